Source: an optimization exercise on an open RTL-to-GDS flow (aim: small area, a short achievable clock period and few clock cycles). Production flows keep margins and buffers that such runs may drop.
The RTL was checked by simulation tests, not by an equivalence proof against the original design.
The runs stand in the order in which they began. Some may have run side by side, so a run need not build on the results above it, and the first need not be the original design.
The series may have gaps, and a smaller design here may also do less where the tests do not look.

## flow/design.v

```verilog
module skc_mod_step (
    input  wire [3:0] r_in,
    input  wire [7:0] bits,
    input  wire [3:0] d,
    output wire [3:0] r_out
);
    reg [4:0] acc;
    integer i;
    always @(*) begin
        acc = {1'b0, r_in};
        for (i = 7; i >= 0; i = i - 1) begin
            acc = {acc[3:0], bits[i]};
            if (acc >= {1'b0, d})
                acc = acc - {1'b0, d};
        end
    end
    assign r_out = acc[3:0];
endmodule
module skc_thr_ge (
    input  wire [15:0] a,
    input  wire [15:0] v,
    input  wire [63:0] thr,
    output wire        ge
);
    wire [10:0] e_field = thr[62:52];
    wire [51:0] f_field = thr[51:0];
    wire [52:0] sig     = (e_field == 11'd0) ? {1'b0, f_field} : {1'b1, f_field};
    wire [68:0] prod    = v * sig;
    wire        e_pos   = (e_field >= 11'd1075);
    wire [10:0] e_up    = e_field - 11'd1075;                        
    wire [10:0] e_dn    = (e_field == 11'd0) ? 11'd1074 : (11'd1075 - e_field);  
    wire [85:0] prod_up = {17'd0, prod} << e_up[4:0];
    wire        ge_pos  = (prod == 69'd0) || ((e_up < 11'd17) && (prod_up <= {70'd0, a}));
    wire [6:0]  k       = (e_dn >= 11'd70) ? 7'd70 : e_dn[6:0];
    wire [68:0] q       = prod >> k;
    wire        sticky  = ((q << k) != prod);
    wire [69:0] q_ceil  = {1'b0, q} + {69'd0, sticky};
    wire        ge_neg  = ({54'd0, a} >= q_ceil);
    assign ge = e_pos ? ge_pos : ge_neg;
endmodule
module skc_top (
    input  wire         clk,
    input  wire         rst,
    input  wire         csr_valid,
    input  wire         csr_write,
    input  wire [7:0]   csr_addr,
    input  wire [31:0]  csr_wdata,
    output wire         csr_ready,
    output reg  [31:0]  csr_rdata,
    input  wire         cmd_valid,
    output wire         cmd_ready,
    input  wire [63:0]  cmd_word,
    input  wire [31:0]  cmd_key,
    output wire         rsp_valid,
    input  wire         rsp_ready,
    output wire [3:0]   rsp_status,
    output wire [63:0]  rsp_est,
    output wire         hreq_valid,
    input  wire         hreq_ready,
    output wire [31:0]  hreq_key,
    output wire [7:0]   hreq_klen,
    output wire [7:0]   hreq_seed,
    input  wire         hrsp_valid,
    output wire         hrsp_ready,
    input  wire [31:0]  hrsp_value
);
    localparam L_MAX  = 4;
    localparam M_MAX  = 4;
    localparam LL_MAX = 4;
    localparam B_MAX  = 4;
    localparam H_MAX  = 4;
    localparam N8_MAX = 4;
    localparam N16_MAX = 2;
    localparam KEY_MAX_LEN = 4;
    localparam [3:0] ST_OK        = 4'h0;
    localparam [3:0] ST_OPCODE    = 4'h1;
    localparam [3:0] ST_RESERVED  = 4'h2;
    localparam [3:0] ST_NOT_CFG   = 4'h3;
    localparam [3:0] ST_ALR_CFG   = 4'h4;
    localparam [3:0] ST_CONFIG    = 4'h5;
    localparam [3:0] ST_KEY_LEN   = 4'h6;
    localparam [3:0] S_UNCFG  = 4'h0;
    localparam [3:0] S_CLEAR  = 4'h1;
    localparam [3:0] S_IDLE   = 4'h2;
    localparam [3:0] S_HASH   = 4'h3;
    localparam [3:0] S_LIGHT  = 4'h4;
    localparam [3:0] S_MID8   = 4'h5;
    localparam [3:0] S_KV     = 4'h6;
    localparam [3:0] S_MID16  = 4'h7;
    localparam [3:0] S_HEAVY  = 4'h8;
    localparam [3:0] S_EVICT  = 4'h9;
    localparam [3:0] S_RESP   = 4'hA;
    reg [31:0] cfg_l, cfg_m, cfg_ll, cfg_b, cfg_h, cfg_n8, cfg_n16, thr_lo, thr_hi;
    reg        configured;
    reg        cfg_lock;
    reg [3:0]  last_status;
    reg [3:0]  fsm;
    reg        is_insert;
    reg [2:0]  klen;
    reg [31:0] key;
    reg [31:0] count;
    reg [2:0]  req_cnt;
    reg [2:0]  rsp_cnt;
    reg [2:0]  nl [0:3];
    reg [1:0]  bi [0:3];
    reg [1:0]  hi;
    reg [34:0] rem;
    reg [34:0] xadd;
    reg        hv_next_evict;
    reg [32:0] res;
    reg [15:0] m16r;
    reg [3:0]  rsp_status_r;
    reg [32:0] rsp_est_r;
    reg [3:0]  nib   [0:L_MAX*2*LL_MAX-1];           
    reg [7:0]  c8    [0:M_MAX*B_MAX*N8_MAX-1];        
    reg [15:0] c16   [0:M_MAX*B_MAX*N16_MAX-1];       
    reg        occ   [0:M_MAX*B_MAX-1];               
    reg [2:0]  kls   [0:M_MAX*B_MAX-1];
    reg [31:0] keyb  [0:M_MAX*B_MAX-1];
    reg [15:0] val   [0:M_MAX*B_MAX-1];
    reg [31:0] heavy [0:H_MAX-1];
    wire [2:0] n_l   = cfg_l[2:0];
    wire [2:0] n_m   = cfg_m[2:0];
    wire [2:0] n_s   = (n_l > n_m) ? n_l : n_m;
    wire [3:0] two_ll = {cfg_ll[2:0], 1'b0};
    wire [63:0] thr  = {thr_hi, thr_lo};
    assign csr_ready = ~rst;
    wire   busy = (fsm != S_UNCFG) && (fsm != S_IDLE);
    always @(*) begin
        csr_rdata = 32'd0;
        if (csr_addr[1:0] == 2'b00) begin
            case (csr_addr[7:2])
                6'h00: csr_rdata = 32'h534B4331;
                6'h01: csr_rdata = {20'd0, last_status, 5'd0, cfg_lock, busy, configured};
                6'h02: csr_rdata = cfg_l;
                6'h03: csr_rdata = cfg_m;
                6'h04: csr_rdata = cfg_ll;
                6'h05: csr_rdata = cfg_b;
                6'h06: csr_rdata = cfg_h;
                6'h07: csr_rdata = cfg_n8;
                6'h08: csr_rdata = cfg_n16;
                6'h09: csr_rdata = thr_lo;
                6'h0A: csr_rdata = thr_hi;
                default: csr_rdata = 32'd0;
            endcase
        end
    end
    wire csr_wr = csr_valid && csr_write && !cfg_lock && (csr_addr[1:0] == 2'b00);
    assign cmd_ready = !rst && ((fsm == S_UNCFG) || (fsm == S_IDLE));
    wire       accept = cmd_valid && cmd_ready;
    wire [3:0] opc    = cmd_word[3:0];
    wire [7:0] cklen  = cmd_word[15:8];
    wire       opc_ins = (opc == 4'h1);
    wire       opc_qry = (opc == 4'h2);
    wire       opc_cfg = (opc == 4'h3);
    wire       rsv_bad = (cmd_word[7:4] != 4'd0) || (cmd_word[31:16] != 16'd0) ||
                         ((opc_qry || opc_cfg) && (cmd_word[63:32] != 32'd0)) ||
                         (opc_cfg && (cklen != 8'd0));
    reg [3:0] dec_status;
    always @(*) begin
        if (!(opc_ins || opc_qry || opc_cfg))                 dec_status = ST_OPCODE;
        else if (rsv_bad)                                      dec_status = ST_RESERVED;
        else if ((opc_ins || opc_qry) && !configured)          dec_status = ST_NOT_CFG;
        else if (opc_cfg && configured)                        dec_status = ST_ALR_CFG;
        else if ((opc_ins || opc_qry) && ((cklen == 8'd0) || (cklen > KEY_MAX_LEN)))
                                                               dec_status = ST_KEY_LEN;
        else                                                   dec_status = ST_OK;
    end
    reg [31:0] cmd_key_masked;
    integer kb;
    always @(*) begin
        for (kb = 0; kb < 4; kb = kb + 1)
            cmd_key_masked[8*kb +: 8] = (kb < cklen) ? cmd_key[8*kb +: 8] : 8'd0;
    end
    wire thr_ok = (thr_hi[31] == 1'b0) && (thr_hi[30:20] != 11'h7FF) &&
                  ({thr_hi[30:0], thr_lo} != 63'd0);
    wire cfg_valid = (cfg_l   >= 32'd1) && (cfg_l   <= L_MAX)  &&
                     (cfg_m   >= 32'd1) && (cfg_m   <= M_MAX)  &&
                     (cfg_ll  >= 32'd1) && (cfg_ll  <= LL_MAX) &&
                     (cfg_b   >= 32'd1) && (cfg_b   <= B_MAX)  &&
                     (cfg_h   >= 32'd1) && (cfg_h   <= H_MAX)  &&
                     (cfg_n8  >= 32'd1) && (cfg_n8  <= N8_MAX) &&
                     (cfg_n16 >= 32'd1) && (cfg_n16 <= N16_MAX) && thr_ok;
    assign hreq_valid = !rst && (fsm == S_HASH) && (req_cnt < n_s);
    assign hreq_key   = key;
    assign hreq_klen  = {5'd0, klen};
    assign hreq_seed  = {5'd0, req_cnt};
    assign hrsp_ready = !rst && (fsm == S_HASH) && !mod_busy && (rsp_cnt < n_s);
    wire   hreq_fire  = hreq_valid && hreq_ready;
    wire   hrsp_fire  = hrsp_valid && hrsp_ready;
    reg [31:0] hv_sh;
    reg [1:0]  mod_it;
    reg        mod_busy;
    reg [1:0]  mod_seed;
    reg [3:0]  r_nl, r_bi, r_hi;
    wire [3:0] nx_nl, nx_bi, nx_hi;
    skc_mod_step u_mod_nl (.r_in(r_nl), .bits(hv_sh[31:24]), .d(two_ll),             .r_out(nx_nl));
    skc_mod_step u_mod_bi (.r_in(r_bi), .bits(hv_sh[31:24]), .d({1'b0, cfg_b[2:0]}), .r_out(nx_bi));
    skc_mod_step u_mod_hi (.r_in(r_hi), .bits(hv_sh[31:24]), .d({1'b0, cfg_h[2:0]}), .r_out(nx_hi));
    reg [1:0] s8  [0:3];
    reg       s16 [0:3];
    reg [3:0]  lv   [0:3];
    reg [7:0]  v8   [0:3];
    reg [15:0] v16  [0:3];
    reg        bocc [0:3];
    reg [15:0] bval [0:3];
    reg        beq  [0:3];
    integer j;
    always @(*) begin
        for (j = 0; j < 4; j = j + 1) begin
            s8[j]   = bi[j] % cfg_n8[2:0];
            s16[j]  = bi[j] % cfg_n16[1:0];
            lv[j]   = nib[j*8 + nl[j]];
            v8[j]   = c8[j*16 + bi[j]*4 + s8[j]];
            v16[j]  = c16[j*8 + bi[j]*2 + s16[j]];
            bocc[j] = occ[j*4 + bi[j]];
            bval[j] = val[j*4 + bi[j]];
            beq[j]  = occ[j*4 + bi[j]] && (kls[j*4 + bi[j]] == klen) && (keyb[j*4 + bi[j]] == key);
        end
    end
    reg [3:0]  m_light;
    reg [7:0]  m_8;
    reg [15:0] m_16;
    reg [15:0] vmin;
    reg [1:0]  kmin;
    reg        match_found, free_found;
    reg [1:0]  match_idx, free_idx;
    always @(*) begin
        m_light = 4'hF;
        m_8     = 8'hFF;
        m_16    = 16'hFFFF;
        vmin    = 16'hFFFF;
        kmin    = 2'd0;
        match_found = 1'b0;
        free_found  = 1'b0;
        match_idx   = 2'd0;
        free_idx    = 2'd0;
        for (j = 0; j < 4; j = j + 1) begin
            if (j < n_l && lv[j] < m_light) m_light = lv[j];
            if (j < n_m) begin
                if (v8[j]  < m_8)  m_8  = v8[j];
                if (v16[j] < m_16) m_16 = v16[j];
                if (j == 0 || bval[j] < vmin) begin
                    vmin = bval[j];
                    kmin = j[1:0];
                end
                if (beq[j] && !match_found) begin
                    match_found = 1'b1;
                    match_idx   = j[1:0];
                end
                if (!bocc[j] && !free_found) begin
                    free_found = 1'b1;
                    free_idx   = j[1:0];
                end
            end
        end
    end
    wire [32:0] cand_l  = {29'd0, m_light} + {1'b0, count};
    wire [35:0] cand_8  = {28'd0, m_8} + {1'b0, rem};
    wire [1:0]  slot_f  = match_found ? match_idx : free_idx;
    wire        slot_ok = match_found || free_found;
    wire [15:0] val_f   = bval[slot_f];
    wire [35:0] nv      = {20'd0, val_f} + {1'b0, rem};
    wire [35:0] cand_16 = {20'd0, m_16} + {1'b0, rem};
    wire [31:0] heavy_cur = heavy[hi];
    wire [35:0] heavy_sum = {4'd0, heavy_cur} + {1'b0, xadd};
    wire [31:0] heavy_new = (heavy_sum > 36'hFFFFFFFF) ? 32'hFFFFFFFF : heavy_sum[31:0];
    wire evict_ge;
    skc_thr_ge u_thr (.a(m16r), .v(vmin), .thr(thr), .ge(evict_ge));
    assign rsp_valid  = !rst && (fsm == S_RESP);
    assign rsp_status = rsp_status_r;
    assign rsp_est    = {31'd0, rsp_est_r};
    integer i;
    always @(posedge clk) begin
        if (rst) begin
            cfg_l   <= 32'd0;
            cfg_m   <= 32'd0;
            cfg_ll  <= 32'd0;
            cfg_b   <= 32'd0;
            cfg_h   <= 32'd0;
            cfg_n8  <= 32'd0;
            cfg_n16 <= 32'd0;
            thr_lo  <= 32'd0;
            thr_hi  <= 32'h40000000;
            configured  <= 1'b0;
            cfg_lock    <= 1'b0;
            last_status <= 4'd0;
            fsm         <= S_UNCFG;
        end else begin
            if (csr_wr) begin
                case (csr_addr[7:2])
                    6'h02: cfg_l   <= csr_wdata;
                    6'h03: cfg_m   <= csr_wdata;
                    6'h04: cfg_ll  <= csr_wdata;
                    6'h05: cfg_b   <= csr_wdata;
                    6'h06: cfg_h   <= csr_wdata;
                    6'h07: cfg_n8  <= csr_wdata;
                    6'h08: cfg_n16 <= csr_wdata;
                    6'h09: thr_lo  <= csr_wdata;
                    6'h0A: thr_hi  <= csr_wdata;
                    default: ;
                endcase
            end
            case (fsm)
                S_UNCFG, S_IDLE: begin
                    if (accept) begin
                        is_insert <= opc_ins;
                        klen      <= cklen[2:0];
                        key       <= cmd_key_masked;
                        count     <= cmd_word[63:32];
                        req_cnt   <= 3'd0;
                        rsp_cnt   <= 3'd0;
                        mod_busy  <= 1'b0;
                        rsp_est_r <= 33'd0;
                        if (opc_cfg)
                            cfg_lock <= 1'b1;
                        if (dec_status != ST_OK) begin
                            rsp_status_r <= dec_status;
                            fsm <= S_RESP;
                        end else if (opc_cfg) begin
                            fsm <= S_CLEAR;
                        end else begin
                            fsm <= S_HASH;
                        end
                    end
                end
                S_CLEAR: begin
                    if (cfg_valid) begin
                        configured   <= 1'b1;
                        rsp_status_r <= ST_OK;
                    end else begin
                        rsp_status_r <= ST_CONFIG;
                    end
                    rsp_est_r <= 33'd0;
                    fsm <= S_RESP;
                end
                S_HASH: begin
                    if (hreq_fire)
                        req_cnt <= req_cnt + 3'd1;
                    if (hrsp_fire) begin
                        hv_sh    <= hrsp_value;
                        r_nl     <= 4'd0;
                        r_bi     <= 4'd0;
                        r_hi     <= 4'd0;
                        mod_it   <= 2'd0;
                        mod_busy <= 1'b1;
                        mod_seed <= rsp_cnt[1:0];
                        rsp_cnt  <= rsp_cnt + 3'd1;
                    end
                    if (mod_busy) begin
                        hv_sh  <= {hv_sh[23:0], 8'd0};
                        r_nl   <= nx_nl;
                        r_bi   <= nx_bi;
                        r_hi   <= nx_hi;
                        mod_it <= mod_it + 2'd1;
                        if (mod_it == 2'd3) begin
                            mod_busy <= 1'b0;
                            nl[mod_seed] <= nx_nl[2:0];
                            bi[mod_seed] <= nx_bi[1:0];
                            if (mod_seed == 2'd0)
                                hi <= nx_hi[1:0];
                            if (rsp_cnt == n_s)
                                fsm <= S_LIGHT;
                        end
                    end
                end
                S_LIGHT: begin
                    rsp_status_r <= ST_OK;
                    if (is_insert) begin
                        if (cand_l < 33'd15) begin
                            rsp_est_r <= {1'b0, cand_l[31:0]};
                            fsm <= S_RESP;
                        end else begin
                            rem <= {2'd0, cand_l} - 35'd14;
                            fsm <= S_MID8;
                        end
                    end else begin
                        if (m_light < 4'd15) begin
                            rsp_est_r <= {29'd0, m_light};
                            fsm <= S_RESP;
                        end else begin
                            fsm <= S_MID8;
                        end
                    end
                end
                S_MID8: begin
                    if (is_insert) begin
                        if (cand_8 < 36'd255) begin
                            rsp_est_r <= cand_8[32:0] + 33'd14;
                            fsm <= S_RESP;
                        end else begin
                            rem <= cand_8[34:0] - 35'd254;
                            fsm <= S_KV;
                        end
                    end else begin
                        if (m_8 < 8'd255) begin
                            rsp_est_r <= {25'd0, m_8} + 33'd14;
                            fsm <= S_RESP;
                        end else begin
                            fsm <= S_KV;
                        end
                    end
                end
                S_KV: begin
                    if (is_insert) begin
                        if (slot_ok) begin
                            if (nv < 36'd65535) begin
                                rsp_est_r <= nv[32:0] + 33'd268;
                                fsm <= S_RESP;
                            end else begin
                                xadd <= nv[34:0] - 35'd65534;
                                hv_next_evict <= 1'b0;
                                fsm <= S_HEAVY;
                            end
                        end else begin
                            fsm <= S_MID16;
                        end
                    end else begin
                        if (match_found) begin
                            if (bval[match_idx] < 16'hFFFF) begin
                                rsp_est_r <= {17'd0, bval[match_idx]} + 33'd268;
                                fsm <= S_RESP;
                            end else begin
                                hv_next_evict <= 1'b0;
                                fsm <= S_HEAVY;
                            end
                        end else begin
                            fsm <= S_MID16;
                        end
                    end
                end
                S_MID16: begin
                    if (is_insert) begin
                        if (cand_16 < 36'd65535) begin
                            res  <= cand_16[32:0] + 33'd268;
                            m16r <= cand_16[15:0];
                            fsm  <= S_EVICT;
                        end else begin
                            xadd <= cand_16[34:0] - 35'd65534;
                            m16r <= 16'hFFFF;
                            hv_next_evict <= 1'b1;
                            fsm  <= S_HEAVY;
                        end
                    end else begin
                        if (m_16 < 16'hFFFF) begin
                            rsp_est_r <= {17'd0, m_16} + 33'd268;
                            fsm <= S_RESP;
                        end else begin
                            fsm <= S_HEAVY;
                        end
                    end
                end
                S_HEAVY: begin
                    if (is_insert) begin
                        res       <= {1'b0, heavy_new} + 33'd65802;
                        rsp_est_r <= {1'b0, heavy_new} + 33'd65802;
                        fsm <= hv_next_evict ? S_EVICT : S_RESP;
                    end else begin
                        rsp_est_r <= {1'b0, heavy_cur} + 33'd65802;
                        fsm <= S_RESP;
                    end
                end
                S_EVICT: begin
                    rsp_est_r <= res;
                    fsm <= S_RESP;
                end
                S_RESP: begin
                    if (rsp_valid && rsp_ready) begin
                        last_status <= rsp_status_r;
                        cfg_lock    <= configured;
                        fsm <= configured ? S_IDLE : S_UNCFG;
                    end
                end
                default: fsm <= S_UNCFG;
            endcase
        end
    end
    always @(posedge clk) begin
        if (!rst) begin
            if (fsm == S_CLEAR && cfg_valid) begin
                for (i = 0; i < L_MAX*2*LL_MAX; i = i + 1) nib[i] <= 4'd0;
                for (i = 0; i < M_MAX*B_MAX*N8_MAX; i = i + 1) c8[i] <= 8'd0;
                for (i = 0; i < M_MAX*B_MAX*N16_MAX; i = i + 1) c16[i] <= 16'd0;
                for (i = 0; i < M_MAX*B_MAX; i = i + 1) begin
                    occ[i]  <= 1'b0;
                    kls[i]  <= 3'd0;
                    keyb[i] <= 32'd0;
                    val[i]  <= 16'd0;
                end
                for (i = 0; i < H_MAX; i = i + 1) heavy[i] <= 32'd0;
            end
            if (fsm == S_LIGHT && is_insert) begin
                for (j = 0; j < 4; j = j + 1) begin
                    if (j < n_l) begin
                        if (cand_l >= 33'd15)
                            nib[j*8 + nl[j]] <= 4'hF;
                        else if ({29'd0, lv[j]} < cand_l)
                            nib[j*8 + nl[j]] <= cand_l[3:0];
                    end
                end
            end
            if (fsm == S_MID8 && is_insert) begin
                for (j = 0; j < 4; j = j + 1) begin
                    if (j < n_m) begin
                        if (cand_8 >= 36'd255)
                            c8[j*16 + bi[j]*4 + s8[j]] <= 8'hFF;
                        else if ({28'd0, v8[j]} < cand_8)
                            c8[j*16 + bi[j]*4 + s8[j]] <= cand_8[7:0];
                    end
                end
            end
            if (fsm == S_KV && is_insert && slot_ok) begin
                occ [slot_f*4 + bi[slot_f]] <= 1'b1;
                kls [slot_f*4 + bi[slot_f]] <= klen;
                keyb[slot_f*4 + bi[slot_f]] <= key;
                val [slot_f*4 + bi[slot_f]] <= (nv < 36'd65535) ? nv[15:0] : 16'hFFFF;
            end
            if (fsm == S_MID16 && is_insert) begin
                for (j = 0; j < 4; j = j + 1) begin
                    if (j < n_m) begin
                        if (cand_16 >= 36'd65535)
                            c16[j*8 + bi[j]*2 + s16[j]] <= 16'hFFFF;
                        else if ({20'd0, v16[j]} < cand_16)
                            c16[j*8 + bi[j]*2 + s16[j]] <= cand_16[15:0];
                    end
                end
            end
            if (fsm == S_HEAVY && is_insert)
                heavy[hi] <= heavy_new;
            if (fsm == S_EVICT && evict_ge) begin
                occ [kmin*4 + bi[kmin]] <= 1'b1;
                kls [kmin*4 + bi[kmin]] <= klen;
                keyb[kmin*4 + bi[kmin]] <= key;
                val [kmin*4 + bi[kmin]] <= m16r;
                for (j = 0; j < 4; j = j + 1) begin
                    if (j < n_m)
                        c16[j*8 + bi[j]*2 + s16[j]] <=
                            ({1'b0, v16[j]} + {1'b0, vmin} > 17'hFFFF) ? 16'hFFFF : (v16[j] + vmin);
                end
            end
        end
    end
endmodule
```

## flow/run.sh

```bash
#!/bin/bash
# synth_recipe.tcl (not shown) runs the flow's synth.tcl, then flattens the netlist and writes it again
# the make line also repeats each setting of config.mk as NAME=value (left out here)
make -C /OpenROAD-flow-scripts/flow DESIGN_CONFIG=/design/flow/config.mk WORK_HOME=/design/flow/orfs CLKGATE_MAP_FILE= SYNTH_SCRIPT=/design/flow/synth_recipe.tcl finish
```

## flow/config.mk

```make
export PLATFORM = sky130hd
export DESIGN_NAME = skc_top
export DESIGN_NICKNAME = skc_top
export VERILOG_FILES = /design/flow/design.v
export SDC_FILE = /design/flow/constraint.sdc
export NUM_CORES = 4
export LEC_CHECK = 0
export CAP_MARGIN = 20
export CELL_PAD_IN_SITES_DETAIL_PLACEMENT = 2
export CELL_PAD_IN_SITES_GLOBAL_PLACEMENT = 2
export CORE_MARGIN = 2
export CORE_UTILIZATION = 25
export PLACE_DENSITY = 0.38
export SLEW_MARGIN = 20
```

## flow/constraint.sdc

```tcl
create_clock -name core_clock -period 34.0 [get_ports {clk}]
set_input_delay 6.8000 -clock core_clock [delete_from_list [all_inputs] [get_ports {clk}]]
set_output_delay 6.8000 -clock core_clock [all_outputs]
set_load 0.01 [all_outputs]
```

==> flow_summary.yaml, run 1 <==
clocking:
  ctsHoldBuffers: 0
  worstSkewPairLatency_ns: 1.09
  clock_sinks: 2717
  clk_pin_slew_ns: 0.06
  htree_levels: 5
  cts_setup_buffers: 0
  cts_tree: "built"
  cts-root-buf: "clkbuf_16"
  cts_buffer_depth: 4
  cts_buffers: 363
  cts_resized: 0
grt:
  gr-total-overflow: 0
  grt_max_degree: 151
  grt_pass1_vias: 174000
  grt_pass1_wl_um: 1490000
  antenna_found_initial: 93
  grtUsageTotal_pct: 26.2
yosys:
  synth_edf_count: 2397
  avgSynthCellArea_um2: 9.93
  synthArstFlopShare_pct: 0
  ys_warn_count: 12
  syn_inst: 19800
  synthDistinctLibCells: 115
  synthesis.area_um2: 196000
  yosysSeqAreaShare_pct: 39.9
  ys_ff_latch: 2717
  synthFlopType: "edfxtp_1"
setup_path:
  cp.required_ns: 34.71
  crit_buf_inv: 11
  critical-path-top-delay-family: "compound AO/OA/AOI/OAI gates"
  worstSetupPathType: "flop to flop"
  max_stage_delay_ns: 1.16
  worst-path-max-fanout: 45
  rr_worst_depth: 93
  r2r-end: "c16[28][0]"
  end_kind: "flop"
  reg2reg_from: "cfg_m[2]"
  startpoint_type: "flop"
  arrival_ns: 30.60
  crit_path_frequent_cell: "buf_4"
  reg2reg_setup_slack_ns: 4.11
  cp_slowest_cell: "a2111oi_0"
timing:
  finalClockSkew_ns: 0.138
  relSlewSlack_pct: 10.5
  setup_viol: 0
  clock.fmax_mhz: 33.5
  worst_slew_pin_slew_ns: 1.31
  report.final.slew_viol_count: 0
  rsz0062_at_grt: "no"
  timing.final.crit_share_pct: 87.9
  finalHoldViolCount: 0
  fin_crit_ns: 29.89
  setup_tns_ns: 0
floorplan:
  placeableCoreArea_um2: 783000
  dieArea_um2: 792000
  ios: 329
  die_h_um: 890
  rows: 325
  initial_core_util_pct: 25.1
  die_x_um: 890
drt:
  routedWlPerCell_um: 35.1
  ant_nets: 0
  drc: 0
  viasPerCell: 5.39
  firstDrtPassIters: 8
  num_vias: 165000
  wl_um: 1070000
  drt_iter0_drc: 12500
worst_hold_path:
  hold_end: "occ[14]"
  worstHoldStart: "occ[14]"
  min_path_type: "flop to flop"
  min_path_cells: 2
layout:
  nNetsFinal: 21300
  area_growth_pct: 14.9
  drive_above_1_share_pct: 12.6
status:
  outcome: "finished clean"
placement:
  io_buffers: 286
  dpl.hpwl_um: 786000
  gp_congestion: 0.917
run:
  cap_violations: 0
state kept, by name (all words and copies together), names as in the netlist, 33 cells and up, named ones only:
signal,flops
res,33
rem,35
c8,512
kls,48
val,256
rsp_est_r,33
nib,128
c16,512
heavy,128
xadd,35
keyb,512
per-stage QoR:
step	utilization, %	std cells	instance area, um2	hold WS, ns	setup slack (ns)
2_1_floorplan	-	19800	196000	0.418	10.52
3_3_place_gp	27.3	29800	214000	0.428	4.11
3_5_place_dp	27.3	29800	214000	0.436	4.45
4_1_cts	28.8	30500	225000	0.449	4.34
5_1_grt	28.8	30500	226000	0.471	2.71
6_report	28.8	30500	226000	0.446	4.11
cells in the final DEF (no fill, tap or decap), drive strengths merged, types with 562 or more instances in the layout:
| master | count |
|---|---|
| buf | 806 |
| and2 | 584 |
| inv | 1019 |
| edfxtp | 2397 |
| ha | 675 |
| nor3 | 562 |
| o21ai | 723 |
| a21oi | 1114 |
| nand2 | 2594 |
| fa | 745 |
| nor2 | 1751 |
logic make-up after synthesis:
family | share of synthesized area, %
compound gates | 14.6
xor+xnor | 3.11
fa+ha+maj | 11.9
buf+inv | 5.11
flops | 39.9
mux | 7.50
other cells | 0.00191
simple gates | 17.9
worst max path at each step:
stage,start,endpoint,cells after the start
after floorplan,bi[1][0],keyb[0][0],98
after global placement,cfg_m[2],keyb[13][3],92
after detailed placement,cfg_m[2],keyb[13][3],92
after CTS,cfg_m[2],keyb[13][9],92
after global routing,cfg_m[2],keyb[13][3],92
final,cfg_m[2],c16[28][0],93
synthesized netlist by cell type (55+ instances only):
library cell	number	area (um2)
a222oi_1	62	621
o31ai_1	61	458
and3_1	116	726
o22ai_1	81	507
nand3_1	380	1900
o21a_1	116	871
fa_1	745	14900
edfxtp_1	2397	72000
nor2_1	1750	6570
mux2i_1	340	3400
or3_1	111	694
nor4_1	193	1210
a21o_1	155	1160
a221oi_1	246	2150
o221ai_1	56	490
mux2_2	180	2030
buf_2	104	521
nor2b_1	479	3000
a22oi_1	97	728
nor3_2	111	1110
o21ai_0	687	3440
a211oi_1	147	1100
inv_1	1011	3790
nor3_1	448	2240
xnor2_1	468	4100
clkbuf_1	1234	4630
a32o_1	231	2310
dfxtp_1	320	6410
ha_1	675	8450
o221a_2	55	619
and2_1	576	3600
mux4_2	412	9280
a21oi_1	1110	5560
o211ai_1	151	1130
nand4_1	203	1270
a31oi_1	125	782
nand2_1	2592	9730
nand2b_1	127	795
or2_2	79	494
buf_1	158	593
xor2_1	230	2010
layout make-up:
cell class | instances | area, um2
diodes | 33 | 82.6
inverters | 1027 | 3850
repair buffers | 1088 | 8940
clock inverters | 170 | 1730
fillers | 85600 | 557000
clock buffers | 483 | 9800
flip-flops and latches | 2717 | 78400
well taps | 10500 | 13100
multi-input cells | 14500 | 110000
worst reg2reg max path: cells and delay by family (launching register included):
kind	cells	cell delay (ns)
DFF	1	0.51
and+or+nand+nor	26	6.78
xor gates and xnor gates	1	0.13
muxes	6	1.64
adders and majority gates	12	5.19
buffers and inverters	11	3.74
AOI/OAI and AO/OA	37	11.61
routing by layer:
layer / global-route usage, % / vias up / routed length (um)
met5: 0 / - / 123
met4: 5.25 / 20 / 25000
met3: 2.32 / 930 / 39000
met2: 42.6 / 3502 / 493000
met1: 38.0 / 88600 / 513000
li1: - / 71500 / -
Testbench counts, summed over its fixed seeds: cycles 217,464.
Power of run 1 is not shown: the default activity estimate is doubtful for this run.
==> inputs of run 2 (changes only) <==
==> flow/design.v (replaced) <==
module skc_mod_step (
    input  wire [31:0] hv,
    input  wire [2:0]  d_ll,    
    input  wire [2:0]  d_b,     
    input  wire [2:0]  d_h,     
    output reg  [2:0]  r_nl,    
    output reg  [1:0]  r_bi,    
    output reg  [1:0]  r_hi     
);
    function [1:0] add3(input [1:0] a, input [1:0] b);
        reg [2:0] s;
        begin
            s = a + b;
            add3 = (s >= 3'd3) ? s - 3'd3 : s[1:0];
        end
    endfunction
    reg [1:0] t [0:15];
    reg [1:0] r3;
    integer i;
    always @(*) begin
        for (i = 0; i < 16; i = i + 1)
            t[i] = (hv[2*i +: 2] == 2'd3) ? 2'd0 : hv[2*i +: 2];
        for (i = 0; i < 8; i = i + 1) t[i] = add3(t[2*i], t[2*i+1]);
        for (i = 0; i < 4; i = i + 1) t[i] = add3(t[2*i], t[2*i+1]);
        for (i = 0; i < 2; i = i + 1) t[i] = add3(t[2*i], t[2*i+1]);
        r3 = add3(t[0], t[1]);
    end
    reg [2:0] r6;
    always @(*) begin
        case ({hv[0], r3})
            3'b0_00: r6 = 3'd0;
            3'b1_01: r6 = 3'd1;
            3'b0_10: r6 = 3'd2;
            3'b1_00: r6 = 3'd3;
            3'b0_01: r6 = 3'd4;
            3'b1_10: r6 = 3'd5;
            default: r6 = 3'd0;
        endcase
    end
    function [1:0] small_mod(input [2:0] d);
        case (d)
            3'd2:    small_mod = {1'b0, hv[0]};
            3'd3:    small_mod = r3;
            3'd4:    small_mod = hv[1:0];
            default: small_mod = 2'd0;
        endcase
    endfunction
    always @(*) begin
        case (d_ll)
            3'd1:    r_nl = {2'b00, hv[0]};
            3'd2:    r_nl = {1'b0, hv[1:0]};
            3'd3:    r_nl = r6;
            default: r_nl = hv[2:0];
        endcase
        r_bi = small_mod(d_b);
        r_hi = small_mod(d_h);
    end
endmodule
module skc_thr_ge (
    input  wire [15:0] a,
    input  wire [15:0] v,
    input  wire [63:0] thr,
    output wire        ge
);
    wire [10:0] e_field = thr[62:52];
    wire [51:0] f_field = thr[51:0];
    wire [52:0] sig     = (e_field == 11'd0) ? {1'b0, f_field} : {1'b1, f_field};
    wire [68:0] prod    = v * sig;
    wire        e_pos   = (e_field >= 11'd1075);
    wire [10:0] e_up    = e_field - 11'd1075;                        
    wire [10:0] e_dn    = (e_field == 11'd0) ? 11'd1074 : (11'd1075 - e_field);  
    wire [85:0] prod_up = {17'd0, prod} << e_up[4:0];
    wire        ge_pos  = (prod == 69'd0) || ((e_up < 11'd17) && (prod_up <= {70'd0, a}));
    wire [6:0]  k       = (e_dn >= 11'd70) ? 7'd70 : e_dn[6:0];
    wire [68:0] q       = prod >> k;
    wire        sticky  = ((q << k) != prod);
    wire [69:0] q_ceil  = {1'b0, q} + {69'd0, sticky};
    wire        ge_neg  = ({54'd0, a} >= q_ceil);
    assign ge = e_pos ? ge_pos : ge_neg;
endmodule
module skc_top (
    input  wire         clk,
    input  wire         rst,
    input  wire         csr_valid,
    input  wire         csr_write,
    input  wire [7:0]   csr_addr,
    input  wire [31:0]  csr_wdata,
    output wire         csr_ready,
    output reg  [31:0]  csr_rdata,
    input  wire         cmd_valid,
    output wire         cmd_ready,
    input  wire [63:0]  cmd_word,
    input  wire [31:0]  cmd_key,
    output wire         rsp_valid,
    input  wire         rsp_ready,
    output wire [3:0]   rsp_status,
    output wire [63:0]  rsp_est,
    output wire         hreq_valid,
    input  wire         hreq_ready,
    output wire [31:0]  hreq_key,
    output wire [7:0]   hreq_klen,
    output wire [7:0]   hreq_seed,
    input  wire         hrsp_valid,
    output wire         hrsp_ready,
    input  wire [31:0]  hrsp_value
);
    localparam L_MAX  = 4;
    localparam M_MAX  = 4;
    localparam LL_MAX = 4;
    localparam B_MAX  = 4;
    localparam H_MAX  = 4;
    localparam N8_MAX = 4;
    localparam N16_MAX = 2;
    localparam KEY_MAX_LEN = 4;
    localparam [3:0] ST_OK        = 4'h0;
    localparam [3:0] ST_OPCODE    = 4'h1;
    localparam [3:0] ST_RESERVED  = 4'h2;
    localparam [3:0] ST_NOT_CFG   = 4'h3;
    localparam [3:0] ST_ALR_CFG   = 4'h4;
    localparam [3:0] ST_CONFIG    = 4'h5;
    localparam [3:0] ST_KEY_LEN   = 4'h6;
    localparam [2:0] S_IDLE = 3'd0;    
    localparam [2:0] S_CFG  = 3'd1;    
    localparam [2:0] S_HASH = 3'd2;    
    localparam [2:0] S_WAIT = 3'd3;    
    localparam [2:0] S_FIN  = 3'd4;    
    localparam [2:0] S_RESP = 3'd5;    
    reg [31:0] cfg_l, cfg_m, cfg_ll, cfg_b, cfg_h, cfg_n8, cfg_n16, thr_lo, thr_hi;
    reg        configured;
    reg        cfg_lock;
    reg [3:0]  last_status;
    reg [2:0]  fsm;
    reg        is_insert;
    reg [2:0]  klen;
    reg [31:0] key;
    reg [31:0] count;
    reg [2:0]  req_cnt;
    reg [2:0]  rsp_cnt;
    reg [2:0]  nl_r [0:3];
    reg [1:0]  bi_r [0:3];
    reg [1:0]  hi_r;
    reg        hc_pend;
    reg [32:0] hc;             
    reg [3:0]  rsp_status_r;
    reg        est_en;
    reg [3:0]  m_l;
    reg [7:0]  m8;
    reg [15:0] m16;
    reg [15:0] vmin;
    reg [1:0]  kmin;
    reg        mfound;
    reg [1:0]  midx;
    reg [15:0] mval;
    reg        ffound;
    reg [1:0]  fidx;
    reg [3:0]  nib   [0:L_MAX*2*LL_MAX-1];           
    reg [7:0]  c8    [0:M_MAX*B_MAX*N8_MAX-1];        
    reg [15:0] c16   [0:M_MAX*B_MAX*N16_MAX-1];       
    reg [2:0]  kls   [0:M_MAX*B_MAX-1];               
    reg [31:0] keyb  [0:M_MAX*B_MAX-1];
    reg [15:0] val   [0:M_MAX*B_MAX-1];
    reg [31:0] heavy [0:H_MAX-1];
    wire [2:0] n_l   = cfg_l[2:0];
    wire [2:0] n_m   = cfg_m[2:0];
    wire [2:0] n_s   = (n_l > n_m) ? n_l : n_m;
    wire [63:0] thr  = {thr_hi, thr_lo};
    assign csr_ready = ~rst;
    wire   busy = (fsm != S_IDLE);
    always @(*) begin
        csr_rdata = 32'd0;
        if (csr_addr[1:0] == 2'b00) begin
            case (csr_addr[7:2])
                6'h00: csr_rdata = 32'h534B4331;
                6'h01: csr_rdata = {20'd0, last_status, 5'd0, cfg_lock, busy, configured};
                6'h02: csr_rdata = cfg_l;
                6'h03: csr_rdata = cfg_m;
                6'h04: csr_rdata = cfg_ll;
                6'h05: csr_rdata = cfg_b;
                6'h06: csr_rdata = cfg_h;
                6'h07: csr_rdata = cfg_n8;
                6'h08: csr_rdata = cfg_n16;
                6'h09: csr_rdata = thr_lo;
                6'h0A: csr_rdata = thr_hi;
                default: csr_rdata = 32'd0;
            endcase
        end
    end
    wire csr_wr = csr_valid && csr_write && !cfg_lock && (csr_addr[1:0] == 2'b00);
    assign cmd_ready = !rst && (fsm == S_IDLE);
    wire       accept = cmd_valid && cmd_ready;
    wire [3:0] opc    = cmd_word[3:0];
    wire [7:0] cklen  = cmd_word[15:8];
    wire       opc_ins = (opc == 4'h1);
    wire       opc_qry = (opc == 4'h2);
    wire       opc_cfg = (opc == 4'h3);
    wire       rsv_bad = (cmd_word[7:4] != 4'd0) || (cmd_word[31:16] != 16'd0) ||
                         ((opc_qry || opc_cfg) && (cmd_word[63:32] != 32'd0)) ||
                         (opc_cfg && (cklen != 8'd0));
    reg [3:0] dec_status;
    always @(*) begin
        if (!(opc_ins || opc_qry || opc_cfg))                 dec_status = ST_OPCODE;
        else if (rsv_bad)                                      dec_status = ST_RESERVED;
        else if ((opc_ins || opc_qry) && !configured)          dec_status = ST_NOT_CFG;
        else if (opc_cfg && configured)                        dec_status = ST_ALR_CFG;
        else if ((opc_ins || opc_qry) && ((cklen == 8'd0) || (cklen > KEY_MAX_LEN)))
                                                               dec_status = ST_KEY_LEN;
        else                                                   dec_status = ST_OK;
    end
    reg [31:0] cmd_key_masked;
    integer kb;
    always @(*) begin
        for (kb = 0; kb < 4; kb = kb + 1)
            cmd_key_masked[8*kb +: 8] = (kb < cklen) ? cmd_key[8*kb +: 8] : 8'd0;
    end
    wire thr_ok = (thr_hi[31] == 1'b0) && (thr_hi[30:20] != 11'h7FF) &&
                  ({thr_hi[30:0], thr_lo} != 63'd0);
    wire cfg_valid = (cfg_l   >= 32'd1) && (cfg_l   <= L_MAX)  &&
                     (cfg_m   >= 32'd1) && (cfg_m   <= M_MAX)  &&
                     (cfg_ll  >= 32'd1) && (cfg_ll  <= LL_MAX) &&
                     (cfg_b   >= 32'd1) && (cfg_b   <= B_MAX)  &&
                     (cfg_h   >= 32'd1) && (cfg_h   <= H_MAX)  &&
                     (cfg_n8  >= 32'd1) && (cfg_n8  <= N8_MAX) &&
                     (cfg_n16 >= 32'd1) && (cfg_n16 <= N16_MAX) && thr_ok;
    assign hreq_valid = !rst && (fsm == S_HASH) && (req_cnt < n_s);
    assign hreq_key   = key;
    assign hreq_klen  = {5'd0, klen};
    assign hreq_seed  = {5'd0, req_cnt};
    assign hrsp_ready = !rst && (fsm == S_HASH) && (rsp_cnt < n_s);
    wire   hreq_fire  = hreq_valid && hreq_ready;
    wire   hrsp_fire  = hrsp_valid && hrsp_ready;
    wire   last_rsp   = hrsp_fire && (rsp_cnt + 3'd1 == n_s);
    wire [2:0] nl_new;
    wire [1:0] bi_new, hi_new;
    skc_mod_step u_mod (.hv(hrsp_value), .d_ll(cfg_ll[2:0]), .d_b(cfg_b[2:0]), .d_h(cfg_h[2:0]),
                        .r_nl(nl_new), .r_bi(bi_new), .r_hi(hi_new));
    reg [1:0]  s8b  [0:3];        
    reg        s16b [0:3];        
    reg        arr  [0:3];
    reg [2:0]  nl_rd [0:3];
    reg [1:0]  bi_rd [0:3];
    reg [3:0]  lv   [0:3];
    reg [7:0]  v8   [0:3];
    reg [15:0] v16  [0:3];
    reg        bocc [0:3];
    reg [15:0] bval [0:3];
    reg        beq  [0:3];
    integer j, b;
    always @(*) begin
        for (b = 0; b < 4; b = b + 1) begin
            s8b[b]  = b[1:0] % cfg_n8[2:0];
            s16b[b] = (cfg_n16[1:0] == 2'd2) ? b[0] : 1'b0;
        end
        for (j = 0; j < 4; j = j + 1) begin
            arr[j]   = (fsm == S_HASH) && hrsp_fire && (rsp_cnt[1:0] == j[1:0]);
            nl_rd[j] = arr[j] ? nl_new : nl_r[j];
            bi_rd[j] = arr[j] ? bi_new : bi_r[j];
            lv[j]    = nib[j*8 + nl_rd[j]];
            v8[j]    = c8[j*16 + bi_rd[j]*4 + s8b[bi_rd[j]]];
            v16[j]   = c16[j*8 + bi_rd[j]*2 + s16b[bi_rd[j]]];
            bocc[j]  = (kls[j*4 + bi_rd[j]] != 3'd0);
            bval[j]  = val[j*4 + bi_rd[j]];
            beq[j]   = (kls[j*4 + bi_rd[j]] == klen) && (keyb[j*4 + bi_rd[j]] == key);
        end
    end
    wire [1:0]  aj    = rsp_cnt[1:0];
    wire        a_lt  = (rsp_cnt < n_l);
    wire        a_mid = (rsp_cnt < n_m);
    wire [3:0]  a_lv  = lv[aj];
    wire [7:0]  a_v8  = v8[aj];
    wire [15:0] a_v16 = v16[aj];
    wire        a_occ = bocc[aj];
    wire [15:0] a_val = bval[aj];
    wire        a_eq  = beq[aj];
    wire        slot_ok = mfound || ffound;
    wire [1:0]  slot_f  = mfound ? midx : fidx;
    wire [15:0] v_ins   = mfound ? mval : (ffound ? 16'd0 : m16);
    wire [15:0] v_qry   = mfound ? mval : m16;
    wire [17:0] s_ins   = {14'd0, m_l} + {10'd0, m8} + {2'd0, v_ins};
    wire [32:0] a_sum   = {1'b0, count} + {29'd0, m_l};            
    wire [33:0] x_sum   = {2'd0, count} + {26'd0, m_l} + {26'd0, m8};
    wire [33:0] y_sum   = {2'd0, count} + {16'd0, s_ins};
    wire        a_sat   = (a_sum >= 33'd15);
    wire        x_sat   = (x_sum >= 34'd269);
    wire        y_sat   = (y_sum >= 34'd65803);
    wire [17:0] s_h     = is_insert ? s_ins : 18'd65802;
    wire [33:0] h_sum   = {1'b0, hc} + {16'd0, s_h};                 
    localparam [33:0] H_CAP = 34'hFFFFFFFF + 34'd65802;
    wire        h_sat   = (h_sum > H_CAP);
    wire [32:0] est_h   = h_sat ? H_CAP[32:0] : h_sum[32:0];
    wire [33:0] h_new_w = h_sum - 34'd65802;
    wire [31:0] heavy_new = h_sat ? 32'hFFFFFFFF : h_new_w[31:0];
    reg [32:0] est;
    always @(*) begin
        if (is_insert) begin
            if (!a_sat)      est = a_sum;
            else if (!x_sat) est = x_sum[32:0];
            else if (!y_sat) est = y_sum[32:0];
            else             est = est_h;
        end else begin
            if (m_l != 4'hF)          est = {29'd0, m_l};
            else if (m8 != 8'hFF)     est = {25'd0, m8} + 33'd14;
            else if (v_qry != 16'hFFFF) est = {17'd0, v_qry} + 33'd268;
            else                      est = est_h;
        end
    end
    wire [7:0]  c8_cand  = x_sum[7:0] - 8'd14;                      
    wire [15:0] c16_cand = y_sum[15:0] - 16'd268;                   
    wire [15:0] m16r     = y_sat ? 16'hFFFF : c16_cand;
    wire evict_ge;
    skc_thr_ge u_thr (.a(m16r), .v(vmin), .thr(thr), .ge(evict_ge));
    wire fin     = (fsm == S_FIN);
    wire fin_ins = fin && is_insert;
    wire do_kv   = fin_ins && a_sat && x_sat && slot_ok;
    wire do_16   = fin_ins && a_sat && x_sat && !slot_ok;
    wire do_ev   = do_16 && evict_ge;
    wire do_hv   = fin_ins && a_sat && x_sat && y_sat;
    assign rsp_valid  = !rst && ((fsm == S_FIN) || (fsm == S_RESP));
    assign rsp_status = rsp_status_r;
    assign rsp_est    = {31'd0, est_en ? est : 33'd0};
    wire   rsp_fire   = rsp_valid && rsp_ready;
    always @(posedge clk) begin
        if (rst) begin
            cfg_l   <= 32'd0;
            cfg_m   <= 32'd0;
            cfg_ll  <= 32'd0;
            cfg_b   <= 32'd0;
            cfg_h   <= 32'd0;
            cfg_n8  <= 32'd0;
            cfg_n16 <= 32'd0;
            thr_lo  <= 32'd0;
            thr_hi  <= 32'h40000000;
            configured  <= 1'b0;
            cfg_lock    <= 1'b0;
            last_status <= 4'd0;
            fsm         <= S_IDLE;
        end else begin
            if (csr_wr) begin
                case (csr_addr[7:2])
                    6'h02: cfg_l   <= csr_wdata;
                    6'h03: cfg_m   <= csr_wdata;
                    6'h04: cfg_ll  <= csr_wdata;
                    6'h05: cfg_b   <= csr_wdata;
                    6'h06: cfg_h   <= csr_wdata;
                    6'h07: cfg_n8  <= csr_wdata;
                    6'h08: cfg_n16 <= csr_wdata;
                    6'h09: thr_lo  <= csr_wdata;
                    6'h0A: thr_hi  <= csr_wdata;
                    default: ;
                endcase
            end
            case (fsm)
                S_IDLE: begin
                    if (accept) begin
                        is_insert <= opc_ins;
                        klen      <= cklen[2:0];
                        key       <= cmd_key_masked;
                        count     <= cmd_word[63:32];
                        req_cnt   <= 3'd0;
                        rsp_cnt   <= 3'd0;
                        est_en    <= 1'b0;
                        m_l       <= 4'hF;
                        m8        <= 8'hFF;
                        m16       <= 16'hFFFF;
                        mfound    <= 1'b0;
                        ffound    <= 1'b0;
                        if (opc_cfg)
                            cfg_lock <= 1'b1;
                        if (dec_status != ST_OK) begin
                            rsp_status_r <= dec_status;
                            fsm <= S_RESP;
                        end else if (opc_cfg) begin
                            fsm <= S_CFG;
                        end else begin
                            rsp_status_r <= ST_OK;
                            fsm <= S_HASH;
                        end
                    end
                end
                S_CFG: begin
                    if (cfg_valid) begin
                        configured   <= 1'b1;
                        rsp_status_r <= ST_OK;
                    end else begin
                        rsp_status_r <= ST_CONFIG;
                    end
                    fsm <= S_RESP;
                end
                S_HASH: begin
                    if (hreq_fire)
                        req_cnt <= req_cnt + 3'd1;
                    if (hrsp_fire) begin
                        rsp_cnt <= rsp_cnt + 3'd1;
                        nl_r[aj] <= nl_new;
                        bi_r[aj] <= bi_new;
                        if (rsp_cnt == 3'd0)
                            hi_r <= hi_new;
                        if (a_lt && a_lv < m_l)
                            m_l <= a_lv;
                        if (a_mid) begin
                            if (a_v8 < m8)   m8  <= a_v8;
                            if (a_v16 < m16) m16 <= a_v16;
                            if (rsp_cnt == 3'd0 || a_val < vmin) begin
                                vmin <= a_val;
                                kmin <= aj;
                            end
                            if (!mfound && a_occ && a_eq) begin
                                mfound <= 1'b1;
                                midx   <= aj;
                                mval   <= a_val;
                            end
                            if (!ffound && !a_occ) begin
                                ffound <= 1'b1;
                                fidx   <= aj;
                            end
                        end
                        if (last_rsp) begin
                            est_en <= 1'b1;
                            fsm <= (rsp_cnt == 3'd0) ? S_WAIT : S_FIN;
                        end
                    end
                end
                S_WAIT: fsm <= S_FIN;
                S_FIN: begin
                    if (rsp_ready) begin
                        last_status <= rsp_status_r;
                        cfg_lock    <= configured;
                        fsm <= S_IDLE;
                    end else begin
                        fsm <= S_RESP;
                    end
                end
                S_RESP: begin
                    if (rsp_ready) begin
                        last_status <= rsp_status_r;
                        cfg_lock    <= configured;
                        fsm <= S_IDLE;
                    end
                end
                default: fsm <= S_IDLE;
            endcase
        end
    end
    always @(posedge clk) begin
        hc_pend <= (fsm == S_HASH) && hrsp_fire && (rsp_cnt == 3'd0);
        if (hc_pend)
            hc <= {1'b0, heavy[hi_r]} + {1'b0, count};
    end
    wire clr = !rst && (fsm == S_CFG) && cfg_valid;
    integer i, n;
    always @(posedge clk) begin
        for (j = 0; j < 4; j = j + 1) begin
            for (n = 0; n < 8; n = n + 1) begin
                if (clr)
                    nib[j*8 + n] <= 4'd0;
                else if (fin_ins && (j < n_l) && (nl_r[j] == n) && (a_sat || (lv[j] < a_sum[3:0])))
                    nib[j*8 + n] <= a_sat ? 4'hF : a_sum[3:0];
            end
            for (n = 0; n < 16; n = n + 1) begin
                if (clr)
                    c8[j*16 + n] <= 8'd0;
                else if (fin_ins && a_sat && (j < n_m) && (bi_r[j] == n[3:2]) && (s8b[n[3:2]] == n[1:0]) &&
                         (x_sat || (v8[j] < c8_cand)))
                    c8[j*16 + n] <= x_sat ? 8'hFF : c8_cand;
            end
            for (n = 0; n < 8; n = n + 1) begin
                if (clr)
                    c16[j*8 + n] <= 16'd0;
                else if (do_16 && (j < n_m) && (bi_r[j] == n[2:1]) && (s16b[n[2:1]] == n[0]))
                    c16[j*8 + n] <= c16_new(v16[j]);
            end
            for (n = 0; n < 4; n = n + 1) begin
                if (clr) begin
                    kls [j*4 + n] <= 3'd0;
                    keyb[j*4 + n] <= 32'd0;
                    val [j*4 + n] <= 16'd0;
                end else if (do_kv && (slot_f == j) && (bi_r[j] == n)) begin
                    kls [j*4 + n] <= klen;
                    keyb[j*4 + n] <= key;
                    val [j*4 + n] <= y_sat ? 16'hFFFF : c16_cand;
                end else if (do_ev && (kmin == j) && (bi_r[j] == n)) begin
                    kls [j*4 + n] <= klen;
                    keyb[j*4 + n] <= key;
                    val [j*4 + n] <= m16r;
                end
            end
        end
        for (n = 0; n < 4; n = n + 1) begin
            if (clr)
                heavy[n] <= 32'd0;
            else if (do_hv && (hi_r == n))
                heavy[n] <= heavy_new;
        end
    end
    function [15:0] c16_new(input [15:0] p);
        reg [15:0] s4;
        reg [16:0] ad;
        begin
            s4 = y_sat ? 16'hFFFF : ((p < c16_cand) ? c16_cand : p);
            ad = {1'b0, s4} + {1'b0, vmin};
            c16_new = !evict_ge ? s4 : (ad[16] ? 16'hFFFF : ad[15:0]);
        end
    endfunction
endmodule
==> run 2 against run 1 <==
Maximum frequency is 36% higher; die area fell by 15%; register-to-register slack gained 7.9 ns; global-route usage up 0.79 points; final area decreased by 15%; sequential share of layout area decreased by 8.1 points; the layout now fails its checks (max-slew violations); non-clock buffer count is 111 lower; first-iteration DRC count decreased by 24%; hold slack improved by 0.014 ns; sequential cell count down 251.
==> flow_summary.yaml, run 2 <==
clocking:
  clk_pin_slew_ns: 0.06
  worstSkewPairLatency_ns: 1.03
  cts-root-buf: "clkbuf_16"
  clock_sinks: 2466
  cts_buffer_depth: 4
  cts_tree: "built"
  cts_resized: 0
  cts_buffers: 334
  htree_levels: 5
  ctsHoldBuffers: 0
  cts_setup_buffers: 0
layout:
  fin_cells: 28800
  drive_above_1_share_pct: 9.68
  final_common_cell: "nor2_1"
  nNetsFinal: 21000
  largestRegisters: "c8 x512, keyb x512, c16 x384"
  area_growth_pct: 15.1
  final_cell_mix: "nor2_1, dfxtp_1, nand2_1"
drt:
  num_vias: 154000
  viasPerCell: 5.35
  routedWlPerCell_um: 32.6
  drt_iter0_drc: 9465
  firstDrtPassIters: 7
  wl_um: 939000
  drc: 0
  ant_nets: 0
yosys:
  synth_common_cells: "nor2_1, dfxtp_1, nand2_1"
  synthFlopType: "dfxtp_1"
  synth_edf_count: 201
  syn_inst: 19800
  synthDistinctLibCells: 127
  ys_warn_count: 21
  yosysSeqAreaShare_pct: 30.7
  synth_area_leaders: "dfxtp_1, fa_1, mux2i_1, nor2_1, nand2_1"
  avgSynthCellArea_um2: 8.46
  synthesis.area_um2: 167000
  synth_top_area_share_pct: 27.1
  synth_top_cell_by_area: "dfxtp_1"
  synth_most_common_cell: "nor2_1"
  ys_ff_latch: 2466
  synthArstFlopShare_pct: 0
placement:
  io_buffers: 286
  dp_cells: 28100
  gp_congestion: 0.948
  dpl.hpwl_um: 695000
run:
  cap_violations: 0
setup_path:
  crit_buf_inv: 7
  critical-path-top-delay-family: "compound AO/OA/AOI/OAI gates"
  max_stage_delay_ns: 0.85
  rr_worst_depth: 60
  end_kind: "flop"
  arrival_ns: 22.84
  startpoint_type: "flop"
  reg2reg_setup_slack_ns: 11.99
  worstSetupPathType: "flop to flop"
  path_depth: 60
  cp.required_ns: 34.84
  cp_slowest_cell: "a211oi_1"
  worst-path-max-fanout: 35
timing:
  timing.final.crit_share_pct: 64.7
  setup_viol: 0
  setup_tns_ns: 0
  report.final.slew_viol_count: 20
  relSlewSlack_pct: -115
  finalClockSkew_ns: 0.0880
  rsz0062_at_grt: "no"
  worst_slew_pin_slew_ns: 3.20
  clock.fmax_mhz: 45.4
  finalHoldViolCount: 0
  fin_crit_ns: 22.01
floorplan:
  rows: 300
  ios: 329
  initial_core_util_pct: 25.1
  die_h_um: 822
  die_x_um: 822
  placeableCoreArea_um2: 667000
  dieArea_um2: 676000
grt:
  antenna_found_initial: 65
  grt_max_degree: 191
  grtUsageTotal_pct: 27.0
  grt_pass1_wl_um: 1330000
  grt_pass1_vias: 164000
  gr-total-overflow: 0
worst_hold_path:
  min_path_type: "flop to flop"
  min_path_cells: 2
status:
  so_faults: "max-slew violations"
  outcome: "finished with violations"
-- run 2: layer usage --
| metal | GRT usage [%] | part of all wire, % | vias to the layer above |
|---|---|---|---|
| met3 | 2.01 | 3.1 | 852 |
| met1 | 36.5 | 46 | 81500 |
| met5 | 0 | 0.0044 | - |
| li1 | - | - | 69000 |
| met2 | 46.3 | 48 | 2788 |
| met4 | 7.05 | 3.0 | 6 |
-- run 2: cell type report --
type                            instances  area, um2
Fill cell                           75300     474000
Clock buffer                          501       9890
Sequential cell                      2466      51400
Antenna cell                           39       97.6
Tap cell                             8909      11100
Inverter                              933       3500
Timing Repair Buffer                  977       8220
Multi-Input combinational cell      14900     107000
Clock inverter                        107       1370
-- run 2: logic make-up (layout without fill, tap and decap cells) --
kind of cell | Yosys count | count (layout) | share of synthesized area [%]
compound gates | 4257 | 4257 | 16.1
xor+xnor | 430 | 430 | 2.26
fa+ha+maj | 1285 | 1285 | 13.0
buf+inv | 2496 | 2518 | 6.16
flops | 2466 | 2466 | 30.7
mux | 1687 | 1687 | 12.4
other cells | 1 | 83 | 0.00224
simple gates | 7156 | 7156 | 19.4
-- run 2: path summary, 6_finish.rpt --
| check | from | endpoint |
|---|---|---|
| min | thr_hi[11] | thr_hi[11] |
| max | vmin[12] | keyb[2][13] |
| min reg2reg | thr_hi[11] | thr_hi[11] |
| max reg2reg | vmin[12] | keyb[2][13] |
-- run 2: stage by stage --
step / hold WS (ns) / cell area, um2 / utilization, % / setup slack [ns]
after floorplan: 0.433 / 167000 / - / 13.80
after global placement: 0.443 / 181000 / 27.1 / 11.05
after detailed placement: 0.455 / 181000 / 27.2 / 10.99
after CTS: 0.462 / 192000 / 28.8 / 11.99
after global routing: 0.480 / 192000 / 28.9 / 10.92
final: 0.461 / 193000 / 28.9 / 11.99
-- run 2: worst reg2reg max path, delay by kind of cell (launching register included) --
kind	cells	cell delay [ns]
fa+ha+maj	9	4.41
flops	1	0.74
mux	5	1.75
simple gates	19	5.16
buf+inv	7	3.40
xor+xnor	1	0.17
compound gates	19	6.19
Testbench counts for the RTL of run 2, summed over its fixed seeds: cycles 56,000.
Power of run 2 is not shown: the default activity estimate is doubtful for this run.
==> inputs of run 3 (changes only) <==
--- a/flow/design.v
+++ b/flow/design.v
@@ -58,4 +58,7 @@
 endmodule
 module skc_thr_ge (
+    input  wire        clk,
+    input  wire        start,
+    input  wire        step,
     input  wire [15:0] a,
     input  wire [15:0] v,
@@ -64,18 +67,21 @@
 );
     wire [10:0] e_field = thr[62:52];
-    wire [51:0] f_field = thr[51:0];
-    wire [52:0] sig     = (e_field == 11'd0) ? {1'b0, f_field} : {1'b1, f_field};
-    wire [68:0] prod    = v * sig;
-    wire        e_pos   = (e_field >= 11'd1075);
-    wire [10:0] e_up    = e_field - 11'd1075;                        
-    wire [10:0] e_dn    = (e_field == 11'd0) ? 11'd1074 : (11'd1075 - e_field);  
-    wire [85:0] prod_up = {17'd0, prod} << e_up[4:0];
-    wire        ge_pos  = (prod == 69'd0) || ((e_up < 11'd17) && (prod_up <= {70'd0, a}));
-    wire [6:0]  k       = (e_dn >= 11'd70) ? 7'd70 : e_dn[6:0];
-    wire [68:0] q       = prod >> k;
-    wire        sticky  = ((q << k) != prod);
-    wire [69:0] q_ceil  = {1'b0, q} + {69'd0, sticky};
-    wire        ge_neg  = ({54'd0, a} >= q_ceil);
-    assign ge = e_pos ? ge_pos : ge_neg;
+    wire [52:0] sig     = {1'b1, thr[51:0]};
+    reg  [63:0] acc;
+    wire [5:0]  chunk   = start ? v[15:10] : (step ? {1'b0, v[9:5]} : {1'b0, v[4:0]});
+    wire [68:0] base    = start ? 69'd0 : {acc, 5'd0};
+    wire [68:0] prod    = base + chunk * sig;
+    always @(posedge clk)
+        acc <= prod[63:0];
+    wire        big     = (e_field > 11'd1038);                     
+    wire        tiny    = (e_field < 11'd1007);                     
+    wire [4:0]  sh      = 5'd30 - e_field[4:0] + 5'd16;             
+    wire [46:0] a_sh    = {31'd0, a} << sh;
+    wire [31:0] p_hi    = prod[68:37];
+    wire        sticky  = (prod[36:0] != 37'd0);
+    wire        ge_mid  = (a_sh > {15'd0, p_hi}) || ((a_sh == {15'd0, p_hi}) && !sticky);
+    assign ge = big  ? (v == 16'd0) :
+                tiny ? ((v == 16'd0) || (a != 16'd0)) :
+                ge_mid;
 endmodule
 module skc_top (
@@ -234,15 +240,13 @@
     skc_mod_step u_mod (.hv(hrsp_value), .d_ll(cfg_ll[2:0]), .d_b(cfg_b[2:0]), .d_h(cfg_h[2:0]),
                         .r_nl(nl_new), .r_bi(bi_new), .r_hi(hi_new));
-    reg [1:0]  s8b  [0:3];        
+    wire [1:0] aj = rsp_cnt[1:0];
+    reg  [1:0] s8b  [0:3];        
     reg        s16b [0:3];        
-    reg        arr  [0:3];
-    reg [2:0]  nl_rd [0:3];
-    reg [1:0]  bi_rd [0:3];
-    reg [3:0]  lv   [0:3];
-    reg [7:0]  v8   [0:3];
-    reg [15:0] v16  [0:3];
-    reg        bocc [0:3];
-    reg [15:0] bval [0:3];
-    reg        beq  [0:3];
+    reg  [3:0]  l_nib [0:7];      
+    reg  [7:0]  l_c8  [0:3];      
+    reg  [15:0] l_c16 [0:3];
+    reg  [2:0]  l_kls [0:3];
+    reg  [31:0] l_key [0:3];
+    reg  [15:0] l_val [0:3];
     integer j, b;
     always @(*) begin
@@ -251,25 +255,25 @@
             s16b[b] = (cfg_n16[1:0] == 2'd2) ? b[0] : 1'b0;
         end
-        for (j = 0; j < 4; j = j + 1) begin
-            arr[j]   = (fsm == S_HASH) && hrsp_fire && (rsp_cnt[1:0] == j[1:0]);
-            nl_rd[j] = arr[j] ? nl_new : nl_r[j];
-            bi_rd[j] = arr[j] ? bi_new : bi_r[j];
-            lv[j]    = nib[j*8 + nl_rd[j]];
-            v8[j]    = c8[j*16 + bi_rd[j]*4 + s8b[bi_rd[j]]];
-            v16[j]   = c16[j*8 + bi_rd[j]*2 + s16b[bi_rd[j]]];
-            bocc[j]  = (kls[j*4 + bi_rd[j]] != 3'd0);
-            bval[j]  = val[j*4 + bi_rd[j]];
-            beq[j]   = (kls[j*4 + bi_rd[j]] == klen) && (keyb[j*4 + bi_rd[j]] == key);
+        for (b = 0; b < 8; b = b + 1)
+            l_nib[b] = nib[aj*8 + b];
+        for (b = 0; b < 4; b = b + 1) begin
+            l_c8[b]  = c8[aj*16 + b*4 + s8b[b]];
+            l_c16[b] = c16[aj*8 + b*2 + s16b[b]];
+            l_kls[b] = kls[aj*4 + b];
+            l_key[b] = keyb[aj*4 + b];
+            l_val[b] = val[aj*4 + b];
         end
     end
-    wire [1:0]  aj    = rsp_cnt[1:0];
     wire        a_lt  = (rsp_cnt < n_l);
     wire        a_mid = (rsp_cnt < n_m);
-    wire [3:0]  a_lv  = lv[aj];
-    wire [7:0]  a_v8  = v8[aj];
-    wire [15:0] a_v16 = v16[aj];
-    wire        a_occ = bocc[aj];
-    wire [15:0] a_val = bval[aj];
-    wire        a_eq  = beq[aj];
+    wire [3:0]  a_lv  = l_nib[nl_new];
+    wire [7:0]  a_v8  = l_c8[bi_new];
+    wire [15:0] a_v16 = l_c16[bi_new];
+    wire        a_occ = (l_kls[bi_new] != 3'd0);
+    wire [15:0] a_val = l_val[bi_new];
+    wire        a_eq  = (l_kls[bi_new] == klen) && (l_key[bi_new] == key);
+    reg [3:0]  cap_lv  [0:3];
+    reg [7:0]  cap_v8  [0:3];
+    reg [15:0] cap_v16 [0:3];
     wire        slot_ok = mfound || ffound;
     wire [1:0]  slot_f  = mfound ? midx : fidx;
@@ -277,42 +281,55 @@
     wire [15:0] v_qry   = mfound ? mval : m16;
     wire [17:0] s_ins   = {14'd0, m_l} + {10'd0, m8} + {2'd0, v_ins};
-    wire [32:0] a_sum   = {1'b0, count} + {29'd0, m_l};            
-    wire [33:0] x_sum   = {2'd0, count} + {26'd0, m_l} + {26'd0, m8};
-    wire [33:0] y_sum   = {2'd0, count} + {16'd0, s_ins};
-    wire        a_sat   = (a_sum >= 33'd15);
-    wire        x_sat   = (x_sum >= 34'd269);
-    wire        y_sat   = (y_sum >= 34'd65803);
+    wire [4:0]  lo_a    = {1'b0, count[3:0]} + {1'b0, m_l};
+    wire [9:0]  lo_x    = {1'b0, count[8:0]} + {6'd0, m_l} + {2'd0, m8};
+    wire [18:0] lo_y    = {1'b0, count[17:0]} + {1'b0, s_ins};
+    wire        a_sat   = (count[31:4] != 28'd0) || (lo_a >= 5'd15);
+    wire        x_sat   = (count[31:9] != 23'd0) || (lo_x >= 10'd269);
+    wire        y_sat   = (count[31:18] != 14'd0) || (lo_y >= 19'd65803);
     wire [17:0] s_h     = is_insert ? s_ins : 18'd65802;
-    wire [33:0] h_sum   = {1'b0, hc} + {16'd0, s_h};                 
+    wire [33:0] h_sum   = {1'b0, hc} + {16'd0, s_h};
     localparam [33:0] H_CAP = 34'hFFFFFFFF + 34'd65802;
     wire        h_sat   = (h_sum > H_CAP);
     wire [32:0] est_h   = h_sat ? H_CAP[32:0] : h_sum[32:0];
-    wire [33:0] h_new_w = h_sum - 34'd65802;
+    wire [33:0] h_new_w = {1'b0, hc} + {16'd0, s_ins} - 34'd65802;
     wire [31:0] heavy_new = h_sat ? 32'hFFFFFFFF : h_new_w[31:0];
     reg [32:0] est;
     always @(*) begin
         if (is_insert) begin
-            if (!a_sat)      est = a_sum;
-            else if (!x_sat) est = x_sum[32:0];
-            else if (!y_sat) est = y_sum[32:0];
+            if (!a_sat)      est = {28'd0, lo_a};
+            else if (!x_sat) est = {23'd0, lo_x};
+            else if (!y_sat) est = {14'd0, lo_y};
             else             est = est_h;
         end else begin
-            if (m_l != 4'hF)          est = {29'd0, m_l};
-            else if (m8 != 8'hFF)     est = {25'd0, m8} + 33'd14;
+            if (m_l != 4'hF)            est = {29'd0, m_l};
+            else if (m8 != 8'hFF)       est = {25'd0, m8} + 33'd14;
             else if (v_qry != 16'hFFFF) est = {17'd0, v_qry} + 33'd268;
-            else                      est = est_h;
+            else                        est = est_h;
         end
     end
-    wire [7:0]  c8_cand  = x_sum[7:0] - 8'd14;                      
-    wire [15:0] c16_cand = y_sum[15:0] - 16'd268;                   
-    wire [15:0] m16r     = y_sat ? 16'hFFFF : c16_cand;
-    wire evict_ge;
-    skc_thr_ge u_thr (.a(m16r), .v(vmin), .thr(thr), .ge(evict_ge));
+    wire [7:0]  c8_cand  = lo_x[7:0] - 8'd14;                       
+    wire [15:0] y_m268   = lo_y[15:0] - 16'd268;
+    wire [15:0] m16r     = y_sat ? 16'hFFFF : y_m268;               
     wire fin     = (fsm == S_FIN);
     wire fin_ins = fin && is_insert;
     wire do_kv   = fin_ins && a_sat && x_sat && slot_ok;
     wire do_16   = fin_ins && a_sat && x_sat && !slot_ok;
-    wire do_ev   = do_16 && evict_ge;
     wire do_hv   = fin_ins && a_sat && x_sat && y_sat;
+    reg        ev1, ev2;
+    reg [15:0] m16r_r;
+    reg [2:0]  ev_klen;
+    reg [31:0] ev_key;
+    always @(posedge clk) begin
+        ev1 <= !rst && do_16;
+        ev2 <= !rst && ev1;
+        if (do_16) begin
+            m16r_r  <= m16r;
+            ev_klen <= klen;
+            ev_key  <= key;
+        end
+    end
+    wire evict_ge;
+    skc_thr_ge u_thr (.clk(clk), .start(fin), .step(ev1), .a(m16r_r), .v(vmin), .thr(thr), .ge(evict_ge));
+    wire do_ev = ev2 && evict_ge;
     assign rsp_valid  = !rst && ((fsm == S_FIN) || (fsm == S_RESP));
     assign rsp_status = rsp_status_r;
@@ -391,6 +408,9 @@
                     if (hrsp_fire) begin
                         rsp_cnt <= rsp_cnt + 3'd1;
-                        nl_r[aj] <= nl_new;
-                        bi_r[aj] <= bi_new;
+                        nl_r[aj]    <= nl_new;
+                        bi_r[aj]    <= bi_new;
+                        cap_lv[aj]  <= a_lv;
+                        cap_v8[aj]  <= a_v8;
+                        cap_v16[aj] <= a_v16;
                         if (rsp_cnt == 3'd0)
                             hi_r <= hi_new;
@@ -447,57 +467,42 @@
     end
     wire clr = !rst && (fsm == S_CFG) && cfg_valid;
-    integer i, n;
+    wire [3:0]  wd_nib = (a_sat ? 4'hF : lo_a[3:0]) & {4{~clr}};
+    wire [7:0]  wd_c8  = (x_sat ? 8'hFF : c8_cand) & {8{~clr}};
+    wire [2:0]  wd_kls = (ev2 ? ev_klen : klen) & {3{~clr}};
+    wire [31:0] wd_key = (ev2 ? ev_key : key) & {32{~clr}};
+    wire [15:0] wd_val = (ev2 ? m16r_r : m16r) & {16{~clr}};
+    wire [31:0] wd_hv  = heavy_new & {32{~clr}};
+    reg  [15:0] wd_c16 [0:3];
+    reg  [15:0] st4;
+    reg  [16:0] ad;
+    always @(*)
+        for (j = 0; j < 4; j = j + 1) begin
+            st4 = (cap_v16[j] < m16r_r) ? m16r_r : cap_v16[j];
+            ad  = {1'b0, st4} + {1'b0, vmin};
+            wd_c16[j] = (!evict_ge ? st4 : (ad[16] ? 16'hFFFF : ad[15:0])) & {16{~clr}};
+        end
+    integer n;
     always @(posedge clk) begin
         for (j = 0; j < 4; j = j + 1) begin
-            for (n = 0; n < 8; n = n + 1) begin
-                if (clr)
-                    nib[j*8 + n] <= 4'd0;
-                else if (fin_ins && (j < n_l) && (nl_r[j] == n) && (a_sat || (lv[j] < a_sum[3:0])))
-                    nib[j*8 + n] <= a_sat ? 4'hF : a_sum[3:0];
-            end
-            for (n = 0; n < 16; n = n + 1) begin
-                if (clr)
-                    c8[j*16 + n] <= 8'd0;
-                else if (fin_ins && a_sat && (j < n_m) && (bi_r[j] == n[3:2]) && (s8b[n[3:2]] == n[1:0]) &&
-                         (x_sat || (v8[j] < c8_cand)))
-                    c8[j*16 + n] <= x_sat ? 8'hFF : c8_cand;
-            end
-            for (n = 0; n < 8; n = n + 1) begin
-                if (clr)
-                    c16[j*8 + n] <= 16'd0;
-                else if (do_16 && (j < n_m) && (bi_r[j] == n[2:1]) && (s16b[n[2:1]] == n[0]))
-                    c16[j*8 + n] <= c16_new(v16[j]);
-            end
-            for (n = 0; n < 4; n = n + 1) begin
-                if (clr) begin
-                    kls [j*4 + n] <= 3'd0;
-                    keyb[j*4 + n] <= 32'd0;
-                    val [j*4 + n] <= 16'd0;
-                end else if (do_kv && (slot_f == j) && (bi_r[j] == n)) begin
-                    kls [j*4 + n] <= klen;
-                    keyb[j*4 + n] <= key;
-                    val [j*4 + n] <= y_sat ? 16'hFFFF : c16_cand;
-                end else if (do_ev && (kmin == j) && (bi_r[j] == n)) begin
-                    kls [j*4 + n] <= klen;
-                    keyb[j*4 + n] <= key;
-                    val [j*4 + n] <= m16r;
+            for (n = 0; n < 8; n = n + 1)
+                if (clr || (fin_ins && (j < n_l) && (nl_r[j] == n) && (a_sat || (cap_lv[j] < lo_a[3:0]))))
+                    nib[j*8 + n] <= wd_nib;
+            for (n = 0; n < 16; n = n + 1)
+                if (clr || (fin_ins && a_sat && (j < n_m) && (bi_r[j] == n[3:2]) && (s8b[n[3:2]] == n[1:0]) &&
+                            (x_sat || (cap_v8[j] < c8_cand))))
+                    c8[j*16 + n] <= wd_c8;
+            for (n = 0; n < 8; n = n + 1)
+                if (clr || (ev2 && (j < n_m) && (bi_r[j] == n[2:1]) && (s16b[n[2:1]] == n[0])))
+                    c16[j*8 + n] <= wd_c16[j];
+            for (n = 0; n < 4; n = n + 1)
+                if (clr || ((bi_r[j] == n) && ((do_kv && (slot_f == j)) || (do_ev && (kmin == j))))) begin
+                    kls [j*4 + n] <= wd_kls;
+                    keyb[j*4 + n] <= wd_key;
+                    val [j*4 + n] <= wd_val;
                 end
-            end
-        end
-        for (n = 0; n < 4; n = n + 1) begin
-            if (clr)
-                heavy[n] <= 32'd0;
-            else if (do_hv && (hi_r == n))
-                heavy[n] <= heavy_new;
         end
+        for (n = 0; n < 4; n = n + 1)
+            if (clr || (do_hv && (hi_r == n)))
+                heavy[n] <= wd_hv;
     end
-    function [15:0] c16_new(input [15:0] p);
-        reg [15:0] s4;
-        reg [16:0] ad;
-        begin
-            s4 = y_sat ? 16'hFFFF : ((p < c16_cand) ? c16_cand : p);
-            ad = {1'b0, s4} + {1'b0, vmin};
-            c16_new = !evict_ge ? s4 : (ad[16] ? 16'hFFFF : ad[15:0]);
-        end
-    endfunction
 endmodule
==> run 3 against run 2 <==
Final area decreased by 18%; via count decreased by 35%; first-iteration DRC count decreased by 31%; the run now finishes clean; synthesized cell count decreased by 42%; sequential share of layout area increased by 20 points; register-to-register slack improved by 4.7 ns; wire length decreased by 32%; count of clock-buffer cells in the layout decreased by 70; die area decreased by 20%; critical path type is now input pin to flop; clock skew increased by 0.045 ns; non-clock buffer count decreased by 312.
==> flow_summary.yaml, run 3 <==
status:
  outcome: "finished clean"
drt:
  route.met2.wl_um: 311000
  wl_um: 643000
  drt_iter0_drc: 6559
  num_vias: 100000
  ant_nets: 0
  routedWlPerCell_um: 33.2
  wl_met1_um: 300000
  routed.top_layer: "met5"
  drc: 0
  wl_met3_um: 18900
  viasPerCell: 5.19
  firstDrtPassIters: 6
layout:
  drive_above_1_share_pct: 10.3
  largest_reg_flops: 512
  final_cell_mix: "edfxtp_1, nand2_1, a21oi_1"
  area_growth_pct: 18.0
  nNetsFinal: 12900
  top_register: "keyb"
  largestRegisters: "keyb x512, c8 x428, c16 x384"
  finish.utilization_pct: 29.6
  final_common_cell: "edfxtp_1"
yosys:
  syn_inst: 11600
  synthFlopType: "edfxtp_1"
  synth_top_cell_by_area: "edfxtp_1"
  synth_most_common_cell: "edfxtp_1"
  synthDistinctLibCells: 96
  synth_common_cells: "edfxtp_1, nand2_1, a21oi_1"
  yosysSeqAreaShare_pct: 55.6
  synthArstFlopShare_pct: 0
  ys_ff_latch: 2611
  ys_warn_count: 20
  synth_area_leaders: "edfxtp_1, ha_1, dfxtp_1, fa_1, nand2_1"
  synth_top_area_share_pct: 50.2
  avgSynthCellArea_um2: 11.6
  synth_edf_count: 2248
  synthesis.area_um2: 134000
clocking:
  clk_pin_slew_ns: 0.06
  clock_sinks: 2611
  cts_buffer_depth: 4
  htree_levels: 5
  cts-root-buf: "clkbuf_16"
  cts_tree: "built"
  cts_buffers: 336
  cts_resized: 0
  worstSkewPairLatency_ns: 1.01
  ctsHoldBuffers: 0
  cts_setup_buffers: 0
timing:
  setup_tns_ns: 0
  setup_viol: 0
  finalHoldViolCount: 0
  worst_slew_pin_slew_ns: 1.21
  rsz0062_at_grt: "no"
  finalClockSkew_ns: 0.133
  report.final.slew_viol_count: 0
  clock.fmax_mhz: 55.1
  relSlewSlack_pct: 19.5
  timing.hold.ws_ns: 0.465
  fin_crit_ns: 18.16
  timing.final.crit_share_pct: 53.4
setup_path:
  cp_slowest_cell: "o21ai_0"
  end_kind: "flop"
  crit_path_frequent_cell: "ha_1"
  cp.required_ns: 34.65
  startpoint_type: "input pin"
  arrival_ns: 18.82
  max_stage_delay_ns: 0.81
  worst-path-max-fanout: 32
  worstSetupPathType: "input pin to flop"
floorplan:
  dieArea_um2: 544000
  die_h_um: 737
  die_x_um: 737
  ios: 329
  initial_core_util_pct: 25.1
  placeableCoreArea_um2: 536000
  rows: 269
grt:
  antenna_found_initial: 44
  grt_pass1_wl_um: 901000
  gr-total-overflow: 0
  grt_max_degree: 166
  grt_pass1_vias: 109000
  grtUsageTotal_pct: 23.2
placement:
  io_buffers: 286
  dpl.hpwl_um: 464000
  gp_congestion: 0.818
run:
  cap_violations: 0
worst_hold_path:
  min_path_type: "flop to flop"
run 3: cell families after synthesis:
logic type | share of synthesized area, %
multiplexers | 3.04
adder cells (fa/ha/maj) | 8.98
AND/OR/NAND/NOR | 11.1
XOR/XNOR | 2.02
AO/OA/AOI/OAI | 15.6
buffers and inverters | 3.71
other | 0.00279
flip-flops | 55.6
run 3: area by class of cell:
class                      count  area [um2]
fill                       56900      377000
sequential                  2611       74800
multi-input combinational   7732       56100
tap                         7181        8980
clock buffer                 431        8920
timing repair buffer         665        5920
inverter                     548        2070
clock inverter               184        1870
antenna                       13        32.5
run 3: through the flow:
stage          std cells  setup WS (ns)  cell area, um2
2_1_floorplan      11600          16.95          135000
3_3_place_gp       18700          14.46          147000
3_5_place_dp       18700          14.50          148000
4_1_cts            19300          15.56          158000
5_1_grt            19400          15.31          159000
6_report           19400          15.84          159000
run 3: metal layers:
| layer | vias up | GRT usage (%) |
|---|---|---|
| li1 | 44200 | - |
| met3 | 547 | 1.84 |
| met5 | - | 0 |
| met2 | 1627 | 39.8 |
| met4 | 2 | 4.34 |
| met1 | 54000 | 32.1 |
run 3: path summary, 6_finish.rpt:
check,slack (ns),cells past startpoint,to,from
max,15.84,35,mval[0],hrsp_value[18]
max reg2reg,16.66,47,val[5][1],fsm[0]
min,0.46,2,last_status[0],last_status[0]
min reg2reg,0.46,2,last_status[0],last_status[0]
run 3: worst max-delay path, delay by kind of cell:
family,cells,cell delay (ns)
AND/OR/NAND/NOR,10,3.35
adder cells (fa/ha/maj),12,3.66
buffers and inverters,5,2.07
multiplexers,2,0.89
AO/OA/AOI/OAI,6,1.90
Testbench counts for the RTL of run 3, summed over its fixed seeds: cycles 56,000.
Power of run 3 is not shown: the default activity estimate is doubtful for this run.
==> inputs of run 4 (changes only) <==
--- a/flow/design.v
+++ b/flow/design.v
@@ -9,17 +9,29 @@
 );
     function [1:0] add3(input [1:0] a, input [1:0] b);
-        reg [2:0] s;
-        begin
-            s = a + b;
-            add3 = (s >= 3'd3) ? s - 3'd3 : s[1:0];
-        end
+        case ({a, b})
+            4'b00_00: add3 = 2'd0;
+            4'b00_01: add3 = 2'd1;
+            4'b00_10: add3 = 2'd2;
+            4'b01_00: add3 = 2'd1;
+            4'b01_01: add3 = 2'd2;
+            4'b01_10: add3 = 2'd0;
+            4'b10_00: add3 = 2'd2;
+            4'b10_01: add3 = 2'd0;
+            4'b10_10: add3 = 2'd1;
+            default:  add3 = 2'd0;
+        endcase
+    endfunction
+    function [1:0] mod3_4(input [3:0] x);
+        case (x)
+            4'd0, 4'd3, 4'd6, 4'd9, 4'd12, 4'd15: mod3_4 = 2'd0;
+            4'd1, 4'd4, 4'd7, 4'd10, 4'd13:       mod3_4 = 2'd1;
+            default:                              mod3_4 = 2'd2;
+        endcase
     endfunction
-    reg [1:0] t [0:15];
+    reg [1:0] t [0:7];
     reg [1:0] r3;
     integer i;
     always @(*) begin
-        for (i = 0; i < 16; i = i + 1)
-            t[i] = (hv[2*i +: 2] == 2'd3) ? 2'd0 : hv[2*i +: 2];
-        for (i = 0; i < 8; i = i + 1) t[i] = add3(t[2*i], t[2*i+1]);
+        for (i = 0; i < 8; i = i + 1) t[i] = mod3_4(hv[4*i +: 4]);
         for (i = 0; i < 4; i = i + 1) t[i] = add3(t[2*i], t[2*i+1]);
         for (i = 0; i < 2; i = i + 1) t[i] = add3(t[2*i], t[2*i+1]);
@@ -68,16 +80,19 @@
     wire [10:0] e_field = thr[62:52];
     wire [52:0] sig     = {1'b1, thr[51:0]};
-    reg  [63:0] acc;
-    wire [5:0]  chunk   = start ? v[15:10] : (step ? {1'b0, v[9:5]} : {1'b0, v[4:0]});
-    wire [68:0] base    = start ? 69'd0 : {acc, 5'd0};
-    wire [68:0] prod    = base + chunk * sig;
-    always @(posedge clk)
-        acc <= prod[63:0];
+    reg  [60:0] acc;               
+    reg  [31:0] p_hi;              
+    reg         sticky;            
+    wire [7:0]  chunk   = start ? v[15:8] : v[7:0];
+    wire [60:0] pp      = chunk * sig;
+    wire [68:0] prod    = {acc, 8'd0} + {8'd0, pp};
+    always @(posedge clk) begin
+        acc    <= pp;
+        p_hi   <= prod[68:37];
+        sticky <= (prod[36:0] != 37'd0);
+    end
     wire        big     = (e_field > 11'd1038);                     
     wire        tiny    = (e_field < 11'd1007);                     
     wire [4:0]  sh      = 5'd30 - e_field[4:0] + 5'd16;             
     wire [46:0] a_sh    = {31'd0, a} << sh;
-    wire [31:0] p_hi    = prod[68:37];
-    wire        sticky  = (prod[36:0] != 37'd0);
     wire        ge_mid  = (a_sh > {15'd0, p_hi}) || ((a_sh == {15'd0, p_hi}) && !sticky);
     assign ge = big  ? (v == 16'd0) :
@@ -161,10 +176,28 @@
     reg [1:0]  fidx;
     reg [3:0]  nib   [0:L_MAX*2*LL_MAX-1];           
-    reg [7:0]  c8    [0:M_MAX*B_MAX*N8_MAX-1];        
-    reg [15:0] c16   [0:M_MAX*B_MAX*N16_MAX-1];       
+    reg [7:0]  c8    [0:M_MAX*8-1];                   
+    reg [15:0] c16   [0:M_MAX*6-1];                   
     reg [2:0]  kls   [0:M_MAX*B_MAX-1];               
     reg [31:0] keyb  [0:M_MAX*B_MAX-1];
     reg [15:0] val   [0:M_MAX*B_MAX-1];
     reg [31:0] heavy [0:H_MAX-1];
+    function [1:0] c8_b(input integer e);
+        case (e)
+            0: c8_b = 2'd0;  1, 2: c8_b = 2'd1;  3, 4: c8_b = 2'd2;  default: c8_b = 2'd3;
+        endcase
+    endfunction
+    function [1:0] c8_s(input integer e);
+        case (e)
+            2, 6: c8_s = 2'd1;  4: c8_s = 2'd2;  7: c8_s = 2'd3;  default: c8_s = 2'd0;
+        endcase
+    endfunction
+    function [1:0] c16_b(input integer e);
+        case (e)
+            0: c16_b = 2'd0;  1, 2: c16_b = 2'd1;  3: c16_b = 2'd2;  default: c16_b = 2'd3;
+        endcase
+    endfunction
+    function c16_s(input integer e);
+        c16_s = (e == 2) || (e == 5);
+    endfunction
     wire [2:0] n_l   = cfg_l[2:0];
     wire [2:0] n_m   = cfg_m[2:0];
@@ -221,11 +254,11 @@
     wire thr_ok = (thr_hi[31] == 1'b0) && (thr_hi[30:20] != 11'h7FF) &&
                   ({thr_hi[30:0], thr_lo} != 63'd0);
-    wire cfg_valid = (cfg_l   >= 32'd1) && (cfg_l   <= L_MAX)  &&
-                     (cfg_m   >= 32'd1) && (cfg_m   <= M_MAX)  &&
-                     (cfg_ll  >= 32'd1) && (cfg_ll  <= LL_MAX) &&
-                     (cfg_b   >= 32'd1) && (cfg_b   <= B_MAX)  &&
-                     (cfg_h   >= 32'd1) && (cfg_h   <= H_MAX)  &&
-                     (cfg_n8  >= 32'd1) && (cfg_n8  <= N8_MAX) &&
-                     (cfg_n16 >= 32'd1) && (cfg_n16 <= N16_MAX) && thr_ok;
+    function in_range(input [31:0] r, input [2:0] mx);
+        in_range = (r[31:3] == 29'd0) && (r[2:0] != 3'd0) && (r[2:0] <= mx);
+    endfunction
+    wire cfg_valid = in_range(cfg_l, L_MAX) && in_range(cfg_m, M_MAX) &&
+                     in_range(cfg_ll, LL_MAX) && in_range(cfg_b, B_MAX) &&
+                     in_range(cfg_h, H_MAX) && in_range(cfg_n8, N8_MAX) &&
+                     in_range(cfg_n16, N16_MAX) && thr_ok;
     assign hreq_valid = !rst && (fsm == S_HASH) && (req_cnt < n_s);
     assign hreq_key   = key;
@@ -249,15 +282,23 @@
     reg  [31:0] l_key [0:3];
     reg  [15:0] l_val [0:3];
-    integer j, b;
+    integer j, b, e;
     always @(*) begin
-        for (b = 0; b < 4; b = b + 1) begin
-            s8b[b]  = b[1:0] % cfg_n8[2:0];
+        s8b[0] = 2'd0;
+        s8b[1] = (cfg_n8[2:0] == 3'd1) ? 2'd0 : 2'd1;
+        s8b[2] = (cfg_n8[2:0] <= 3'd2) ? 2'd0 : 2'd2;
+        s8b[3] = (cfg_n8[2:0] == 3'd2) ? 2'd1 : (cfg_n8[2:0] == 3'd4) ? 2'd3 : 2'd0;
+        for (b = 0; b < 4; b = b + 1)
             s16b[b] = (cfg_n16[1:0] == 2'd2) ? b[0] : 1'b0;
-        end
         for (b = 0; b < 8; b = b + 1)
             l_nib[b] = nib[aj*8 + b];
         for (b = 0; b < 4; b = b + 1) begin
-            l_c8[b]  = c8[aj*16 + b*4 + s8b[b]];
-            l_c16[b] = c16[aj*8 + b*2 + s16b[b]];
+            l_c8[b]  = 8'd0;
+            for (e = 0; e < 8; e = e + 1)
+                if (c8_b(e) == b[1:0] && c8_s(e) == s8b[b])
+                    l_c8[b] = c8[aj*8 + e];
+            l_c16[b] = 16'd0;
+            for (e = 0; e < 6; e = e + 1)
+                if (c16_b(e) == b[1:0] && c16_s(e) == s16b[b])
+                    l_c16[b] = c16[aj*6 + e];
             l_kls[b] = kls[aj*4 + b];
             l_key[b] = keyb[aj*4 + b];
@@ -272,5 +313,24 @@
     wire        a_occ = (l_kls[bi_new] != 3'd0);
     wire [15:0] a_val = l_val[bi_new];
-    wire        a_eq  = (l_kls[bi_new] == klen) && (l_key[bi_new] == key);
+    reg  [3:0]  l_eq;
+    always @(*)
+        for (b = 0; b < 4; b = b + 1)
+            l_eq[b] = (l_kls[b] == klen) && (l_key[b] == key);
+    wire        a_eq  = l_eq[bi_new];
+    reg  [7:0]  l_ltl;
+    reg  [3:0]  l_lt8, l_lt16, l_ltv;
+    always @(*) begin
+        for (b = 0; b < 8; b = b + 1)
+            l_ltl[b] = (l_nib[b] < m_l);
+        for (b = 0; b < 4; b = b + 1) begin
+            l_lt8[b]  = (l_c8[b] < m8);
+            l_lt16[b] = (l_c16[b] < m16);
+            l_ltv[b]  = (l_val[b] < vmin);
+        end
+    end
+    wire        a_ltl  = l_ltl[nl_new];
+    wire        a_lt8  = l_lt8[bi_new];
+    wire        a_lt16 = l_lt16[bi_new];
+    wire        a_ltv  = l_ltv[bi_new];
     reg [3:0]  cap_lv  [0:3];
     reg [7:0]  cap_v8  [0:3];
@@ -311,9 +371,10 @@
     wire [15:0] y_m268   = lo_y[15:0] - 16'd268;
     wire [15:0] m16r     = y_sat ? 16'hFFFF : y_m268;               
-    wire fin     = (fsm == S_FIN);
+    wire fin     = fin_q;              
     wire fin_ins = fin && is_insert;
     wire do_kv   = fin_ins && a_sat && x_sat && slot_ok;
     wire do_16   = fin_ins && a_sat && x_sat && !slot_ok;
     wire do_hv   = fin_ins && a_sat && x_sat && y_sat;
+    reg        fin_q;
     reg        ev1, ev2;
     reg [15:0] m16r_r;
@@ -321,4 +382,5 @@
     reg [31:0] ev_key;
     always @(posedge clk) begin
+        fin_q <= !rst && (((fsm == S_HASH) && last_rsp && (rsp_cnt != 3'd0)) || (fsm == S_WAIT));
         ev1 <= !rst && do_16;
         ev2 <= !rst && ev1;
@@ -415,10 +477,10 @@
                         if (rsp_cnt == 3'd0)
                             hi_r <= hi_new;
-                        if (a_lt && a_lv < m_l)
+                        if (a_lt && a_ltl)
                             m_l <= a_lv;
                         if (a_mid) begin
-                            if (a_v8 < m8)   m8  <= a_v8;
-                            if (a_v16 < m16) m16 <= a_v16;
-                            if (rsp_cnt == 3'd0 || a_val < vmin) begin
+                            if (a_lt8)  m8  <= a_v8;
+                            if (a_lt16) m16 <= a_v16;
+                            if (rsp_cnt == 3'd0 || a_ltv) begin
                                 vmin <= a_val;
                                 kmin <= aj;
@@ -488,11 +550,11 @@
                 if (clr || (fin_ins && (j < n_l) && (nl_r[j] == n) && (a_sat || (cap_lv[j] < lo_a[3:0]))))
                     nib[j*8 + n] <= wd_nib;
-            for (n = 0; n < 16; n = n + 1)
-                if (clr || (fin_ins && a_sat && (j < n_m) && (bi_r[j] == n[3:2]) && (s8b[n[3:2]] == n[1:0]) &&
-                            (x_sat || (cap_v8[j] < c8_cand))))
-                    c8[j*16 + n] <= wd_c8;
             for (n = 0; n < 8; n = n + 1)
-                if (clr || (ev2 && (j < n_m) && (bi_r[j] == n[2:1]) && (s16b[n[2:1]] == n[0])))
-                    c16[j*8 + n] <= wd_c16[j];
+                if (clr || (fin_ins && a_sat && (j < n_m) && (bi_r[j] == c8_b(n)) && (s8b[c8_b(n)] == c8_s(n)) &&
+                            (x_sat || (cap_v8[j] < c8_cand))))
+                    c8[j*8 + n] <= wd_c8;
+            for (n = 0; n < 6; n = n + 1)
+                if (clr || (ev2 && (j < n_m) && (bi_r[j] == c16_b(n)) && (s16b[c16_b(n)] == c16_s(n))))
+                    c16[j*6 + n] <= wd_c16[j];
             for (n = 0; n < 4; n = n + 1)
                 if (clr || ((bi_r[j] == n) && ((do_kv && (slot_f == j)) || (do_ev && (kmin == j))))) begin
==> run 4 against run 3 <==
Critical path type is now input pin to output pin; maximum frequency is 4.6% higher; largest cell class unchanged; final area is 2.3% higher; final cell count is 4.9% higher.
==> flow_summary.yaml, run 4 <==
status:
  outcome: "finished clean"
placement:
  io_buffers: 286
  dp_slack_ns: 16.71
  dp_cells: 19700
  dpl.hpwl_um: 511000
  gp_congestion: 0.855
layout:
  fin_cells: 20300
  n_fill_cell: 58800
  area_growth_pct: 17.5
  top_register: "keyb"
  final_cell_mix: "edfxtp_1, nand2_1, a21oi_1"
  largest_reg_flops: 512
  drive_above_1_share_pct: 10.0
  nNetsFinal: 14000
  final_common_cell: "edfxtp_1"
  largestRegisters: "keyb x512, c16 x384"
timing:
  clock.fmax_mhz: 57.6
  finalHoldViolCount: 0
  setup_viol: 0
  finalClockSkew_ns: 0.110
  relSlewSlack_pct: 20.2
  worst_slew_pin_slew_ns: 1.19
  timing.final.crit_share_pct: 51.1
  setup_ws_ns: 16.64
  report.final.slew_viol_count: 0
  rsz0062_at_grt: "no"
  setup_tns_ns: 0
  fin_crit_ns: 17.36
yosys:
  syn_inst: 12500
  synthDistinctLibCells: 101
  ys_ff_latch: 2470
  synthesis.area_um2: 138000
  synth_most_common_cell: "edfxtp_1"
  synth_top_area_share_pct: 45.1
  yosysSeqAreaShare_pct: 50.8
  synth_edf_count: 2076
  synth_common_cells: "edfxtp_1, nand2_1, a21oi_1"
  synth_area_leaders: "edfxtp_1, ha_1, dfxtp_1, fa_1, a21oi_1"
  synthFlopType: "edfxtp_1"
  ys_warn_count: 20
  synthArstFlopShare_pct: 0
  synth_top_cell_by_area: "edfxtp_1"
  avgSynthCellArea_um2: 11.1
clocking:
  clock_sinks: 2470
  htree_levels: 5
  cts_tree: "built"
  cts_buffers: 322
  ctsHoldBuffers: 0
  cts-root-buf: "clkbuf_16"
  worstSkewPairLatency_ns: 1.00
  cts_setup_buffers: 0
  cts_resized: 0
  cts_buffer_depth: 4
  clk_pin_slew_ns: 0.06
floorplan:
  rows: 273
  die_x_um: 747
  ios: 329
  die_h_um: 747
  placeableCoreArea_um2: 552000
  initial_core_util_pct: 25.0
  dieArea_um2: 559000
drt:
  routedWlPerCell_um: 35.3
  drc: 0
  viasPerCell: 5.34
  num_vias: 109000
  drt_iter0_drc: 7983
  ant_nets: 0
  firstDrtPassIters: 9
  wl_um: 718000
grt:
  grt_max_degree: 171
  grt_pass1_vias: 118000
  grtUsageTotal_pct: 25.0
  grt_pass1_wl_um: 992000
  gr-total-overflow: 0
  antenna_found_initial: 62
worst_hold_path:
  min_path_type: "flop to flop"
setup_path:
  cp.required_ns: 27.20
  worst-path-max-fanout: 48
  end_kind: "output pin"
  arrival_ns: 10.56
  worstSetupPathType: "input pin to output pin"
  startpoint_type: "input pin"
run:
  cap_violations: 0
-- run 4: logic make-up (layout without fill, tap and decap cells) --
kind of cell,count (synthesis),count (layout),synth area share (%)
AOI/OAI and AO/OA,3353,3353,16.1
xor gates and xnor gates,481,481,3.05
adders and majority gates,1031,1031,11.1
buffers and inverters,1394,1895,3.94
DFF,2470,2470,50.8
muxes,358,358,3.29
other,1,64,0.00271
and+or+nand+nor,3375,3375,11.7
-- run 4: layout make-up --
cell class | instances | area (um2) | area share [%]
antenna | 22 | 55.1 | 0.0339
timing repair buffer | 718 | 6300 | 3.88
clock buffer | 423 | 8720 | 5.37
tap | 7287 | 9120 | 5.61
sequential | 2470 | 70200 | 43.2
inverter | 592 | 2230 | 1.38
multi-input combinational | 8640 | 63900 | 39.3
clock inverter | 162 | 1830 | 1.13
-- run 4: stage by stage --
stage | instance area, um2 | utilization [%] | hold slack [ns]
6_report | 162000 | 29.4 | 0.432
5_1_grt | 162000 | 29.4 | 0.453
4_1_cts | 162000 | 29.4 | 0.438
3_5_place_dp | 152000 | 27.5 | 0.430
3_3_place_gp | 152000 | 27.5 | 0.429
2_1_floorplan | 138000 | - | 0.409
-- run 4: worst max-delay path, stage by stage --
cell and delay, ns:
buf_4 0.49, buf_4 0.69, nand2b_1 0.38, nor2_2 0.91
nand2_1 0.10, o21ai_0 0.11, a2111oi_0 0.13, nor2_1 0.25
clkdlybuf4s50_1 0.59
-- run 4: metal layers --
layer | vias up | global-route usage [%] | share of wire, %
met3 | 771 | 2.95 | 3.9
met4 | 12 | 5.90 | 2.6
met1 | 58100 | 34.2 | 46
met5 | - | 0 | 0.012
li1 | 47100 | - | -
met2 | 2475 | 42.2 | 48
-- run 4: final timing paths --
path	startpoint	endpoint	slack, ns	depth (start not counted)
max reg2reg	vmin[6]	u_thr.p_hi[29]	21.71	34
min reg2reg	u_thr.acc[60]	u_thr.p_hi[31]	0.43	1
max	csr_addr[3]	csr_rdata[17]	16.64	9
min	u_thr.acc[60]	u_thr.p_hi[31]	0.43	1
Testbench counts for the RTL of run 4, summed over its fixed seeds: cycles 56,000.
Power of run 4 is not shown: the default activity estimate is doubtful for this run.
==> inputs of run 5 (changes only) <==
--- a/flow/design.v
+++ b/flow/design.v
@@ -84,8 +84,25 @@
     reg         sticky;            
     wire [7:0]  chunk   = start ? v[15:8] : v[7:0];
-    wire [60:0] pp      = chunk * sig;
-    wire [68:0] prod    = {acc, 8'd0} + {8'd0, pp};
+    wire [68:0] base    = start ? 69'd0 : {acc, 8'd0};
+    reg  [68:0] r [0:8];
+    integer i;
+    always @(*) begin
+        for (i = 0; i < 8; i = i + 1)
+            r[i] = {16'd0, (chunk[i] ? sig : 53'd0)} << i;
+        r[8] = base;
+    end
+    function [137:0] csa(input [68:0] x, input [68:0] y, input [68:0] z);
+        csa = {((x & y) | (x & z) | (y & z)) << 1, x ^ y ^ z};
+    endfunction
+    wire [137:0] l1a = csa(r[0], r[1], r[2]);
+    wire [137:0] l1b = csa(r[3], r[4], r[5]);
+    wire [137:0] l1c = csa(r[6], r[7], r[8]);
+    wire [137:0] l2a = csa(l1a[68:0], l1a[137:69], l1b[68:0]);
+    wire [137:0] l2b = csa(l1b[137:69], l1c[68:0], l1c[137:69]);
+    wire [137:0] l3  = csa(l2a[68:0], l2a[137:69], l2b[68:0]);
+    wire [137:0] l4  = csa(l3[68:0], l3[137:69], l2b[137:69]);
+    wire [68:0]  prod = l4[68:0] + l4[137:69];
     always @(posedge clk) begin
-        acc    <= pp;
+        acc    <= prod[60:0];
         p_hi   <= prod[68:37];
         sticky <= (prod[36:0] != 37'd0);
==> flow/config.mk (replaced) <==
export PLATFORM = sky130hd
export DESIGN_NAME = skc_top
export DESIGN_NICKNAME = skc_top
export VERILOG_FILES = /design/flow/design.v
export SDC_FILE = /design/flow/constraint.sdc
export NUM_CORES = 4
export LEC_CHECK = 0
export CAP_MARGIN = 20
export CELL_PAD_IN_SITES_DETAIL_PLACEMENT = 0
export CELL_PAD_IN_SITES_GLOBAL_PLACEMENT = 0
export CORE_MARGIN = 2
export CORE_UTILIZATION = 55
export PLACE_DENSITY = 0.65
export SLEW_MARGIN = 20
==> run 5 against run 4 <==
Highest routed layer unchanged; non-clock buffer count decreased by 127; maximum frequency is 1.2% lower; synthesized cell count shrank 0.95%; critical endpoint is now csr_rdata[3]; clock skew increased by 0.012 ns.
==> flow_summary.yaml, run 5 <==
status:
  outcome: "finished clean"
clocking:
  cts_setup_buffers: 0
  clock_sinks: 2446
  cts_buffer_depth: 4
  cts-root-buf: "clkbuf_16"
  worstSkewPairLatency_ns: 0.99
  cts_tree: "built"
  cts_resized: 0
  cts_buffers: 278
  htree_levels: 5
  ctsHoldBuffers: 0
  clk_pin_slew_ns: 0.06
setup_path:
  startpoint_type: "input pin"
  crit_buf_inv: 4
  reg2reg_from: "rsp_cnt[0]"
  end_kind: "output pin"
  critical-path-top-delay-family: "buffers and inverters"
  worst-path-max-fanout: 52
  worstSetupPathType: "input pin to output pin"
  max_stage_delay_ns: 0.70
  arrival_ns: 10.77
  cp_slowest_cell: "nor2b_2"
  cp.required_ns: 27.20
  critPathLaunch: "csr_addr[2]"
  crit_path_frequent_cell: "a21oi_1"
  critical_path.cell_chain: "buf_2 > buf_4 > nor2b_2 > buf_4 > a21oi_1 > o22ai_1 > a21oi_1 > a21oi_1 > clkdlybuf4s50_1"
layout:
  largest_reg_flops: 512
  n_fill_cell: 19700
  final_cell_mix: "edfxtp_1, nand2_1, a21oi_1"
  final_common_cell: "edfxtp_1"
  finish.utilization_pct: 62.0
  fin_area_um2: 152000
  largestRegisters: "keyb x512, c16 x384"
  drive_above_1_share_pct: 7.98
  top_register: "keyb"
  area_growth_pct: 12.0
  nNetsFinal: 13600
drt:
  routedWlPerCell_um: 32.5
  ant_nets: 0
  viasPerCell: 6.78
  num_vias: 108000
  drc: 0
  wl_um: 516000
  drt_iter0_drc: 16100
  firstDrtPassIters: 9
timing:
  worst_slew_pin_slew_ns: 1.32
  setup_viol: 0
  finalHoldViolCount: 0
  clock.fmax_mhz: 56.9
  timing.final.crit_share_pct: 51.7
  rsz0062_at_grt: "no"
  relSlewSlack_pct: 11.5
  report.final.slew_viol_count: 0
  setup_tns_ns: 0
  fin_crit_ns: 17.57
  finalClockSkew_ns: 0.122
yosys:
  avgSynthCellArea_um2: 11.0
  ys_warn_count: 21
  synthFlopType: "edfxtp_1"
  yosysSeqAreaShare_pct: 51.3
  synth_top_cell_by_area: "edfxtp_1"
  synth_compound_area_share_pct: 16.1
  synth_comb_area_leader: "compound AO/OA/AOI/OAI gates"
  synth_area_leaders: "edfxtp_1, ha_1, fa_1, dfxtp_1, nand2_1"
  synthDistinctLibCells: 101
  synthArstFlopShare_pct: 0
  synthesis.area_um2: 136000
  syn_inst: 12300
  synth_top_area_share_pct: 45.8
  synth_fa_ha_area_share_pct: 11.5
  ys_ff_latch: 2446
  yosys.area_share.xor_xnor_pct: 2.74
  synthSimpleGateAreaFrac_pct: 11.6
  synth_most_common_cell: "edfxtp_1"
  synth_common_cells: "edfxtp_1, nand2_1, a21oi_1"
  synth_edf_count: 2076
  synthMuxAreaShare_pct: 2.52
floorplan:
  initial_core_util_pct: 55.3
  placeableCoreArea_um2: 246000
  die_x_um: 501
  die_h_um: 501
  dieArea_um2: 251000
  ios: 329
  rows: 182
grt:
  gr-total-overflow: 0
  grt_max_degree: 141
  grt_pass1_wl_um: 732000
  grt_pass1_vias: 103000
  antenna_found_initial: 32
  grtUsageTotal_pct: 40.2
worst_hold_path:
  min_path_type: "flop to flop"
  worstHoldStart: "thr_lo[16]"
run:
  cap_violations: 0
placement:
  dpl_cell_area_um2: 143000
  io_buffers: 286
  gp_congestion: 1.02
  dpl.hpwl_um: 359000
==> run 5: path summary, 6_finish.rpt <==
path | to | slack (ns) | cells after the start
max | csr_rdata[3] | 16.43 | 9
min | thr_lo[16] | 0.46 | 2
max reg2reg | mval[2] | 25.24 | 17
min reg2reg | thr_lo[16] | 0.46 | 2
==> run 5: logic make-up after synthesis <==
| kind of cell | after synthesis |
|---|---|
| buf+inv | 1457 |
| other cells | 1 |
| mux | 291 |
| compound gates | 3324 |
| simple gates | 3371 |
| fa+ha+maj | 1028 |
| flops | 2446 |
| xor+xnor | 426 |
==> run 5: layer usage <==
layer | up-vias | wire [um] | track usage, %
li1 | 45800 | - | -
met4 | 18 | 28700 | 19.2
met1 | 53100 | 203000 | 55.7
met2 | 7264 | 223000 | 59.5
met3 | 1398 | 61500 | 9.60
met5 | - | 128 | 0
==> run 5: per-stage QoR <==
stage          worst slack, ns  std cells  hold slack [ns]
5_1_grt                  16.01      15900            0.479
3_3_place_gp             16.53      15400            0.442
6_report                 16.43      15900            0.464
2_1_floorplan            18.66      12400            0.414
3_5_place_dp             16.52      15400            0.453
4_1_cts                  16.51      15900            0.461
==> run 5: layout make-up <==
type	instances	area, um2	share of cell area (%)
sequential	2446	69800	45.8
timing repair buffer	591	5260	3.45
multi-input combinational	8482	62000	40.7
clock buffer	341	7360	4.83
tap	3220	4030	2.64
clock inverter	140	1550	1.02
inverter	644	2420	1.59
antenna	9	22.5	0.0148
==> run 5: worst reg2reg max path, delay by kind of cell (launching register included) <==
family,cells,cell delay [ns]
compound gates,2,0.39
xor+xnor,1,0.24
fa+ha+maj,1,0.49
buf+inv,6,3.46
flops,1,0.35
mux,1,0.53
simple gates,6,2.86
Testbench counts for the RTL of run 5, summed over its fixed seeds: cycles 56,000.
Power of run 5 is not shown: the default activity estimate is doubtful for this run.
==> inputs of run 6 (changes only) <==
--- a/flow/design.v
+++ b/flow/design.v
@@ -179,5 +179,6 @@
     reg [1:0]  hi_r;
     reg        hc_pend;
-    reg [32:0] hc;             
+    reg [33:0] hc;             
+    reg [15:0] v_last;
     reg [3:0]  rsp_status_r;
     reg        est_en;
@@ -350,4 +351,9 @@
     wire        a_lt16 = l_lt16[bi_new];
     wire        a_ltv  = l_ltv[bi_new];
+    wire        n_mfound = mfound || (a_mid && a_eq);
+    wire [15:0] n_mval   = mfound ? mval : a_val;
+    wire        n_ffound = ffound || (a_mid && !a_occ);
+    wire [15:0] n_m16    = (a_mid && a_lt16) ? a_v16 : m16;
+    wire [15:0] v_next   = n_mfound ? n_mval : ((n_ffound && is_insert) ? 16'd0 : n_m16);
     reg [3:0]  cap_lv  [0:3];
     reg [7:0]  cap_v8  [0:3];
@@ -355,19 +361,26 @@
     wire        slot_ok = mfound || ffound;
     wire [1:0]  slot_f  = mfound ? midx : fidx;
-    wire [15:0] v_ins   = mfound ? mval : (ffound ? 16'd0 : m16);
-    wire [15:0] v_qry   = mfound ? mval : m16;
-    wire [17:0] s_ins   = {14'd0, m_l} + {10'd0, m8} + {2'd0, v_ins};
+    function [35:0] csa3(input [17:0] x, input [17:0] y, input [17:0] z);
+        csa3 = {((x & y) | (x & z) | (y & z)), x ^ y ^ z};
+    endfunction
+    wire [35:0] s_cs    = csa3({14'd0, m_l}, {10'd0, m8}, {2'd0, v_last});
+    wire [17:0] s_sum   = s_cs[17:0];
+    wire [17:0] s_cy    = {s_cs[34:18], 1'b0};
     wire [4:0]  lo_a    = {1'b0, count[3:0]} + {1'b0, m_l};
     wire [9:0]  lo_x    = {1'b0, count[8:0]} + {6'd0, m_l} + {2'd0, m8};
-    wire [18:0] lo_y    = {1'b0, count[17:0]} + {1'b0, s_ins};
+    wire [35:0] y_cs    = csa3(count[17:0], s_sum, s_cy);
+    wire [18:0] lo_y    = {1'b0, y_cs[17:0]} + {y_cs[35:18], 1'b0};
     wire        a_sat   = (count[31:4] != 28'd0) || (lo_a >= 5'd15);
     wire        x_sat   = (count[31:9] != 23'd0) || (lo_x >= 10'd269);
     wire        y_sat   = (count[31:18] != 14'd0) || (lo_y >= 19'd65803);
-    wire [17:0] s_h     = is_insert ? s_ins : 18'd65802;
-    wire [33:0] h_sum   = {1'b0, hc} + {16'd0, s_h};
+    wire [33:0] hs_sum  = {16'd0, s_sum};
+    wire [33:0] hs_cy   = {16'd0, s_cy};
+    wire [33:0] h_x     = hc ^ hs_sum ^ hs_cy;
+    wire [33:0] h_c     = {((hc & hs_sum) | (hc & hs_cy) | (hs_sum & hs_cy)), 1'b0};
+    wire [33:0] h_sum   = h_x + h_c;
     localparam [33:0] H_CAP = 34'hFFFFFFFF + 34'd65802;
     wire        h_sat   = (h_sum > H_CAP);
     wire [32:0] est_h   = h_sat ? H_CAP[32:0] : h_sum[32:0];
-    wire [33:0] h_new_w = {1'b0, hc} + {16'd0, s_ins} - 34'd65802;
+    wire [33:0] h_new_w = h_sum - 34'd65802;
     wire [31:0] heavy_new = h_sat ? 32'hFFFFFFFF : h_new_w[31:0];
     reg [32:0] est;
@@ -379,8 +392,8 @@
             else             est = est_h;
         end else begin
-            if (m_l != 4'hF)            est = {29'd0, m_l};
-            else if (m8 != 8'hFF)       est = {25'd0, m8} + 33'd14;
-            else if (v_qry != 16'hFFFF) est = {17'd0, v_qry} + 33'd268;
-            else                        est = est_h;
+            if (m_l != 4'hF)             est = {29'd0, m_l};
+            else if (m8 != 8'hFF)        est = {25'd0, m8} + 33'd14;
+            else if (v_last != 16'hFFFF) est = {17'd0, v_last} + 33'd268;
+            else                         est = est_h;
         end
     end
@@ -494,4 +507,5 @@
                         if (rsp_cnt == 3'd0)
                             hi_r <= hi_new;
+                        v_last <= v_next;
                         if (a_lt && a_ltl)
                             m_l <= a_lv;
@@ -543,5 +557,5 @@
         hc_pend <= (fsm == S_HASH) && hrsp_fire && (rsp_cnt == 3'd0);
         if (hc_pend)
-            hc <= {1'b0, heavy[hi_r]} + {1'b0, count};
+            hc <= {2'd0, heavy[hi_r]} + (is_insert ? {2'd0, count} : 34'h3FFFFFFFD);
     end
     wire clr = !rst && (fsm == S_CFG) && cfg_valid;
==> flow/flow/run.sh (new file) <==
#!/bin/bash
# The standard layout, with repair_timing aiming for setup slack of at least
# SETUP_SLACK_MARGIN at the design's clock period (the SDC is unchanged).
set -euo pipefail
bash standard.sh SETUP_SLACK_MARGIN=18.5 finish > make_finish.log 2>&1
==> flow/standard.sh (new file) <==
#!/bin/bash
# synth_recipe.tcl (not shown) runs the flow's synth.tcl, then flattens the netlist and writes it again
# the make line also repeats each setting of config.mk as NAME=value (left out here)
make -C /OpenROAD-flow-scripts/flow DESIGN_CONFIG=/design/flow/config.mk WORK_HOME=/design/flow/orfs CLKGATE_MAP_FILE= SYNTH_SCRIPT=/design/flow/synth_recipe.tcl "${@:-finish}"
removed: flow/run.sh
==> run 6 against run 5 <==
Die area is essentially flat; via count shrank 1.3%; sequential share of layout area grew 0.24 points; critical path type unchanged; first-iteration DRC count shrank 0.42%; count of clock-buffer cells in the layout grew 1; wire length shrank 1.8%.
==> flow_summary.yaml, run 6 <==
status:
  outcome: "finished clean"
placement:
  dp_slack_ns: 16.75
  gp_congestion: 1.01
  dpl.hpwl_um: 343000
  io_buffers: 286
timing:
  setup_viol: 0
  rsz0062_at_grt: "yes"
  finalClockSkew_ns: 0.115
  fin_crit_ns: 15.60
  setup_tns_ns: 0
  report.final.slew_viol_count: 0
  worst_slew_pin_slew_ns: 1.24
  setup_ws_ns: 18.40
  clock.fmax_mhz: 64.1
  finalHoldViolCount: 0
  timing.final.crit_share_pct: 45.9
  relSlewSlack_pct: 16.8
clocking:
  cts_tree: "built"
  worstSkewPairLatency_ns: 0.99
  ctsHoldBuffers: 0
  cts_buffer_depth: 4
  cts_buffers: 285
  htree_levels: 5
  clock_sinks: 2463
  cts-root-buf: "clkbuf_16"
  clk_pin_slew_ns: 0.07
yosys:
  synthSimpleGateAreaFrac_pct: 11.6
  synthMuxAreaShare_pct: 3.11
  synth_top_cell_by_area: "edfxtp_1"
  synth_comb_area_leader: "compound AO/OA/AOI/OAI gates"
  synth_area_leaders: "edfxtp_1, fa_1, ha_1, dfxtp_1, a21oi_1"
  yosysSeqAreaShare_pct: 51.7
  synth_top_area_share_pct: 46.2
  synth_most_common_cell: "edfxtp_1"
  synthesis.area_um2: 136000
  syn_inst: 12200
  synth_compound_area_share_pct: 15.7
  synth_fa_ha_area_share_pct: 11.3
  avgSynthCellArea_um2: 11.2
  synthFlopType: "edfxtp_1"
  ys_warn_count: 21
  synth_edf_count: 2093
  synth_common_cells: "edfxtp_1, nand2_1, a21oi_1"
  synthArstFlopShare_pct: 0
  ys_ff_latch: 2463
  synthDistinctLibCells: 110
  yosys.area_share.xor_xnor_pct: 2.61
layout:
  final_common_cell: "edfxtp_1"
  n_fill_cell: 19500
  largestRegisters: "keyb x512, c16 x384"
  final-seq-area_um2: 70300
  largest_reg_flops: 512
  top_register: "keyb"
  area_growth_pct: 12.3
  drive_above_1_share_pct: 9.06
  final_cell_mix: "edfxtp_1, nand2_1, a21oi_1"
  nNetsFinal: 13400
  multiInputGateArea_um2: 61600
floorplan:
  rows: 182
  dieArea_um2: 251000
  die_h_um: 501
  ios: 329
  placeableCoreArea_um2: 246000
  initial_core_util_pct: 55.3
  die_x_um: 501
drt:
  viasPerCell: 6.78
  firstDrtPassIters: 11
  ant_nets: 0
  drc: 0
  routedWlPerCell_um: 32.3
  wl_um: 507000
  drt_iter0_drc: 16000
  num_vias: 106000
worst_hold_path:
  min_path_cells: 1
  min_path_type: "flop to flop"
  hold_end: "ev2"
  worstHoldStart: "ev1"
grt:
  grt_max_degree: 121
  gr-total-overflow: 0
  grtUsageTotal_pct: 39.5
  grt_pass1_vias: 103000
  antenna_found_initial: 21
  grt_pass1_wl_um: 722000
setup_path:
  worstSetupPathType: "input pin to output pin"
  max_stage_delay_ns: 0.57
  end_kind: "output pin"
  r2r-end: "c16[8][11]"
  rr_worst_depth: 33
  arrival_ns: 8.80
  startpoint_type: "input pin"
  critical-path-top-delay-family: "buffers and inverters"
  cp.required_ns: 27.20
  reg2reg_setup_slack_ns: 24.82
  reg2reg_from: "m16r_r[1]"
  cp_slowest_cell: "clkdlybuf4s50_1"
  critical_path.cell_chain: "buf_16 > buf_16 > buf_4 > nor2_1 > a22oi_1 > nor2_1 > a221oi_2 > a21oi_4 > clkdlybuf4s50_1"
  crit_buf_inv: 4
  worst-path-max-fanout: 22
run:
  cap_violations: 0
[run 6: changes by cell type after synthesis, moves of 39 or more]
cell,before,now
inv_1,638,577
a221oi_1,154,278
a22oi_1,608,427
o31ai_1,75,36
a211oi_1,53,92
and2_1,53,309
ha_1,650,596
a21oi_1,1000,1167
a31oi_1,260,48
nor2_1,658,565
nor3_1,90,129
nor2b_1,410,143
[run 6: worst reg2reg max path: cells and delay by family, from the launching register on]
| kind | cells | cell delay, ns |
|---|---|---|
| AOI/OAI and AO/OA | 22 | 5.12 |
| buffers and inverters | 5 | 1.03 |
| adders and majority gates | 3 | 1.00 |
| DFF | 1 | 0.76 |
| and+or+nand+nor | 2 | 0.65 |
| muxes | 1 | 0.29 |
[run 6: per-stage QoR]
stage | utilization [%] | cell area [um2] | cells | hold WS (ns)
2_1_floorplan | - | 136000 | 12200 | 0.414
3_5_place_dp | 58.0 | 143000 | 15100 | 0.441
6_report | 62.1 | 153000 | 15700 | 0.458
4_1_cts | 62.0 | 152000 | 15700 | 0.457
3_3_place_gp | 57.9 | 143000 | 15100 | 0.443
5_1_grt | 62.1 | 153000 | 15700 | 0.466
[run 6: layout make-up]
cell class | instances | area share, %
repair buffers | 584 | 3.61
flip-flops and latches | 2463 | 46.0
inverters | 584 | 1.44
clock buffers | 342 | 4.92
well taps | 3220 | 2.64
diodes | 8 | 0.0131
clock inverters | 148 | 1.01
multi-input cells | 8340 | 40.4
[run 6: cell families after synthesis]
kind of cell / Yosys count
AND/OR/NAND/NOR: 3344
AO/OA/AOI/OAI: 3211
flip-flops: 2463
buffers and inverters: 1397
adder cells (fa/ha/maj): 988
XOR/XNOR: 406
multiplexers: 346
other: 1
[run 6: worst max path at each step]
| stage | start | endpoint | depth (start not counted) |
|---|---|---|---|
| finish | csr_addr[3] | csr_rdata[30] | 9 |
| global route | m_l[2] | rsp_est[3] | 22 |
| CTS | csr_addr[4] | csr_rdata[22] | 8 |
| detailed placement | csr_addr[2] | csr_rdata[22] | 8 |
| global placement | csr_addr[2] | csr_rdata[22] | 8 |
| floorplan | csr_addr[3] | csr_rdata[1] | 6 |
[run 6: repair_timing]
item / CTS / global route
setup endpoints to repair: 33 / 29
hold endpoints to repair: 0 / 0
gates resized for setup: 156 / 32
pin swaps: 18 / 5
setup buffers: 38 / 5
cloned: 8 / 1
[run 6: routing by layer]
layer	vias to the layer above	GRT usage, %	share of wire [%]
met2	7116	59.6	44
met3	1482	8.07	11
met5	-	0.135	0.020
met1	52500	54.0	39
li1	45200	-	-
met4	12	21.0	6.0
Testbench counts for the RTL of run 6, summed over its fixed seeds: cycles 56,000.
Power of run 6 is not shown: the default activity estimate is doubtful for this run.
==> inputs of run 7 (changes only) <==
==> flow/run.sh (new file) <==
#!/bin/bash
# synth_recipe.tcl (not shown) runs the flow's synth.tcl, then flattens the netlist and writes it again
# the make line also repeats each setting of config.mk as NAME=value (left out here)
make -C /OpenROAD-flow-scripts/flow DESIGN_CONFIG=/design/flow/config.mk WORK_HOME=/design/flow/orfs CLKGATE_MAP_FILE= SYNTH_SCRIPT=/design/flow/synth_recipe.tcl finish
--- a/flow/config.mk
+++ b/flow/config.mk
@@ -11,4 +11,5 @@
 export CORE_MARGIN = 2
 export CORE_UTILIZATION = 55
+export CTS_BUF_LIST = sky130_fd_sc_hd__clkbuf_8
 export PLACE_DENSITY = 0.65
 export SLEW_MARGIN = 20
removed: flow/flow/run.sh
removed: flow/standard.sh
==> run 7 against run 6 <==
Register-to-register slack worse by 0.02 ns; synthesized area unchanged; core utilization down 0.96 points; still clean; hold slack worse by 0.0013 ns; sequential share of layout area up 0.72 points; via count up 0.81%; non-clock buffer count down 50; sequential cell count unchanged; wire length down 0.18%.
==> flow_summary.yaml, run 7 <==
setup_path:
  r2r-end: "c16[8][11]"
  reg2reg_setup_slack_ns: 24.80
  cp.required_ns: 27.20
  reg2reg_from: "m16r_r[1]"
  worst-path-max-fanout: 49
  arrival_ns: 10.61
  worstSetupPathType: "input pin to output pin"
  startpoint_type: "input pin"
  end_kind: "output pin"
  critPathLaunch: "csr_addr[2]"
  cp-endpoint: "csr_rdata[22]"
  rr_worst_depth: 33
timing:
  worst_slew_pin_slew_ns: 1.20
  rsz0062_at_grt: "no"
  clock.fmax_mhz: 57.4
  relSlewSlack_pct: 19.8
  finalHoldViolCount: 0
  timing.final.crit_share_pct: 51.2
  report.final.slew_viol_count: 0
  finalClockSkew_ns: 0.181
  setup_ws_ns: 16.59
  setup_tns_ns: 0
  fin_crit_ns: 17.41
  setup_viol: 0
yosys:
  syn_inst: 12200
  ys_warn_count: 21
  synth_edf_count: 2093
  synth_top_area_share_pct: 46.2
  synthDistinctLibCells: 110
  synthArstFlopShare_pct: 0
  ys_ff_latch: 2463
  synth_area_leaders: "edfxtp_1, fa_1, ha_1, dfxtp_1, a21oi_1"
  synthFlopType: "edfxtp_1"
  synth_top_cell_by_area: "edfxtp_1"
  synthesis.area_um2: 136000
  synth_common_cells: "edfxtp_1, nand2_1, a21oi_1"
  avgSynthCellArea_um2: 11.2
  synth_most_common_cell: "edfxtp_1"
  yosysSeqAreaShare_pct: 51.7
layout:
  largestRegisters: "keyb x512, c16 x384"
  nNetsFinal: 13500
  top_register: "keyb"
  fin_area_um2: 150000
  final_cell_mix: "edfxtp_1, nand2_1, a21oi_1"
  fin_cells: 15900
  area_growth_pct: 10.5
  final_common_cell: "edfxtp_1"
  drive_above_1_share_pct: 9.02
  largest_reg_flops: 512
  multiInputGateArea_um2: 61300
  n_fill_cell: 19900
  final-seq-area_um2: 70300
clocking:
  worstSkewPairLatency_ns: 1.20
  cts_setup_buffers: 0
  cts_resized: 0
  cts_buffers: 414
  cts_buffer_depth: 4
  cts_tree: "built"
  cts-root-buf: "clkbuf_8"
  htree_levels: 5
  ctsHoldBuffers: 0
  clock_sinks: 2463
  clk_pin_slew_ns: 0.07
placement:
  gp_congestion: 1.01
  dp_slack_ns: 16.75
  dpl_cell_area_um2: 143000
  dpl.hpwl_um: 343000
  io_buffers: 286
  dp_cells: 15100
grt:
  gr-total-overflow: 0
  grt_max_degree: 121
  grt_pass1_wl_um: 721000
  grtUsageTotal_pct: 39.4
  grt_pass1_vias: 103000
  antenna_found_initial: 20
floorplan:
  die_x_um: 501
  rows: 182
  initial_core_util_pct: 55.3
  placeableCoreArea_um2: 246000
  ios: 329
  die_h_um: 501
  dieArea_um2: 251000
drt:
  ant_nets: 0
  wl_um: 506000
  routedWlPerCell_um: 31.9
  firstDrtPassIters: 12
  viasPerCell: 6.75
  num_vias: 107000
  drc: 0
  drt_iter0_drc: 15500
status:
  outcome: "finished clean"
run:
  cap_violations: 0
worst_hold_path:
  min_path_type: "flop to flop"
-- run 7: cell counts after synthesis --
No cell type changed its count.
-- run 7: worst min path at each step --
stage               startpoint  endpoint  slack [ns]  cells past startpoint
detailed placement         ev1       ev2        0.44                      1
global placement           ev1       ev2        0.44                      1
CTS                        ev1       ev2        0.46                      1
global route               ev1       ev2        0.47                      1
floorplan                  ev1       ev2        0.41                      1
finish                     ev1       ev2        0.46                      1
-- run 7: stage by stage --
stage | hold slack [ns] | util, %
2_1_floorplan | 0.414 | -
3_3_place_gp | 0.443 | 57.9
3_5_place_dp | 0.441 | 58.0
4_1_cts | 0.457 | 61.1
5_1_grt | 0.466 | 61.1
6_report | 0.457 | 61.1
-- run 7: area by class of cell --
type,instances,share of cell area [%]
Antenna cell,11,0.0183
Clock buffer,431,3.95
Clock inverter,306,1.13
Inverter,584,1.46
Multi-Input combinational cell,8337,40.8
Sequential cell,2463,46.7
Tap cell,3220,2.68
Timing Repair Buffer,534,3.25
-- run 7: logic make-up (layout without fill, tap and decap cells) --
group / count (synthesis) / after routing / share of synthesized area [%]
AOI/OAI and AO/OA: 3211 / 3211 / 15.7
muxes: 346 / 346 / 3.11
other: 1 / 53 / 0.00276
buffers and inverters: 1397 / 1855 / 4.05
xor gates and xnor gates: 406 / 406 / 2.61
adders and majority gates: 988 / 988 / 11.3
and+or+nand+nor: 3344 / 3344 / 11.6
DFF: 2463 / 2463 / 51.7
-- run 7: per-layer routing --
| layer | share of wire (%) | track usage [%] | up-vias |
|---|---|---|---|
| met3 | 11 | 7.74 | 1546 |
| met1 | 39 | 53.9 | 53000 |
| met4 | 6.2 | 20.7 | 8 |
| met2 | 44 | 59.7 | 7188 |
| met5 | 0.0091 | 0.0965 | - |
| li1 | - | - | 45400 |
-- run 7: worst max-delay path, stage by stage --
cell	delay, ns
buf_2	0.47
buf_4	0.62
nor2b_2	0.25
buf_4	0.44
and2_1	0.67
a221oi_1	0.17
a21oi_1	0.46
clkdlybuf4s50_1	0.63
Power of run 7 is not shown: the default activity estimate is doubtful for this run.
==> inputs of run 8 (changes only) <==
--- a/flow/design.v
+++ b/flow/design.v
@@ -71,49 +71,67 @@
 module skc_thr_ge (
     input  wire        clk,
+    input  wire        rst,
     input  wire        start,
-    input  wire        step,
     input  wire [15:0] a,
     input  wire [15:0] v,
     input  wire [63:0] thr,
-    output wire        ge
+    output wire        ge_fast,
+    output wire        amb,
+    output reg         busy,
+    output reg         done,
+    output wire        ge_slow
 );
     wire [10:0] e_field = thr[62:52];
-    wire [52:0] sig     = {1'b1, thr[51:0]};
-    reg  [60:0] acc;               
-    reg  [31:0] p_hi;              
-    reg         sticky;            
-    wire [7:0]  chunk   = start ? v[15:8] : v[7:0];
-    wire [68:0] base    = start ? 69'd0 : {acc, 8'd0};
-    reg  [68:0] r [0:8];
-    integer i;
-    always @(*) begin
-        for (i = 0; i < 8; i = i + 1)
-            r[i] = {16'd0, (chunk[i] ? sig : 53'd0)} << i;
-        r[8] = base;
-    end
-    function [137:0] csa(input [68:0] x, input [68:0] y, input [68:0] z);
-        csa = {((x & y) | (x & z) | (y & z)) << 1, x ^ y ^ z};
-    endfunction
-    wire [137:0] l1a = csa(r[0], r[1], r[2]);
-    wire [137:0] l1b = csa(r[3], r[4], r[5]);
-    wire [137:0] l1c = csa(r[6], r[7], r[8]);
-    wire [137:0] l2a = csa(l1a[68:0], l1a[137:69], l1b[68:0]);
-    wire [137:0] l2b = csa(l1b[137:69], l1c[68:0], l1c[137:69]);
-    wire [137:0] l3  = csa(l2a[68:0], l2a[137:69], l2b[68:0]);
-    wire [137:0] l4  = csa(l3[68:0], l3[137:69], l2b[137:69]);
-    wire [68:0]  prod = l4[68:0] + l4[137:69];
-    always @(posedge clk) begin
-        acc    <= prod[60:0];
-        p_hi   <= prod[68:37];
-        sticky <= (prod[36:0] != 37'd0);
-    end
     wire        big     = (e_field > 11'd1038);                     
     wire        tiny    = (e_field < 11'd1007);                     
     wire [4:0]  sh      = 5'd30 - e_field[4:0] + 5'd16;             
+    wire        v_zero  = (v == 16'd0);
+    reg  [2:0]  cnt;
+    reg  [8:0]  m;
+    always @(*) begin
+        case (cnt)
+            3'd4:    m = {1'b0, thr[43:36]};
+            3'd3:    m = thr[35:27];
+            3'd2:    m = thr[26:18];
+            3'd1:    m = thr[17:9];
+            3'd0:    m = thr[8:0];
+            default: m = 9'd0;
+        endcase
+        if (!busy)
+            m = {1'b1, thr[51:44]};
+    end
+    wire [24:0] q       = v * m;
     wire [46:0] a_sh    = {31'd0, a} << sh;
-    wire        ge_mid  = (a_sh > {15'd0, p_hi}) || ((a_sh == {15'd0, p_hi}) && !sticky);
-    assign ge = big  ? (v == 16'd0) :
-                tiny ? ((v == 16'd0) || (a != 16'd0)) :
-                ge_mid;
+    wire [47:0] d       = {1'b0, a_sh} - {16'd0, q, 7'd0};            
+    wire        d_neg   = d[47];
+    wire        le_lo   = d_neg || (d == 48'd0);
+    wire        ge_hi   = !d_neg && (d[46:0] >= {24'd0, v, 7'd0});
+    wire        exact   = v_zero || (thr[43:0] == 44'd0);
+    assign amb     = !big && !tiny && !exact && !le_lo && !ge_hi;
+    assign ge_fast = big  ? v_zero :
+                     tiny ? (v_zero || (a != 16'd0)) :
+                     exact ? !d_neg : ge_hi;
+    reg  [22:0] d_r;
+    reg  [59:0] acc;
+    always @(posedge clk) begin
+        if (rst) begin
+            busy <= 1'b0;
+            done <= 1'b0;
+        end else begin
+            done <= busy && (cnt == 3'd0);
+            if (start) begin
+                busy <= 1'b1;
+                cnt  <= 3'd4;
+                acc  <= 60'd0;
+                d_r  <= d[22:0];
+            end else if (busy) begin
+                acc  <= {acc[50:0], 9'd0} + {35'd0, q};
+                cnt  <= cnt - 3'd1;
+                if (cnt == 3'd0)
+                    busy <= 1'b0;
+            end
+        end
+    end
+    assign ge_slow = (d_r > acc[59:37]) || ((d_r == acc[59:37]) && (acc[36:0] == 37'd0));
 endmodule
 module skc_top (
@@ -169,4 +187,5 @@
     reg [3:0]  last_status;
     reg [2:0]  fsm;
+    wire       thr_busy;           
     reg        is_insert;
     reg [2:0]  klen;
@@ -244,5 +263,5 @@
     end
     wire csr_wr = csr_valid && csr_write && !cfg_lock && (csr_addr[1:0] == 2'b00);
-    assign cmd_ready = !rst && (fsm == S_IDLE);
+    assign cmd_ready = !rst && (fsm == S_IDLE) && !thr_busy;
     wire       accept = cmd_valid && cmd_ready;
     wire [3:0] opc    = cmd_word[3:0];
@@ -407,21 +426,12 @@
     wire do_hv   = fin_ins && a_sat && x_sat && y_sat;
     reg        fin_q;
-    reg        ev1, ev2;
-    reg [15:0] m16r_r;
-    reg [2:0]  ev_klen;
-    reg [31:0] ev_key;
-    always @(posedge clk) begin
+    always @(posedge clk)
         fin_q <= !rst && (((fsm == S_HASH) && last_rsp && (rsp_cnt != 3'd0)) || (fsm == S_WAIT));
-        ev1 <= !rst && do_16;
-        ev2 <= !rst && ev1;
-        if (do_16) begin
-            m16r_r  <= m16r;
-            ev_klen <= klen;
-            ev_key  <= key;
-        end
-    end
-    wire evict_ge;
-    skc_thr_ge u_thr (.clk(clk), .start(fin), .step(ev1), .a(m16r_r), .v(vmin), .thr(thr), .ge(evict_ge));
-    wire do_ev = ev2 && evict_ge;
+    wire thr_gef, thr_amb, thr_done, thr_ges;
+    skc_thr_ge u_thr (.clk(clk), .rst(rst), .start(do_16 && thr_amb), .a(m16r), .v(vmin), .thr(thr),
+                      .ge_fast(thr_gef), .amb(thr_amb), .busy(thr_busy), .done(thr_done), .ge_slow(thr_ges));
+    wire ev_wr    = (do_16 && !thr_amb) || thr_done;
+    wire evict_ge = thr_done ? thr_ges : thr_gef;
+    wire do_ev    = ev_wr && evict_ge;
     assign rsp_valid  = !rst && ((fsm == S_FIN) || (fsm == S_RESP));
     assign rsp_status = rsp_status_r;
@@ -562,7 +572,7 @@
     wire [3:0]  wd_nib = (a_sat ? 4'hF : lo_a[3:0]) & {4{~clr}};
     wire [7:0]  wd_c8  = (x_sat ? 8'hFF : c8_cand) & {8{~clr}};
-    wire [2:0]  wd_kls = (ev2 ? ev_klen : klen) & {3{~clr}};
-    wire [31:0] wd_key = (ev2 ? ev_key : key) & {32{~clr}};
-    wire [15:0] wd_val = (ev2 ? m16r_r : m16r) & {16{~clr}};
+    wire [2:0]  wd_kls = klen & {3{~clr}};
+    wire [31:0] wd_key = key & {32{~clr}};
+    wire [15:0] wd_val = m16r & {16{~clr}};
     wire [31:0] wd_hv  = heavy_new & {32{~clr}};
     reg  [15:0] wd_c16 [0:3];
@@ -571,5 +581,5 @@
     always @(*)
         for (j = 0; j < 4; j = j + 1) begin
-            st4 = (cap_v16[j] < m16r_r) ? m16r_r : cap_v16[j];
+            st4 = (cap_v16[j] < m16r) ? m16r : cap_v16[j];
             ad  = {1'b0, st4} + {1'b0, vmin};
             wd_c16[j] = (!evict_ge ? st4 : (ad[16] ? 16'hFFFF : ad[15:0])) & {16{~clr}};
@@ -586,5 +596,5 @@
                     c8[j*8 + n] <= wd_c8;
             for (n = 0; n < 6; n = n + 1)
-                if (clr || (ev2 && (j < n_m) && (bi_r[j] == c16_b(n)) && (s16b[c16_b(n)] == c16_s(n))))
+                if (clr || (ev_wr && (j < n_m) && (bi_r[j] == c16_b(n)) && (s16b[c16_b(n)] == c16_s(n))))
                     c16[j*6 + n] <= wd_c16[j];
             for (n = 0; n < 4; n = n + 1)
==> flow/flow/run.sh (new file) <==
#!/bin/bash
# The standard layout, with repair_timing aiming for setup slack of at least
# SETUP_SLACK_MARGIN at the design's clock period (the SDC is unchanged).
set -euo pipefail
bash standard.sh SETUP_SLACK_MARGIN=19.5 finish > make_finish.log 2>&1
==> flow/standard.sh (new file) <==
#!/bin/bash
# synth_recipe.tcl (not shown) runs the flow's synth.tcl, then flattens the netlist and writes it again
# the make line also repeats each setting of config.mk as NAME=value (left out here)
make -C /OpenROAD-flow-scripts/flow DESIGN_CONFIG=/design/flow/config.mk WORK_HOME=/design/flow/orfs CLKGATE_MAP_FILE= SYNTH_SCRIPT=/design/flow/synth_recipe.tcl "${@:-finish}"
--- a/flow/config.mk
+++ b/flow/config.mk
@@ -11,5 +11,4 @@
 export CORE_MARGIN = 2
 export CORE_UTILIZATION = 55
-export CTS_BUF_LIST = sky130_fd_sc_hd__clkbuf_8
 export PLACE_DENSITY = 0.65
 export SLEW_MARGIN = 20
removed: flow/run.sh
==> run 8 against run 7 <==
Global-route usage rose by 0.23 points; final area fell by 1.6%; first-iteration DRC count fell by 3.7%; synthesized cell count fell by 4.1%; final cell count fell by 3.9%; setup slack improved by 2.1 ns; register-to-register slack got worse by 4.7 ns; die area fell by 4.6%; synthesized area fell by 4.7%; count of clock-buffer cells in the layout fell by 96; maximum frequency rose by 14%; critical path type unchanged.
==> flow_summary.yaml, run 8 <==
grt:
  antenna_found_initial: 25
  gr-total-overflow: 0
  grt_max_degree: 142
  grt_pass1_vias: 98900
  grtUsageTotal_pct: 39.7
  grt_pass1_wl_um: 693000
worst_hold_path:
  min_path_type: "flop to flop"
layout:
  top_register: "keyb"
  nNetsFinal: 12800
  final_common_cell: "edfxtp_1"
  area_growth_pct: 14.1
  fin_area_um2: 148000
  largestRegisters: "keyb x512, c16 x384"
  final_cell_mix: "edfxtp_1, nand2_1, a21oi_1"
  largest_reg_flops: 512
  drive_above_1_share_pct: 10.8
timing:
  setup_tns_ns: 0
  relSlewSlack_pct: 14.9
  rsz0062_at_grt: "yes"
  report.final.slew_viol_count: 0
  finalClockSkew_ns: 0.0969
  clock.fmax_mhz: 65.4
  timing.final.crit_share_pct: 45.0
  worst_slew_pin_slew_ns: 1.27
  fin_crit_ns: 15.30
  setup_viol: 0
  finalHoldViolCount: 0
yosys:
  yosysSeqAreaShare_pct: 53.9
  ys_ff_latch: 2428
  synth_area_leaders: "edfxtp_1, ha_1, dfxtp_1, a21oi_1, nand2_1"
  synth_top_cell_by_area: "edfxtp_1"
  synthArstFlopShare_pct: 0
  synth_most_common_cell: "edfxtp_1"
  avgSynthCellArea_um2: 11.1
  synthesis.area_um2: 130000
  synth_edf_count: 2128
  syn_inst: 11700
  ys_warn_count: 20
  synth_top_area_share_pct: 49.3
  synthDistinctLibCells: 110
  synth_common_cells: "edfxtp_1, nand2_1, a21oi_1"
  synthFlopType: "edfxtp_1"
setup_path:
  cp.required_ns: 27.20
  worstSetupPathType: "input pin to output pin"
  arrival_ns: 8.50
  startpoint_type: "input pin"
  end_kind: "output pin"
  worst-path-max-fanout: 6
drt:
  firstDrtPassIters: 10
  ant_nets: 0
  viasPerCell: 6.85
  drc: 0
  drt_iter0_drc: 14900
  num_vias: 105000
  wl_um: 488000
  routedWlPerCell_um: 31.9
clocking:
  cts_buffers: 277
  clk_pin_slew_ns: 0.06
  worstSkewPairLatency_ns: 0.97
  htree_levels: 5
  cts_buffer_depth: 4
  ctsHoldBuffers: 0
  cts-root-buf: "clkbuf_16"
  cts_tree: "built"
  clock_sinks: 2428
floorplan:
  rows: 178
  dieArea_um2: 240000
  die_x_um: 490
  die_h_um: 490
  ios: 329
  placeableCoreArea_um2: 235000
  initial_core_util_pct: 55.2
placement:
  dpl_cell_area_um2: 137000
  gp_congestion: 1.01
  io_buffers: 286
  dpl.hpwl_um: 328000
run:
  cap_violations: 0
status:
  outcome: "finished clean"
run 8: cell types whose count changed in the layout (fill, tap and decap cells not counted), moves of 86 or more:
cell | before | now
clkbuf_16 | 0 | 283
mux2i_1 | 215 | 129
buf_4 | 236 | 327
inv_1 | 686 | 486
fa_1 | 392 | 131
nor2_1 | 551 | 655
and2_1 | 305 | 101
xnor2_1 | 241 | 336
clkbuf_8 | 432 | 8
nand2_1 | 1334 | 1185
run 8: through the flow:
stage	instances	util, %	hold WS [ns]	setup WS [ns]
final	15300	63.0	0.478	18.70
after global routing	15300	63.0	0.506	18.70
after detailed placement	14600	58.3	0.468	16.92
after global placement	14600	58.3	0.460	16.95
after CTS	15200	62.7	0.477	18.77
after floorplan	11700	-	0.439	19.08
run 8: worst max-delay path, stage by stage:
cell	delay, ns
buf_12	0.11
nor3_4	0.23
buf_4	0.15
buf_6	0.10
nand2b_4	0.10
buf_12	0.15
nor2_4	0.16
buf_12	0.16
buf_6	0.11
a221oi_2	0.05
a21oi_2	0.20
buf_4	0.17
run 8: cells by family (layout without fill, tap and decap cells):
family                     Yosys count  in the layout  synth area share (%)
other                                1             56               0.00289
AOI/OAI and AO/OA                 3361           3363                  17.2
xor gates and xnor gates           451            451                  3.05
DFF                               2428           2428                  53.9
muxes                              244            244                  2.57
adders and majority gates          747            747                  7.97
and+or+nand+nor                   3174           3179                  11.5
buffers and inverters             1257           1653                  3.82
run 8: final timing paths:
path | from | end | slack, ns | cells after the start
hold reg to reg | cfg_b[3] | cfg_b[3] | 0.48 | 2
setup reg to reg | m_l[1] | keyb[15][16] | 20.10 | 46
hold / removal | cfg_b[3] | cfg_b[3] | 0.48 | 2
setup / recovery | csr_addr[5] | csr_rdata[31] | 18.70 | 12
run 8: area by class of cell:
cell class              count  area, um2
inverters                 500       1920
well taps                3150       3940
repair buffers            685       6590
fillers                 18600      86800
clock inverters           133       1230
multi-input cells        8026      57000
diodes                     14       35.0
clock buffers             335       7310
flip-flops and latches   2428      69900
run 8: repair_timing:
item	4_1_cts	5_1_grt
setup buffers	88	30
pin swaps	66	46
gates cloned	18	2
resized for setup	333	101
setup endpoints to repair	71	1222
run 8: routing by layer:
| layer | track usage (%) | routed length [um] |
|---|---|---|
| met3 | 9.58 | 57700 |
| met4 | 18.6 | 27700 |
| met2 | 60.3 | 215000 |
| met5 | 0 | 122 |
| met1 | 53.7 | 187000 |
Testbench counts for the RTL of run 8, summed over its fixed seeds: cycles 56,000.
Power of run 8 is not shown: the default activity estimate is doubtful for this run.
==> inputs of run 9 (changes only) <==
==> flow/flow/run.sh (replaced) <==
#!/bin/bash
# The standard layout, with repair_timing aiming for setup slack of at least
# SETUP_SLACK_MARGIN at the design's clock period (the SDC is unchanged),
# and the port buffers made with buf_4 cells.
set -euo pipefail
bash standard.sh SETUP_SLACK_MARGIN=19.5 "BUFFER_PORTS_ARGS=-buffer_cell sky130_fd_sc_hd__buf_4" finish > make_finish.log 2>&1
--- a/flow/config.mk
+++ b/flow/config.mk
@@ -11,4 +11,5 @@
 export CORE_MARGIN = 2
 export CORE_UTILIZATION = 55
+export CTS_BUF_LIST = sky130_fd_sc_hd__clkbuf_8
 export PLACE_DENSITY = 0.65
 export SLEW_MARGIN = 20
==> run 9 against run 8 <==
Sequential share of layout area up 0.27 points; non-clock buffer count up 10; synthesized area unchanged; largest cell class unchanged; via count up 0.47%; sequential cell count unchanged; still clean.
==> flow_summary.yaml, run 9 <==
yosys:
  ys_ff_latch: 2428
  synthArstFlopShare_pct: 0
  yosysSeqAreaShare_pct: 53.9
  synth_area_leaders: "edfxtp_1, ha_1, dfxtp_1, a21oi_1, nand2_1"
  synth_edf_count: 2128
  synthDistinctLibCells: 110
  synth_most_common_cell: "edfxtp_1"
  synth_top_area_share_pct: 49.3
  synthesis.area_um2: 130000
  synth_top_cell_by_area: "edfxtp_1"
  synthFlopType: "edfxtp_1"
  syn_inst: 11700
  synth_common_cells: "edfxtp_1, nand2_1, a21oi_1"
  avgSynthCellArea_um2: 11.1
  ys_warn_count: 20
grt:
  grt_pass1_vias: 100000
  grt_pass1_wl_um: 697000
  grtUsageTotal_pct: 39.8
  grt_max_degree: 110
  gr-total-overflow: 0
  antenna_found_initial: 17
floorplan:
  placeableCoreArea_um2: 235000
  die_x_um: 490
  rows: 178
  die_h_um: 490
  ios: 329
  initial_core_util_pct: 55.2
  dieArea_um2: 240000
timing:
  setup_tns_ns: 0
  setup_viol: 0
  worst_slew_pin_slew_ns: 1.30
  timing.hold.ws_ns: 0.490
  finalClockSkew_ns: 0.190
  fin_crit_ns: 15.19
  finalHoldViolCount: 0
  setup_ws_ns: 18.81
  clock.fmax_mhz: 65.8
  relSlewSlack_pct: 12.4
  report.final.slew_viol_count: 0
  timing.final.crit_share_pct: 44.7
  rsz0062_at_grt: "yes"
clocking:
  clk_pin_slew_ns: 0.07
  cts_buffer_depth: 4
  cts_buffers: 415
  worstSkewPairLatency_ns: 1.19
  cts_tree: "built"
  clock_sinks: 2428
  htree_levels: 5
  cts-root-buf: "clkbuf_8"
setup_path:
  worst-path-max-fanout: 8
  arrival_ns: 8.39
  startpoint_type: "input pin"
  cp.required_ns: 27.20
  worstSetupPathType: "input pin to output pin"
  end_kind: "output pin"
layout:
  top_register: "keyb"
  final_common_cell: "edfxtp_1"
  area_growth_pct: 13.5
  fin_cells: 15500
  final_cell_mix: "edfxtp_1, nand2_1, a21oi_1"
  drive_above_1_share_pct: 14.0
  largestRegisters: "keyb x512, c16 x384"
  largest_reg_flops: 512
  nNetsFinal: 13000
placement:
  dpl.hpwl_um: 328000
  dp_slack_ns: 17.31
  dp_cells: 14600
  gp_congestion: 1.01
  io_buffers: 286
drt:
  routedWlPerCell_um: 31.5
  drc: 0
  num_vias: 105000
  firstDrtPassIters: 7
  viasPerCell: 6.77
  wl_um: 489000
  ant_nets: 0
  drt_iter0_drc: 14700
status:
  outcome: "finished clean"
run:
  cap_violations: 0
worst_hold_path:
  min_path_type: "flop to flop"
-- run 9: kinds of logic (layout without fill, tap and decap cells) --
group	Yosys count	after routing	synth area share (%)
AOI/OAI and AO/OA	3361	3363	17.2
and+or+nand+nor	3174	3180	11.5
DFF	2428	2428	53.9
buffers and inverters	1257	1910	3.82
adders and majority gates	747	747	7.97
xor gates and xnor gates	451	451	3.05
muxes	244	244	2.57
other	1	55	0.00289
-- run 9: area by class of cell --
type / count / area (um2)
multi-input combinational: 8027 / 57400
tap: 3150 / 3940
timing repair buffer: 695 / 6240
clock inverter: 280 / 1660
inverter: 500 / 1910
clock buffer: 435 / 5990
antenna: 13 / 32.5
fill: 18900 / 87600
sequential: 2428 / 69900
-- run 9: critical path, stage by stage --
cell and delay, ns:
buf_16 0.13, buf_16 0.14, and2_4 0.21, o21ai_4 0.21, buf_6 0.13, nand3_4 0.11, buf_12 0.22, a31oi_4 0.25
buf_4 0.17
-- run 9: per-stage QoR --
step                util, %  instance area [um2]
floorplan                 -               130000
global placement       58.0               136000
detailed placement     58.0               136000
CTS                    62.1               146000
global route           62.7               147000
finish                 62.7               147000
-- run 9: repair_timing --
item | CTS | global route
hold buffers | 0 | 0
gates resized for setup | 171 | 178
setup endpoints to repair | 75 | 1688
cloned | 22 | 2
setup buffers | 79 | 45
pin swaps | 50 | 64
-- run 9: path summary, 6_finish.rpt --
| kind | startpoint | end | slack [ns] | cells after the start |
|---|---|---|---|---|
| setup / recovery | csr_addr[2] | csr_rdata[2] | 18.81 | 9 |
| hold / removal | cfg_n16[26] | cfg_n16[26] | 0.49 | 2 |
| setup reg to reg | m_l[1] | keyb[14][18] | 20.27 | 46 |
| hold reg to reg | cfg_n16[26] | cfg_n16[26] | 0.49 | 2 |
-- run 9: routing by layer --
metal / share of wire, % / track usage, % / vias to the layer above
met5: 0.026 / 0.101 / -
met1: 38 / 54.0 / 51400
met2: 44 / 60.2 / 7276
li1: - / - / 45000
met3: 12 / 10.0 / 1427
met4: 5.4 / 18.4 / 14
Power of run 9 is not shown: the default activity estimate is doubtful for this run.
==> inputs of run 10 (changes only) <==
--- a/flow/design.v
+++ b/flow/design.v
@@ -243,22 +243,22 @@
     assign csr_ready = ~rst;
     wire   busy = (fsm != S_IDLE);
+    wire [31:0] csr_val [0:10];
+    assign csr_val[0]  = 32'h534B4331;
+    assign csr_val[1]  = {20'd0, last_status, 5'd0, cfg_lock, busy, configured};
+    assign csr_val[2]  = cfg_l;
+    assign csr_val[3]  = cfg_m;
+    assign csr_val[4]  = cfg_ll;
+    assign csr_val[5]  = cfg_b;
+    assign csr_val[6]  = cfg_h;
+    assign csr_val[7]  = cfg_n8;
+    assign csr_val[8]  = cfg_n16;
+    assign csr_val[9]  = thr_lo;
+    assign csr_val[10] = thr_hi;
+    integer ci;
     always @(*) begin
         csr_rdata = 32'd0;
-        if (csr_addr[1:0] == 2'b00) begin
-            case (csr_addr[7:2])
-                6'h00: csr_rdata = 32'h534B4331;
-                6'h01: csr_rdata = {20'd0, last_status, 5'd0, cfg_lock, busy, configured};
-                6'h02: csr_rdata = cfg_l;
-                6'h03: csr_rdata = cfg_m;
-                6'h04: csr_rdata = cfg_ll;
-                6'h05: csr_rdata = cfg_b;
-                6'h06: csr_rdata = cfg_h;
-                6'h07: csr_rdata = cfg_n8;
-                6'h08: csr_rdata = cfg_n16;
-                6'h09: csr_rdata = thr_lo;
-                6'h0A: csr_rdata = thr_hi;
-                default: csr_rdata = 32'd0;
-            endcase
-        end
+        for (ci = 0; ci < 11; ci = ci + 1)
+            if (csr_addr == ci * 4)
+                csr_rdata = csr_rdata | csr_val[ci];
     end
     wire csr_wr = csr_valid && csr_write && !cfg_lock && (csr_addr[1:0] == 2'b00);
==> run 10 against run 9 <==
Final cell count down 2.5%; setup slack got worse by 0.056 ns; register-to-register slack got worse by 0.04 ns; via count decreased by 1.3%; count of clock-buffer cells in the layout is 13 lower; core utilization decreased by 0.75 points; final area shrank 2.3%; critical endpoint is now csr_rdata[17].
==> flow_summary.yaml, run 10 <==
drt:
  firstDrtPassIters: 13
  routedWlPerCell_um: 31.3
  viasPerCell: 6.85
  drt_iter0_drc: 15600
  drc: 0
  wl_um: 474000
  num_vias: 104000
  ant_nets: 0
floorplan:
  placeableCoreArea_um2: 232000
  rows: 177
  die_h_um: 487
  die_x_um: 487
  ios: 329
  dieArea_um2: 237000
  initial_core_util_pct: 55.2
setup_path:
  crit_buf_inv: 4
  reg2reg_from: "m8[1]"
  worstSetupPathType: "input pin to output pin"
  cp_slowest_cell: "or4_4"
  startpoint_type: "input pin"
  end_kind: "output pin"
  r2r-end: "val[7][8]"
  cp.required_ns: 27.20
  reg2reg_setup_slack_ns: 20.23
  crit_path_frequent_cell: "buf_12"
  worst-path-max-fanout: 8
  max_stage_delay_ns: 0.62
  critical_path.cell_chain: "buf_6 > or4_4 > buf_12 > nor2_4 > buf_12 > a21oi_1 > nand3_1 > buf_4"
  rr_worst_depth: 51
  arrival_ns: 8.45
  critPathLaunch: "csr_addr[0]"
  critical-path-top-delay-family: "simple AND/OR/NAND/NOR gates"
placement:
  dpl.hpwl_um: 316000
  io_buffers: 286
  gp_congestion: 1.03
clocking:
  cts-root-buf: "clkbuf_8"
  clock_sinks: 2428
  clk_pin_slew_ns: 0.07
  htree_levels: 5
  worstSkewPairLatency_ns: 1.16
  cts_tree: "built"
  cts_buffers: 409
  cts_buffer_depth: 4
  ctsHoldBuffers: 0
layout:
  top_register: "keyb"
  largest_reg_flops: 512
  largestRegisters: "keyb x512, c16 x384"
  final_common_cell: "edfxtp_1"
  area_growth_pct: 12.1
  final_cell_mix: "edfxtp_1, nand2_1, a21oi_1"
  nNetsFinal: 12700
  drive_above_1_share_pct: 13.5
grt:
  gr-total-overflow: 0
  grtUsageTotal_pct: 38.8
  grt_max_degree: 136
  grt_pass1_vias: 98300
  antenna_found_initial: 33
  grt_pass1_wl_um: 675000
yosys:
  synth_edf_count: 2128
  ys_ff_latch: 2428
  synth_common_cells: "edfxtp_1, nand2_1, a21oi_1"
  synthesis.area_um2: 128000
  synthFlopType: "edfxtp_1"
  synth_most_common_cell: "edfxtp_1"
  syn_inst: 11400
  synth_top_area_share_pct: 49.8
  synth_top_cell_by_area: "edfxtp_1"
  avgSynthCellArea_um2: 11.2
  synth_area_leaders: "edfxtp_1, ha_1, dfxtp_1, a21oi_1, a22oi_1"
  synthArstFlopShare_pct: 0
  ys_warn_count: 20
  yosysSeqAreaShare_pct: 54.5
  synthDistinctLibCells: 108
timing:
  finalHoldViolCount: 0
  worst_slew_pin_slew_ns: 1.27
  setup_tns_ns: 0
  relSlewSlack_pct: 14.2
  setup_viol: 0
  clock.fmax_mhz: 65.6
  timing.final.crit_share_pct: 44.8
  report.final.slew_viol_count: 0
  finalClockSkew_ns: 0.127
  fin_crit_ns: 15.25
  rsz0062_at_grt: "yes"
worst_hold_path:
  min_path_cells: 2
  hold_end: "cfg_h[28]"
  min_path_type: "flop to flop"
  worstHoldStart: "cfg_h[28]"
status:
  outcome: "finished clean"
run:
  cap_violations: 0
==> run 10: worst max-delay path by stage <==
| stage | to | slack [ns] | depth (start not counted) |
|---|---|---|---|
| 5_1_grt | csr_rdata[9] | 18.78 | 8 |
| 2_1_floorplan | csr_rdata[25] | 19.22 | 6 |
| 6_report | csr_rdata[17] | 18.75 | 8 |
| 3_3_place_gp | csr_rdata[28] | 18.07 | 7 |
| 3_5_place_dp | csr_rdata[28] | 18.14 | 7 |
| 4_1_cts | csr_rdata[9] | 18.81 | 8 |
==> run 10: per-layer routing <==
layer	vias to the layer above	global-route usage, %	part of all wire (%)
li1	44100	-	-
met1	50800	53.9	39
met2	7344	57.2	43
met3	1436	10.2	13
met4	26	17.1	5.1
met5	-	0	0.038
==> run 10: metrics by stage <==
stage	setup slack (ns)	area (um2)	util [%]	std cells	hold slack (ns)
6_report	18.75	144000	61.9	15100	0.483
5_1_grt	18.78	144000	61.9	15100	0.484
4_1_cts	18.81	143000	61.6	15100	0.477
3_5_place_dp	18.14	134000	57.9	14300	0.466
3_3_place_gp	18.07	134000	57.9	14300	0.459
2_1_floorplan	19.22	129000	-	11500	0.448
==> run 10: area by class of cell <==
type | instances | area [um2]
fill | 18500 | 88400
clock buffer | 422 | 5810
timing repair buffer | 637 | 5360
multi-input combinational | 7835 | 55400
antenna | 20 | 50.0
sequential | 2428 | 69900
clock inverter | 300 | 1640
inverter | 455 | 1740
tap | 3043 | 3810
==> run 10: repair_timing <==
| action | in CTS | in global routing |
|---|---|---|
| setup buffers | 56 | 32 |
| cloned | 10 | 4 |
| pin swaps | 36 | 25 |
| resized for setup | 60 | 68 |
| endpoints found under the setup margin | 636 | 1003 |
==> run 10: worst register-to-register path: cells and delay by family, from the launching register on <==
kind | cells | cell delay, ns
DFF | 1 | 0.46
adders and majority gates | 6 | 2.34
and+or+nand+nor | 19 | 4.70
xor gates and xnor gates | 2 | 0.39
buffers and inverters | 8 | 1.81
AOI/OAI and AO/OA | 16 | 3.76
==> run 10: logic make-up after synthesis <==
logic type | synth area share [%]
AOI/OAI and AO/OA | 17.5
muxes | 2.03
xor gates and xnor gates | 3.03
adders and majority gates | 8.06
other | 0.00293
and+or+nand+nor | 11.2
buffers and inverters | 3.71
DFF | 54.5
Testbench counts for the RTL of run 10, summed over its fixed seeds: cycles 56,000.
Power of run 10 is not shown: the default activity estimate is doubtful for this run.
==> inputs of run 11 (changes only) <==
--- a/flow/design.v
+++ b/flow/design.v
@@ -80,5 +80,5 @@
     output reg         busy,
     output reg         done,
-    output wire        ge_slow
+    output reg         ge_slow
 );
     wire [10:0] e_field = thr[62:52];
@@ -87,19 +87,5 @@
     wire [4:0]  sh      = 5'd30 - e_field[4:0] + 5'd16;             
     wire        v_zero  = (v == 16'd0);
-    reg  [2:0]  cnt;
-    reg  [8:0]  m;
-    always @(*) begin
-        case (cnt)
-            3'd4:    m = {1'b0, thr[43:36]};
-            3'd3:    m = thr[35:27];
-            3'd2:    m = thr[26:18];
-            3'd1:    m = thr[17:9];
-            3'd0:    m = thr[8:0];
-            default: m = 9'd0;
-        endcase
-        if (!busy)
-            m = {1'b1, thr[51:44]};
-    end
-    wire [24:0] q       = v * m;
+    wire [24:0] q       = v * {1'b1, thr[51:44]};                   
     wire [46:0] a_sh    = {31'd0, a} << sh;
     wire [47:0] d       = {1'b0, a_sh} - {16'd0, q, 7'd0};            
@@ -112,6 +98,9 @@
                      tiny ? (v_zero || (a != 16'd0)) :
                      exact ? !d_neg : ge_hi;
-    reg  [22:0] d_r;
-    reg  [59:0] acc;
+    reg  [24:0] h;                  
+    reg  [5:0]  bit_i;              
+    wire [24:0] h_next = {h[23:0], 1'b0} - (thr[bit_i] ? {2'd0, v, 7'd0} : 25'd0);
+    wire        h_neg  = h_next[24];
+    wire        h_big  = !h_neg && (h_next[23:0] >= {1'b0, v, 7'd0});
     always @(posedge clk) begin
         if (rst) begin
@@ -119,19 +108,20 @@
             done <= 1'b0;
         end else begin
-            done <= busy && (cnt == 3'd0);
+            done <= 1'b0;
             if (start) begin
-                busy <= 1'b1;
-                cnt  <= 3'd4;
-                acc  <= 60'd0;
-                d_r  <= d[22:0];
+                busy  <= 1'b1;
+                h     <= {2'd0, d[22:0]};
+                bit_i <= 6'd43;
             end else if (busy) begin
-                acc  <= {acc[50:0], 9'd0} + {35'd0, q};
-                cnt  <= cnt - 3'd1;
-                if (cnt == 3'd0)
-                    busy <= 1'b0;
+                h     <= h_next;
+                bit_i <= bit_i - 6'd1;
+                if (h_neg || h_big || (bit_i == 6'd0)) begin
+                    busy    <= 1'b0;
+                    done    <= 1'b1;
+                    ge_slow <= !h_neg;
+                end
             end
         end
     end
-    assign ge_slow = (d_r > acc[59:37]) || ((d_r == acc[59:37]) && (acc[36:0] == 37'd0));
 endmodule
 module skc_top (
==> run 11 against run 10 <==
Still clean; register-to-register slack got worse by 0.11 ns; global-route usage increased by 0.25 points; clock skew increased by 0.043 ns; critical path depth increased by 2.
==> flow_summary.yaml, run 11 <==
status:
  outcome: "finished clean"
yosys:
  synth_top_area_share_pct: 49.4
  ys_ff_latch: 2373
  synth_top_cell_by_area: "edfxtp_1"
  avgSynthCellArea_um2: 11.3
  synth_edf_count: 2073
  synthesis.area_um2: 126000
  synth_area_leaders: "edfxtp_1, ha_1, dfxtp_1, a21oi_1, a22oi_1"
  synthFlopType: "edfxtp_1"
  synth_common_cells: "edfxtp_1, nand2_1, a21oi_1"
  synthArstFlopShare_pct: 0
  syn_inst: 11100
  synth_most_common_cell: "edfxtp_1"
  yosysSeqAreaShare_pct: 54.2
  ys_warn_count: 20
  synthDistinctLibCells: 114
grt:
  grt_max_degree: 127
  busiest_layer: "met2"
  gr-total-overflow: 0
  gr-usage-met2_pct: 59.6
  grtUsageTotal_pct: 39.0
  grt_pass1_wl_um: 665000
  grtUsageMet1_pct: 52.4
  grt_pass1_vias: 96300
  antenna_found_initial: 16
  use_met3_pct: 9.94
drt:
  firstDrtPassIters: 10
  routedWlPerCell_um: 31.6
  drc: 0
  num_vias: 100000
  viasPerCell: 6.80
  wl_um: 467000
  drt_iter0_drc: 14700
  ant_nets: 0
timing:
  finalClockSkew_ns: 0.170
  clock.fmax_mhz: 65.3
  setup_tns_ns: 0
  report.final.slew_viol_count: 0
  fin_crit_ns: 15.32
  worst_slew_pin_slew_ns: 1.20
  finalHoldViolCount: 0
  setup_viol: 0
  timing.final.crit_share_pct: 45.1
  relSlewSlack_pct: 19.4
  rsz0062_at_grt: "yes"
clocking:
  cts-root-buf: "clkbuf_8"
  ctsHoldBuffers: 0
  cts_buffers: 404
  cts_buffer_depth: 4
  cts_tree: "built"
  clk_pin_slew_ns: 0.06
  htree_levels: 5
  clock_sinks: 2373
  worstSkewPairLatency_ns: 1.16
placement:
  gp_congestion: 1.00
  dpl.hpwl_um: 306000
  io_buffers: 286
  dp_cells: 14000
setup_path:
  startpoint_type: "input pin"
  worst-path-max-fanout: 17
  worstSetupPathType: "input pin to output pin"
  crit_path_frequent_cell: "buf_4"
  max_stage_delay_ns: 0.23
  cp_slowest_cell: "nor2_4"
  end_kind: "output pin"
  critical_path.cell_chain: "buf_4 > nor2_2 > nand3b_1 > buf_4 > nor2_4 > buf_12 > a22o_1 > a221oi_2 > nand3_1 > buf_6"
  cp.required_ns: 27.20
  arrival_ns: 8.52
layout:
  final_common_cell: "edfxtp_1"
  multiInputGateArea_um2: 54800
  largestRegisters: "keyb x512, c16 x384"
  n_fill_cell: 18100
  drive_above_1_share_pct: 13.5
  top_register: "keyb"
  largest_reg_flops: 512
  nNetsFinal: 12400
  final-seq-area_um2: 68300
  fin_cells: 14800
  area_growth_pct: 12.3
  final_cell_mix: "edfxtp_1, nand2_1, a21oi_1"
floorplan:
  initial_core_util_pct: 55.4
  ios: 329
  placeableCoreArea_um2: 227000
  dieArea_um2: 233000
  die_x_um: 483
  rows: 175
  die_h_um: 483
worst_hold_path:
  min_path_type: "flop to flop"
run:
  cap_violations: 0
run 11: changes by cell type in the layout (fill, tap and decap cells not counted), sizes merged, moves of 21 or more:
cell / before / now
nor2: 779 / 512
a221oi: 169 / 135
nand2: 1093 / 1180
nor2b: 117 / 157
nand3: 233 / 212
o21bai: 73 / 126
mux2i: 65 / 138
clkinv: 175 / 139
edfxtp: 2128 / 2073
and2: 90 / 125
o22ai: 106 / 41
run 11: metrics by stage:
stage / utilization [%] / hold slack (ns) / cell area [um2] / setup WS [ns]
after floorplan: - / 0.436 / 126000 / 19.05
after global placement: 58.0 / 0.461 / 132000 / 17.95
after detailed placement: 58.0 / 0.468 / 132000 / 18.04
after CTS: 61.8 / 0.476 / 141000 / 18.78
after global routing: 62.1 / 0.497 / 141000 / 18.69
final: 62.1 / 0.477 / 141000 / 18.68
run 11: layout make-up:
| type | count | share of cell area [%] |
|---|---|---|
| clock inverters | 291 | 1.19 |
| flip-flops and latches | 2373 | 48.3 |
| repair buffers | 633 | 3.92 |
| inverters | 425 | 1.14 |
| multi-input cells | 7624 | 38.8 |
| diodes | 7 | 0.0124 |
| clock buffers | 415 | 4.04 |
| well taps | 3009 | 2.66 |
run 11: worst paths after layout:
check             depth (start not counted)         from  slack [ns]             to
setup / recovery                         10  csr_addr[1]       18.68  csr_rdata[19]
hold / removal                            2     cfg_b[6]        0.48       cfg_b[6]
setup reg to reg                         45       m_l[1]       20.12     val[1][15]
hold reg to reg                           2     cfg_b[6]        0.48       cfg_b[6]
run 11: worst max-delay path, delay by kind of cell:
kind | cells | cell delay [ns]
AND/OR/NAND/NOR | 4 | 0.82
AO/OA/AOI/OAI | 2 | 0.21
buffers and inverters | 4 | 0.68
run 11: cells by family after synthesis:
family	share of synthesized area [%]
fa+ha+maj	8.11
mux	3.03
compound gates	17.3
xor+xnor	2.90
buf+inv	3.69
flops	54.2
simple gates	10.8
other cells	0.00298
run 11: per-layer routing:
layer  share of wire [%]  up-vias
li1                    -    42900
met1                  38    49300
met2                  45     6709
met3                  12     1441
met4                 5.2       10
met5               0.013        -
run 11: timing repair:
action                     in CTS  in global routing
pin swaps                      50                 51
hold endpoints to repair        0                  0
setup buffers                  53                 34
gates resized for setup        89                 97
setup endpoints to repair      70                392
gates cloned                   13                  4
Testbench counts for the RTL of run 11, summed over its fixed seeds: cycles 56,000.
Power of run 11 is not shown: the default activity estimate is doubtful for this run.
==> inputs of run 12 (changes only) <==
--- a/flow/design.v
+++ b/flow/design.v
@@ -345,17 +345,13 @@
             l_eq[b] = (l_kls[b] == klen) && (l_key[b] == key);
     wire        a_eq  = l_eq[bi_new];
-    reg  [7:0]  l_ltl;
-    reg  [3:0]  l_lt8, l_lt16, l_ltv;
+    reg  [3:0]  l_lt16, l_ltv;
     always @(*) begin
-        for (b = 0; b < 8; b = b + 1)
-            l_ltl[b] = (l_nib[b] < m_l);
         for (b = 0; b < 4; b = b + 1) begin
-            l_lt8[b]  = (l_c8[b] < m8);
             l_lt16[b] = (l_c16[b] < m16);
             l_ltv[b]  = (l_val[b] < vmin);
         end
     end
-    wire        a_ltl  = l_ltl[nl_new];
-    wire        a_lt8  = l_lt8[bi_new];
+    wire        a_ltl  = (a_lv < m_l);
+    wire        a_lt8  = (a_v8 < m8);
     wire        a_lt16 = l_lt16[bi_new];
     wire        a_ltv  = l_ltv[bi_new];
==> run 12 against run 11 <==
Sequential cell count unchanged; synthesized cell count down 0.25%; non-clock buffer count up 86; core utilization up 0.49 points; die area down 0.86%; critical endpoint is now csr_rdata[5].
==> flow_summary.yaml, run 12 <==
status:
  outcome: "finished clean"
floorplan:
  dieArea_um2: 231000
  ios: 329
  die_h_um: 480
  die_x_um: 480
  placeableCoreArea_um2: 225000
  rows: 174
  initial_core_util_pct: 55.4
yosys:
  ys_warn_count: 20
  ys_ff_latch: 2373
  synth_most_common_cell: "edfxtp_1"
  synth_area_leaders: "edfxtp_1, ha_1, dfxtp_1, a21oi_1, a22oi_1"
  yosysSeqAreaShare_pct: 54.7
  synthDistinctLibCells: 107
  synth_top_cell_by_area: "edfxtp_1"
  synth_top_area_share_pct: 49.9
  synth_common_cells: "edfxtp_1, nand2_1, a21oi_1"
  avgSynthCellArea_um2: 11.3
  synth_edf_count: 2073
  syn_inst: 11100
  synthesis.area_um2: 125000
  synthFlopType: "edfxtp_1"
  synthArstFlopShare_pct: 0
setup_path:
  reg2reg_setup_slack_ns: 20.62
  crit_path_frequent_cell: "buf_8"
  startpoint_type: "input pin"
  cp.required_ns: 27.20
  end_kind: "output pin"
  rr_worst_depth: 45
  max_stage_delay_ns: 0.63
  worst-path-max-fanout: 8
  arrival_ns: 8.49
  reg2reg_from: "m8[1]"
  critical_path.cell_chain: "buf_8 > or4_4 > buf_12 > nor2_4 > buf_8 > a221oi_1 > nand3_1 > buf_4"
  cp_slowest_cell: "or4_4"
  worstSetupPathType: "input pin to output pin"
  r2r-end: "keyb[9][20]"
clocking:
  cts_tree: "built"
  htree_levels: 5
  clock_sinks: 2373
  cts-root-buf: "clkbuf_8"
  cts_buffer_depth: 4
  worstSkewPairLatency_ns: 1.21
  clk_pin_slew_ns: 0.06
  cts_buffers: 402
layout:
  nNetsFinal: 12400
  largestRegisters: "keyb x512, c16 x384"
  finish.utilization_pct: 62.6
  top_register: "keyb"
  area_growth_pct: 13.0
  drive_above_1_share_pct: 14.2
  final_common_cell: "edfxtp_1"
  final_cell_mix: "edfxtp_1, nand2_1, a21oi_1"
  largest_reg_flops: 512
worst_hold_path:
  min_path_cells: 2
  min_path_type: "flop to flop"
  worstHoldStart: "cfg_m[16]"
  hold_end: "cfg_m[16]"
timing:
  timing.final.crit_share_pct: 45.0
  setup_tns_ns: 0
  relSlewSlack_pct: 9.61
  rsz0062_at_grt: "yes"
  report.final.slew_viol_count: 0
  worst_slew_pin_slew_ns: 1.35
  clock.fmax_mhz: 65.4
  fin_crit_ns: 15.29
  finalClockSkew_ns: 0.206
  finalHoldViolCount: 0
  setup_viol: 0
grt:
  grt_max_degree: 128
  grt_pass1_wl_um: 655000
  grt_pass1_vias: 97100
  gr-total-overflow: 0
  grtUsageTotal_pct: 38.4
  antenna_found_initial: 18
drt:
  num_vias: 100000
  wl_um: 456000
  firstDrtPassIters: 17
  drc: 0
  drt_iter0_drc: 15000
  viasPerCell: 6.78
  routedWlPerCell_um: 30.8
  ant_nets: 0
placement:
  gp_congestion: 0.969
  dpl.hpwl_um: 297000
  io_buffers: 286
run:
  cap_violations: 0
run 12: changes by cell type in the layout (fill, tap and decap cells not counted), sizes merged, moves of 42 or more:
cell   change
nand3     +43
buf       +92
ha        -42
inv       -87
nor2     +113
mux2      -44
nor3     +101
nand2     -82
xnor2     -58
xor2      +62
run 12: cell families (layout without fill, tap and decap cells):
logic type	count (synthesis)	after routing	share of synthesized area [%]
AO/OA/AOI/OAI	3252	3253	17.4
XOR/XNOR	418	418	2.93
adder cells (fa/ha/maj)	695	695	7.76
buffers and inverters	1117	1775	3.53
flip-flops	2373	2373	54.7
multiplexers	212	212	2.29
other	1	47	0.00300
AND/OR/NAND/NOR	3023	3030	11.4
run 12: critical path, delay by kind of cell:
kind	cells	cell delay, ns
AOI/OAI and AO/OA	1	0.08
and+or+nand+nor	3	0.98
buffers and inverters	4	0.61
run 12: repair_timing:
item	in CTS	in global routing
resized for setup	102	80
setup endpoints to repair	69	67
setup buffers	75	56
pin swaps	39	70
hold buffers	0	0
gates cloned	10	5
run 12: per-layer routing:
| metal | share of wire, % | global-route usage, % | vias to the layer above |
|---|---|---|---|
| met1 | 38 | 51.0 | 48800 |
| met5 | 0.036 | 0 | - |
| met2 | 45 | 59.1 | 6786 |
| met3 | 11 | 8.28 | 1594 |
| met4 | 6.2 | 20.6 | 24 |
| li1 | - | - | 43000 |
run 12: cell type report:
cell class,count,area [um2]
diodes,5,12.5
inverters,356,1350
clock inverters,277,1760
flip-flops and latches,2373,68300
clock buffers,423,5820
fillers,17800,84200
repair buffers,719,6060
well taps,2992,3740
multi-input cells,7650,54100
run 12: how the worst max path moves through the flow:
stage	start	endpoint	slack, ns	cells after the start
floorplan	csr_addr[1]	csr_rdata[29]	19.17	6
global placement	csr_addr[1]	csr_rdata[1]	18.08	9
detailed placement	csr_addr[1]	csr_rdata[1]	18.02	9
CTS	csr_addr[2]	csr_rdata[2]	18.80	8
global route	csr_addr[1]	csr_rdata[2]	18.71	8
finish	csr_addr[1]	csr_rdata[5]	18.71	8
run 12: per-stage QoR:
step | instance area, um2 | hold WS, ns | setup WS (ns) | instances
finish | 141000 | 0.476 | 18.71 | 14800
global route | 141000 | 0.500 | 18.71 | 14800
CTS | 140000 | 0.471 | 18.80 | 14700
detailed placement | 131000 | 0.462 | 18.02 | 13900
global placement | 131000 | 0.459 | 18.08 | 13900
floorplan | 125000 | 0.448 | 19.17 | 11100
Testbench counts for the RTL of run 12, summed over its fixed seeds: cycles 56,000.
Power of run 12 is not shown: the default activity estimate is doubtful for this run.
==> inputs of run 13 (changes only) <==
--- a/flow/design.v
+++ b/flow/design.v
@@ -345,13 +345,17 @@
             l_eq[b] = (l_kls[b] == klen) && (l_key[b] == key);
     wire        a_eq  = l_eq[bi_new];
-    reg  [3:0]  l_lt16, l_ltv;
+    reg  [7:0]  l_ltl;
+    reg  [3:0]  l_lt8, l_lt16, l_ltv;
     always @(*) begin
+        for (b = 0; b < 8; b = b + 1)
+            l_ltl[b] = (l_nib[b] < m_l);
         for (b = 0; b < 4; b = b + 1) begin
+            l_lt8[b]  = (l_c8[b] < m8);
             l_lt16[b] = (l_c16[b] < m16);
             l_ltv[b]  = (l_val[b] < vmin);
         end
     end
-    wire        a_ltl  = (a_lv < m_l);
-    wire        a_lt8  = (a_v8 < m8);
+    wire        a_ltl  = l_ltl[nl_new];
+    wire        a_lt8  = l_lt8[bi_new];
     wire        a_lt16 = l_lt16[bi_new];
     wire        a_ltv  = l_ltv[bi_new];
--- a/flow/config.mk
+++ b/flow/config.mk
@@ -6,10 +6,12 @@
 export NUM_CORES = 4
 export LEC_CHECK = 0
-export CAP_MARGIN = 20
+export CAP_MARGIN = 10
 export CELL_PAD_IN_SITES_DETAIL_PLACEMENT = 0
 export CELL_PAD_IN_SITES_GLOBAL_PLACEMENT = 0
 export CORE_MARGIN = 2
 export CORE_UTILIZATION = 55
-export CTS_BUF_LIST = sky130_fd_sc_hd__clkbuf_8
+export CTS_BUF_LIST = sky130_fd_sc_hd__clkbuf_16
+export CTS_CLUSTER_DIAMETER = 80
+export CTS_CLUSTER_SIZE = 20
 export PLACE_DENSITY = 0.65
-export SLEW_MARGIN = 20
+export SLEW_MARGIN = 10
==> run 13 against run 12 <==
Final area down 2.0%; count of clock-buffer cells in the layout down 272; die area increased by 0.87%; core utilization shrank 1.8 points; still clean on timing, DRC and antenna; via count down 1.6%; register-to-register slack worse by 0.33 ns; final cell count is 3.3% lower; critical path depth is the same; setup slack worse by 0.017 ns; highest routed layer unchanged; global-route usage rose by 0.19 points.
==> flow_summary.yaml, run 13 <==
status:
  outcome: "finished clean"
layout:
  largestRegisters: "keyb x512, c16 x384"
  top_register: "keyb"
  drive_above_1_share_pct: 11.2
  final_common_cell: "edfxtp_1"
  final_cell_mix: "edfxtp_1, nand2_1, a21oi_1"
  n_fill_cell: 18200
  nNetsFinal: 12100
  largest_reg_flops: 512
  area_growth_pct: 9.85
  fin_area_um2: 138000
floorplan:
  die_x_um: 483
  dieArea_um2: 233000
  placeableCoreArea_um2: 227000
  die_h_um: 483
  initial_core_util_pct: 55.4
  rows: 175
  ios: 329
timing:
  setup_tns_ns: 0
  setup_ws_ns: 18.69
  fin_crit_ns: 15.31
  worst_slew_pin_slew_ns: 1.22
  relSlewSlack_pct: 17.8
  report.final.slew_viol_count: 0
  rsz0062_at_grt: "yes"
  clock.fmax_mhz: 65.3
  timing.final.crit_share_pct: 45.0
  timing.hold.ws_ns: 0.481
  finalClockSkew_ns: 0.0770
  finalHoldViolCount: 0
  setup_viol: 0
grt:
  grtUsageTotal_pct: 38.6
  antenna_found_initial: 21
  grt_max_degree: 127
  grt_pass1_vias: 94100
  grt_pass1_wl_um: 657000
  gr-total-overflow: 0
yosys:
  synthFlopType: "edfxtp_1"
  synth_top_cell_by_area: "edfxtp_1"
  synth_most_common_cell: "edfxtp_1"
  synthesis.area_um2: 126000
  synth_compound_area_share_pct: 17.3
  synth_fa_ha_area_share_pct: 8.11
  avgSynthCellArea_um2: 11.3
  synth_comb_area_leader: "compound AO/OA/AOI/OAI gates"
  synthMuxAreaShare_pct: 3.03
  ys_ff_latch: 2373
  synthSimpleGateAreaFrac_pct: 10.8
  synth_common_cells: "edfxtp_1, nand2_1, a21oi_1"
  synthDistinctLibCells: 114
  yosysSeqAreaShare_pct: 54.2
  synth_area_leaders: "edfxtp_1, ha_1, dfxtp_1, a21oi_1, a22oi_1"
  synth_top_area_share_pct: 49.4
  syn_inst: 11100
  synth_edf_count: 2073
  synthArstFlopShare_pct: 0
  ys_warn_count: 20
  yosys.area_share.xor_xnor_pct: 2.90
setup_path:
  end_kind: "output pin"
  path_depth: 8
  arrival_ns: 8.51
  crit_path_frequent_cell: "buf_4"
  crit_buf_inv: 4
  critical-path-top-delay-family: "simple AND/OR/NAND/NOR gates"
  worst-path-max-fanout: 5
  cp_slowest_cell: "or4b_4"
  critical_path.cell_chain: "buf_8 > or4b_4 > buf_12 > nor2_4 > buf_4 > a21oi_1 > nand3_1 > buf_4"
  cp.required_ns: 27.20
  worstSetupPathType: "input pin to output pin"
  max_stage_delay_ns: 0.62
  startpoint_type: "input pin"
  rr_worst_depth: 45
placement:
  io_buffers: 286
  gp_congestion: 1.00
  dp_slack_ns: 18.06
  dpl_cell_area_um2: 132000
  dpl.hpwl_um: 306000
drt:
  drt_iter0_drc: 14200
  ant_nets: 0
  viasPerCell: 6.89
  num_vias: 98600
  drc: 0
  wl_um: 461000
  routedWlPerCell_um: 32.2
  firstDrtPassIters: 7
worst_hold_path:
  min_path_type: "flop to flop"
  min_path_cells: 2
clocking:
  worstSkewPairLatency_ns: 0.87
  cts_buffers: 151
  cts_tree: "built"
  htree_levels: 4
  clk_pin_slew_ns: 0.08
  cts_buffer_depth: 3
  cts-root-buf: "clkbuf_16"
  clock_sinks: 2373
run:
  cap_violations: 0
run 13: stage by stage:
step                      utilization (%)  std cells
after global routing                 60.8      14300
after CTS                            60.6      14300
after detailed placement             58.0      14000
after global placement               58.0      14000
after floorplan                         -      11200
final                                60.8      14300
run 13: final timing paths:
check              start             to  slack, ns
max          csr_addr[7]  csr_rdata[30]      18.69
min           cfg_n8[31]     cfg_n8[31]       0.48
max reg2reg        m8[0]    keyb[5][19]      20.29
min reg2reg   cfg_n8[31]     cfg_n8[31]       0.48
run 13: what timing repair did:
| item | 4_1_cts | 5_1_grt |
|---|---|---|
| pin swaps | 28 | 42 |
| hold buffers | 0 | 0 |
| setup endpoints to repair | 69 | 801 |
| resized for setup | 71 | 39 |
| cloned | 12 | 3 |
| endpoints found under the hold margin | 0 | 0 |
| setup buffers | 55 | 36 |
run 13: area by class of cell:
cell class	instances	area [um2]	share of cell area [%]
Antenna cell	9	22.5	0.0163
Clock buffer	151	3780	2.73
Clock inverter	79	961	0.695
Inverter	425	1610	1.17
Multi-Input combinational cell	7624	54500	39.4
Sequential cell	2373	68300	49.3
Tap cell	3009	3760	2.72
Timing Repair Buffer	635	5420	3.91
run 13: cell families after synthesis:
logic type,Yosys count
AO/OA/AOI/OAI,3261
XOR/XNOR,415
adder cells (fa/ha/maj),737
buffers and inverters,1166
flip-flops,2373
multiplexers,285
other,1
AND/OR/NAND/NOR,2881
run 13: layer usage:
metal | part of all wire (%) | track usage, % | routed length (um) | vias up
met5 | 0.034 | 0 | 158 | -
met4 | 5.0 | 16.5 | 23200 | 24
met3 | 12 | 9.15 | 54100 | 1209
met2 | 45 | 59.6 | 206000 | 6508
met1 | 38 | 52.3 | 177000 | 48700
li1 | - | - | - | 42200
run 13: tightest hold or removal path: cells and delay by family, from the launching register on:
| family | cells | cell delay [ns] |
|---|---|---|
| AOI/OAI and AO/OA | 1 | 0.05 |
| and+or+nand+nor | 1 | 0.06 |
| DFF | 1 | 0.33 |
Testbench counts for the RTL of run 13, summed over its fixed seeds: cycles 56,000.
Power of run 13 is not shown: the default activity estimate is doubtful for this run.
==> inputs of run 14 (changes only) <==
--- a/flow/design.v
+++ b/flow/design.v
@@ -345,17 +345,13 @@
             l_eq[b] = (l_kls[b] == klen) && (l_key[b] == key);
     wire        a_eq  = l_eq[bi_new];
-    reg  [7:0]  l_ltl;
-    reg  [3:0]  l_lt8, l_lt16, l_ltv;
+    reg  [3:0]  l_lt16, l_ltv;
     always @(*) begin
-        for (b = 0; b < 8; b = b + 1)
-            l_ltl[b] = (l_nib[b] < m_l);
         for (b = 0; b < 4; b = b + 1) begin
-            l_lt8[b]  = (l_c8[b] < m8);
             l_lt16[b] = (l_c16[b] < m16);
             l_ltv[b]  = (l_val[b] < vmin);
         end
     end
-    wire        a_ltl  = l_ltl[nl_new];
-    wire        a_lt8  = l_lt8[bi_new];
+    wire        a_ltl  = (a_lv < m_l);
+    wire        a_lt8  = (a_v8 < m8);
     wire        a_lt16 = l_lt16[bi_new];
     wire        a_ltv  = l_ltv[bi_new];
==> flow/run.sh (new file) <==
#!/bin/bash
# synth_recipe.tcl (not shown) runs the flow's synth.tcl, then flattens the netlist and writes it again
# the make line also repeats each setting of config.mk as NAME=value (left out here)
make -C /OpenROAD-flow-scripts/flow DESIGN_CONFIG=/design/flow/config.mk WORK_HOME=/design/flow/orfs CLKGATE_MAP_FILE= SYNTH_SCRIPT=/design/flow/synth_recipe.tcl finish
==> flow/config.mk (replaced) <==
export PLATFORM = sky130hd
export DESIGN_NAME = skc_top
export DESIGN_NICKNAME = skc_top
export VERILOG_FILES = /design/flow/design.v
export SDC_FILE = /design/flow/constraint.sdc
export NUM_CORES = 4
export LEC_CHECK = 0
export CAP_MARGIN = 20
export CELL_PAD_IN_SITES_DETAIL_PLACEMENT = 0
export CELL_PAD_IN_SITES_GLOBAL_PLACEMENT = 0
export CORE_MARGIN = 2
export CORE_UTILIZATION = 55
export CTS_BUF_LIST = sky130_fd_sc_hd__clkbuf_8
export PLACE_DENSITY = 0.65
export SLEW_MARGIN = 20
removed: flow/flow/run.sh
removed: flow/standard.sh
==> run 14 against run 13 <==
Clock skew rose by 0.11 ns; highest routed layer unchanged; still clean on timing, DRC and antenna; maximum frequency fell by 7.5%; first-iteration DRC count rose by 2.5%; critical path type is now flop to output pin.
==> flow_summary.yaml, run 14 <==
placement:
  gp_congestion: 0.998
  dpl.hpwl_um: 294000
  io_buffers: 286
  dp_cells: 13900
  dp_slack_ns: 17.71
setup_path:
  worst-path-max-fanout: 28
  arrival_ns: 9.75
  cp.required_ns: 27.20
  max_stage_delay_ns: 0.83
  critical-path-top-delay-family: "compound AO/OA/AOI/OAI gates"
  end_kind: "output pin"
  cp_slowest_cell: "a2111oi_1"
  startpoint_type: "flop"
  worstSetupPathType: "flop to output pin"
  crit_path_frequent_cell: "a21oi_1"
  crit_buf_inv: 4
timing:
  fin_crit_ns: 16.55
  finalClockSkew_ns: 0.182
  rsz0062_at_grt: "no"
  relSlewSlack_pct: 13.2
  timing.final.crit_share_pct: 48.7
  clock.fmax_mhz: 60.4
  setup_ws_ns: 17.45
  worst_slew_pin_slew_ns: 1.29
  setup_tns_ns: 0
  report.final.slew_viol_count: 0
  setup_viol: 0
  finalHoldViolCount: 0
yosys:
  synth_edf_count: 2073
  yosysSeqAreaShare_pct: 54.7
  syn_inst: 11100
  synthArstFlopShare_pct: 0
  avgSynthCellArea_um2: 11.3
  synthesis.area_um2: 125000
  ys_ff_latch: 2373
  synthFlopType: "edfxtp_1"
  synth_top_area_share_pct: 49.9
  synth_top_cell_by_area: "edfxtp_1"
  synth_common_cells: "edfxtp_1, nand2_1, a21oi_1"
  synth_most_common_cell: "edfxtp_1"
  synth_area_leaders: "edfxtp_1, ha_1, dfxtp_1, a21oi_1, a22oi_1"
  ys_warn_count: 20
  synthDistinctLibCells: 107
layout:
  fin_cells: 14700
  final_common_cell: "edfxtp_1"
  top_register: "keyb"
  area_growth_pct: 11.5
  nNetsFinal: 12200
  largestRegisters: "keyb x512, c16 x384"
  largest_reg_flops: 512
  drive_above_1_share_pct: 9.72
  final_cell_mix: "edfxtp_1, nand2_1, a21oi_1"
grt:
  grt_max_degree: 140
  gr-total-overflow: 0
  grt_pass1_wl_um: 642000
  antenna_found_initial: 20
  grt_pass1_vias: 95100
  grtUsageTotal_pct: 37.5
clocking:
  cts_tree: "built"
  cts_buffer_depth: 4
  cts_setup_buffers: 0
  clk_pin_slew_ns: 0.06
  htree_levels: 5
  cts_buffers: 399
  ctsHoldBuffers: 0
  worstSkewPairLatency_ns: 1.18
  cts_resized: 0
  cts-root-buf: "clkbuf_8"
  clock_sinks: 2373
floorplan:
  dieArea_um2: 231000
  die_h_um: 480
  placeableCoreArea_um2: 225000
  die_x_um: 480
  initial_core_util_pct: 55.4
  rows: 174
  ios: 329
drt:
  drc: 0
  routedWlPerCell_um: 30.3
  ant_nets: 0
  drt_iter0_drc: 14600
  firstDrtPassIters: 10
  num_vias: 99200
  wl_um: 444000
  viasPerCell: 6.77
status:
  outcome: "finished clean"
run:
  cap_violations: 0
worst_hold_path:
  min_path_type: "flop to flop"
[run 14: cell count changes after synthesis, moves of 27 or more]
cell and change:
xnor2_1 -58, inv_1 -71, nor3_1 +99, mux2_2 -33, a221oi_1 +27, xor2_1 +63, nand4_1 -28, a31oi_1 -35
o21bai_1 -42, nor2_1 +110, nand2_1 -83, nand3_1 +44, ha_1 -42, clkbuf_1 +36
[run 14: area by class of cell]
class	instances	area [um2]
Antenna cell	11	27.5
Multi-Input combinational cell	7642	53400
Clock inverter	285	1600
Timing Repair Buffer	585	5190
Tap cell	2992	3740
Sequential cell	2373	68300
Fill cell	18100	86100
Clock buffer	412	5670
Inverter	356	1340
[run 14: logic make-up after synthesis]
logic type | Yosys count | share of synthesized area [%]
mux | 212 | 2.29
buf+inv | 1117 | 3.53
flops | 2373 | 54.7
fa+ha+maj | 695 | 7.76
simple gates | 3023 | 11.4
xor+xnor | 418 | 2.93
other cells | 1 | 0.00300
compound gates | 3252 | 17.4
[run 14: tightest hold or removal path: stages (launching register included)]
cell	delay, ns
dfxtp_1	0.32
nand2_1	0.06
a21oi_1	0.05
[run 14: final timing paths]
| kind | startpoint | cells past startpoint | slack (ns) | endpoint |
|---|---|---|---|---|
| max | m_l[1] | 25 | 17.45 | rsp_est[11] |
| min | cfg_h[28] | 2 | 0.48 | cfg_h[28] |
| max reg2reg | m_l[1] | 43 | 20.01 | keyb[5][8] |
| min reg2reg | cfg_h[28] | 2 | 0.48 | cfg_h[28] |
[run 14: metal layers]
layer  track usage, %  wire [um]  up-vias
li1                 -          -    42700
met1             50.4     169000    48300
met2             56.4     195000     6764
met3             8.43      50900     1393
met4             20.9      28400       12
met5                0         79        -
[run 14: per-stage QoR]
step                      area (um2)  utilization, %  hold slack [ns]
after floorplan               125000               -            0.448
after global placement        132000            58.5            0.463
after detailed placement      132000            58.5            0.466
after CTS                     139000            61.8            0.477
after global routing          139000            61.8            0.497
final                         139000            61.8            0.481
Testbench counts for the RTL of run 14, summed over its fixed seeds: cycles 56,000.
Power of run 14 is not shown: the default activity estimate is doubtful for this run.
==> inputs of run 15 (changes only) <==
==> flow/flow/run.sh (new file) <==
#!/bin/bash
# The standard layout, with repair_timing aiming for setup slack of at least
# SETUP_SLACK_MARGIN at the design's clock period (the SDC is unchanged),
# and the port buffers made with buf_4 cells.
set -euo pipefail
bash standard.sh SETUP_SLACK_MARGIN=19.5 "BUFFER_PORTS_ARGS=-buffer_cell sky130_fd_sc_hd__buf_4" finish > make_finish.log 2>&1
==> flow/standard.sh (new file) <==
#!/bin/bash
# synth_recipe.tcl (not shown) runs the flow's synth.tcl, then flattens the netlist and writes it again
# the make line also repeats each setting of config.mk as NAME=value (left out here)
make -C /OpenROAD-flow-scripts/flow DESIGN_CONFIG=/design/flow/config.mk WORK_HOME=/design/flow/orfs CLKGATE_MAP_FILE= SYNTH_SCRIPT=/design/flow/synth_recipe.tcl "${@:-finish}"
--- a/flow/config.mk
+++ b/flow/config.mk
@@ -6,10 +6,12 @@
 export NUM_CORES = 4
 export LEC_CHECK = 0
-export CAP_MARGIN = 20
+export CAP_MARGIN = 10
 export CELL_PAD_IN_SITES_DETAIL_PLACEMENT = 0
 export CELL_PAD_IN_SITES_GLOBAL_PLACEMENT = 0
 export CORE_MARGIN = 2
 export CORE_UTILIZATION = 55
-export CTS_BUF_LIST = sky130_fd_sc_hd__clkbuf_8
+export CTS_BUF_LIST = sky130_fd_sc_hd__clkbuf_16
+export CTS_CLUSTER_DIAMETER = 80
+export CTS_CLUSTER_SIZE = 20
 export PLACE_DENSITY = 0.65
-export SLEW_MARGIN = 20
+export SLEW_MARGIN = 10
removed: flow/run.sh
==> run 15 against run 14 <==
Count of clock-buffer cells in the layout fell by 260; clock skew decreased by 0.11 ns; sequential cell count is the same; synthesized cell count did not move; critical path depth shrank 17; synthesized area stayed put; final cell count fell by 2.4%; die area unchanged; via count fell by 0.19%; core utilization is 0.41 points lower; largest cell class unchanged.
==> flow_summary.yaml, run 15 <==
layout:
  drive_above_1_share_pct: 12.0
  largestRegisters: "keyb x512, c16 x384"
  n_fill_cell: 17900
  fin_area_um2: 138000
  final_common_cell: "edfxtp_1"
  area_growth_pct: 10.8
  largest_reg_flops: 512
  top_register: "keyb"
  multiInputGateArea_um2: 54200
  final-seq-area_um2: 68300
  final_cell_mix: "edfxtp_1, nand2_1, a21oi_1"
  nNetsFinal: 12100
clocking:
  htree_levels: 4
  cts_buffer_depth: 3
  cts_buffers: 150
  clock_sinks: 2373
  worstSkewPairLatency_ns: 0.90
  clk_pin_slew_ns: 0.09
  cts_tree: "built"
  ctsHoldBuffers: 0
  cts-root-buf: "clkbuf_16"
drt:
  viasPerCell: 6.92
  routedWlPerCell_um: 31.6
  ant_nets: 0
  drt_iter0_drc: 14900
  wl_um: 453000
  firstDrtPassIters: 22
  num_vias: 99100
  drc: 0
worst_hold_path:
  worstHoldStart: "cfg_n16[29]"
  min_path_type: "flop to flop"
  hold_end: "cfg_n16[29]"
  min_path_cells: 2
floorplan:
  placeableCoreArea_um2: 225000
  ios: 329
  die_x_um: 480
  rows: 174
  die_h_um: 480
  dieArea_um2: 231000
  initial_core_util_pct: 55.4
setup_path:
  worstSetupPathType: "input pin to output pin"
  max_stage_delay_ns: 0.61
  worst-path-max-fanout: 6
  critical_path.cell_chain: "buf_8 > or4_4 > nor2_4 > buf_12 > a22o_1 > a221oi_2 > nand4_1 > buf_4"
  cp_slowest_cell: "or4_4"
  end_kind: "output pin"
  rr_worst_depth: 47
  critPathLaunch: "csr_addr[1]"
  reg2reg_setup_slack_ns: 20.15
  startpoint_type: "input pin"
  cp.required_ns: 27.20
  arrival_ns: 8.51
  r2r-end: "c16[18][13]"
  reg2reg_from: "m8[1]"
timing:
  setup_viol: 0
  finalClockSkew_ns: 0.0772
  clock.fmax_mhz: 65.3
  fin_crit_ns: 15.31
  setup_tns_ns: 0
  rsz0062_at_grt: "yes"
  finalHoldViolCount: 0
  relSlewSlack_pct: 7.19
  report.final.slew_viol_count: 0
  timing.final.crit_share_pct: 45.0
  worst_slew_pin_slew_ns: 1.38
yosys:
  ys_warn_count: 20
  synthArstFlopShare_pct: 0
  syn_inst: 11100
  synthesis.area_um2: 125000
  ys_ff_latch: 2373
  yosysSeqAreaShare_pct: 54.7
  synthFlopType: "edfxtp_1"
  synth_edf_count: 2073
  synth_most_common_cell: "edfxtp_1"
  synth_top_area_share_pct: 49.9
  synthDistinctLibCells: 107
  synth_top_cell_by_area: "edfxtp_1"
  synth_common_cells: "edfxtp_1, nand2_1, a21oi_1"
  avgSynthCellArea_um2: 11.3
  synth_area_leaders: "edfxtp_1, ha_1, dfxtp_1, a21oi_1, a22oi_1"
placement:
  dpl_cell_area_um2: 131000
  dpl.hpwl_um: 297000
  gp_congestion: 0.969
  io_buffers: 286
run:
  cap_violations: 0
grt:
  antenna_found_initial: 21
  grtUsageTotal_pct: 38.0
  grt_pass1_vias: 94300
  gr-total-overflow: 0
  grt_max_degree: 128
  grt_pass1_wl_um: 646000
status:
  outcome: "finished clean"
[run 15: cell counts after synthesis]
No cell type changed its count.
[run 15: what timing repair did]
item                       4_1_cts  5_1_grt
resized for setup              105      109
gates cloned                    12        7
setup endpoints to repair       69       70
pin swaps                       56       65
setup buffers                   68       51
[run 15: how the worst max path moves through the flow]
stage                     to  slack, ns  depth (start not counted)
2_1_floorplan  csr_rdata[29]      19.17                          6
3_3_place_gp    csr_rdata[1]      18.08                          9
3_5_place_dp    csr_rdata[1]      18.06                          9
4_1_cts        csr_rdata[12]      18.79                          9
5_1_grt         csr_rdata[2]      18.69                          8
6_report        csr_rdata[2]      18.69                          8
[run 15: area by class of cell]
type | instances | area share (%)
clock buffers | 152 | 2.75
clock inverters | 71 | 0.649
diodes | 8 | 0.0145
repair buffers | 709 | 4.41
multi-input cells | 7649 | 39.2
well taps | 2992 | 2.71
inverters | 356 | 0.972
flip-flops and latches | 2373 | 49.3
[run 15: worst max-delay path, delay by kind of cell]
family,cells,cell delay (ns)
AND/OR/NAND/NOR,3,1.09
buffers and inverters,3,0.42
AO/OA/AOI/OAI,2,0.19
[run 15: routing by layer]
layer  GRT usage, %  part of all wire, %  vias to the layer above
li1               -                    -                    42300
met1           50.7                   38                    48600
met2           58.7                   45                     6690
met3           8.02                   11                     1421
met4           19.5                  6.2                       26
met5              0                0.037                        -
[run 15: stage by stage]
| step | hold slack, ns | std cells | worst slack [ns] | utilization [%] |
|---|---|---|---|---|
| floorplan | 0.448 | 11100 | 19.17 | - |
| global placement | 0.459 | 13900 | 18.08 | 58.2 |
| detailed placement | 0.462 | 13900 | 18.06 | 58.2 |
| CTS | 0.474 | 14200 | 18.79 | 60.9 |
| global route | 0.501 | 14300 | 18.69 | 61.4 |
| finish | 0.479 | 14300 | 18.69 | 61.4 |
[run 15: cells by family (layout without fill, tap and decap cells)]
family | count (synthesis) | in the layout | synth area share, %
buffers and inverters | 1117 | 1288 | 3.53
AND/OR/NAND/NOR | 3023 | 3030 | 11.4
other | 1 | 50 | 0.00300
adder cells (fa/ha/maj) | 695 | 695 | 7.76
XOR/XNOR | 418 | 418 | 2.93
flip-flops | 2373 | 2373 | 54.7
AO/OA/AOI/OAI | 3252 | 3252 | 17.4
multiplexers | 212 | 212 | 2.29
Power of run 15 is not shown: the default activity estimate is doubtful for this run.
==> inputs of run 16 (changes only) <==
--- a/flow/config.mk
+++ b/flow/config.mk
@@ -10,8 +10,8 @@
 export CELL_PAD_IN_SITES_GLOBAL_PLACEMENT = 0
 export CORE_MARGIN = 2
-export CORE_UTILIZATION = 55
+export CORE_UTILIZATION = 62
 export CTS_BUF_LIST = sky130_fd_sc_hd__clkbuf_16
 export CTS_CLUSTER_DIAMETER = 80
 export CTS_CLUSTER_SIZE = 20
-export PLACE_DENSITY = 0.65
+export PLACE_DENSITY = 0.72
 export SLEW_MARGIN = 10
==> run 16 against run 15 <==
Critical path depth rose by 1; clock skew grew 0.012 ns; final area down 0.94%; register-to-register slack worse by 0.16 ns; critical path type unchanged; final cell count down 2.7%; critical endpoint unchanged; now fails the layout checks on max-capacitance violations, max-slew violations.
==> flow_summary.yaml, run 16 <==
layout:
  fin_cells: 13900
  n_fill_cell: 14600
  top_register: "keyb"
  largest_reg_flops: 512
  final_common_cell: "edfxtp_1"
  final_cell_mix: "edfxtp_1, nand2_1, a21oi_1"
  nNetsFinal: 12100
  multiInputGateArea_um2: 54000
  drive_above_1_share_pct: 11.3
  final-seq-area_um2: 68300
  largestRegisters: "keyb x512, c16 x384"
  fin_area_um2: 137000
  area_growth_pct: 9.76
placement:
  dp_cells: 13600
  io_buffers: 286
  gp_congestion: 1.01
  dpl_cell_area_um2: 131000
  dpl.hpwl_um: 288000
status:
  outcome: "finished with violations"
  so_faults: "max-capacitance violations, max-slew violations"
yosys:
  synthFlopType: "edfxtp_1"
  synth_edf_count: 2073
  synth_common_cells: "edfxtp_1, nand2_1, a21oi_1"
  synth_most_common_cell: "edfxtp_1"
  ys_ff_latch: 2373
  synthDistinctLibCells: 107
  synth_top_area_share_pct: 49.9
  synthArstFlopShare_pct: 0
  ys_warn_count: 20
  synth_area_leaders: "edfxtp_1, ha_1, dfxtp_1, a21oi_1, a22oi_1"
  synth_top_cell_by_area: "edfxtp_1"
  yosysSeqAreaShare_pct: 54.7
  avgSynthCellArea_um2: 11.3
  synthesis.area_um2: 125000
  syn_inst: 11100
floorplan:
  rows: 164
  die_x_um: 453
  placeableCoreArea_um2: 200000
  die_h_um: 453
  initial_core_util_pct: 62.5
  ios: 329
  dieArea_um2: 205000
setup_path:
  arrival_ns: 8.67
  cp.required_ns: 27.20
  startpoint_type: "input pin"
  end_kind: "output pin"
  worstSetupPathType: "input pin to output pin"
  worst-path-max-fanout: 5
clocking:
  clk_pin_slew_ns: 0.08
  cts-root-buf: "clkbuf_16"
  htree_levels: 4
  cts_buffer_depth: 3
  clock_sinks: 2373
  worstSkewPairLatency_ns: 0.89
  cts_buffers: 146
  cts_tree: "built"
drt:
  num_vias: 100000
  wl_um: 445000
  drt_iter0_drc: 17000
  viasPerCell: 7.19
  routedWlPerCell_um: 32.0
  drc: 0
  firstDrtPassIters: 22
  ant_nets: 0
timing:
  worst_slew_pin_slew_ns: 1.52
  timing.final.crit_share_pct: 45.5
  fin_crit_ns: 15.47
  report.final.slew_viol_count: 7
  clock.fmax_mhz: 64.6
  setup_tns_ns: 0
  relSlewSlack_pct: -1.97
  finalClockSkew_ns: 0.0895
  rsz0062_at_grt: "yes"
  finalHoldViolCount: 0
  setup_viol: 0
grt:
  grt_pass1_vias: 95000
  gr-total-overflow: 0
  grt_pass1_wl_um: 638000
  grtUsageTotal_pct: 42.2
  antenna_found_initial: 13
  grt_max_degree: 228
worst_hold_path:
  min_path_type: "flop to flop"
run:
  cap_violations: 1
run 16: repair_timing:
action,in CTS,in global routing
setup buffers,61,36
setup endpoints to repair,65,93
hold buffers,0,0
resized for setup,87,55
pin swaps,45,46
gates cloned,10,6
run 16: worst max-delay path: stages:
cell and delay [ns]:
buf_4 0.13, nor3_4 0.05, nand2_4 0.21, nor2_4 0.08, buf_12 0.15, a22o_1 0.22
a221oi_2 0.20, nand4_1 0.47, buf_4 0.34
run 16: kinds of logic (layout without fill, tap and decap cells):
logic type,after synthesis,after routing,synth area share [%]
compound gates,3252,3254,17.4
other cells,1,53,0.00300
fa+ha+maj,695,695,7.76
xor+xnor,418,418,2.93
simple gates,3023,3028,11.4
flops,2373,2373,54.7
buf+inv,1117,1236,3.53
mux,212,212,2.29
run 16: layer usage:
layer  track usage (%)  vias to the layer above  share of wire [%]
met5             0.210                        -              0.017
li1                  -                    42200                  -
met3              10.2                     1865                 13
met1              55.4                    48300                 35
met2              63.4                     7764                 44
met4              26.1                        8                7.7
run 16: cell type report:
class / instances / share of cell area (%)
Timing Repair Buffer: 670 / 4.18
Clock inverter: 63 / 0.524
Inverter: 356 / 0.982
Tap cell: 2656 / 2.43
Multi-Input combinational cell: 7649 / 39.4
Clock buffer: 147 / 2.68
Antenna cell: 11 / 0.0201
Sequential cell: 2373 / 49.8
run 16: path summary, 6_finish.rpt:
check	slack, ns	cells after the start	to	startpoint
worst max-delay path	18.53	9	csr_rdata[2]	csr_addr[5]
worst min-delay path	0.47	2	cfg_l[14]	cfg_l[14]
worst max register to register	19.99	46	c16[9][10]	m_l[0]
worst min register to register	0.47	2	cfg_l[14]	cfg_l[14]
run 16: metrics by stage:
stage	utilization [%]	hold WS, ns	setup slack, ns
floorplan	-	0.448	19.17
finish	68.6	0.475	18.53
global route	68.6	0.499	18.58
CTS	68.2	0.478	18.78
global placement	65.4	0.460	18.11
detailed placement	65.4	0.467	18.06
Power of run 16 is not shown: the default activity estimate is doubtful for this run.
==> inputs of run 17 (changes only) <==
==> flow/flow/run.sh (replaced) <==
#!/bin/bash
# The standard layout, with repair_timing aiming for setup slack of at least
# SETUP_SLACK_MARGIN at the design's clock period (the SDC is unchanged),
# and the port buffers made with buf_2 cells.
set -euo pipefail
bash standard.sh SETUP_SLACK_MARGIN=19.5 "BUFFER_PORTS_ARGS=-buffer_cell sky130_fd_sc_hd__buf_2" finish > make_finish.log 2>&1
==> flow/config.mk (replaced) <==
export PLATFORM = sky130hd
export DESIGN_NAME = skc_top
export DESIGN_NICKNAME = skc_top
export VERILOG_FILES = /design/flow/design.v
export SDC_FILE = /design/flow/constraint.sdc
export NUM_CORES = 4
export LEC_CHECK = 0
export CAP_MARGIN = 20
export CELL_PAD_IN_SITES_DETAIL_PLACEMENT = 0
export CELL_PAD_IN_SITES_GLOBAL_PLACEMENT = 0
export CORE_MARGIN = 2
export CORE_UTILIZATION = 55
export CTS_BUF_LIST = sky130_fd_sc_hd__clkbuf_16
export CTS_CLUSTER_DIAMETER = 90
export CTS_CLUSTER_SIZE = 24
export PLACE_DENSITY = 0.65
export SLEW_MARGIN = 20
==> run 17 against run 16 <==
Now clean on timing, DRC and antenna; non-clock buffer count down 2; sequential cell count unchanged; critical path depth down 1; largest cell class unchanged; wire length down 0.44%; final cell count up 2.1%; final area down 0.84%; via count down 2.0%; highest routed layer unchanged; maximum frequency up 1.3%; clock skew up 0.047 ns; count of clock-buffer cells in the layout down 28; core utilization down 8.3 points; die area up 13%.
==> flow_summary.yaml, run 17 <==
timing:
  rsz0062_at_grt: "yes"
  timing.final.crit_share_pct: 44.9
  timing.hold.ws_ns: 0.479
  setup_tns_ns: 0
  finalClockSkew_ns: 0.137
  setup_viol: 0
  fin_crit_ns: 15.28
  relSlewSlack_pct: 14.3
  report.final.slew_viol_count: 0
  clock.fmax_mhz: 65.5
  finalHoldViolCount: 0
  worst_slew_pin_slew_ns: 1.28
layout:
  top_register: "keyb"
  drive_above_1_share_pct: 11.1
  largest_reg_flops: 512
  final-seq-area_um2: 68300
  area_growth_pct: 8.84
  final_common_cell: "edfxtp_1"
  n_fill_cell: 18300
  final_cell_mix: "edfxtp_1, nand2_1, a21oi_1"
  multiInputGateArea_um2: 54000
  fin_area_um2: 136000
  largestRegisters: "keyb x512, c16 x384"
  nNetsFinal: 12000
clocking:
  clock_sinks: 2373
  cts_tree: "built"
  ctsHoldBuffers: 0
  worstSkewPairLatency_ns: 0.88
  clk_pin_slew_ns: 0.10
  cts-root-buf: "clkbuf_16"
  cts_buffer_depth: 3
  cts_buffers: 118
  htree_levels: 3
grt:
  grt_pass1_wl_um: 639000
  grt_pass1_vias: 93400
  antenna_found_initial: 27
  gr-total-overflow: 0
  grt_max_degree: 196
  grtUsageTotal_pct: 37.4
yosys:
  synth_most_common_cell: "edfxtp_1"
  avgSynthCellArea_um2: 11.3
  synth_area_leaders: "edfxtp_1, ha_1, dfxtp_1, a21oi_1, a22oi_1"
  synthDistinctLibCells: 107
  synth_common_cells: "edfxtp_1, nand2_1, a21oi_1"
  synth_top_cell_by_area: "edfxtp_1"
  ys_warn_count: 20
  synthesis.area_um2: 125000
  synth_top_area_share_pct: 49.9
  synthFlopType: "edfxtp_1"
  yosysSeqAreaShare_pct: 54.7
  synth_edf_count: 2073
  ys_ff_latch: 2373
  syn_inst: 11100
  synthArstFlopShare_pct: 0
setup_path:
  cp_slowest_cell: "or4_4"
  startpoint_type: "input pin"
  reg2reg_setup_slack_ns: 20.26
  max_stage_delay_ns: 0.62
  end_kind: "output pin"
  arrival_ns: 8.48
  worstSetupPathType: "input pin to output pin"
  cp.required_ns: 27.20
  worst-path-max-fanout: 9
  rr_worst_depth: 47
  critical_path.cell_chain: "buf_8 > or4_4 > nor2_4 > buf_12 > a22o_1 > a221oi_1 > nand4_1 > buf_2"
floorplan:
  die_h_um: 480
  ios: 329
  placeableCoreArea_um2: 225000
  rows: 174
  initial_core_util_pct: 55.4
  dieArea_um2: 231000
  die_x_um: 480
placement:
  dpl_cell_area_um2: 130000
  gp_congestion: 0.984
  dpl.hpwl_um: 294000
  io_buffers: 286
drt:
  routedWlPerCell_um: 31.2
  viasPerCell: 6.90
  firstDrtPassIters: 12
  drc: 0
  num_vias: 98100
  drt_iter0_drc: 15200
  wl_um: 444000
  ant_nets: 0
worst_hold_path:
  min_path_type: "flop to flop"
  min_path_cells: 2
run:
  cap_violations: 0
status:
  outcome: "finished clean"
[run 17: cell types whose count changed in the layout (fill, tap and decap cells not counted), moves of 4 or more]
cell       previous run  this run
buf_2                 0       273
buf_4               606       334
clkbuf_16           152       122
inv_6                10         3
inv_8                 0         6
clkinv_1             11         6
clkinv_8              6         1
a221oi_1            146       142
a221oi_2             12        16
clkinv_4              1         5
[run 17: worst paths after layout]
| path | startpoint | end |
|---|---|---|
| min reg2reg | cfg_b[6] | cfg_b[6] |
| min | cfg_b[6] | cfg_b[6] |
| max reg2reg | m_l[0] | keyb[10][14] |
| max | csr_addr[2] | csr_rdata[2] |
[run 17: worst max-delay path: cells and delay by family]
family / cells / cell delay, ns
AND/OR/NAND/NOR: 3 / 1.03
AO/OA/AOI/OAI: 2 / 0.20
buffers and inverters: 3 / 0.45
[run 17: timing repair]
action                                  in CTS  in global routing
endpoints found under the setup margin      65                 65
setup buffers                               69                 20
pin swaps                                   43                 32
resized for setup                           93                 46
cloned                                       8                  4
[run 17: stage by stage]
stage	setup slack, ns	utilization (%)	instances
after floorplan	19.17	-	11100
after global placement	18.10	57.9	13900
after detailed placement	18.09	57.9	13900
after CTS	18.78	60.0	14200
after global routing	18.70	60.3	14200
final	18.72	60.3	14200
[run 17: cell families (layout without fill, tap and decap cells)]
family,Yosys count,in the layout,share of synthesized area (%)
and+or+nand+nor,3023,3030,11.4
adders and majority gates,695,695,7.76
muxes,212,212,2.29
buffers and inverters,1117,1193,3.53
DFF,2373,2373,54.7
xor gates and xnor gates,418,418,2.93
other,1,56,0.00300
AOI/OAI and AO/OA,3252,3252,17.4
[run 17: layout make-up]
class,count,area share [%]
multi-input combinational,7649,39.7
tap,2992,2.76
inverter,356,0.990
clock buffer,119,2.19
timing repair buffer,668,3.65
antenna,14,0.0258
clock inverter,50,0.415
sequential,2373,50.2
[run 17: per-layer routing]
metal	wire (um)	vias to the layer above	share of wire, %	global-route usage, %
met5	186	-	0.042	0
met4	29600	30	6.7	20.4
met3	48800	1339	11	7.31
met2	195000	6411	44	57.0
met1	169000	48100	38	50.7
li1	-	42200	-	-
Power of run 17 is not shown: the default activity estimate is doubtful for this run.
==> inputs of run 18 (changes only) <==
--- a/flow/config.mk
+++ b/flow/config.mk
@@ -10,8 +10,8 @@
 export CELL_PAD_IN_SITES_GLOBAL_PLACEMENT = 0
 export CORE_MARGIN = 2
-export CORE_UTILIZATION = 55
+export CORE_UTILIZATION = 60
 export CTS_BUF_LIST = sky130_fd_sc_hd__clkbuf_16
 export CTS_CLUSTER_DIAMETER = 90
 export CTS_CLUSTER_SIZE = 24
-export PLACE_DENSITY = 0.65
+export PLACE_DENSITY = 0.7
 export SLEW_MARGIN = 20
==> run 18 against run 17 <==
Still clean; clock skew down 0.059 ns; non-clock buffer count up 35; global-route usage grew 3.2 points; sequential cell count stayed put; register-to-register slack better by 0.25 ns; first-iteration DRC count increased by 5.6%; critical path depth grew 1; count of clock-buffer cells in the layout down 1; maximum frequency shrank 0.77%; critical path type unchanged; critical endpoint unchanged.
==> flow_summary.yaml, run 18 <==
yosys:
  synth_common_cells: "edfxtp_1, nand2_1, a21oi_1"
  synth_top_cell_by_area: "edfxtp_1"
  synth_area_leaders: "edfxtp_1, ha_1, dfxtp_1, a21oi_1, a22oi_1"
  synthesis.area_um2: 125000
  synth_top_area_share_pct: 49.9
  syn_inst: 11100
  synthArstFlopShare_pct: 0
  synthFlopType: "edfxtp_1"
  ys_ff_latch: 2373
  synth_most_common_cell: "edfxtp_1"
  synthDistinctLibCells: 107
  yosysSeqAreaShare_pct: 54.7
  ys_warn_count: 20
  synth_edf_count: 2073
  avgSynthCellArea_um2: 11.3
floorplan:
  dieArea_um2: 212000
  rows: 167
  initial_core_util_pct: 60.4
  ios: 329
  placeableCoreArea_um2: 207000
  die_h_um: 460
  die_x_um: 460
setup_path:
  arrival_ns: 8.60
  end_kind: "output pin"
  cp.required_ns: 27.20
  worstSetupPathType: "input pin to output pin"
  startpoint_type: "input pin"
  worst-path-max-fanout: 5
timing:
  rsz0062_at_grt: "yes"
  relSlewSlack_pct: 5.66
  timing.final.crit_share_pct: 45.3
  clock.fmax_mhz: 65.0
  finalHoldViolCount: 0
  worst_slew_pin_slew_ns: 1.40
  report.final.slew_viol_count: 0
  setup_viol: 0
  setup_tns_ns: 0
  finalClockSkew_ns: 0.0776
  fin_crit_ns: 15.40
clocking:
  worstSkewPairLatency_ns: 0.88
  cts_buffers: 117
  clock_sinks: 2373
  cts-root-buf: "clkbuf_16"
  cts_tree: "built"
  cts_buffer_depth: 3
  ctsHoldBuffers: 0
  htree_levels: 3
  clk_pin_slew_ns: 0.09
drt:
  ant_nets: 0
  num_vias: 99600
  firstDrtPassIters: 8
  drt_iter0_drc: 16000
  viasPerCell: 7.14
  drc: 0
  wl_um: 441000
  routedWlPerCell_um: 31.6
layout:
  final_common_cell: "edfxtp_1"
  top_register: "keyb"
  largestRegisters: "keyb x512, c16 x384"
  fin_area_um2: 136000
  nNetsFinal: 12100
  largest_reg_flops: 512
  drive_above_1_share_pct: 11.5
  final_cell_mix: "edfxtp_1, nand2_1, a21oi_1"
  area_growth_pct: 8.87
grt:
  grt_pass1_vias: 94200
  antenna_found_initial: 22
  gr-total-overflow: 0
  grt_max_degree: 115
  grt_pass1_wl_um: 633000
  grtUsageTotal_pct: 40.6
placement:
  io_buffers: 286
  dpl_cell_area_um2: 130000
  dpl.hpwl_um: 291000
  gp_congestion: 1.01
status:
  outcome: "finished clean"
worst_hold_path:
  min_path_type: "flop to flop"
run:
  cap_violations: 0
[run 18: critical path, stage by stage]
cell and delay, ns:
buf_8 0.10, nor2_4 0.15, nand3b_1 0.22, buf_12 0.21, nor2_4 0.20, bufbuf_16 0.32, a22oi_1 0.11, nand4_1 0.28
buf_2 0.19
[run 18: cell families after synthesis]
kind of cell,Yosys count,share of synthesized area [%]
multiplexers,212,2.29
adder cells (fa/ha/maj),695,7.76
AND/OR/NAND/NOR,3023,11.4
other,1,0.00300
AO/OA/AOI/OAI,3252,17.4
XOR/XNOR,418,2.93
flip-flops,2373,54.7
buffers and inverters,1117,3.53
[run 18: metrics by stage]
step	worst slack, ns	hold WS, ns	util [%]	std cells
finish	18.60	0.487	65.7	14000
global route	18.67	0.498	65.7	14000
CTS	18.82	0.477	65.4	13900
detailed placement	18.06	0.463	62.9	13700
global placement	18.13	0.461	62.9	13700
floorplan	19.17	0.448	-	11100
[run 18: routing by layer]
| layer | part of all wire [%] | GRT usage [%] | vias to the layer above | wire length [um] |
|---|---|---|---|---|
| li1 | - | - | 42200 | - |
| met1 | 37 | 53.9 | 48400 | 161000 |
| met5 | 0.028 | 0 | - | 124 |
| met4 | 6.8 | 22.2 | 20 | 29800 |
| met2 | 44 | 61.9 | 7383 | 194000 |
| met3 | 13 | 9.45 | 1556 | 56100 |
[run 18: final timing paths]
check        depth (start not counted)   startpoint      endpoint  slack, ns
max                                  9  csr_addr[0]  csr_rdata[2]      18.60
min                                  2    cfg_h[18]     cfg_h[18]       0.49
max reg2reg                         45       m_l[0]   keyb[9][27]      20.51
min reg2reg                          2    cfg_h[18]     cfg_h[18]       0.49
[run 18: timing repair]
action                     in CTS  in global routing
gates resized for setup       112                 53
pin swaps                      50                 57
gates cloned                   12                  3
setup endpoints to repair      68                 64
setup buffers                  74                 34
[run 18: area by class of cell]
cell class / instances / area, um2
Sequential cell: 2373 / 68300
Antenna cell: 10 / 25.0
Clock buffer: 118 / 2950
Timing Repair Buffer: 703 / 5340
Clock inverter: 43 / 549
Inverter: 356 / 1350
Fill cell: 15700 / 70900
Tap cell: 2704 / 3380
Multi-Input combinational cell: 7649 / 54100
Power of run 18 is not shown: the default activity estimate is doubtful for this run.
==> inputs of run 19 (changes only) <==
--- a/flow/config.mk
+++ b/flow/config.mk
@@ -10,8 +10,8 @@
 export CELL_PAD_IN_SITES_GLOBAL_PLACEMENT = 0
 export CORE_MARGIN = 2
-export CORE_UTILIZATION = 60
+export CORE_UTILIZATION = 55
 export CTS_BUF_LIST = sky130_fd_sc_hd__clkbuf_16
 export CTS_CLUSTER_DIAMETER = 90
-export CTS_CLUSTER_SIZE = 24
-export PLACE_DENSITY = 0.7
+export CTS_CLUSTER_SIZE = 27
+export PLACE_DENSITY = 0.65
 export SLEW_MARGIN = 20
==> run 19 against run 18 <==
Non-clock buffer count decreased by 37; final area about the same; first-iteration DRC count fell by 8.2%; die area increased by 9.0%; critical path depth is 1 lower; hold slack got worse by 0.0085 ns.
==> flow_summary.yaml, run 19 <==
yosys:
  synthArstFlopShare_pct: 0
  synthFlopType: "edfxtp_1"
  avgSynthCellArea_um2: 11.3
  ys_warn_count: 20
  synth_top_cell_by_area: "edfxtp_1"
  synth_edf_count: 2073
  synthesis.area_um2: 125000
  synth_common_cells: "edfxtp_1, nand2_1, a21oi_1"
  ys_ff_latch: 2373
  synthDistinctLibCells: 107
  synth_most_common_cell: "edfxtp_1"
  synth_top_area_share_pct: 49.9
  yosysSeqAreaShare_pct: 54.7
  syn_inst: 11100
  synth_area_leaders: "edfxtp_1, ha_1, dfxtp_1, a21oi_1, a22oi_1"
grt:
  grt_max_degree: 196
  antenna_found_initial: 24
  grt_pass1_wl_um: 640000
  grtUsageTotal_pct: 37.5
  gr-total-overflow: 0
  grt_pass1_vias: 93400
clocking:
  ctsHoldBuffers: 0
  cts_tree: "built"
  worstSkewPairLatency_ns: 0.85
  clk_pin_slew_ns: 0.10
  cts_buffer_depth: 3
  cts_buffers: 111
  htree_levels: 3
  cts-root-buf: "clkbuf_16"
  clock_sinks: 2373
layout:
  largestRegisters: "keyb x512, c16 x384"
  largest_reg_flops: 512
  nNetsFinal: 12000
  final_common_cell: "edfxtp_1"
  drive_above_1_share_pct: 11.2
  final_cell_mix: "edfxtp_1, nand2_1, a21oi_1"
  top_register: "keyb"
  area_growth_pct: 8.87
  n_fill_cell: 18300
drt:
  viasPerCell: 6.91
  drt_iter0_drc: 14700
  routedWlPerCell_um: 31.2
  wl_um: 444000
  num_vias: 98300
  ant_nets: 0
  firstDrtPassIters: 9
  drc: 0
floorplan:
  ios: 329
  initial_core_util_pct: 55.4
  die_x_um: 480
  placeableCoreArea_um2: 225000
  rows: 174
  dieArea_um2: 231000
  die_h_um: 480
timing:
  report.final.slew_viol_count: 0
  finalHoldViolCount: 0
  fin_crit_ns: 15.26
  relSlewSlack_pct: 18.8
  setup_viol: 0
  rsz0062_at_grt: "yes"
  finalClockSkew_ns: 0.0915
  timing.final.crit_share_pct: 44.9
  clock.fmax_mhz: 65.5
  worst_slew_pin_slew_ns: 1.21
  setup_tns_ns: 0
placement:
  gp_congestion: 0.984
  dpl.hpwl_um: 294000
  io_buffers: 286
setup_path:
  cp.required_ns: 27.20
  worstSetupPathType: "input pin to output pin"
  arrival_ns: 8.46
  worst-path-max-fanout: 9
  end_kind: "output pin"
  startpoint_type: "input pin"
status:
  outcome: "finished clean"
run:
  cap_violations: 0
worst_hold_path:
  min_path_type: "flop to flop"
run 19: final cells by class:
type	instances	area, um2	share of cell area (%)
Sequential cell	2373	68300	50.2
Multi-Input combinational cell	7649	54000	39.7
Timing Repair Buffer	666	4920	3.62
Tap cell	2992	3740	2.75
Clock buffer	114	2850	2.10
Inverter	356	1350	0.990
Clock inverter	61	785	0.577
Antenna cell	9	22.5	0.0166
run 19: worst paths after layout:
| check | to | start | depth (start not counted) | slack (ns) |
|---|---|---|---|---|
| hold / removal | cfg_b[6] | cfg_b[6] | 2 | 0.48 |
| setup / recovery | csr_rdata[30] | csr_addr[2] | 8 | 18.74 |
| hold reg to reg | cfg_b[6] | cfg_b[6] | 2 | 0.48 |
| setup reg to reg | keyb[7][8] | m_l[0] | 45 | 20.35 |
run 19: layer usage:
layer / share of wire, % / vias to the layer above / track usage, % / wire [um]
li1: - / 42100 / - / -
met1: 38 / 48400 / 50.7 / 169000
met2: 44 / 6520 / 57.4 / 197000
met3: 11 / 1287 / 7.22 / 48900
met4: 6.4 / 28 / 19.8 / 28200
met5: 0.039 / - / 0 / 171
run 19: repair_timing:
item	CTS	global route
pin swaps	43	36
setup buffers	69	19
endpoints found under the hold margin	0	0
gates cloned	8	3
endpoints found under the setup margin	65	65
resized for setup	93	44
run 19: worst max-delay path, cell delays in order:
cell and delay [ns]:
buf_6 0.10, or4_4 0.62, nor2_4 0.18, buf_12 0.16, a22o_1 0.13, a221oi_1 0.05, nand3_1 0.21, buf_2 0.19
run 19: stage by stage:
| stage | utilization, % | cell area, um2 | cells | worst slack (ns) | hold WS (ns) |
|---|---|---|---|---|---|
| floorplan | - | 125000 | 11100 | 19.17 | 0.448 |
| global placement | 57.9 | 130000 | 13900 | 18.10 | 0.463 |
| detailed placement | 57.9 | 130000 | 13900 | 18.09 | 0.464 |
| CTS | 60.1 | 135000 | 14200 | 18.78 | 0.477 |
| global route | 60.3 | 136000 | 14200 | 18.72 | 0.501 |
| finish | 60.3 | 136000 | 14200 | 18.74 | 0.478 |
run 19: logic make-up after synthesis:
group	after synthesis	share of synthesized area, %
other	1	0.00300
adders and majority gates	695	7.76
and+or+nand+nor	3023	11.4
buffers and inverters	1117	3.53
muxes	212	2.29
AOI/OAI and AO/OA	3252	17.4
xor gates and xnor gates	418	2.93
DFF	2373	54.7
Power of run 19 is not shown: the default activity estimate is doubtful for this run.

[port drivers added, routing unchanged]
Ports are ideal in the flow. The routed layouts listed here were re-timed in OpenROAD. Step 1 assumes that a clkbuf_16 drives the clock port and a buf_2 every other input. Step 2 also shifts input and output timing later by t, the mid clock arrival at the registers, as if the neighbouring blocks saw the same clock. a / b / c = ideal / step 1 / step 2; a / b = the first two.
run	t (ns)	slack for setup (ns)	worst register clock-pin slew, ns	pins driven straight from the clock port
run 1	1.160	4.110 / 4.110 / 4.110	0.07 / 0.07	1
run 2	1.125	11.994 / 11.994 / 11.120	0.07 / 0.07	1
run 3	1.066	15.836 / 15.928 / 14.862	0.07 / 0.07	1
run 4	1.069	16.639 / 16.613 / 16.613	0.08 / 0.08	1
run 5	1.038	16.427 / 16.391 / 16.391	0.07 / 0.07	1
run 6	1.030	18.396 / 18.232 / 18.232	0.07 / 0.07	1
run 7	1.214	16.587 / 16.539 / 16.539	0.08 / 0.08	1
run 8	1.016	18.698 / 18.567 / 18.567	0.07 / 0.07	1
run 9	1.203	18.809 / 18.668 / 18.668	0.07 / 0.07	1
run 10	1.190	18.753 / 18.720 / 18.720	0.07 / 0.07	1
run 11	1.185	18.682 / 18.659 / 18.659	0.08 / 0.08	1
run 12	1.204	18.709 / 18.667 / 18.667	0.08 / 0.08	1
run 13	0.938	18.692 / 18.651 / 18.651	0.10 / 0.10	1
run 14	1.190	17.448 / 17.350 / 17.590	0.07 / 0.07	1
run 15	0.962	18.691 / 18.650 / 18.650	0.09 / 0.09	1
run 16	0.938	18.532 / 18.501 / 18.501	0.09 / 0.09	1
run 17	0.919	18.723 / 18.683 / 18.683	0.11 / 0.11	1
run 18	0.933	18.604 / 18.564 / 18.564	0.12 / 0.12	1
run 19	0.903	18.739 / 18.706 / 18.706	0.12 / 0.12	1
The setup slack of run 3, which loses most, moves by +0.092 ns with the drivers and by -0.974 ns with both steps.
